Context: an optimization exercise on an open-source flow, tuned for small area, a short achievable clock period and few clock cycles per item. The choices shown serve that exercise and are no tape-out recipe. Where RTL was checked, it was by simulation tests only, not by an equivalence proof against the original. Order is by start time. A run may have started before the one above it ended, and the first run may already hold edits. Not every run is shown, and edits may drop behaviour that the tests do not exercise. The RTL of run 1 was laid out without a check of its function. The flow treats the clock pin as an ideal source, which a real chip does not have.

**design.v**
```verilog
module fp32_round #(
    parameter W = 48
) (
    input  wire                sign,
    input  wire signed [10:0]  exp,
    input  wire [W-1:0]        sig,
    output reg  [31:0]         y
);
    integer          sh;
    reg [W-1:0]      shifted;
    reg [W-1:0]      lost_mask;
    reg              lost;
    reg [23:0]       m;
    reg              g;
    reg              s;
    reg              rup;
    reg [7:0]        efield;
    reg [30:0]       packed_r;
    always @* begin
        if (exp <= 0) begin
            sh = 1 - exp;
            if (sh > W) sh = W;
        end else begin
            sh = 0;
        end
        shifted   = sig >> sh;
        lost_mask = ~({W{1'b1}} << sh);
        lost      = |(sig & lost_mask);
        m   = shifted[W-1 -: 24];
        g   = shifted[W-25];
        s   = (|shifted[W-26:0]) | lost;
        rup = g & (s | m[0]);
        efield   = (exp <= 0) ? 8'd0 : exp[7:0];
        packed_r = {efield, m[22:0]} + {30'd0, rup};
        if (exp >= 255)
            y = {sign, 8'hFF, 23'd0};
        else
            y = {sign, packed_r};
    end
endmodule
module fp32_mul (
    input  wire [31:0] a,
    input  wire [31:0] b,
    output reg  [31:0] y
);
    wire        sa = a[31];
    wire        sb = b[31];
    wire [7:0]  ea = a[30:23];
    wire [7:0]  eb = b[30:23];
    wire [22:0] fa = a[22:0];
    wire [22:0] fb = b[22:0];
    wire a_zero = (ea == 8'd0)   && (fa == 23'd0);
    wire b_zero = (eb == 8'd0)   && (fb == 23'd0);
    wire a_inf  = (ea == 8'hFF)  && (fa == 23'd0);
    wire b_inf  = (eb == 8'hFF)  && (fb == 23'd0);
    wire a_nan  = (ea == 8'hFF)  && (fa != 23'd0);
    wire b_nan  = (eb == 8'hFF)  && (fb != 23'd0);
    wire        sy = sa ^ sb;
    wire [23:0] ma = {ea != 8'd0, fa};
    wire [23:0] mb = {eb != 8'd0, fb};
    wire [9:0]  xa = (ea == 8'd0) ? 10'd1 : {2'b00, ea};
    wire [9:0]  xb = (eb == 8'd0) ? 10'd1 : {2'b00, eb};
    wire [47:0] prod = ma * mb;
    reg [5:0]   lz;
    integer     i;
    always @* begin
        lz = 6'd0;
        for (i = 0; i < 48; i = i + 1)
            if (prod[i]) lz = 6'd47 - i[5:0];
    end
    wire [47:0]        norm = prod << lz;
    wire signed [10:0] e    = $signed({1'b0, xa}) + $signed({1'b0, xb})
                              - 11'sd126 - $signed({5'd0, lz});
    wire [31:0] rounded;
    fp32_round #(.W(48)) u_round (
        .sign (sy),
        .exp  (e),
        .sig  (norm),
        .y    (rounded)
    );
    always @* begin
        if (a_nan || b_nan || (a_inf && b_zero) || (a_zero && b_inf))
            y = 32'h7FC00000;
        else if (a_inf || b_inf)
            y = {sy, 8'hFF, 23'd0};
        else if (a_zero || b_zero)
            y = {sy, 31'd0};
        else
            y = rounded;
    end
endmodule
module fp32_add (
    input  wire [31:0] a,
    input  wire [31:0] b,
    input  wire        sub,
    output reg  [31:0] y
);
    wire [31:0] bb = {b[31] ^ sub, b[30:0]};
    wire a_inf = (a[30:23] == 8'hFF) && (a[22:0] == 23'd0);
    wire b_inf = (bb[30:23] == 8'hFF) && (bb[22:0] == 23'd0);
    wire a_nan = (a[30:23] == 8'hFF) && (a[22:0] != 23'd0);
    wire b_nan = (bb[30:23] == 8'hFF) && (bb[22:0] != 23'd0);
    wire        swap = bb[30:0] > a[30:0];
    wire [31:0] p    = swap ? bb : a;
    wire [31:0] q    = swap ? a  : bb;
    wire        eff_sub = p[31] ^ q[31];
    wire [23:0] mp = {p[30:23] != 8'd0, p[22:0]};
    wire [23:0] mq = {q[30:23] != 8'd0, q[22:0]};
    wire [7:0]  xp = (p[30:23] == 8'd0) ? 8'd1 : p[30:23];
    wire [7:0]  xq = (q[30:23] == 8'd0) ? 8'd1 : q[30:23];
    wire [7:0]  d  = xp - xq;
    wire [26:0] wq      = {mq, 3'b000};
    wire [26:0] q_shift = (d > 8'd26) ? 27'd0 : (wq >> d);
    wire [26:0] q_mask  = (d > 8'd26) ? {27{1'b1}} : ~({27{1'b1}} << d);
    wire        q_stk   = |(wq & q_mask);
    wire [26:0] q_al    = {q_shift[26:1], q_shift[0] | q_stk};
    wire [26:0] p_al    = {mp, 3'b000};
    wire [27:0] sum = eff_sub ? ({1'b0, p_al} - {1'b0, q_al})
                              : ({1'b0, p_al} + {1'b0, q_al});
    reg [4:0] lz;
    integer   i;
    always @* begin
        lz = 5'd0;
        for (i = 0; i < 28; i = i + 1)
            if (sum[i]) lz = 5'd27 - i[4:0];
    end
    wire [27:0]        norm = sum << lz;
    wire signed [10:0] e    = $signed({3'b000, xp}) + 11'sd1 - $signed({6'd0, lz});
    wire [31:0] rounded;
    fp32_round #(.W(28)) u_round (
        .sign (p[31]),
        .exp  (e),
        .sig  (norm),
        .y    (rounded)
    );
    always @* begin
        if (a_nan || b_nan || (a_inf && b_inf && (a[31] != bb[31])))
            y = 32'h7FC00000;
        else if (a_inf)
            y = a;
        else if (b_inf)
            y = bb;
        else if (sum == 28'd0)
            y = {a[31] & bb[31], 31'd0};
        else
            y = rounded;
    end
endmodule
module fft_bfly (
    input  wire        clk,
    input  wire        rst,
    input  wire        in_valid,
    output wire        in_ready,
    input  wire [31:0] in_ar,
    input  wire [31:0] in_ai,
    input  wire [31:0] in_br,
    input  wire [31:0] in_bi,
    input  wire [31:0] in_wr,
    input  wire [31:0] in_wi,
    output reg         out_valid,
    input  wire        out_ready,
    output reg  [31:0] out_xr,
    output reg  [31:0] out_xi,
    output reg  [31:0] out_yr,
    output reg  [31:0] out_yi
);
    wire [31:0] p_wr_br, p_wi_bi, p_wr_bi, p_wi_br;
    wire [31:0] tr, ti;
    wire [31:0] xr, xi, yr, yi;
    fp32_mul u_mul0 (.a(in_wr), .b(in_br), .y(p_wr_br));
    fp32_mul u_mul1 (.a(in_wi), .b(in_bi), .y(p_wi_bi));
    fp32_mul u_mul2 (.a(in_wr), .b(in_bi), .y(p_wr_bi));
    fp32_mul u_mul3 (.a(in_wi), .b(in_br), .y(p_wi_br));
    fp32_add u_tr (.a(p_wr_br), .b(p_wi_bi), .sub(1'b1), .y(tr));
    fp32_add u_ti (.a(p_wr_bi), .b(p_wi_br), .sub(1'b0), .y(ti));
    fp32_add u_xr (.a(in_ar), .b(tr), .sub(1'b0), .y(xr));
    fp32_add u_xi (.a(in_ai), .b(ti), .sub(1'b0), .y(xi));
    fp32_add u_yr (.a(in_ar), .b(tr), .sub(1'b1), .y(yr));
    fp32_add u_yi (.a(in_ai), .b(ti), .sub(1'b1), .y(yi));
    assign in_ready = !out_valid || out_ready;
    always @(posedge clk) begin
        if (rst) begin
            out_valid <= 1'b0;
        end else if (in_ready) begin
            out_valid <= in_valid;
        end
    end
    always @(posedge clk) begin
        if (in_valid && in_ready) begin
            out_xr <= xr;
            out_xi <= xi;
            out_yr <= yr;
            out_yi <= yi;
        end
    end
endmodule
```
**constraint.sdc**
```tcl
create_clock -name core_clock -period 85.0 [get_ports {clk}]
set_input_delay 17.0000 -clock core_clock [delete_from_list [all_inputs] [get_ports {clk}]]
set_output_delay 17.0000 -clock core_clock [all_outputs]
set_load 0.01 [all_outputs]
```
**run.sh**
```bash
#!/bin/bash
# synth_recipe.tcl (not shown) runs the flow's synth.tcl, then flattens the netlist and writes it again
# the make line also repeats each setting of config.mk as NAME=value (left out here)
make -C /OpenROAD-flow-scripts/flow DESIGN_CONFIG=/design/flow/config.mk WORK_HOME=/design/flow/orfs CLKGATE_MAP_FILE= SYNTH_SCRIPT=/design/flow/synth_recipe.tcl finish
```
**config.mk**
```make
export PLATFORM = sky130hd
export DESIGN_NAME = fft_bfly
export DESIGN_NICKNAME = fft_bfly
export VERILOG_FILES = /design/flow/design.v
export SDC_FILE = /design/flow/constraint.sdc
export NUM_CORES = 8
export LEC_CHECK = 0
export CAP_MARGIN = 20
export CORE_MARGIN = 2
export CORE_UTILIZATION = 40
export SETUP_SLACK_MARGIN = 5
export SLEW_MARGIN = 20
```
==> summary.txt, run 1 <==
Placed design
  • Port Buffers: 325
  • RePlAce Congestion: 1.06
  • Post-detail-place hpwl: 765000 µm

Timing
  • Final TNS setup: 0 ps
  • Minimum clock period: 76840 ps
  • Final hold violation count: 0
  • RSZ-0062 raised after global routing: true
  • Worst slew pin tran: between 1000 and 1500 ps
  • Final period utilization: 0.904
  • F_max: roughly 0.013 GHz
  • Endpoints failing setup: 0
  • Worst relative slew slack: 0.148
  • Clk_skew: 16.8 ps
  • Pins Over Slew Limit: 0

Setup path
  • Internal reg-to-reg setup slack: ~83000 ps
  • Crit Reg-Reg Startpoint: out_valid$_SDFFE_PP0N_
  • Critical setup path kind: in -> reg
  • Crit Reg-Reg Endpoint: out_yr[25]$_SDFFCE_PP1P_
  • Startpoint types: primary input
  • Most common cell on crit path: nor2_1
  • R2R depth: 3
  • Critical Path Sink Type: flop
  • Critical Path AT: 77080 ps
  • CP Max Fanout: 61
  • Crit path required time: 85240 ps
  • Crit path largest cell delay: 640 ps
  • CP max stage cell: fa_1

Synth
  • Post-synthesis instance total: 28100
  • EDFF count, synth: 128
  • Synth unique cells: slightly below 200
  • Post-synthesis sequential area ratio: 0.0190
  • Ys flop type: edfxtp_1
  • Synthesized flop and latch total: 129
  • Cell Area, Synth: 0.203 mm²
  • Ys async rst share: 0
  • Syn avg cell area: 7.23 µm²
  • Synth warnings: 5

CTS
  • TritonCTS clock tree: built
  • Total clock buffers created by CTS: 17
  • Clk root buf: clkbuf_16
  • Longest Clk Path Bufs: 2
  • Clock transition at path regs: about 80 ps
  • Clock latency (worst-skew pair): 520 ps
  • CTS sink cnt: 129
  • H-tree Lvls: 4

Global route
  • Antenna violations before repair: 68
  • First-pass GRT wire length: ~1500000 µm
  • Total Routing Usage GR: 0.367
  • Total congestion overflow: 0
  • Vias in the first global route: 223000
  • Largest net degree at the start of global routing: 99

Routing
  • Initial DRC count: 31300
  • # DRC: 0
  • Via/cell ratio: 6.69
  • Final wirelength: around 980000 µm
  • Routed len/inst: approximately 29 µm
  • DRT antenna net count: 0
  • Vias: 230000
  • First-pass detailed-route iteration total: 17

Min path
  • Hold path startpoint: out_valid$_SDFFE_PP0N_
  • Worst Hold Path EP: out_valid$_SDFFE_PP0N_
  • Worst Hold Depth: 2
  • Hold/Removal Path Class: reg -> reg

Floorplan
  • Chip Height: 717 µm
  • Row cnt: 261
  • Die X: 717 µm
  • Die Footprint: 0.514 mm²
  • Initial Utilization: 0.402
  • Ports: between 300 and 400
  • Core area: 0.506 mm²

Cells and area
  • Share of cells above drive strength 1: 0.0818
  • Most common cell after layout, fill and taps aside: inv_1
  • Most frequent cells in the layout: inv_1 (2795), nand2_1 (2383), and2_1 (2353)
  • NumNets Final: 30900
  • Syn-to-layout area delta: 5.51%

Run status
  • Outcome: finished clean

Job
  • Max-Cap Viols: 0
==> registers in the layout (all words and copies together) (netlist names) <==
signal     flops
out_xr        32
out_valid      1
out_xi        32
out_yi        32
out_yr        32
==> timing repair <==
action / 4_1_cts / 5_1_grt
pin swaps: 0 / 11
hold buffers: 0 / 0
setup buffers: 0 / 37
setup endpoints to repair: 19 / 124
gates resized for setup: 2 / 191
gates cloned: 0 / 3
==> final cells by class <==
cell class	count	area [µm²]
diodes	58	145
clock buffers	17	425
clock inverters	15	185
fillers	52900	291000
inverters	2849	10800
multi-input cells	23400	181000
flip-flops and latches	129	3860
well taps	6706	8390
repair buffers	1207	9540
repair inverters	2	10.0
==> logic make-up after synthesis <==
kind of cell	share of synthesized area
buf+inv	0.0960
simple gates	0.278
compound gates	0.279
flops	0.0190
fa+ha+maj	0.267
xor+xnor	0.0293
mux	0.0317
==> how the worst max path moves through the flow <==
stage | start | endpoint | slack [ps]
floorplan | in_br[24] | out_yr[22]$_SDFFCE_PP1P_ | 16560
global placement | in_wi[24] | out_xr[30]$_SDFFCE_PP1P_ | 4270
detailed placement | in_wi[24] | out_xr[20]$_SDFFCE_PP0P_ | 4300
CTS | in_wi[24] | out_yr[11]$_SDFFCE_PP0P_ | 5050
global route | in_wi[30] | out_yr[22]$_SDFFCE_PP1P_ | 4890
finish | in_wr[24] | out_yi[20]$_SDFFCE_PP0P_ | 8160
==> Yosys cell counts (247+ instances only) <==
| master | number | area [µm²] |
|---|---|---|
| o211ai_1 | 389 | 2920 |
| nor3_1 | 885 | 4430 |
| o22ai_1 | 276 | 1730 |
| mux2i_1 | 361 | 3610 |
| and2_1 | 2359 | 14800 |
| xnor2_1 | 432 | 3780 |
| a31oi_1 | 330 | 2060 |
| nand3_1 | 935 | 4680 |
| inv_1 | 2800 | 10500 |
| nand2_1 | 2394 | 8990 |
| nor2_1 | 2188 | 8210 |
| clkbuf_1 | 1279 | 4800 |
| a21o_1 | 307 | 2300 |
| fa_1 | 1970 | 39400 |
| o21ai_0 | 1448 | 7250 |
| a21oi_1 | 1585 | 7930 |
| a211oi_1 | 380 | 2850 |
| ha_1 | 1188 | 14900 |
| nand4_1 | 356 | 2230 |
| nor4_1 | 296 | 1850 |
| and3_1 | 247 | 1550 |
==> critical path, delay by kind of cell <==
family / cells / cell delay (ps)
and+or+nand+nor: 101 / 20170
buffers and inverters: 30 / 6000
xor gates and xnor gates: 8 / 2010
AOI/OAI and AO/OA: 92 / 20860
adders and majority gates: 25 / 9510
muxes: 3 / 1220
==> per-layer routing <==
layer | track usage | vias up | routed length [µm]
li1 | - | 99800 | -
met1 | 0.474 | 112000 | 385000
met2 | 0.581 | 14800 | 431000
met3 | 0.0876 | 3089 | 110000
met4 | 0.164 | 20 | 53600
met5 | 0 | - | 141
==> through the flow <==
stage	instances	instance area, µm²	setup slack [ps]	hold WS (ps)	utilization
5_1_grt	34300	215000	4890	576	0.424
2_1_floorplan	28100	203000	16560	593	-
3_5_place_dp	34200	213000	4300	528	0.421
4_1_cts	34300	213000	5050	540	0.422
6_report	34400	215000	8160	534	0.424
3_3_place_gp	34200	213000	4270	514	0.421
Power of run 1 is left out: the tool's default activity adds up to more than one toggle a clock period on the data nets, which glitch-free logic cannot reach.
==> run 2, diff against run 1 <==
==> design.v (replaced) <==
module fb_opnd (
    input  wire [7:0]        ex,
    input  wire [22:0]       f,
    input  wire              h,
    input  wire [4:0]        c,
    output wire              zero,
    output wire              inf,
    output wire              nan,
    output wire [23:0]       m,
    output wire signed [9:0] e
);
    wire ez = (ex == 8'd0);
    wire ef = (ex == 8'hFF);
    wire fz = (f == 23'd0);
    assign zero = ez & fz & ~h;
    assign inf  = ef & fz;
    assign nan  = ef & ~fz;
    assign m    = {h | ~ez, f};
    assign e    = ez ? 10'sd1 - $signed({5'd0, c}) : $signed({2'b00, ex});
endmodule
module fbm_mul (
    input  wire [23:0] a,
    input  wire [25:0] a3,
    input  wire [11:0] s1, s2, s3,
    output wire [47:22] p,
    output wire stl
);
  wire pp1 = ~((s1[0] & a[0]) | (s3[0] & a3[0]));
  wire pp2 = ~((s1[0] & a[1]) | (s2[0] & a[0]) | (s3[0] & a3[1]));
  wire pp3 = ~((s1[0] & a[2]) | (s2[0] & a[1]) | (s3[0] & a3[2]));
  wire pp4 = ~((s1[0] & a[3]) | (s2[0] & a[2]) | (s3[0] & a3[3]));
  wire pp5 = ~((s1[0] & a[4]) | (s2[0] & a[3]) | (s3[0] & a3[4]));
  wire pp6 = ~((s1[0] & a[5]) | (s2[0] & a[4]) | (s3[0] & a3[5]));
  wire pp7 = ~((s1[0] & a[6]) | (s2[0] & a[5]) | (s3[0] & a3[6]));
  wire pp8 = ~((s1[0] & a[7]) | (s2[0] & a[6]) | (s3[0] & a3[7]));
  wire pp9 = ~((s1[0] & a[8]) | (s2[0] & a[7]) | (s3[0] & a3[8]));
  wire pp10 = ~((s1[0] & a[9]) | (s2[0] & a[8]) | (s3[0] & a3[9]));
  wire pp11 = ~((s1[0] & a[10]) | (s2[0] & a[9]) | (s3[0] & a3[10]));
  wire pp12 = ~((s1[0] & a[11]) | (s2[0] & a[10]) | (s3[0] & a3[11]));
  wire pp13 = ~((s1[0] & a[12]) | (s2[0] & a[11]) | (s3[0] & a3[12]));
  wire pp14 = ~((s1[0] & a[13]) | (s2[0] & a[12]) | (s3[0] & a3[13]));
  wire pp15 = ~((s1[0] & a[14]) | (s2[0] & a[13]) | (s3[0] & a3[14]));
  wire pp16 = ~((s1[0] & a[15]) | (s2[0] & a[14]) | (s3[0] & a3[15]));
  wire pp17 = ~((s1[0] & a[16]) | (s2[0] & a[15]) | (s3[0] & a3[16]));
  wire pp18 = ~((s1[0] & a[17]) | (s2[0] & a[16]) | (s3[0] & a3[17]));
  wire pp19 = ~((s1[0] & a[18]) | (s2[0] & a[17]) | (s3[0] & a3[18]));
  wire pp20 = ~((s1[0] & a[19]) | (s2[0] & a[18]) | (s3[0] & a3[19]));
  wire pp21 = ~((s1[0] & a[20]) | (s2[0] & a[19]) | (s3[0] & a3[20]));
  wire pp22 = ~((s1[0] & a[21]) | (s2[0] & a[20]) | (s3[0] & a3[21]));
  wire pp23 = ~((s1[0] & a[22]) | (s2[0] & a[21]) | (s3[0] & a3[22]));
  wire pp24 = ~((s1[0] & a[23]) | (s2[0] & a[22]) | (s3[0] & a3[23]));
  wire pp25 = ~((s2[0] & a[23]) | (s3[0] & a3[24]));
  wire pp26 = ~((s3[0] & a3[25]));
  wire pp27 = ~((s1[1] & a[0]) | (s3[1] & a3[0]));
  wire pp28 = ~((s1[1] & a[1]) | (s2[1] & a[0]) | (s3[1] & a3[1]));
  wire pp29 = ~((s1[1] & a[2]) | (s2[1] & a[1]) | (s3[1] & a3[2]));
  wire pp30 = ~((s1[1] & a[3]) | (s2[1] & a[2]) | (s3[1] & a3[3]));
  wire pp31 = ~((s1[1] & a[4]) | (s2[1] & a[3]) | (s3[1] & a3[4]));
  wire pp32 = ~((s1[1] & a[5]) | (s2[1] & a[4]) | (s3[1] & a3[5]));
  wire pp33 = ~((s1[1] & a[6]) | (s2[1] & a[5]) | (s3[1] & a3[6]));
  wire pp34 = ~((s1[1] & a[7]) | (s2[1] & a[6]) | (s3[1] & a3[7]));
  wire pp35 = ~((s1[1] & a[8]) | (s2[1] & a[7]) | (s3[1] & a3[8]));
  wire pp36 = ~((s1[1] & a[9]) | (s2[1] & a[8]) | (s3[1] & a3[9]));
  wire pp37 = ~((s1[1] & a[10]) | (s2[1] & a[9]) | (s3[1] & a3[10]));
  wire pp38 = ~((s1[1] & a[11]) | (s2[1] & a[10]) | (s3[1] & a3[11]));
  wire pp39 = ~((s1[1] & a[12]) | (s2[1] & a[11]) | (s3[1] & a3[12]));
  wire pp40 = ~((s1[1] & a[13]) | (s2[1] & a[12]) | (s3[1] & a3[13]));
  wire pp41 = ~((s1[1] & a[14]) | (s2[1] & a[13]) | (s3[1] & a3[14]));
  wire pp42 = ~((s1[1] & a[15]) | (s2[1] & a[14]) | (s3[1] & a3[15]));
  wire pp43 = ~((s1[1] & a[16]) | (s2[1] & a[15]) | (s3[1] & a3[16]));
  wire pp44 = ~((s1[1] & a[17]) | (s2[1] & a[16]) | (s3[1] & a3[17]));
  wire pp45 = ~((s1[1] & a[18]) | (s2[1] & a[17]) | (s3[1] & a3[18]));
  wire pp46 = ~((s1[1] & a[19]) | (s2[1] & a[18]) | (s3[1] & a3[19]));
  wire pp47 = ~((s1[1] & a[20]) | (s2[1] & a[19]) | (s3[1] & a3[20]));
  wire pp48 = ~((s1[1] & a[21]) | (s2[1] & a[20]) | (s3[1] & a3[21]));
  wire pp49 = ~((s1[1] & a[22]) | (s2[1] & a[21]) | (s3[1] & a3[22]));
  wire pp50 = ~((s1[1] & a[23]) | (s2[1] & a[22]) | (s3[1] & a3[23]));
  wire pp51 = ~((s2[1] & a[23]) | (s3[1] & a3[24]));
  wire pp52 = ~((s3[1] & a3[25]));
  wire pp53 = ~((s1[2] & a[0]) | (s3[2] & a3[0]));
  wire pp54 = ~((s1[2] & a[1]) | (s2[2] & a[0]) | (s3[2] & a3[1]));
  wire pp55 = ~((s1[2] & a[2]) | (s2[2] & a[1]) | (s3[2] & a3[2]));
  wire pp56 = ~((s1[2] & a[3]) | (s2[2] & a[2]) | (s3[2] & a3[3]));
  wire pp57 = ~((s1[2] & a[4]) | (s2[2] & a[3]) | (s3[2] & a3[4]));
  wire pp58 = ~((s1[2] & a[5]) | (s2[2] & a[4]) | (s3[2] & a3[5]));
  wire pp59 = ~((s1[2] & a[6]) | (s2[2] & a[5]) | (s3[2] & a3[6]));
  wire pp60 = ~((s1[2] & a[7]) | (s2[2] & a[6]) | (s3[2] & a3[7]));
  wire pp61 = ~((s1[2] & a[8]) | (s2[2] & a[7]) | (s3[2] & a3[8]));
  wire pp62 = ~((s1[2] & a[9]) | (s2[2] & a[8]) | (s3[2] & a3[9]));
  wire pp63 = ~((s1[2] & a[10]) | (s2[2] & a[9]) | (s3[2] & a3[10]));
  wire pp64 = ~((s1[2] & a[11]) | (s2[2] & a[10]) | (s3[2] & a3[11]));
  wire pp65 = ~((s1[2] & a[12]) | (s2[2] & a[11]) | (s3[2] & a3[12]));
  wire pp66 = ~((s1[2] & a[13]) | (s2[2] & a[12]) | (s3[2] & a3[13]));
  wire pp67 = ~((s1[2] & a[14]) | (s2[2] & a[13]) | (s3[2] & a3[14]));
  wire pp68 = ~((s1[2] & a[15]) | (s2[2] & a[14]) | (s3[2] & a3[15]));
  wire pp69 = ~((s1[2] & a[16]) | (s2[2] & a[15]) | (s3[2] & a3[16]));
  wire pp70 = ~((s1[2] & a[17]) | (s2[2] & a[16]) | (s3[2] & a3[17]));
  wire pp71 = ~((s1[2] & a[18]) | (s2[2] & a[17]) | (s3[2] & a3[18]));
  wire pp72 = ~((s1[2] & a[19]) | (s2[2] & a[18]) | (s3[2] & a3[19]));
  wire pp73 = ~((s1[2] & a[20]) | (s2[2] & a[19]) | (s3[2] & a3[20]));
  wire pp74 = ~((s1[2] & a[21]) | (s2[2] & a[20]) | (s3[2] & a3[21]));
  wire pp75 = ~((s1[2] & a[22]) | (s2[2] & a[21]) | (s3[2] & a3[22]));
  wire pp76 = ~((s1[2] & a[23]) | (s2[2] & a[22]) | (s3[2] & a3[23]));
  wire pp77 = ~((s2[2] & a[23]) | (s3[2] & a3[24]));
  wire pp78 = ~((s3[2] & a3[25]));
  wire pp79 = ~((s1[3] & a[0]) | (s3[3] & a3[0]));
  wire pp80 = ~((s1[3] & a[1]) | (s2[3] & a[0]) | (s3[3] & a3[1]));
  wire pp81 = ~((s1[3] & a[2]) | (s2[3] & a[1]) | (s3[3] & a3[2]));
  wire pp82 = ~((s1[3] & a[3]) | (s2[3] & a[2]) | (s3[3] & a3[3]));
  wire pp83 = ~((s1[3] & a[4]) | (s2[3] & a[3]) | (s3[3] & a3[4]));
  wire pp84 = ~((s1[3] & a[5]) | (s2[3] & a[4]) | (s3[3] & a3[5]));
  wire pp85 = ~((s1[3] & a[6]) | (s2[3] & a[5]) | (s3[3] & a3[6]));
  wire pp86 = ~((s1[3] & a[7]) | (s2[3] & a[6]) | (s3[3] & a3[7]));
  wire pp87 = ~((s1[3] & a[8]) | (s2[3] & a[7]) | (s3[3] & a3[8]));
  wire pp88 = ~((s1[3] & a[9]) | (s2[3] & a[8]) | (s3[3] & a3[9]));
  wire pp89 = ~((s1[3] & a[10]) | (s2[3] & a[9]) | (s3[3] & a3[10]));
  wire pp90 = ~((s1[3] & a[11]) | (s2[3] & a[10]) | (s3[3] & a3[11]));
  wire pp91 = ~((s1[3] & a[12]) | (s2[3] & a[11]) | (s3[3] & a3[12]));
  wire pp92 = ~((s1[3] & a[13]) | (s2[3] & a[12]) | (s3[3] & a3[13]));
  wire pp93 = ~((s1[3] & a[14]) | (s2[3] & a[13]) | (s3[3] & a3[14]));
  wire pp94 = ~((s1[3] & a[15]) | (s2[3] & a[14]) | (s3[3] & a3[15]));
  wire pp95 = ~((s1[3] & a[16]) | (s2[3] & a[15]) | (s3[3] & a3[16]));
  wire pp96 = ~((s1[3] & a[17]) | (s2[3] & a[16]) | (s3[3] & a3[17]));
  wire pp97 = ~((s1[3] & a[18]) | (s2[3] & a[17]) | (s3[3] & a3[18]));
  wire pp98 = ~((s1[3] & a[19]) | (s2[3] & a[18]) | (s3[3] & a3[19]));
  wire pp99 = ~((s1[3] & a[20]) | (s2[3] & a[19]) | (s3[3] & a3[20]));
  wire pp100 = ~((s1[3] & a[21]) | (s2[3] & a[20]) | (s3[3] & a3[21]));
  wire pp101 = ~((s1[3] & a[22]) | (s2[3] & a[21]) | (s3[3] & a3[22]));
  wire pp102 = ~((s1[3] & a[23]) | (s2[3] & a[22]) | (s3[3] & a3[23]));
  wire pp103 = ~((s2[3] & a[23]) | (s3[3] & a3[24]));
  wire pp104 = ~((s3[3] & a3[25]));
  wire pp105 = ~((s1[4] & a[0]) | (s3[4] & a3[0]));
  wire pp106 = ~((s1[4] & a[1]) | (s2[4] & a[0]) | (s3[4] & a3[1]));
  wire pp107 = ~((s1[4] & a[2]) | (s2[4] & a[1]) | (s3[4] & a3[2]));
  wire pp108 = ~((s1[4] & a[3]) | (s2[4] & a[2]) | (s3[4] & a3[3]));
  wire pp109 = ~((s1[4] & a[4]) | (s2[4] & a[3]) | (s3[4] & a3[4]));
  wire pp110 = ~((s1[4] & a[5]) | (s2[4] & a[4]) | (s3[4] & a3[5]));
  wire pp111 = ~((s1[4] & a[6]) | (s2[4] & a[5]) | (s3[4] & a3[6]));
  wire pp112 = ~((s1[4] & a[7]) | (s2[4] & a[6]) | (s3[4] & a3[7]));
  wire pp113 = ~((s1[4] & a[8]) | (s2[4] & a[7]) | (s3[4] & a3[8]));
  wire pp114 = ~((s1[4] & a[9]) | (s2[4] & a[8]) | (s3[4] & a3[9]));
  wire pp115 = ~((s1[4] & a[10]) | (s2[4] & a[9]) | (s3[4] & a3[10]));
  wire pp116 = ~((s1[4] & a[11]) | (s2[4] & a[10]) | (s3[4] & a3[11]));
  wire pp117 = ~((s1[4] & a[12]) | (s2[4] & a[11]) | (s3[4] & a3[12]));
  wire pp118 = ~((s1[4] & a[13]) | (s2[4] & a[12]) | (s3[4] & a3[13]));
  wire pp119 = ~((s1[4] & a[14]) | (s2[4] & a[13]) | (s3[4] & a3[14]));
  wire pp120 = ~((s1[4] & a[15]) | (s2[4] & a[14]) | (s3[4] & a3[15]));
  wire pp121 = ~((s1[4] & a[16]) | (s2[4] & a[15]) | (s3[4] & a3[16]));
  wire pp122 = ~((s1[4] & a[17]) | (s2[4] & a[16]) | (s3[4] & a3[17]));
  wire pp123 = ~((s1[4] & a[18]) | (s2[4] & a[17]) | (s3[4] & a3[18]));
  wire pp124 = ~((s1[4] & a[19]) | (s2[4] & a[18]) | (s3[4] & a3[19]));
  wire pp125 = ~((s1[4] & a[20]) | (s2[4] & a[19]) | (s3[4] & a3[20]));
  wire pp126 = ~((s1[4] & a[21]) | (s2[4] & a[20]) | (s3[4] & a3[21]));
  wire pp127 = ~((s1[4] & a[22]) | (s2[4] & a[21]) | (s3[4] & a3[22]));
  wire pp128 = ~((s1[4] & a[23]) | (s2[4] & a[22]) | (s3[4] & a3[23]));
  wire pp129 = ~((s2[4] & a[23]) | (s3[4] & a3[24]));
  wire pp130 = ~((s3[4] & a3[25]));
  wire pp131 = ~((s1[5] & a[0]) | (s3[5] & a3[0]));
  wire pp132 = ~((s1[5] & a[1]) | (s2[5] & a[0]) | (s3[5] & a3[1]));
  wire pp133 = ~((s1[5] & a[2]) | (s2[5] & a[1]) | (s3[5] & a3[2]));
  wire pp134 = ~((s1[5] & a[3]) | (s2[5] & a[2]) | (s3[5] & a3[3]));
  wire pp135 = ~((s1[5] & a[4]) | (s2[5] & a[3]) | (s3[5] & a3[4]));
  wire pp136 = ~((s1[5] & a[5]) | (s2[5] & a[4]) | (s3[5] & a3[5]));
  wire pp137 = ~((s1[5] & a[6]) | (s2[5] & a[5]) | (s3[5] & a3[6]));
  wire pp138 = ~((s1[5] & a[7]) | (s2[5] & a[6]) | (s3[5] & a3[7]));
  wire pp139 = ~((s1[5] & a[8]) | (s2[5] & a[7]) | (s3[5] & a3[8]));
  wire pp140 = ~((s1[5] & a[9]) | (s2[5] & a[8]) | (s3[5] & a3[9]));
  wire pp141 = ~((s1[5] & a[10]) | (s2[5] & a[9]) | (s3[5] & a3[10]));
  wire pp142 = ~((s1[5] & a[11]) | (s2[5] & a[10]) | (s3[5] & a3[11]));
  wire pp143 = ~((s1[5] & a[12]) | (s2[5] & a[11]) | (s3[5] & a3[12]));
  wire pp144 = ~((s1[5] & a[13]) | (s2[5] & a[12]) | (s3[5] & a3[13]));
  wire pp145 = ~((s1[5] & a[14]) | (s2[5] & a[13]) | (s3[5] & a3[14]));
  wire pp146 = ~((s1[5] & a[15]) | (s2[5] & a[14]) | (s3[5] & a3[15]));
  wire pp147 = ~((s1[5] & a[16]) | (s2[5] & a[15]) | (s3[5] & a3[16]));
  wire pp148 = ~((s1[5] & a[17]) | (s2[5] & a[16]) | (s3[5] & a3[17]));
  wire pp149 = ~((s1[5] & a[18]) | (s2[5] & a[17]) | (s3[5] & a3[18]));
  wire pp150 = ~((s1[5] & a[19]) | (s2[5] & a[18]) | (s3[5] & a3[19]));
  wire pp151 = ~((s1[5] & a[20]) | (s2[5] & a[19]) | (s3[5] & a3[20]));
  wire pp152 = ~((s1[5] & a[21]) | (s2[5] & a[20]) | (s3[5] & a3[21]));
  wire pp153 = ~((s1[5] & a[22]) | (s2[5] & a[21]) | (s3[5] & a3[22]));
  wire pp154 = ~((s1[5] & a[23]) | (s2[5] & a[22]) | (s3[5] & a3[23]));
  wire pp155 = ~((s2[5] & a[23]) | (s3[5] & a3[24]));
  wire pp156 = ~((s3[5] & a3[25]));
  wire pp157 = ~((s1[6] & a[0]) | (s3[6] & a3[0]));
  wire pp158 = ~((s1[6] & a[1]) | (s2[6] & a[0]) | (s3[6] & a3[1]));
  wire pp159 = ~((s1[6] & a[2]) | (s2[6] & a[1]) | (s3[6] & a3[2]));
  wire pp160 = ~((s1[6] & a[3]) | (s2[6] & a[2]) | (s3[6] & a3[3]));
  wire pp161 = ~((s1[6] & a[4]) | (s2[6] & a[3]) | (s3[6] & a3[4]));
  wire pp162 = ~((s1[6] & a[5]) | (s2[6] & a[4]) | (s3[6] & a3[5]));
  wire pp163 = ~((s1[6] & a[6]) | (s2[6] & a[5]) | (s3[6] & a3[6]));
  wire pp164 = ~((s1[6] & a[7]) | (s2[6] & a[6]) | (s3[6] & a3[7]));
  wire pp165 = ~((s1[6] & a[8]) | (s2[6] & a[7]) | (s3[6] & a3[8]));
  wire pp166 = ~((s1[6] & a[9]) | (s2[6] & a[8]) | (s3[6] & a3[9]));
  wire pp167 = ~((s1[6] & a[10]) | (s2[6] & a[9]) | (s3[6] & a3[10]));
  wire pp168 = ~((s1[6] & a[11]) | (s2[6] & a[10]) | (s3[6] & a3[11]));
  wire pp169 = ~((s1[6] & a[12]) | (s2[6] & a[11]) | (s3[6] & a3[12]));
  wire pp170 = ~((s1[6] & a[13]) | (s2[6] & a[12]) | (s3[6] & a3[13]));
  wire pp171 = ~((s1[6] & a[14]) | (s2[6] & a[13]) | (s3[6] & a3[14]));
  wire pp172 = ~((s1[6] & a[15]) | (s2[6] & a[14]) | (s3[6] & a3[15]));
  wire pp173 = ~((s1[6] & a[16]) | (s2[6] & a[15]) | (s3[6] & a3[16]));
  wire pp174 = ~((s1[6] & a[17]) | (s2[6] & a[16]) | (s3[6] & a3[17]));
  wire pp175 = ~((s1[6] & a[18]) | (s2[6] & a[17]) | (s3[6] & a3[18]));
  wire pp176 = ~((s1[6] & a[19]) | (s2[6] & a[18]) | (s3[6] & a3[19]));
  wire pp177 = ~((s1[6] & a[20]) | (s2[6] & a[19]) | (s3[6] & a3[20]));
  wire pp178 = ~((s1[6] & a[21]) | (s2[6] & a[20]) | (s3[6] & a3[21]));
  wire pp179 = ~((s1[6] & a[22]) | (s2[6] & a[21]) | (s3[6] & a3[22]));
  wire pp180 = ~((s1[6] & a[23]) | (s2[6] & a[22]) | (s3[6] & a3[23]));
  wire pp181 = ~((s2[6] & a[23]) | (s3[6] & a3[24]));
  wire pp182 = ~((s3[6] & a3[25]));
  wire pp183 = ~((s1[7] & a[0]) | (s3[7] & a3[0]));
  wire pp184 = ~((s1[7] & a[1]) | (s2[7] & a[0]) | (s3[7] & a3[1]));
  wire pp185 = ~((s1[7] & a[2]) | (s2[7] & a[1]) | (s3[7] & a3[2]));
  wire pp186 = ~((s1[7] & a[3]) | (s2[7] & a[2]) | (s3[7] & a3[3]));
  wire pp187 = ~((s1[7] & a[4]) | (s2[7] & a[3]) | (s3[7] & a3[4]));
  wire pp188 = ~((s1[7] & a[5]) | (s2[7] & a[4]) | (s3[7] & a3[5]));
  wire pp189 = ~((s1[7] & a[6]) | (s2[7] & a[5]) | (s3[7] & a3[6]));
  wire pp190 = ~((s1[7] & a[7]) | (s2[7] & a[6]) | (s3[7] & a3[7]));
  wire pp191 = ~((s1[7] & a[8]) | (s2[7] & a[7]) | (s3[7] & a3[8]));
  wire pp192 = ~((s1[7] & a[9]) | (s2[7] & a[8]) | (s3[7] & a3[9]));
  wire pp193 = ~((s1[7] & a[10]) | (s2[7] & a[9]) | (s3[7] & a3[10]));
  wire pp194 = ~((s1[7] & a[11]) | (s2[7] & a[10]) | (s3[7] & a3[11]));
  wire pp195 = ~((s1[7] & a[12]) | (s2[7] & a[11]) | (s3[7] & a3[12]));
  wire pp196 = ~((s1[7] & a[13]) | (s2[7] & a[12]) | (s3[7] & a3[13]));
  wire pp197 = ~((s1[7] & a[14]) | (s2[7] & a[13]) | (s3[7] & a3[14]));
  wire pp198 = ~((s1[7] & a[15]) | (s2[7] & a[14]) | (s3[7] & a3[15]));
  wire pp199 = ~((s1[7] & a[16]) | (s2[7] & a[15]) | (s3[7] & a3[16]));
  wire pp200 = ~((s1[7] & a[17]) | (s2[7] & a[16]) | (s3[7] & a3[17]));
  wire pp201 = ~((s1[7] & a[18]) | (s2[7] & a[17]) | (s3[7] & a3[18]));
  wire pp202 = ~((s1[7] & a[19]) | (s2[7] & a[18]) | (s3[7] & a3[19]));
  wire pp203 = ~((s1[7] & a[20]) | (s2[7] & a[19]) | (s3[7] & a3[20]));
  wire pp204 = ~((s1[7] & a[21]) | (s2[7] & a[20]) | (s3[7] & a3[21]));
  wire pp205 = ~((s1[7] & a[22]) | (s2[7] & a[21]) | (s3[7] & a3[22]));
  wire pp206 = ~((s1[7] & a[23]) | (s2[7] & a[22]) | (s3[7] & a3[23]));
  wire pp207 = ~((s2[7] & a[23]) | (s3[7] & a3[24]));
  wire pp208 = ~((s3[7] & a3[25]));
  wire pp209 = ~((s1[8] & a[0]) | (s3[8] & a3[0]));
  wire pp210 = ~((s1[8] & a[1]) | (s2[8] & a[0]) | (s3[8] & a3[1]));
  wire pp211 = ~((s1[8] & a[2]) | (s2[8] & a[1]) | (s3[8] & a3[2]));
  wire pp212 = ~((s1[8] & a[3]) | (s2[8] & a[2]) | (s3[8] & a3[3]));
  wire pp213 = ~((s1[8] & a[4]) | (s2[8] & a[3]) | (s3[8] & a3[4]));
  wire pp214 = ~((s1[8] & a[5]) | (s2[8] & a[4]) | (s3[8] & a3[5]));
  wire pp215 = ~((s1[8] & a[6]) | (s2[8] & a[5]) | (s3[8] & a3[6]));
  wire pp216 = ~((s1[8] & a[7]) | (s2[8] & a[6]) | (s3[8] & a3[7]));
  wire pp217 = ~((s1[8] & a[8]) | (s2[8] & a[7]) | (s3[8] & a3[8]));
  wire pp218 = ~((s1[8] & a[9]) | (s2[8] & a[8]) | (s3[8] & a3[9]));
  wire pp219 = ~((s1[8] & a[10]) | (s2[8] & a[9]) | (s3[8] & a3[10]));
  wire pp220 = ~((s1[8] & a[11]) | (s2[8] & a[10]) | (s3[8] & a3[11]));
  wire pp221 = ~((s1[8] & a[12]) | (s2[8] & a[11]) | (s3[8] & a3[12]));
  wire pp222 = ~((s1[8] & a[13]) | (s2[8] & a[12]) | (s3[8] & a3[13]));
  wire pp223 = ~((s1[8] & a[14]) | (s2[8] & a[13]) | (s3[8] & a3[14]));
  wire pp224 = ~((s1[8] & a[15]) | (s2[8] & a[14]) | (s3[8] & a3[15]));
  wire pp225 = ~((s1[8] & a[16]) | (s2[8] & a[15]) | (s3[8] & a3[16]));
  wire pp226 = ~((s1[8] & a[17]) | (s2[8] & a[16]) | (s3[8] & a3[17]));
  wire pp227 = ~((s1[8] & a[18]) | (s2[8] & a[17]) | (s3[8] & a3[18]));
  wire pp228 = ~((s1[8] & a[19]) | (s2[8] & a[18]) | (s3[8] & a3[19]));
  wire pp229 = ~((s1[8] & a[20]) | (s2[8] & a[19]) | (s3[8] & a3[20]));
  wire pp230 = ~((s1[8] & a[21]) | (s2[8] & a[20]) | (s3[8] & a3[21]));
  wire pp231 = ~((s1[8] & a[22]) | (s2[8] & a[21]) | (s3[8] & a3[22]));
  wire pp232 = ~((s1[8] & a[23]) | (s2[8] & a[22]) | (s3[8] & a3[23]));
  wire pp233 = ~((s2[8] & a[23]) | (s3[8] & a3[24]));
  wire pp234 = ~((s3[8] & a3[25]));
  wire pp235 = ~((s1[9] & a[0]) | (s3[9] & a3[0]));
  wire pp236 = ~((s1[9] & a[1]) | (s2[9] & a[0]) | (s3[9] & a3[1]));
  wire pp237 = ~((s1[9] & a[2]) | (s2[9] & a[1]) | (s3[9] & a3[2]));
  wire pp238 = ~((s1[9] & a[3]) | (s2[9] & a[2]) | (s3[9] & a3[3]));
  wire pp239 = ~((s1[9] & a[4]) | (s2[9] & a[3]) | (s3[9] & a3[4]));
  wire pp240 = ~((s1[9] & a[5]) | (s2[9] & a[4]) | (s3[9] & a3[5]));
  wire pp241 = ~((s1[9] & a[6]) | (s2[9] & a[5]) | (s3[9] & a3[6]));
  wire pp242 = ~((s1[9] & a[7]) | (s2[9] & a[6]) | (s3[9] & a3[7]));
  wire pp243 = ~((s1[9] & a[8]) | (s2[9] & a[7]) | (s3[9] & a3[8]));
  wire pp244 = ~((s1[9] & a[9]) | (s2[9] & a[8]) | (s3[9] & a3[9]));
  wire pp245 = ~((s1[9] & a[10]) | (s2[9] & a[9]) | (s3[9] & a3[10]));
  wire pp246 = ~((s1[9] & a[11]) | (s2[9] & a[10]) | (s3[9] & a3[11]));
  wire pp247 = ~((s1[9] & a[12]) | (s2[9] & a[11]) | (s3[9] & a3[12]));
  wire pp248 = ~((s1[9] & a[13]) | (s2[9] & a[12]) | (s3[9] & a3[13]));
  wire pp249 = ~((s1[9] & a[14]) | (s2[9] & a[13]) | (s3[9] & a3[14]));
  wire pp250 = ~((s1[9] & a[15]) | (s2[9] & a[14]) | (s3[9] & a3[15]));
  wire pp251 = ~((s1[9] & a[16]) | (s2[9] & a[15]) | (s3[9] & a3[16]));
  wire pp252 = ~((s1[9] & a[17]) | (s2[9] & a[16]) | (s3[9] & a3[17]));
  wire pp253 = ~((s1[9] & a[18]) | (s2[9] & a[17]) | (s3[9] & a3[18]));
  wire pp254 = ~((s1[9] & a[19]) | (s2[9] & a[18]) | (s3[9] & a3[19]));
  wire pp255 = ~((s1[9] & a[20]) | (s2[9] & a[19]) | (s3[9] & a3[20]));
  wire pp256 = ~((s1[9] & a[21]) | (s2[9] & a[20]) | (s3[9] & a3[21]));
  wire pp257 = ~((s1[9] & a[22]) | (s2[9] & a[21]) | (s3[9] & a3[22]));
  wire pp258 = ~((s1[9] & a[23]) | (s2[9] & a[22]) | (s3[9] & a3[23]));
  wire pp259 = ~((s2[9] & a[23]) | (s3[9] & a3[24]));
  wire pp260 = ~((s3[9] & a3[25]));
  wire pp261 = ~((s1[10] & a[0]) | (s3[10] & a3[0]));
  wire pp262 = ~((s1[10] & a[1]) | (s2[10] & a[0]) | (s3[10] & a3[1]));
  wire pp263 = ~((s1[10] & a[2]) | (s2[10] & a[1]) | (s3[10] & a3[2]));
  wire pp264 = ~((s1[10] & a[3]) | (s2[10] & a[2]) | (s3[10] & a3[3]));
  wire pp265 = ~((s1[10] & a[4]) | (s2[10] & a[3]) | (s3[10] & a3[4]));
  wire pp266 = ~((s1[10] & a[5]) | (s2[10] & a[4]) | (s3[10] & a3[5]));
  wire pp267 = ~((s1[10] & a[6]) | (s2[10] & a[5]) | (s3[10] & a3[6]));
  wire pp268 = ~((s1[10] & a[7]) | (s2[10] & a[6]) | (s3[10] & a3[7]));
  wire pp269 = ~((s1[10] & a[8]) | (s2[10] & a[7]) | (s3[10] & a3[8]));
  wire pp270 = ~((s1[10] & a[9]) | (s2[10] & a[8]) | (s3[10] & a3[9]));
  wire pp271 = ~((s1[10] & a[10]) | (s2[10] & a[9]) | (s3[10] & a3[10]));
  wire pp272 = ~((s1[10] & a[11]) | (s2[10] & a[10]) | (s3[10] & a3[11]));
  wire pp273 = ~((s1[10] & a[12]) | (s2[10] & a[11]) | (s3[10] & a3[12]));
  wire pp274 = ~((s1[10] & a[13]) | (s2[10] & a[12]) | (s3[10] & a3[13]));
  wire pp275 = ~((s1[10] & a[14]) | (s2[10] & a[13]) | (s3[10] & a3[14]));
  wire pp276 = ~((s1[10] & a[15]) | (s2[10] & a[14]) | (s3[10] & a3[15]));
  wire pp277 = ~((s1[10] & a[16]) | (s2[10] & a[15]) | (s3[10] & a3[16]));
  wire pp278 = ~((s1[10] & a[17]) | (s2[10] & a[16]) | (s3[10] & a3[17]));
  wire pp279 = ~((s1[10] & a[18]) | (s2[10] & a[17]) | (s3[10] & a3[18]));
  wire pp280 = ~((s1[10] & a[19]) | (s2[10] & a[18]) | (s3[10] & a3[19]));
  wire pp281 = ~((s1[10] & a[20]) | (s2[10] & a[19]) | (s3[10] & a3[20]));
  wire pp282 = ~((s1[10] & a[21]) | (s2[10] & a[20]) | (s3[10] & a3[21]));
  wire pp283 = ~((s1[10] & a[22]) | (s2[10] & a[21]) | (s3[10] & a3[22]));
  wire pp284 = ~((s1[10] & a[23]) | (s2[10] & a[22]) | (s3[10] & a3[23]));
  wire pp285 = ~((s2[10] & a[23]) | (s3[10] & a3[24]));
  wire pp286 = ~((s3[10] & a3[25]));
  wire pp287 = ~((s1[11] & a[0]) | (s3[11] & a3[0]));
  wire pp288 = ~((s1[11] & a[1]) | (s2[11] & a[0]) | (s3[11] & a3[1]));
  wire pp289 = ~((s1[11] & a[2]) | (s2[11] & a[1]) | (s3[11] & a3[2]));
  wire pp290 = ~((s1[11] & a[3]) | (s2[11] & a[2]) | (s3[11] & a3[3]));
  wire pp291 = ~((s1[11] & a[4]) | (s2[11] & a[3]) | (s3[11] & a3[4]));
  wire pp292 = ~((s1[11] & a[5]) | (s2[11] & a[4]) | (s3[11] & a3[5]));
  wire pp293 = ~((s1[11] & a[6]) | (s2[11] & a[5]) | (s3[11] & a3[6]));
  wire pp294 = ~((s1[11] & a[7]) | (s2[11] & a[6]) | (s3[11] & a3[7]));
  wire pp295 = ~((s1[11] & a[8]) | (s2[11] & a[7]) | (s3[11] & a3[8]));
  wire pp296 = ~((s1[11] & a[9]) | (s2[11] & a[8]) | (s3[11] & a3[9]));
  wire pp297 = ~((s1[11] & a[10]) | (s2[11] & a[9]) | (s3[11] & a3[10]));
  wire pp298 = ~((s1[11] & a[11]) | (s2[11] & a[10]) | (s3[11] & a3[11]));
  wire pp299 = ~((s1[11] & a[12]) | (s2[11] & a[11]) | (s3[11] & a3[12]));
  wire pp300 = ~((s1[11] & a[13]) | (s2[11] & a[12]) | (s3[11] & a3[13]));
  wire pp301 = ~((s1[11] & a[14]) | (s2[11] & a[13]) | (s3[11] & a3[14]));
  wire pp302 = ~((s1[11] & a[15]) | (s2[11] & a[14]) | (s3[11] & a3[15]));
  wire pp303 = ~((s1[11] & a[16]) | (s2[11] & a[15]) | (s3[11] & a3[16]));
  wire pp304 = ~((s1[11] & a[17]) | (s2[11] & a[16]) | (s3[11] & a3[17]));
  wire pp305 = ~((s1[11] & a[18]) | (s2[11] & a[17]) | (s3[11] & a3[18]));
  wire pp306 = ~((s1[11] & a[19]) | (s2[11] & a[18]) | (s3[11] & a3[19]));
  wire pp307 = ~((s1[11] & a[20]) | (s2[11] & a[19]) | (s3[11] & a3[20]));
  wire pp308 = ~((s1[11] & a[21]) | (s2[11] & a[20]) | (s3[11] & a3[21]));
  wire pp309 = ~((s1[11] & a[22]) | (s2[11] & a[21]) | (s3[11] & a3[22]));
  wire pp310 = ~((s1[11] & a[23]) | (s2[11] & a[22]) | (s3[11] & a3[23]));
  wire pp311 = ~((s2[11] & a[23]) | (s3[11] & a3[24]));
  wire pp312 = ~((s3[11] & a3[25]));
  wire s313 = ~(pp19 ^ pp43);
  wire c314 = pp19 | pp43;
  wire s315, c316;
  fbm_mul_fa us315 (.a(pp20), .b(pp44), .ci(pp68), .s(s315), .co(c316));
  wire s317, c318;
  fbm_mul_fa us317 (.a(pp21), .b(pp45), .ci(pp69), .s(s317), .co(c318));
  wire s319 = ~(pp93 ^ pp117);
  wire c320 = pp93 | pp117;
  wire s321, c322;
  fbm_mul_fa us321 (.a(pp22), .b(pp46), .ci(pp70), .s(s321), .co(c322));
  wire s323, c324;
  fbm_mul_fa us323 (.a(pp94), .b(pp118), .ci(pp142), .s(s323), .co(c324));
  wire s325, c326;
  fbm_mul_fa us325 (.a(pp23), .b(pp47), .ci(pp71), .s(s325), .co(c326));
  wire s327, c328;
  fbm_mul_fa us327 (.a(pp95), .b(pp119), .ci(pp143), .s(s327), .co(c328));
  wire s329 = ~(pp167 ^ pp191);
  wire c330 = pp167 | pp191;
  wire s331, c332;
  fbm_mul_fa us331 (.a(pp24), .b(pp48), .ci(pp72), .s(s331), .co(c332));
  wire s333, c334;
  fbm_mul_fa us333 (.a(pp96), .b(pp120), .ci(pp144), .s(s333), .co(c334));
  wire s335, c336;
  fbm_mul_fa us335 (.a(pp168), .b(pp192), .ci(pp216), .s(s335), .co(c336));
  wire s337, c338;
  fbm_mul_fa us337 (.a(pp25), .b(pp49), .ci(pp73), .s(s337), .co(c338));
  wire s339, c340;
  fbm_mul_fa us339 (.a(pp97), .b(pp121), .ci(pp145), .s(s339), .co(c340));
  wire s341, c342;
  fbm_mul_fa us341 (.a(pp169), .b(pp193), .ci(pp217), .s(s341), .co(c342));
  wire s343, c344;
  fbm_mul_fa us343 (.a(pp26), .b(pp50), .ci(pp74), .s(s343), .co(c344));
  wire s345, c346;
  fbm_mul_fa us345 (.a(pp98), .b(pp122), .ci(pp146), .s(s345), .co(c346));
  wire s347, c348;
  fbm_mul_fa us347 (.a(pp170), .b(pp194), .ci(pp218), .s(s347), .co(c348));
  wire s349, c350;
  fbm_mul_fa us349 (.a(pp51), .b(pp75), .ci(pp99), .s(s349), .co(c350));
  wire s351, c352;
  fbm_mul_fa us351 (.a(pp123), .b(pp147), .ci(pp171), .s(s351), .co(c352));
  wire s353 = ~(pp195 ^ pp219);
  wire c354 = pp195 | pp219;
  wire s355, c356;
  fbm_mul_fa us355 (.a(pp52), .b(pp76), .ci(pp100), .s(s355), .co(c356));
  wire s357, c358;
  fbm_mul_fa us357 (.a(pp124), .b(pp148), .ci(pp172), .s(s357), .co(c358));
  wire s359 = ~(pp196 ^ pp220);
  wire c360 = pp196 | pp220;
  wire s361, c362;
  fbm_mul_fa us361 (.a(pp77), .b(pp101), .ci(pp125), .s(s361), .co(c362));
  wire s363, c364;
  fbm_mul_fa us363 (.a(pp149), .b(pp173), .ci(pp197), .s(s363), .co(c364));
  wire s365, c366;
  fbm_mul_fa us365 (.a(pp78), .b(pp102), .ci(pp126), .s(s365), .co(c366));
  wire s367 = ~(pp150 ^ pp174);
  wire c368 = pp150 | pp174;
  wire s369, c370;
  fbm_mul_fa us369 (.a(pp103), .b(pp127), .ci(pp151), .s(s369), .co(c370));
  wire s371 = ~(pp104 ^ pp128);
  wire c372 = pp104 | pp128;
  wire s373 = ~(pp13 ^ pp37);
  wire c374 = pp13 | pp37;
  wire s375, c376;
  fbm_mul_fa us375 (.a(pp14), .b(pp38), .ci(pp62), .s(s375), .co(c376));
  wire s377, c378;
  fbm_mul_fa us377 (.a(pp15), .b(pp39), .ci(pp63), .s(s377), .co(c378));
  wire s379 = ~(pp87 ^ pp111);
  wire c380 = pp87 | pp111;
  wire s381, c382;
  fbm_mul_fa us381 (.a(pp16), .b(pp40), .ci(pp64), .s(s381), .co(c382));
  wire s383, c384;
  fbm_mul_fa us383 (.a(pp88), .b(pp112), .ci(pp136), .s(s383), .co(c384));
  wire s385, c386;
  fbm_mul_fa us385 (.a(pp17), .b(pp41), .ci(pp65), .s(s385), .co(c386));
  wire s387, c388;
  fbm_mul_fa us387 (.a(pp89), .b(pp113), .ci(pp137), .s(s387), .co(c388));
  wire s389 = ~(pp161 ^ pp185);
  wire c390 = pp161 | pp185;
  wire s391, c392;
  fbm_mul_fa us391 (.a(pp18), .b(pp42), .ci(pp66), .s(s391), .co(c392));
  wire s393, c394;
  fbm_mul_fa us393 (.a(pp90), .b(pp114), .ci(pp138), .s(s393), .co(c394));
  wire s395, c396;
  fbm_mul_fa us395 (.a(pp162), .b(pp186), .ci(pp210), .s(s395), .co(c396));
  wire s397, c398;
  fbm_mul_fa us397 (.a(s313), .b(pp67), .ci(pp91), .s(s397), .co(c398));
  wire s399, c400;
  fbm_mul_fa us399 (.a(pp115), .b(pp139), .ci(pp163), .s(s399), .co(c400));
  wire s401, c402;
  fbm_mul_fa us401 (.a(pp187), .b(pp211), .ci(pp235), .s(s401), .co(c402));
  wire s403, c404;
  fbm_mul_fa us403 (.a(c314), .b(s315), .ci(pp92), .s(s403), .co(c404));
  wire s405, c406;
  fbm_mul_fa us405 (.a(pp116), .b(pp140), .ci(pp164), .s(s405), .co(c406));
  wire s407, c408;
  fbm_mul_fa us407 (.a(pp188), .b(pp212), .ci(pp236), .s(s407), .co(c408));
  wire s409, c410;
  fbm_mul_fa us409 (.a(c316), .b(s317), .ci(s319), .s(s409), .co(c410));
  wire s411, c412;
  fbm_mul_fa us411 (.a(pp141), .b(pp165), .ci(pp189), .s(s411), .co(c412));
  wire s413, c414;
  fbm_mul_fa us413 (.a(pp213), .b(pp237), .ci(pp261), .s(s413), .co(c414));
  wire s415, c416;
  fbm_mul_fa us415 (.a(c318), .b(c320), .ci(s321), .s(s415), .co(c416));
  wire s417, c418;
  fbm_mul_fa us417 (.a(s323), .b(pp166), .ci(pp190), .s(s417), .co(c418));
  wire s419, c420;
  fbm_mul_fa us419 (.a(pp214), .b(pp238), .ci(pp262), .s(s419), .co(c420));
  wire s421, c422;
  fbm_mul_fa us421 (.a(c322), .b(c324), .ci(s325), .s(s421), .co(c422));
  wire s423, c424;
  fbm_mul_fa us423 (.a(s327), .b(s329), .ci(pp215), .s(s423), .co(c424));
  wire s425, c426;
  fbm_mul_fa us425 (.a(pp239), .b(pp263), .ci(pp287), .s(s425), .co(c426));
  wire s427, c428;
  fbm_mul_fa us427 (.a(c326), .b(c328), .ci(c330), .s(s427), .co(c428));
  wire s429, c430;
  fbm_mul_fa us429 (.a(s331), .b(s333), .ci(s335), .s(s429), .co(c430));
  wire s431, c432;
  fbm_mul_fa us431 (.a(pp240), .b(pp264), .ci(pp288), .s(s431), .co(c432));
  wire s433, c434;
  fbm_mul_fa us433 (.a(c332), .b(c334), .ci(c336), .s(s433), .co(c434));
  wire s435, c436;
  fbm_mul_fa us435 (.a(s337), .b(s339), .ci(s341), .s(s435), .co(c436));
  wire s437, c438;
  fbm_mul_fa us437 (.a(pp241), .b(pp265), .ci(pp289), .s(s437), .co(c438));
  wire s439, c440;
  fbm_mul_fa us439 (.a(c338), .b(c340), .ci(c342), .s(s439), .co(c440));
  wire s441, c442;
  fbm_mul_fa us441 (.a(s343), .b(s345), .ci(s347), .s(s441), .co(c442));
  wire s443, c444;
  fbm_mul_fa us443 (.a(pp242), .b(pp266), .ci(pp290), .s(s443), .co(c444));
  wire s445, c446;
  fbm_mul_fa us445 (.a(c344), .b(c346), .ci(c348), .s(s445), .co(c446));
  wire s447, c448;
  fbm_mul_fa us447 (.a(s349), .b(s351), .ci(s353), .s(s447), .co(c448));
  wire s449, c450;
  fbm_mul_fa us449 (.a(pp243), .b(pp267), .ci(pp291), .s(s449), .co(c450));
  wire s451, c452;
  fbm_mul_fa us451 (.a(c350), .b(c352), .ci(c354), .s(s451), .co(c452));
  wire s453, c454;
  fbm_mul_fa us453 (.a(s355), .b(s357), .ci(s359), .s(s453), .co(c454));
  wire s455, c456;
  fbm_mul_fa us455 (.a(pp244), .b(pp268), .ci(pp292), .s(s455), .co(c456));
  wire s457, c458;
  fbm_mul_fa us457 (.a(c356), .b(c358), .ci(c360), .s(s457), .co(c458));
  wire s459, c460;
  fbm_mul_fa us459 (.a(s361), .b(s363), .ci(pp221), .s(s459), .co(c460));
  wire s461, c462;
  fbm_mul_fa us461 (.a(pp245), .b(pp269), .ci(pp293), .s(s461), .co(c462));
  wire s463, c464;
  fbm_mul_fa us463 (.a(c362), .b(c364), .ci(s365), .s(s463), .co(c464));
  wire s465, c466;
  fbm_mul_fa us465 (.a(s367), .b(pp198), .ci(pp222), .s(s465), .co(c466));
  wire s467, c468;
  fbm_mul_fa us467 (.a(pp246), .b(pp270), .ci(pp294), .s(s467), .co(c468));
  wire s469, c470;
  fbm_mul_fa us469 (.a(c366), .b(c368), .ci(s369), .s(s469), .co(c470));
  wire s471, c472;
  fbm_mul_fa us471 (.a(pp175), .b(pp199), .ci(pp223), .s(s471), .co(c472));
  wire s473, c474;
  fbm_mul_fa us473 (.a(pp247), .b(pp271), .ci(pp295), .s(s473), .co(c474));
  wire s475, c476;
  fbm_mul_fa us475 (.a(c370), .b(s371), .ci(pp152), .s(s475), .co(c476));
  wire s477, c478;
  fbm_mul_fa us477 (.a(pp176), .b(pp200), .ci(pp224), .s(s477), .co(c478));
  wire s479, c480;
  fbm_mul_fa us479 (.a(pp248), .b(pp272), .ci(pp296), .s(s479), .co(c480));
  wire s481, c482;
  fbm_mul_fa us481 (.a(c372), .b(pp129), .ci(pp153), .s(s481), .co(c482));
  wire s483, c484;
  fbm_mul_fa us483 (.a(pp177), .b(pp201), .ci(pp225), .s(s483), .co(c484));
  wire s485, c486;
  fbm_mul_fa us485 (.a(pp249), .b(pp273), .ci(pp297), .s(s485), .co(c486));
  wire s487, c488;
  fbm_mul_fa us487 (.a(pp130), .b(pp154), .ci(pp178), .s(s487), .co(c488));
  wire s489, c490;
  fbm_mul_fa us489 (.a(pp202), .b(pp226), .ci(pp250), .s(s489), .co(c490));
  wire s491 = ~(pp274 ^ pp298);
  wire c492 = pp274 | pp298;
  wire s493, c494;
  fbm_mul_fa us493 (.a(pp155), .b(pp179), .ci(pp203), .s(s493), .co(c494));
  wire s495, c496;
  fbm_mul_fa us495 (.a(pp227), .b(pp251), .ci(pp275), .s(s495), .co(c496));
  wire s497, c498;
  fbm_mul_fa us497 (.a(pp156), .b(pp180), .ci(pp204), .s(s497), .co(c498));
  wire s499 = ~(pp228 ^ pp252);
  wire c500 = pp228 | pp252;
  wire s501, c502;
  fbm_mul_fa us501 (.a(pp181), .b(pp205), .ci(pp229), .s(s501), .co(c502));
  wire s503 = ~(pp182 ^ pp206);
  wire c504 = pp182 | pp206;
  wire s505 = ~(pp9 ^ pp33);
  wire c506 = pp9 | pp33;
  wire s507, c508;
  fbm_mul_fa us507 (.a(pp10), .b(pp34), .ci(pp58), .s(s507), .co(c508));
  wire s509, c510;
  fbm_mul_fa us509 (.a(pp11), .b(pp35), .ci(pp59), .s(s509), .co(c510));
  wire s511 = ~(pp83 ^ pp107);
  wire c512 = pp83 | pp107;
  wire s513, c514;
  fbm_mul_fa us513 (.a(pp12), .b(pp36), .ci(pp60), .s(s513), .co(c514));
  wire s515, c516;
  fbm_mul_fa us515 (.a(pp84), .b(pp108), .ci(pp132), .s(s515), .co(c516));
  wire s517, c518;
  fbm_mul_fa us517 (.a(s373), .b(pp61), .ci(pp85), .s(s517), .co(c518));
  wire s519, c520;
  fbm_mul_fa us519 (.a(pp109), .b(pp133), .ci(pp157), .s(s519), .co(c520));
  wire s521, c522;
  fbm_mul_fa us521 (.a(c374), .b(s375), .ci(pp86), .s(s521), .co(c522));
  wire s523, c524;
  fbm_mul_fa us523 (.a(pp110), .b(pp134), .ci(pp158), .s(s523), .co(c524));
  wire s525, c526;
  fbm_mul_fa us525 (.a(c376), .b(s377), .ci(s379), .s(s525), .co(c526));
  wire s527, c528;
  fbm_mul_fa us527 (.a(pp135), .b(pp159), .ci(pp183), .s(s527), .co(c528));
  wire s529, c530;
  fbm_mul_fa us529 (.a(c378), .b(c380), .ci(s381), .s(s529), .co(c530));
  wire s531, c532;
  fbm_mul_fa us531 (.a(s383), .b(pp160), .ci(pp184), .s(s531), .co(c532));
  wire s533, c534;
  fbm_mul_fa us533 (.a(c382), .b(c384), .ci(s385), .s(s533), .co(c534));
  wire s535, c536;
  fbm_mul_fa us535 (.a(s387), .b(s389), .ci(pp209), .s(s535), .co(c536));
  wire s537, c538;
  fbm_mul_fa us537 (.a(c386), .b(c388), .ci(c390), .s(s537), .co(c538));
  wire s539, c540;
  fbm_mul_fa us539 (.a(s391), .b(s393), .ci(s395), .s(s539), .co(c540));
  wire s541, c542;
  fbm_mul_fa us541 (.a(c392), .b(c394), .ci(c396), .s(s541), .co(c542));
  wire s543, c544;
  fbm_mul_fa us543 (.a(s397), .b(s399), .ci(s401), .s(s543), .co(c544));
  wire s545, c546;
  fbm_mul_fa us545 (.a(c398), .b(c400), .ci(c402), .s(s545), .co(c546));
  wire s547, c548;
  fbm_mul_fa us547 (.a(s403), .b(s405), .ci(s407), .s(s547), .co(c548));
  wire s549, c550;
  fbm_mul_fa us549 (.a(c404), .b(c406), .ci(c408), .s(s549), .co(c550));
  wire s551, c552;
  fbm_mul_fa us551 (.a(s409), .b(s411), .ci(s413), .s(s551), .co(c552));
  wire s553, c554;
  fbm_mul_fa us553 (.a(c410), .b(c412), .ci(c414), .s(s553), .co(c554));
  wire s555, c556;
  fbm_mul_fa us555 (.a(s415), .b(s417), .ci(s419), .s(s555), .co(c556));
  wire s557, c558;
  fbm_mul_fa us557 (.a(c416), .b(c418), .ci(c420), .s(s557), .co(c558));
  wire s559, c560;
  fbm_mul_fa us559 (.a(s421), .b(s423), .ci(s425), .s(s559), .co(c560));
  wire s561, c562;
  fbm_mul_fa us561 (.a(c422), .b(c424), .ci(c426), .s(s561), .co(c562));
  wire s563, c564;
  fbm_mul_fa us563 (.a(s427), .b(s429), .ci(s431), .s(s563), .co(c564));
  wire s565, c566;
  fbm_mul_fa us565 (.a(c428), .b(c430), .ci(c432), .s(s565), .co(c566));
  wire s567, c568;
  fbm_mul_fa us567 (.a(s433), .b(s435), .ci(s437), .s(s567), .co(c568));
  wire s569, c570;
  fbm_mul_fa us569 (.a(c434), .b(c436), .ci(c438), .s(s569), .co(c570));
  wire s571, c572;
  fbm_mul_fa us571 (.a(s439), .b(s441), .ci(s443), .s(s571), .co(c572));
  wire s573, c574;
  fbm_mul_fa us573 (.a(c440), .b(c442), .ci(c444), .s(s573), .co(c574));
  wire s575, c576;
  fbm_mul_fa us575 (.a(s445), .b(s447), .ci(s449), .s(s575), .co(c576));
  wire s577, c578;
  fbm_mul_fa us577 (.a(c446), .b(c448), .ci(c450), .s(s577), .co(c578));
  wire s579, c580;
  fbm_mul_fa us579 (.a(s451), .b(s453), .ci(s455), .s(s579), .co(c580));
  wire s581, c582;
  fbm_mul_fa us581 (.a(c452), .b(c454), .ci(c456), .s(s581), .co(c582));
  wire s583, c584;
  fbm_mul_fa us583 (.a(s457), .b(s459), .ci(s461), .s(s583), .co(c584));
  wire s585, c586;
  fbm_mul_fa us585 (.a(c458), .b(c460), .ci(c462), .s(s585), .co(c586));
  wire s587, c588;
  fbm_mul_fa us587 (.a(s463), .b(s465), .ci(s467), .s(s587), .co(c588));
  wire s589, c590;
  fbm_mul_fa us589 (.a(c464), .b(c466), .ci(c468), .s(s589), .co(c590));
  wire s591, c592;
  fbm_mul_fa us591 (.a(s469), .b(s471), .ci(s473), .s(s591), .co(c592));
  wire s593, c594;
  fbm_mul_fa us593 (.a(c470), .b(c472), .ci(c474), .s(s593), .co(c594));
  wire s595, c596;
  fbm_mul_fa us595 (.a(s475), .b(s477), .ci(s479), .s(s595), .co(c596));
  wire s597, c598;
  fbm_mul_fa us597 (.a(c476), .b(c478), .ci(c480), .s(s597), .co(c598));
  wire s599, c600;
  fbm_mul_fa us599 (.a(s481), .b(s483), .ci(s485), .s(s599), .co(c600));
  wire s601, c602;
  fbm_mul_fa us601 (.a(c482), .b(c484), .ci(c486), .s(s601), .co(c602));
  wire s603, c604;
  fbm_mul_fa us603 (.a(s487), .b(s489), .ci(s491), .s(s603), .co(c604));
  wire s605, c606;
  fbm_mul_fa us605 (.a(c488), .b(c490), .ci(c492), .s(s605), .co(c606));
  wire s607, c608;
  fbm_mul_fa us607 (.a(s493), .b(s495), .ci(pp299), .s(s607), .co(c608));
  wire s609, c610;
  fbm_mul_fa us609 (.a(c494), .b(c496), .ci(s497), .s(s609), .co(c610));
  wire s611, c612;
  fbm_mul_fa us611 (.a(s499), .b(pp276), .ci(pp300), .s(s611), .co(c612));
  wire s613, c614;
  fbm_mul_fa us613 (.a(c498), .b(c500), .ci(s501), .s(s613), .co(c614));
  wire s615, c616;
  fbm_mul_fa us615 (.a(pp253), .b(pp277), .ci(pp301), .s(s615), .co(c616));
  wire s617, c618;
  fbm_mul_fa us617 (.a(c502), .b(s503), .ci(pp230), .s(s617), .co(c618));
  wire s619, c620;
  fbm_mul_fa us619 (.a(pp254), .b(pp278), .ci(pp302), .s(s619), .co(c620));
  wire s621, c622;
  fbm_mul_fa us621 (.a(c504), .b(pp207), .ci(pp231), .s(s621), .co(c622));
  wire s623, c624;
  fbm_mul_fa us623 (.a(pp255), .b(pp279), .ci(pp303), .s(s623), .co(c624));
  wire s625, c626;
  fbm_mul_fa us625 (.a(pp208), .b(pp232), .ci(pp256), .s(s625), .co(c626));
  wire s627 = ~(pp280 ^ pp304);
  wire c628 = pp280 | pp304;
  wire s629, c630;
  fbm_mul_fa us629 (.a(pp233), .b(pp257), .ci(pp281), .s(s629), .co(c630));
  wire s631 = ~(pp234 ^ pp258);
  wire c632 = pp234 | pp258;
  wire s633 = ~(pp7 ^ pp31);
  wire c634 = pp7 | pp31;
  wire s635, c636;
  fbm_mul_fa us635 (.a(pp8), .b(pp32), .ci(pp56), .s(s635), .co(c636));
  wire s637, c638;
  fbm_mul_fa us637 (.a(s505), .b(pp57), .ci(pp81), .s(s637), .co(c638));
  wire s639, c640;
  fbm_mul_fa us639 (.a(c506), .b(s507), .ci(pp82), .s(s639), .co(c640));
  wire s641, c642;
  fbm_mul_fa us641 (.a(c508), .b(s509), .ci(s511), .s(s641), .co(c642));
  wire s643, c644;
  fbm_mul_fa us643 (.a(c510), .b(c512), .ci(s513), .s(s643), .co(c644));
  wire s645, c646;
  fbm_mul_fa us645 (.a(c514), .b(c516), .ci(s517), .s(s645), .co(c646));
  wire s647, c648;
  fbm_mul_fa us647 (.a(c518), .b(c520), .ci(s521), .s(s647), .co(c648));
  wire s649, c650;
  fbm_mul_fa us649 (.a(c522), .b(c524), .ci(s525), .s(s649), .co(c650));
  wire s651, c652;
  fbm_mul_fa us651 (.a(c526), .b(c528), .ci(s529), .s(s651), .co(c652));
  wire s653, c654;
  fbm_mul_fa us653 (.a(c530), .b(c532), .ci(s533), .s(s653), .co(c654));
  wire s655, c656;
  fbm_mul_fa us655 (.a(c534), .b(c536), .ci(s537), .s(s655), .co(c656));
  wire s657, c658;
  fbm_mul_fa us657 (.a(c538), .b(c540), .ci(s541), .s(s657), .co(c658));
  wire s659, c660;
  fbm_mul_fa us659 (.a(c542), .b(c544), .ci(s545), .s(s659), .co(c660));
  wire s661, c662;
  fbm_mul_fa us661 (.a(c546), .b(c548), .ci(s549), .s(s661), .co(c662));
  wire s663, c664;
  fbm_mul_fa us663 (.a(c550), .b(c552), .ci(s553), .s(s663), .co(c664));
  wire s665, c666;
  fbm_mul_fa us665 (.a(c554), .b(c556), .ci(s557), .s(s665), .co(c666));
  wire s667, c668;
  fbm_mul_fa us667 (.a(c558), .b(c560), .ci(s561), .s(s667), .co(c668));
  wire s669, c670;
  fbm_mul_fa us669 (.a(c562), .b(c564), .ci(s565), .s(s669), .co(c670));
  wire s671, c672;
  fbm_mul_fa us671 (.a(c566), .b(c568), .ci(s569), .s(s671), .co(c672));
  wire s673, c674;
  fbm_mul_fa us673 (.a(c570), .b(c572), .ci(s573), .s(s673), .co(c674));
  wire s675, c676;
  fbm_mul_fa us675 (.a(c574), .b(c576), .ci(s577), .s(s675), .co(c676));
  wire s677, c678;
  fbm_mul_fa us677 (.a(c578), .b(c580), .ci(s581), .s(s677), .co(c678));
  wire s679, c680;
  fbm_mul_fa us679 (.a(c582), .b(c584), .ci(s585), .s(s679), .co(c680));
  wire s681, c682;
  fbm_mul_fa us681 (.a(c586), .b(c588), .ci(s589), .s(s681), .co(c682));
  wire s683, c684;
  fbm_mul_fa us683 (.a(c590), .b(c592), .ci(s593), .s(s683), .co(c684));
  wire s685, c686;
  fbm_mul_fa us685 (.a(c594), .b(c596), .ci(s597), .s(s685), .co(c686));
  wire s687, c688;
  fbm_mul_fa us687 (.a(c598), .b(c600), .ci(s601), .s(s687), .co(c688));
  wire s689, c690;
  fbm_mul_fa us689 (.a(c602), .b(c604), .ci(s605), .s(s689), .co(c690));
  wire s691, c692;
  fbm_mul_fa us691 (.a(c606), .b(c608), .ci(s609), .s(s691), .co(c692));
  wire s693, c694;
  fbm_mul_fa us693 (.a(c610), .b(c612), .ci(s613), .s(s693), .co(c694));
  wire s695, c696;
  fbm_mul_fa us695 (.a(c614), .b(c616), .ci(s617), .s(s695), .co(c696));
  wire s697, c698;
  fbm_mul_fa us697 (.a(c618), .b(c620), .ci(s621), .s(s697), .co(c698));
  wire s699, c700;
  fbm_mul_fa us699 (.a(c622), .b(c624), .ci(s625), .s(s699), .co(c700));
  wire s701, c702;
  fbm_mul_fa us701 (.a(c626), .b(c628), .ci(s629), .s(s701), .co(c702));
  wire s703, c704;
  fbm_mul_fa us703 (.a(c630), .b(s631), .ci(pp282), .s(s703), .co(c704));
  wire s705, c706;
  fbm_mul_fa us705 (.a(c632), .b(pp259), .ci(pp283), .s(s705), .co(c706));
  wire s707 = ~(pp260 ^ pp284);
  wire c708 = pp260 | pp284;
  wire s709 = ~(pp5 ^ pp29);
  wire c710 = pp5 | pp29;
  wire s711, c712;
  fbm_mul_fa us711 (.a(pp6), .b(pp30), .ci(pp54), .s(s711), .co(c712));
  wire s713, c714;
  fbm_mul_fa us713 (.a(s633), .b(pp55), .ci(pp79), .s(s713), .co(c714));
  wire s715, c716;
  fbm_mul_fa us715 (.a(c634), .b(s635), .ci(pp80), .s(s715), .co(c716));
  wire s717, c718;
  fbm_mul_fa us717 (.a(c636), .b(s637), .ci(pp105), .s(s717), .co(c718));
  wire s719, c720;
  fbm_mul_fa us719 (.a(c638), .b(s639), .ci(pp106), .s(s719), .co(c720));
  wire s721, c722;
  fbm_mul_fa us721 (.a(c640), .b(s641), .ci(pp131), .s(s721), .co(c722));
  wire s723, c724;
  fbm_mul_fa us723 (.a(c642), .b(s643), .ci(s515), .s(s723), .co(c724));
  wire s725, c726;
  fbm_mul_fa us725 (.a(c644), .b(s645), .ci(s519), .s(s725), .co(c726));
  wire s727, c728;
  fbm_mul_fa us727 (.a(c646), .b(s647), .ci(s523), .s(s727), .co(c728));
  wire s729, c730;
  fbm_mul_fa us729 (.a(c648), .b(s649), .ci(s527), .s(s729), .co(c730));
  wire s731, c732;
  fbm_mul_fa us731 (.a(c650), .b(s651), .ci(s531), .s(s731), .co(c732));
  wire s733, c734;
  fbm_mul_fa us733 (.a(c652), .b(s653), .ci(s535), .s(s733), .co(c734));
  wire s735, c736;
  fbm_mul_fa us735 (.a(c654), .b(s655), .ci(s539), .s(s735), .co(c736));
  wire s737, c738;
  fbm_mul_fa us737 (.a(c656), .b(s657), .ci(s543), .s(s737), .co(c738));
  wire s739, c740;
  fbm_mul_fa us739 (.a(c658), .b(s659), .ci(s547), .s(s739), .co(c740));
  wire s741, c742;
  fbm_mul_fa us741 (.a(c660), .b(s661), .ci(s551), .s(s741), .co(c742));
  wire s743, c744;
  fbm_mul_fa us743 (.a(c662), .b(s663), .ci(s555), .s(s743), .co(c744));
  wire s745, c746;
  fbm_mul_fa us745 (.a(c664), .b(s665), .ci(s559), .s(s745), .co(c746));
  wire s747, c748;
  fbm_mul_fa us747 (.a(c666), .b(s667), .ci(s563), .s(s747), .co(c748));
  wire s749, c750;
  fbm_mul_fa us749 (.a(c668), .b(s669), .ci(s567), .s(s749), .co(c750));
  wire s751, c752;
  fbm_mul_fa us751 (.a(c670), .b(s671), .ci(s571), .s(s751), .co(c752));
  wire s753, c754;
  fbm_mul_fa us753 (.a(c672), .b(s673), .ci(s575), .s(s753), .co(c754));
  wire s755, c756;
  fbm_mul_fa us755 (.a(c674), .b(s675), .ci(s579), .s(s755), .co(c756));
  wire s757, c758;
  fbm_mul_fa us757 (.a(c676), .b(s677), .ci(s583), .s(s757), .co(c758));
  wire s759, c760;
  fbm_mul_fa us759 (.a(c678), .b(s679), .ci(s587), .s(s759), .co(c760));
  wire s761, c762;
  fbm_mul_fa us761 (.a(c680), .b(s681), .ci(s591), .s(s761), .co(c762));
  wire s763, c764;
  fbm_mul_fa us763 (.a(c682), .b(s683), .ci(s595), .s(s763), .co(c764));
  wire s765, c766;
  fbm_mul_fa us765 (.a(c684), .b(s685), .ci(s599), .s(s765), .co(c766));
  wire s767, c768;
  fbm_mul_fa us767 (.a(c686), .b(s687), .ci(s603), .s(s767), .co(c768));
  wire s769, c770;
  fbm_mul_fa us769 (.a(c688), .b(s689), .ci(s607), .s(s769), .co(c770));
  wire s771, c772;
  fbm_mul_fa us771 (.a(c690), .b(s691), .ci(s611), .s(s771), .co(c772));
  wire s773, c774;
  fbm_mul_fa us773 (.a(c692), .b(s693), .ci(s615), .s(s773), .co(c774));
  wire s775, c776;
  fbm_mul_fa us775 (.a(c694), .b(s695), .ci(s619), .s(s775), .co(c776));
  wire s777, c778;
  fbm_mul_fa us777 (.a(c696), .b(s697), .ci(s623), .s(s777), .co(c778));
  wire s779, c780;
  fbm_mul_fa us779 (.a(c698), .b(s699), .ci(s627), .s(s779), .co(c780));
  wire s781, c782;
  fbm_mul_fa us781 (.a(c700), .b(s701), .ci(pp305), .s(s781), .co(c782));
  wire s783, c784;
  fbm_mul_fa us783 (.a(c702), .b(s703), .ci(pp306), .s(s783), .co(c784));
  wire s785, c786;
  fbm_mul_fa us785 (.a(c704), .b(s705), .ci(pp307), .s(s785), .co(c786));
  wire s787, c788;
  fbm_mul_fa us787 (.a(c706), .b(s707), .ci(pp308), .s(s787), .co(c788));
  wire s789, c790;
  fbm_mul_fa us789 (.a(c708), .b(pp285), .ci(pp309), .s(s789), .co(c790));
  wire s791 = ~(pp286 ^ pp310);
  wire c792 = pp286 | pp310;
  wire [47:0] xn = {pp312, c792, c790, c788, c786, c784, c782, c780, c778, c776, c774, c772, c770, c768, c766, c764, c762, c760, c758, c756, c754, c752, c750, c748, c746, c744, c742, c740, c738, c736, c734, c732, c730, c728, c726, c724, c722, c720, c718, c716, c714, c712, c710, s709, pp4, pp3, pp2, pp1};
  wire [47:0] yn = {1'b1, pp311, s791, s789, s787, s785, s783, s781, s779, s777, s775, s773, s771, s769, s767, s765, s763, s761, s759, s757, s755, s753, s751, s749, s747, s745, s743, s741, s739, s737, s735, s733, s731, s729, s727, s725, s723, s721, s719, s717, s715, s713, s711, pp53, pp28, pp27, 1'b1, 1'b1};
  wire [47:0] pp;
  wire [48:0] c;     
  assign c[0] = 1'b1;
  genvar k;
  generate for (k = 0; k < 48; k = k + 2) begin : rc
    wire g0 = xn[k] & yn[k], p0 = xn[k] ^ yn[k];
    fbm_mul_ccn u0 (.g(g0), .p(p0), .c(c[k]), .y(c[k+1]));
    assign pp[k] = ~(p0 ^ c[k]);
    wire g1n = ~(xn[k+1] & yn[k+1]), p1n = ~(xn[k+1] ^ yn[k+1]);
    fbm_mul_ccp u1 (.gn(g1n), .pn(p1n), .cn(c[k+1]), .y(c[k+2]));
    assign pp[k+1] = ~(p1n ^ c[k+1]);
  end endgenerate
  assign p = pp[47:22];
  assign stl = |pp[21:0];
endmodule
module fbm_mul_fa (input wire a, input wire b, input wire ci, output wire s, output wire co);
  assign s  = a ^ b ^ ci;
  assign co = (a & b) | (a & ci) | (b & ci);
endmodule
module fbm_mul_ccn (input wire g, input wire p, input wire c, output wire y);
  assign y = ~(g | (p & c));
endmodule
module fbm_mul_ccp (input wire gn, input wire pn, input wire cn, output wire y);
  assign y = ~(gn & (pn | cn));
endmodule
module fb_mround (
    input  wire [47:22]       p,
    input  wire               stl,        
    input  wire signed [10:0] e0,
    input  wire               s,
    input  wire               zero,
    input  wire               inf,
    input  wire               nan,
    output reg  [31:0]        y
);
    wire p47 = p[47];
    wire sub = (e0 < 11'sd1);                     
    wire signed [10:0] k0 = 11'sd1 - e0;          
    wire [4:0] sh = (k0 > 11'sd26) ? 5'd26 : k0[4:0];
    wire [25:0] pw   = p[47:22];
    wire [25:0] q    = pw >> sh;
    wire        lost = |(pw & ~({26{1'b1}} << sh));
    reg [23:0] n;
    reg        g, st;
    reg [7:0]  ef;
    always @* begin
        if (sub) begin
            n = q[24:1]; g = q[0]; st = lost | stl;
            ef = {7'd0, q[24]};
        end else if (p47) begin
            n = p[47:24]; g = p[23]; st = p[22] | stl;
            ef = e0[7:0] + 8'd1;
        end else begin
            n = p[46:23]; g = p[22]; st = stl;
            ef = e0[7:0];
        end
    end
    wire        rup = g & (st | n[0]);
    wire [30:0] r   = {ef, n[22:0]} + {30'd0, rup};
    wire        ovf = !sub && ((e0 > 11'sd254) || (e0 == 11'sd254 && p47));
    always @* begin
        if (nan)             y = 32'h7FC00000;
        else if (inf || ovf) y = {s, 8'hFF, 23'd0};
        else if (zero)       y = {s, 31'd0};
        else                 y = {s, r};
    end
endmodule
module fb_lzc27 (
    input  wire [26:0] x,
    output reg  [4:0]  n
);
    integer i;
    always @* begin
        n = 5'd27;
        for (i = 0; i < 27; i = i + 1)
            if (x[i]) n = 5'd26 - i[4:0];
    end
endmodule
module fb_align (
    input  wire [30:0] a,
    input  wire [30:0] b,
    output wire        swap,        
    output wire [7:0]  xp,          
    output wire [26:0] pa,
    output wire [26:0] qa
);
    assign swap = b > a;
    wire [30:0] p = swap ? b : a;
    wire [30:0] q = swap ? a : b;
    wire pz = (p[30:23] == 8'd0);
    wire qz = (q[30:23] == 8'd0);
    assign xp = pz ? 8'd1 : p[30:23];
    wire [7:0] xq = qz ? 8'd1 : q[30:23];
    wire [7:0] d  = xp - xq;
    assign pa = {~pz, p[22:0], 3'b000};
    wire [26:0] wq = {~qz, q[22:0], 3'b000};
    wire [4:0]  sh = (d > 8'd26) ? 5'd27 : d[4:0];
    wire [26:0] qs = wq >> sh;
    wire        lost = |(wq & ~({27{1'b1}} << sh));
    assign qa = {qs[26:1], qs[0] | lost};
endmodule
module fb_sum (
    input  wire [7:0]  xp,
    input  wire [26:0] pa,
    input  wire [26:0] qa,
    output wire [30:0] r,
    output wire        ovf
);
    wire [27:0] s = {1'b0, pa} + {1'b0, qa};
    wire [23:0] n  = s[27] ? s[27:4] : s[26:3];
    wire        g  = s[27] ? s[3] : s[2];
    wire        st = s[27] ? (|s[2:0]) : (|s[1:0]);
    wire [7:0]  ef = s[27] ? xp + 8'd1 : ((xp == 8'd1) ? {7'd0, s[26]} : xp);
    wire        rup = g & (st | n[0]);
    assign r   = {ef, n[22:0]} + {30'd0, rup};
    assign ovf = s[27] && (xp == 8'd254);
endmodule
module fb_diff (
    input  wire [7:0]  xp,
    input  wire [26:0] pa,
    input  wire [26:0] qa,
    output wire [30:0] r,
    output wire        zero
);
    wire [26:0] dd = pa - qa;
    wire [4:0]  lz;
    fb_lzc27 u_lzc (.x(dd), .n(lz));
    wire [7:0]  lim = xp - 8'd1;
    wire [4:0]  sh  = ({3'd0, lz} > lim) ? lim[4:0] : lz;
    wire [26:0] dn  = dd << sh;
    wire [23:0] n   = dn[26:3];
    wire        g   = dn[2];
    wire        st  = |dn[1:0];
    wire [7:0]  ef  = n[23] ? (xp - {3'd0, sh}) : 8'd0;
    wire        rup = g & (st | n[0]);
    assign r    = {ef, n[22:0]} + {30'd0, rup};
    assign zero = (dd == 27'd0);
endmodule
module fb_add (
    input  wire [31:0] a,
    input  wire [31:0] b,
    output reg  [31:0] y
);
    wire a_inf = (a[30:23] == 8'hFF) && (a[22:0] == 23'd0);
    wire b_inf = (b[30:23] == 8'hFF) && (b[22:0] == 23'd0);
    wire a_nan = (a[30:23] == 8'hFF) && (a[22:0] != 23'd0);
    wire b_nan = (b[30:23] == 8'hFF) && (b[22:0] != 23'd0);
    wire        swap;
    wire [7:0]  xp;
    wire [26:0] pa, qa;
    fb_align u_al (.a(a[30:0]), .b(b[30:0]), .swap(swap), .xp(xp), .pa(pa), .qa(qa));
    wire eff_sub = a[31] ^ b[31];
    wire sp = swap ? b[31] : a[31];
    wire [30:0] rs, rd;
    wire        ovf, dz;
    fb_sum  u_s (.xp(xp), .pa(pa), .qa(qa), .r(rs), .ovf(ovf));
    fb_diff u_d (.xp(xp), .pa(pa), .qa(qa), .r(rd), .zero(dz));
    always @* begin
        if (a_nan || b_nan || (a_inf && b_inf && eff_sub))
            y = 32'h7FC00000;
        else if (a_inf)
            y = a;
        else if (b_inf)
            y = b;
        else if (eff_sub)
            y = dz ? 32'd0 : {sp, rd};
        else
            y = ovf ? {sp, 8'hFF, 23'd0} : {sp, rs};
    end
endmodule
module fb_add2 (
    input  wire [31:0] a,
    input  wire [31:0] t,
    output reg  [31:0] x,
    output reg  [31:0] y
);
    wire a_inf = (a[30:23] == 8'hFF) && (a[22:0] == 23'd0);
    wire t_inf = (t[30:23] == 8'hFF) && (t[22:0] == 23'd0);
    wire a_nan = (a[30:23] == 8'hFF) && (a[22:0] != 23'd0);
    wire t_nan = (t[30:23] == 8'hFF) && (t[22:0] != 23'd0);
    wire        swap;
    wire [7:0]  xp;
    wire [26:0] pa, qa;
    fb_align u_al (.a(a[30:0]), .b(t[30:0]), .swap(swap), .xp(xp), .pa(pa), .qa(qa));
    wire [30:0] rs, rd;
    wire        ovf, dz;
    fb_sum  u_s (.xp(xp), .pa(pa), .qa(qa), .r(rs), .ovf(ovf));
    fb_diff u_d (.xp(xp), .pa(pa), .qa(qa), .r(rd), .zero(dz));
    wire sa = a[31];
    wire st = t[31];
    wire xsub = sa ^ st;             
    wire [31:0] sumv = ovf ? {sa, 8'hFF, 23'd0} : {sa, rs};
    wire [31:0] difx = dz ? 32'd0 : {swap ? st : sa, rd};
    wire [31:0] dify = dz ? 32'd0 : {swap ? ~st : sa, rd};
    always @* begin
        if (a_nan || t_nan || (a_inf && t_inf && xsub))
            x = 32'h7FC00000;
        else if (a_inf)
            x = a;
        else if (t_inf)
            x = t;
        else
            x = xsub ? difx : sumv;
        if (a_nan || t_nan || (a_inf && t_inf && !xsub))
            y = 32'h7FC00000;
        else if (a_inf)
            y = a;
        else if (t_inf)
            y = {~st, t[30:0]};
        else
            y = xsub ? sumv : dify;
    end
endmodule
module fft_bfly (
    input  wire        clk,
    input  wire        rst,
    input  wire        in_valid,
    output wire        in_ready,
    input  wire [31:0] in_ar,
    input  wire [31:0] in_ai,
    input  wire [31:0] in_br,
    input  wire [31:0] in_bi,
    input  wire [31:0] in_wr,
    input  wire [31:0] in_wi,
    output reg         out_valid,
    input  wire        out_ready,
    output reg  [31:0] out_xr,
    output reg  [31:0] out_xi,
    output reg  [31:0] out_yr,
    output reg  [31:0] out_yi
);
    reg  full;                        
    reg  pend;                        
    reg  rdy;                         
    wire adv = !full;                 
    wire ld0 = !full && !pend;        
    assign in_ready = rdy;
    reg  v0, v1, v2;
    wire push = adv && v2;
    wire pop  = out_valid && out_ready;
    wire acc  = in_valid && rdy;
    reg        s0_wr_s, s0_wi_s, s0_br_s, s0_bi_s;
    reg [7:0]  s0_wr_e, s0_wi_e, s0_br_e, s0_bi_e;
    reg [22:0] s0_wr_f, s0_wi_f, s0_br_f, s0_bi_f;
    reg        s0_wr_h, s0_wi_h, s0_br_h, s0_bi_h;     
    reg [4:0]  s0_wr_c, s0_wi_c, s0_br_c, s0_bi_c;     
    reg [31:0] s0_ar, s0_ai;
    wire n_wr = (s0_wr_e == 8'd0) && !s0_wr_h && (s0_wr_f != 23'd0);
    wire n_wi = (s0_wi_e == 8'd0) && !s0_wi_h && (s0_wi_f != 23'd0);
    wire n_br = (s0_br_e == 8'd0) && !s0_br_h && (s0_br_f != 23'd0);
    wire n_bi = (s0_bi_e == 8'd0) && !s0_bi_h && (s0_bi_f != 23'd0);
    wire m_wr = n_wr && !s0_wr_f[22] && (s0_wr_f[21:0] != 22'd0);
    wire m_wi = n_wi && !s0_wi_f[22] && (s0_wi_f[21:0] != 22'd0);
    wire m_br = n_br && !s0_br_f[22] && (s0_br_f[21:0] != 22'd0);
    wire m_bi = n_bi && !s0_bi_f[22] && (s0_bi_f[21:0] != 22'd0);
    wire in_sub = ((in_wr[30:23] == 8'd0) && (in_wr[22:0] != 23'd0)) ||
                  ((in_wi[30:23] == 8'd0) && (in_wi[22:0] != 23'd0)) ||
                  ((in_br[30:23] == 8'd0) && (in_br[22:0] != 23'd0)) ||
                  ((in_bi[30:23] == 8'd0) && (in_bi[22:0] != 23'd0));
    wire pend_nx = ld0 ? (acc && in_sub) : (pend && (m_wr || m_wi || m_br || m_bi));
    reg  full_nx, oval_nx;
    always @* begin
        full_nx = full; oval_nx = out_valid;
        if (push && !pop) begin
            oval_nx = 1'b1; full_nx = out_valid;
        end else if (pop && !push) begin
            oval_nx = full; full_nx = 1'b0;
        end
    end
    always @(posedge clk) begin
        if (rst) begin
            v0 <= 1'b0; v1 <= 1'b0; v2 <= 1'b0;
            out_valid <= 1'b0; full <= 1'b0; pend <= 1'b0; rdy <= 1'b1;
        end else begin
            if (ld0) v0 <= acc;
            if (adv) begin
                v1 <= v0 && !pend; v2 <= v1;
            end
            out_valid <= oval_nx; full <= full_nx;
            pend <= pend_nx;
            rdy  <= !full_nx && !pend_nx;
        end
    end
    always @(posedge clk) begin
        if (ld0) begin
            s0_ar <= in_ar; s0_ai <= in_ai;
            s0_wr_s <= in_wr[31]; s0_wr_e <= in_wr[30:23];
            s0_wi_s <= in_wi[31]; s0_wi_e <= in_wi[30:23];
            s0_br_s <= in_br[31]; s0_br_e <= in_br[30:23];
            s0_bi_s <= in_bi[31]; s0_bi_e <= in_bi[30:23];
        end
        if (ld0) begin
            s0_wr_f <= in_wr[22:0]; s0_wr_h <= 1'b0; s0_wr_c <= 5'd0;
        end else if (n_wr) begin
            s0_wr_f <= {s0_wr_f[21:0], 1'b0}; s0_wr_h <= s0_wr_f[22]; s0_wr_c <= s0_wr_c + 5'd1;
        end
        if (ld0) begin
            s0_wi_f <= in_wi[22:0]; s0_wi_h <= 1'b0; s0_wi_c <= 5'd0;
        end else if (n_wi) begin
            s0_wi_f <= {s0_wi_f[21:0], 1'b0}; s0_wi_h <= s0_wi_f[22]; s0_wi_c <= s0_wi_c + 5'd1;
        end
        if (ld0) begin
            s0_br_f <= in_br[22:0]; s0_br_h <= 1'b0; s0_br_c <= 5'd0;
        end else if (n_br) begin
            s0_br_f <= {s0_br_f[21:0], 1'b0}; s0_br_h <= s0_br_f[22]; s0_br_c <= s0_br_c + 5'd1;
        end
        if (ld0) begin
            s0_bi_f <= in_bi[22:0]; s0_bi_h <= 1'b0; s0_bi_c <= 5'd0;
        end else if (n_bi) begin
            s0_bi_f <= {s0_bi_f[21:0], 1'b0}; s0_bi_h <= s0_bi_f[22]; s0_bi_c <= s0_bi_c + 5'd1;
        end
    end
    wire              wr_z, wr_i, wr_n, wi_z, wi_i, wi_n;
    wire              br_z, br_i, br_n, bi_z, bi_i, bi_n;
    wire [23:0]       wr_m, wi_m, br_m, bi_m;
    wire signed [9:0] wr_e, wi_e, br_e, bi_e;
    fb_opnd u_nwr (.ex(s0_wr_e), .f(s0_wr_f), .h(s0_wr_h), .c(s0_wr_c), .zero(wr_z), .inf(wr_i), .nan(wr_n), .m(wr_m), .e(wr_e));
    fb_opnd u_nwi (.ex(s0_wi_e), .f(s0_wi_f), .h(s0_wi_h), .c(s0_wi_c), .zero(wi_z), .inf(wi_i), .nan(wi_n), .m(wi_m), .e(wi_e));
    fb_opnd u_nbr (.ex(s0_br_e), .f(s0_br_f), .h(s0_br_h), .c(s0_br_c), .zero(br_z), .inf(br_i), .nan(br_n), .m(br_m), .e(br_e));
    fb_opnd u_nbi (.ex(s0_bi_e), .f(s0_bi_f), .h(s0_bi_h), .c(s0_bi_c), .zero(bi_z), .inf(bi_i), .nan(bi_n), .m(bi_m), .e(bi_e));
    wire [25:0] br_m3 = {2'b00, br_m} + {1'b0, br_m, 1'b0};
    wire [25:0] bi_m3 = {2'b00, bi_m} + {1'b0, bi_m, 1'b0};
    wire [11:0] wr_s1, wr_s2, wr_s3, wi_s1, wi_s2, wi_s3;
    genvar k;
    generate
        for (k = 0; k < 12; k = k + 1) begin : dig
            assign wr_s1[k] = ~wr_m[2*k+1] &  wr_m[2*k];
            assign wr_s2[k] =  wr_m[2*k+1] & ~wr_m[2*k];
            assign wr_s3[k] =  wr_m[2*k+1] &  wr_m[2*k];
            assign wi_s1[k] = ~wi_m[2*k+1] &  wi_m[2*k];
            assign wi_s2[k] =  wi_m[2*k+1] & ~wi_m[2*k];
            assign wi_s3[k] =  wi_m[2*k+1] &  wi_m[2*k];
        end
    endgenerate
    wire [47:22] q1, q2, q3, q4;
    wire         l1, l2, l3, l4;
    fbm_mul u_m1 (.a(br_m), .a3(br_m3), .s1(wr_s1), .s2(wr_s2), .s3(wr_s3), .p(q1), .stl(l1));  
    fbm_mul u_m2 (.a(bi_m), .a3(bi_m3), .s1(wi_s1), .s2(wi_s2), .s3(wi_s3), .p(q2), .stl(l2));  
    fbm_mul u_m3 (.a(bi_m), .a3(bi_m3), .s1(wr_s1), .s2(wr_s2), .s3(wr_s3), .p(q3), .stl(l3));  
    fbm_mul u_m4 (.a(br_m), .a3(br_m3), .s1(wi_s1), .s2(wi_s2), .s3(wi_s3), .p(q4), .stl(l4));  
    wire signed [10:0] e1 = wr_e + br_e - 11'sd127;
    wire signed [10:0] e2 = wi_e + bi_e - 11'sd127;
    wire signed [10:0] e3 = wr_e + bi_e - 11'sd127;
    wire signed [10:0] e4 = wi_e + br_e - 11'sd127;
    wire [31:0] p1, p2, p3, p4;
    fb_mround u_r1 (.p(q1), .stl(l1), .e0(e1), .s(s0_wr_s ^ s0_br_s), .zero(wr_z | br_z), .inf(wr_i | br_i),
                    .nan(wr_n | br_n | (wr_i & br_z) | (wr_z & br_i)), .y(p1));
    fb_mround u_r2 (.p(q2), .stl(l2), .e0(e2), .s(s0_wi_s ^ s0_bi_s), .zero(wi_z | bi_z), .inf(wi_i | bi_i),
                    .nan(wi_n | bi_n | (wi_i & bi_z) | (wi_z & bi_i)), .y(p2));
    fb_mround u_r3 (.p(q3), .stl(l3), .e0(e3), .s(s0_wr_s ^ s0_bi_s), .zero(wr_z | bi_z), .inf(wr_i | bi_i),
                    .nan(wr_n | bi_n | (wr_i & bi_z) | (wr_z & bi_i)), .y(p3));
    fb_mround u_r4 (.p(q4), .stl(l4), .e0(e4), .s(s0_wi_s ^ s0_br_s), .zero(wi_z | br_z), .inf(wi_i | br_i),
                    .nan(wi_n | br_n | (wi_i & br_z) | (wi_z & br_i)), .y(p4));
    reg [31:0] s1_p1, s1_p2, s1_p3, s1_p4, s1_ar, s1_ai;
    always @(posedge clk) begin
        if (adv) begin
            s1_p1 <= p1; s1_p2 <= p2; s1_p3 <= p3; s1_p4 <= p4;
            s1_ar <= s0_ar; s1_ai <= s0_ai;
        end
    end
    wire [31:0] tr, ti;
    fb_add u_tr (.a(s1_p1), .b({~s1_p2[31], s1_p2[30:0]}), .y(tr));
    fb_add u_ti (.a(s1_p3), .b(s1_p4), .y(ti));
    reg [31:0] s2_tr, s2_ti, s2_ar, s2_ai;
    always @(posedge clk) begin
        if (adv) begin
            s2_tr <= tr; s2_ti <= ti;
            s2_ar <= s1_ar; s2_ai <= s1_ai;
        end
    end
    wire [31:0] xr, xi, yr, yi;
    fb_add2 u_r (.a(s2_ar), .t(s2_tr), .x(xr), .y(yr));
    fb_add2 u_i (.a(s2_ai), .t(s2_ti), .x(xi), .y(yi));
    reg [31:0] sp_xr, sp_xi, sp_yr, sp_yi;
    always @(posedge clk) begin
        if (push && out_valid) begin
            sp_xr <= xr; sp_xi <= xi;
            sp_yr <= yr; sp_yi <= yi;
        end
    end
    always @(posedge clk) begin
        if (pop || (push && !out_valid)) begin
            out_xr <= full ? sp_xr : xr; out_xi <= full ? sp_xi : xi;
            out_yr <= full ? sp_yr : yr; out_yi <= full ? sp_yi : yi;
        end
    end
endmodule
--- a/config.mk
+++ b/config.mk
@@ -11,2 +11,3 @@
 export SETUP_SLACK_MARGIN = 5
 export SLEW_MARGIN = 20
+export SYNTH_HIERARCHICAL = 1
==> run 2 against run 1 <==
Still clean on timing, DRC and antenna. Final area is 23% lower. First-iteration DRC count shrank 11%. Sequential cell count up 670. Core utilization up 0.49 points. Critical endpoint is now rdy$_SDFF_PP1_. Highest routed layer unchanged.
==> summary.txt, run 2 <==
Cells and area
  • Sequential cell area: 0.0237 mm²
  • NumNets Final: 19700
  • Syn-to-layout area delta: 6.62%
  • Multi-input logic area: 0.120 mm²
  • Most frequent cells in the layout: nand2_1 (1684), nor2_1 (1147), a222oi_1 (1118)
  • Most common cell after layout, fill and taps aside: nand2_1
  • Fill count: 38200
  • Share of cells above drive strength 1: 0.111

Global route
  • Vias in the first global route: 151000
  • Largest net degree at the start of global routing: 133
  • Total Routing Usage GR: 0.328
  • First-pass GRT wire length: a little under 1000000 µm
  • Total congestion overflow: 0
  • Antenna violations before repair: 18

Routing
  • Metal3 WL: 77500 µm
  • Final wirelength: between 600000 and 700000 µm
  • DR top layer: met5
  • DRT antenna net count: 0
  • # DRC: 0
  • Via/cell ratio: 6.96
  • Met2 wire length: 285000 µm
  • Routed len/inst: a little under 30 µm
  • First-pass detailed-route iteration total: 28
  • Initial DRC count: 27800
  • Met1 WL: 257000 µm
  • Vias: between 150k and 200k

Synth
  • Most common library cells after synthesis: nand2_1 (1685), nor2_1 (1156), clkbuf_1 (1127)
  • Synth warnings: 11
  • Post-synthesis instance total: 18500
  • Post-synthesis sequential area ratio: 0.154
  • Post-synth top area share: 0.150
  • Synth unique cells: 167
  • Syn avg cell area: 8.34 µm²
  • Area contributors post-synth: edfxtp_1 (15%), fa_1 (12%), a222oi_1 (7.3%)
  • Cell Area, Synth: 0.154 mm²
  • Synthesized flop and latch total: 799
  • EDFF count, synth: 768
  • Cell taking the most area after synthesis: edfxtp_1
  • Ys flop type: edfxtp_1
  • Ys async rst share: 0
  • Cell with the most instances after synthesis: nand2_1

Floorplan
  • Core area: around 0.38 mm²
  • Ports: between 300 and 400
  • Initial Utilization: 0.403
  • Die X: 625 µm
  • Die Footprint: 0.390 mm²
  • Row cnt: 227
  • Chip Height: 625 µm

Job
  • Max-Cap Viols: 0

Setup path
  • Critical setup path kind: in -> reg
  • Most common cell on crit path: nor2_1
  • Internal reg-to-reg setup slack: 66480 ps
  • Critical Path Sink Type: flop
  • Crit path largest cell delay: 890 ps
  • Critical Path AT: between 20000 and 25000 ps
  • Crit path required time: 85820 ps
  • Startpoint types: primary input
  • R2R depth: 55
  • CP max stage cell: o211ai_1
  • Worst-path cell chain: clkdlybuf4s50_1, nor4_1, buf_4, nand4_1, o211ai_1, a41oi_1, a21oi_1, nor2_1, nor2_1
  • CP Max Fanout: 2

Timing
  • Final TNS setup: 0 ps
  • Endpoints failing setup: 0
  • Final hold violation count: 0
  • F_max: 0.0505 GHz
  • RSZ-0062 raised after global routing: false
  • Clk_skew: between 80 and 90 ps
  • Minimum clock period: approximately 20000 ps
  • Worst relative slew slack: 0.102
  • Worst slew pin tran: 1340 ps
  • Pins Over Slew Limit: 0
  • Final period utilization: 0.233

CTS
  • Post-CTS setup buffers: 0
  • TritonCTS clock tree: built
  • Total clock buffers created by CTS: 104
  • CTS sink cnt: between 700 and 800
  • H-tree Lvls: 3
  • Clk root buf: clkbuf_16
  • PostCTS Resize Cnt: 0
  • Clock transition at path regs: 60 ps
  • Cts hold-fix bufs: 0
  • Longest Clk Path Bufs: 4
  • Clock latency (worst-skew pair): roughly 910 ps

Placed design
  • Post-detail-place hpwl: 483000 µm
  • RePlAce Congestion: 1.02
  • Port Buffers: 325

Min path
  • Worst Hold Depth: 0
  • Hold/Removal Path Class: reg -> reg

Run status
  • Outcome: finished clean
## run 2: cell types whose count changed in the layout (fill, tap and decap cells not counted), sizes merged, moves of 340 or more
cell,delta
nand3,-368
inv,-1712
nor2,-1023
ha,-340
and2,-2214
a21oi,-415
nand2,-695
nor3,-348
fa,-1076
edfxtp,+640
a222oi,+1071
buf,-499
o21ai,-560
## run 2: worst paths after layout
| check | start | end |
|---|---|---|
| max | in_wi[4] | rdy$_SDFF_PP1_ |
| min | s0_ai[28]$_DFFE_PP_ | s1_ai[28]$_DFFE_PN_ |
| max reg2reg | s1_p3[19]$_DFFE_PN_ | s2_ti[26]$_DFFE_PN_ |
| min reg2reg | s0_ai[28]$_DFFE_PP_ | s1_ai[28]$_DFFE_PN_ |
## run 2: metal layers
layer,up-vias,global-route usage
li1,69300,-
met1,76800,0.415
met2,10900,0.495
met3,2561,0.0825
met4,17,0.209
met5,-,0.00161
## run 2: area by class of cell
cell class / count / area share
antenna: 23 / 0.000350
clock buffer: 115 / 0.0161
clock inverter: 72 / 0.00565
inverter: 1113 / 0.0255
multi-input combinational: 15000 / 0.729
sequential: 799 / 0.144
tap: 5038 / 0.0383
timing repair buffer: 795 / 0.0413
## run 2: Yosys stat by module (local to each module, per instance), a selection
module / cell area (µm²) / flops+latches / cells
fb_add: 845 / 0 / 123
fb_align: 4760 / 0 / 742
fb_sum: 3400 / 0 / 503
fbm_mul: 5360 / 0 / 716
fb_mround: 4790 / 0 / 746
fb_add2: 1510 / 0 / 312
fb_opnd: 429 / 0 / 60
fbm_mul_fa: 20.0 / 0 / 1
fb_diff: 5520 / 0 / 787
fb_lzc27: 278 / 0 / 51
fft_bfly: 32500 / 799 / 2126
fbm_mul_ccp: 5.00 / 0 / 1
## run 2: per-stage QoR
step	std cells	hold WS (ps)	utilization	area, µm²	setup WS [ps]
after floorplan	18500	400	-	154000	62320
after global placement	22700	402	0.420	161000	63820
after detailed placement	22700	405	0.420	161000	63980
after CTS	22900	345	0.429	164000	64900
after global routing	22900	370	0.429	164000	64910
final	22900	362	0.429	164000	65190
## run 2: cells by family (layout without fill, tap and decap cells)
group	after synthesis	after routing	synth area share
and+or+nand+nor	5967	5967	0.204
AOI/OAI and AO/OA	5716	5716	0.283
buffers and inverters	2712	2095	0.0771
adders and majority gates	1746	1746	0.185
xor gates and xnor gates	903	903	0.0527
DFF	799	799	0.154
muxes	629	629	0.0441
other	8	39	0.000195
## run 2: critical path: cells and delay by family
family          cells  cell delay, ps
compound gates      3            1620
simple gates        4            1080
buf+inv             2             910
Testbench counts for the RTL of run 2, summed over its fixed seeds: cycles 16,032, items 16,000.
Power of run 2 is left out for the same reason.
==> run 3, diff against run 2 <==
--- a/design.v
+++ b/design.v
@@ -19,4 +19,32 @@
     assign e    = ez ? 10'sd1 - $signed({5'd0, c}) : $signed({2'b00, ex});
 endmodule
+module fb_pnorm (
+    input  wire [47:22]       p,
+    input  wire               stl,       
+    input  wire signed [10:0] e0,
+    input  wire               zero,      
+    input  wire               inf,       
+    input  wire               nan,       
+    output reg  [1:0]         cls,       
+    output wire signed [8:0]  e,
+    output wire [23:0]        n,
+    output wire               g,
+    output wire               st
+);
+    wire p47 = p[47];
+    assign n  = p47 ? p[47:24] : p[46:23];
+    assign g  = p47 ? p[23] : p[22];
+    assign st = p47 ? (p[22] | stl) : stl;
+    wire signed [10:0] ef = e0 + $signed({10'd0, p47});
+    assign e = ef[8:0];
+    always @* begin
+        if (nan)                     cls = 2'd3;
+        else if (inf)                cls = 2'd2;
+        else if (zero)               cls = 2'd1;
+        else if (ef > 11'sd254)      cls = 2'd2;    
+        else if (ef < -11'sd23)      cls = 2'd1;    
+        else                         cls = 2'd0;
+    end
+endmodule
 module fbm_mul (
     input  wire [23:0] a,
@@ -845,55 +873,22 @@
   assign y = ~(gn & (pn | cn));
 endmodule
-module fb_mround (
-    input  wire [47:22]       p,
-    input  wire               stl,        
-    input  wire signed [10:0] e0,
-    input  wire               s,
-    input  wire               zero,
-    input  wire               inf,
-    input  wire               nan,
-    output reg  [31:0]        y
+module fb_prnd (
+    input  wire        s,
+    input  wire [1:0]  cls,           
+    input  wire [7:0]  e,
+    input  wire [23:0] n,
+    input  wire        g,
+    input  wire        st,
+    output reg  [31:0] y
 );
-    wire p47 = p[47];
-    wire sub = (e0 < 11'sd1);                     
-    wire signed [10:0] k0 = 11'sd1 - e0;          
-    wire [4:0] sh = (k0 > 11'sd26) ? 5'd26 : k0[4:0];
-    wire [25:0] pw   = p[47:22];
-    wire [25:0] q    = pw >> sh;
-    wire        lost = |(pw & ~({26{1'b1}} << sh));
-    reg [23:0] n;
-    reg        g, st;
-    reg [7:0]  ef;
-    always @* begin
-        if (sub) begin
-            n = q[24:1]; g = q[0]; st = lost | stl;
-            ef = {7'd0, q[24]};
-        end else if (p47) begin
-            n = p[47:24]; g = p[23]; st = p[22] | stl;
-            ef = e0[7:0] + 8'd1;
-        end else begin
-            n = p[46:23]; g = p[22]; st = stl;
-            ef = e0[7:0];
-        end
-    end
     wire        rup = g & (st | n[0]);
-    wire [30:0] r   = {ef, n[22:0]} + {30'd0, rup};
-    wire        ovf = !sub && ((e0 > 11'sd254) || (e0 == 11'sd254 && p47));
-    always @* begin
-        if (nan)             y = 32'h7FC00000;
-        else if (inf || ovf) y = {s, 8'hFF, 23'd0};
-        else if (zero)       y = {s, 31'd0};
-        else                 y = {s, r};
-    end
-endmodule
-module fb_lzc27 (
-    input  wire [26:0] x,
-    output reg  [4:0]  n
-);
-    integer i;
+    wire [30:0] r   = {e[7:1], e[0] & n[23], n[22:0]} + {30'd0, rup};
     always @* begin
-        n = 5'd27;
-        for (i = 0; i < 27; i = i + 1)
-            if (x[i]) n = 5'd26 - i[4:0];
+        case (cls)
+            2'd0: y = {s, r};
+            2'd1: y = {s, 31'd0};
+            2'd2: y = {s, 8'hFF, 23'd0};
+            default: y = 32'h7FC00000;
+        endcase
     end
 endmodule
@@ -902,59 +897,43 @@
     input  wire [30:0] b,
     output wire        swap,        
-    output wire [7:0]  xp,          
+    output wire [7:0]  xp,
     output wire [26:0] pa,
     output wire [26:0] qa
 );
     assign swap = b > a;
-    wire [30:0] p = swap ? b : a;
-    wire [30:0] q = swap ? a : b;
-    wire pz = (p[30:23] == 8'd0);
-    wire qz = (q[30:23] == 8'd0);
-    assign xp = pz ? 8'd1 : p[30:23];
-    wire [7:0] xq = qz ? 8'd1 : q[30:23];
-    wire [7:0] d  = xp - xq;
-    assign pa = {~pz, p[22:0], 3'b000};
-    wire [26:0] wq = {~qz, q[22:0], 3'b000};
-    wire [4:0]  sh = (d > 8'd26) ? 5'd27 : d[4:0];
-    wire [26:0] qs = wq >> sh;
-    wire        lost = |(wq & ~({27{1'b1}} << sh));
-    assign qa = {qs[26:1], qs[0] | lost};
-endmodule
-module fb_sum (
-    input  wire [7:0]  xp,
-    input  wire [26:0] pa,
-    input  wire [26:0] qa,
-    output wire [30:0] r,
-    output wire        ovf
-);
-    wire [27:0] s = {1'b0, pa} + {1'b0, qa};
-    wire [23:0] n  = s[27] ? s[27:4] : s[26:3];
-    wire        g  = s[27] ? s[3] : s[2];
-    wire        st = s[27] ? (|s[2:0]) : (|s[1:0]);
-    wire [7:0]  ef = s[27] ? xp + 8'd1 : ((xp == 8'd1) ? {7'd0, s[26]} : xp);
-    wire        rup = g & (st | n[0]);
-    assign r   = {ef, n[22:0]} + {30'd0, rup};
-    assign ovf = s[27] && (xp == 8'd254);
+    wire az = (a[30:23] == 8'd0);
+    wire bz = (b[30:23] == 8'd0);
+    wire [7:0] xa = {a[30:24], a[23] | az};
+    wire [7:0] xb = {b[30:24], b[23] | bz};
+    wire [7:0] dab = xa - xb;
+    wire [7:0] dba = xb - xa;
+    wire [7:0] d   = swap ? dba : dab;
+    assign xp = swap ? xb : xa;
+    wire [23:0] mp = swap ? {~bz, b[22:0]} : {~az, a[22:0]};
+    wire [23:0] mq = swap ? {~az, a[22:0]} : {~bz, b[22:0]};
+    assign pa = {mp, 3'b000};
+    reg [26:0] x;
+    reg        st;
+    always @* begin
+        x = {mq, 3'b000};
+        st = 1'b0;
+        if (d[4]) begin st = st | (|x[15:0]); x = x >> 16; end
+        if (d[3]) begin st = st | (|x[7:0]);  x = x >> 8;  end
+        if (d[2]) begin st = st | (|x[3:0]);  x = x >> 4;  end
+        if (d[1]) begin st = st | (|x[1:0]);  x = x >> 2;  end
+        if (d[0]) begin st = st | x[0];       x = x >> 1;  end
+        if (d[7:5] != 3'd0) begin st = |mq; x = 27'd0; end
+    end
+    assign qa = {x[26:1], x[0] | st};
 endmodule
-module fb_diff (
-    input  wire [7:0]  xp,
-    input  wire [26:0] pa,
-    input  wire [26:0] qa,
-    output wire [30:0] r,
-    output wire        zero
+module fb_rnd (
+    input  wire [7:0]  ef,
+    input  wire [23:0] n,
+    input  wire        g,
+    input  wire        st,
+    output wire [30:0] r
 );
-    wire [26:0] dd = pa - qa;
-    wire [4:0]  lz;
-    fb_lzc27 u_lzc (.x(dd), .n(lz));
-    wire [7:0]  lim = xp - 8'd1;
-    wire [4:0]  sh  = ({3'd0, lz} > lim) ? lim[4:0] : lz;
-    wire [26:0] dn  = dd << sh;
-    wire [23:0] n   = dn[26:3];
-    wire        g   = dn[2];
-    wire        st  = |dn[1:0];
-    wire [7:0]  ef  = n[23] ? (xp - {3'd0, sh}) : 8'd0;
-    wire        rup = g & (st | n[0]);
-    assign r    = {ef, n[22:0]} + {30'd0, rup};
-    assign zero = (dd == 27'd0);
+    wire rup = g & (st | n[0]);
+    assign r = {ef + {7'd0, n[23]}, n[22:0]} + {30'd0, rup};
 endmodule
 module fb_add (
@@ -973,8 +952,22 @@
     wire eff_sub = a[31] ^ b[31];
     wire sp = swap ? b[31] : a[31];
-    wire [30:0] rs, rd;
-    wire        ovf, dz;
-    fb_sum  u_s (.xp(xp), .pa(pa), .qa(qa), .r(rs), .ovf(ovf));
-    fb_diff u_d (.xp(xp), .pa(pa), .qa(qa), .r(rd), .zero(dz));
+    wire [27:0] s;
+    wire        co;
+    fb_bk #(.W(27)) u_add (.a(pa), .b(qa ^ {27{eff_sub}}), .ci(eff_sub), .s(s[26:0]), .co(co));
+    assign s[27] = co & ~eff_sub;
+    reg [4:0] lz;
+    integer i;
+    always @* begin
+        lz = 5'd28;
+        for (i = 0; i < 28; i = i + 1)
+            if (s[i]) lz = 5'd27 - i[4:0];
+    end
+    wire [4:0]  sh = ({3'd0, lz} > xp) ? xp[4:0] : lz;
+    wire [27:0] sn = s << sh;
+    wire [7:0]  ef = xp - {3'd0, sh};           
+    wire [30:0] r;
+    fb_rnd u_rnd (.ef(ef), .n(sn[27:4]), .g(sn[3]), .st(|sn[2:0]), .r(r));
+    wire ovf = (r[30:23] == 8'hFF);
+    wire zero = (s == 28'd0);
     always @* begin
         if (a_nan || b_nan || (a_inf && b_inf && eff_sub))
@@ -984,8 +977,10 @@
         else if (b_inf)
             y = b;
-        else if (eff_sub)
-            y = dz ? 32'd0 : {sp, rd};
+        else if (zero)
+            y = {a[31] & b[31], 31'd0};
+        else if (ovf)
+            y = {sp, 8'hFF, 23'd0};
         else
-            y = ovf ? {sp, 8'hFF, 23'd0} : {sp, rs};
+            y = {sp, r};
     end
 endmodule
@@ -1004,12 +999,33 @@
     wire [26:0] pa, qa;
     fb_align u_al (.a(a[30:0]), .b(t[30:0]), .swap(swap), .xp(xp), .pa(pa), .qa(qa));
-    wire [30:0] rs, rd;
-    wire        ovf, dz;
-    fb_sum  u_s (.xp(xp), .pa(pa), .qa(qa), .r(rs), .ovf(ovf));
-    fb_diff u_d (.xp(xp), .pa(pa), .qa(qa), .r(rd), .zero(dz));
+    wire [26:0] s;
+    wire        sc;
+    fb_rca #(.W(27)) u_s (.a(pa), .b(qa), .ci(1'b0), .s(s), .co(sc));
+    wire [7:0]  sef = xp - {7'd0, ~sc};
+    wire [30:0] rs;
+    fb_rnd u_rs (.ef(sef), .n(sc ? {1'b1, s[26:4]} : s[26:3]), .g(sc ? s[3] : s[2]),
+                 .st(sc ? (|s[2:0]) : (|s[1:0])), .r(rs));
+    wire sovf = (rs[30:23] == 8'hFF);
+    wire [26:0] d;
+    wire        dc;
+    fb_bk #(.W(27)) u_d (.a(pa), .b(~qa), .ci(1'b1), .s(d), .co(dc));
+    reg [4:0] lz;
+    integer i;
+    always @* begin
+        lz = 5'd27;
+        for (i = 0; i < 27; i = i + 1)
+            if (d[i]) lz = 5'd26 - i[4:0];
+    end
+    wire [7:0]  lim = xp - 8'd1;
+    wire [4:0]  sh  = ({3'd0, lz} > lim) ? lim[4:0] : lz;
+    wire [26:0] dn  = d << sh;
+    wire [7:0]  def = lim - {3'd0, sh};
+    wire [30:0] rd;
+    fb_rnd u_rd (.ef(def), .n(dn[26:3]), .g(dn[2]), .st(|dn[1:0]), .r(rd));
+    wire dz = (d == 27'd0);
     wire sa = a[31];
     wire st = t[31];
     wire xsub = sa ^ st;             
-    wire [31:0] sumv = ovf ? {sa, 8'hFF, 23'd0} : {sa, rs};
+    wire [31:0] sumv = sovf ? {sa, 8'hFF, 23'd0} : {sa, rs};
     wire [31:0] difx = dz ? 32'd0 : {swap ? st : sa, rd};
     wire [31:0] dify = dz ? 32'd0 : {swap ? ~st : sa, rd};
@@ -1033,4 +1049,67 @@
     end
 endmodule
+module fb_bk #(parameter W = 8) (
+    input  wire [W-1:0] a,
+    input  wire [W-1:0] b,
+    input  wire         ci,
+    output wire [W-1:0] s,
+    output wire         co
+);
+    wire [W-1:0] g0 = a & b;
+    wire [W-1:0] p0 = a ^ b;
+    reg  [W-1:0] gg, pp;
+    integer l, i;
+    always @* begin
+        gg = g0; pp = p0;
+        gg[0] = g0[0] | (p0[0] & ci);
+        for (l = 1; l < W; l = l * 2)
+            for (i = 0; i < W; i = i + 1)
+                if ((i % (2 * l)) == (2 * l - 1)) begin
+                    gg[i] = gg[i] | (pp[i] & gg[i - l]);
+                    pp[i] = pp[i] & pp[i - l];
+                end
+        for (l = 16; l >= 1; l = l / 2)
+            for (i = 0; i < W; i = i + 1)
+                if (2 * l < W && i >= 3 * l - 1 && ((i - (3 * l - 1)) % (2 * l)) == 0) begin
+                    gg[i] = gg[i] | (pp[i] & gg[i - l]);
+                    pp[i] = pp[i] & pp[i - l];
+                end
+    end
+    assign s  = p0 ^ {gg[W-2:0], ci};
+    assign co = gg[W-1];
+endmodule
+module fb_rca #(parameter W = 8) (
+    input  wire [W-1:0] a,
+    input  wire [W-1:0] b,
+    input  wire         ci,
+    output wire [W-1:0] s,
+    output wire         co
+);
+    wire [W:0] c;                   
+    assign c[0] = ci;
+    genvar k;
+    generate
+        for (k = 0; k < W; k = k + 1) begin : bit_
+            if (k % 2 == 0) begin : ev
+                wire g = a[k] & b[k];
+                wire p = a[k] ^ b[k];
+                fb_ccn u (.g(g), .p(p), .c(c[k]), .y(c[k+1]));
+                assign s[k] = p ^ c[k];
+            end else begin : od
+                wire gn = ~(a[k] & b[k]);
+                wire pn = ~(a[k] ^ b[k]);
+                fb_ccp u (.gn(gn), .pn(pn), .cn(c[k]), .y(c[k+1]));
+                assign s[k] = pn ^ c[k];
+            end
+        end
+    endgenerate
+    assign co = (W % 2 == 0) ? c[W] : ~c[W];
+endmodule
+module fb_ccn (input wire g, input wire p, input wire c, output wire y);
+    assign y = ~(g | (p & c));
+endmodule
+module fb_ccp (input wire gn, input wire pn, input wire cn, output wire y);
+    assign y = ~(gn & (pn | cn));
+endmodule
 module fft_bfly (
     input  wire        clk,
@@ -1052,13 +1131,17 @@
 );
     reg  full;                        
-    reg  pend;                        
+    reg  busy;                        
+    reg  more;                        
     reg  rdy;                         
+    reg  sub;                         
+    wire pend;                        
     wire adv = !full;                 
-    wire ld0 = !full && !pend;        
-    assign in_ready = rdy;
+    wire ld1 = !full && !busy;        
+    wire ld0 = ld1 && !pend;          
+    assign in_ready = rdy && !(v0 && sub);
     reg  v0, v1, v2;
     wire push = adv && v2;
     wire pop  = out_valid && out_ready;
-    wire acc  = in_valid && rdy;
+    wire acc  = in_valid && rdy && !(v0 && sub);
     reg        s0_wr_s, s0_wi_s, s0_br_s, s0_bi_s;
     reg [7:0]  s0_wr_e, s0_wi_e, s0_br_e, s0_bi_e;
@@ -1071,38 +1154,20 @@
     wire n_br = (s0_br_e == 8'd0) && !s0_br_h && (s0_br_f != 23'd0);
     wire n_bi = (s0_bi_e == 8'd0) && !s0_bi_h && (s0_bi_f != 23'd0);
-    wire m_wr = n_wr && !s0_wr_f[22] && (s0_wr_f[21:0] != 22'd0);
-    wire m_wi = n_wi && !s0_wi_f[22] && (s0_wi_f[21:0] != 22'd0);
-    wire m_br = n_br && !s0_br_f[22] && (s0_br_f[21:0] != 22'd0);
-    wire m_bi = n_bi && !s0_bi_f[22] && (s0_bi_f[21:0] != 22'd0);
+    wire f_wr = (s0_wr_f[22:19] == 4'd0);
+    wire f_wi = (s0_wi_f[22:19] == 4'd0);
+    wire f_br = (s0_br_f[22:19] == 4'd0);
+    wire f_bi = (s0_bi_f[22:19] == 4'd0);
+    wire m_wr = n_wr && (f_wr || (!s0_wr_f[22] && (s0_wr_f[21:0] != 22'd0)));
+    wire m_wi = n_wi && (f_wi || (!s0_wi_f[22] && (s0_wi_f[21:0] != 22'd0)));
+    wire m_br = n_br && (f_br || (!s0_br_f[22] && (s0_br_f[21:0] != 22'd0)));
+    wire m_bi = n_bi && (f_bi || (!s0_bi_f[22] && (s0_bi_f[21:0] != 22'd0)));
     wire in_sub = ((in_wr[30:23] == 8'd0) && (in_wr[22:0] != 23'd0)) ||
                   ((in_wi[30:23] == 8'd0) && (in_wi[22:0] != 23'd0)) ||
                   ((in_br[30:23] == 8'd0) && (in_br[22:0] != 23'd0)) ||
                   ((in_bi[30:23] == 8'd0) && (in_bi[22:0] != 23'd0));
-    wire pend_nx = ld0 ? (acc && in_sub) : (pend && (m_wr || m_wi || m_br || m_bi));
-    reg  full_nx, oval_nx;
-    always @* begin
-        full_nx = full; oval_nx = out_valid;
-        if (push && !pop) begin
-            oval_nx = 1'b1; full_nx = out_valid;
-        end else if (pop && !push) begin
-            oval_nx = full; full_nx = 1'b0;
-        end
-    end
-    always @(posedge clk) begin
-        if (rst) begin
-            v0 <= 1'b0; v1 <= 1'b0; v2 <= 1'b0;
-            out_valid <= 1'b0; full <= 1'b0; pend <= 1'b0; rdy <= 1'b1;
-        end else begin
-            if (ld0) v0 <= acc;
-            if (adv) begin
-                v1 <= v0 && !pend; v2 <= v1;
-            end
-            out_valid <= oval_nx; full <= full_nx;
-            pend <= pend_nx;
-            rdy  <= !full_nx && !pend_nx;
-        end
-    end
+    assign pend = v0 && (n_wr || n_wi || n_br || n_bi);
     always @(posedge clk) begin
         if (ld0) begin
+            sub <= in_sub;
             s0_ar <= in_ar; s0_ai <= in_ai;
             s0_wr_s <= in_wr[31]; s0_wr_e <= in_wr[30:23];
@@ -1114,20 +1179,36 @@
             s0_wr_f <= in_wr[22:0]; s0_wr_h <= 1'b0; s0_wr_c <= 5'd0;
         end else if (n_wr) begin
-            s0_wr_f <= {s0_wr_f[21:0], 1'b0}; s0_wr_h <= s0_wr_f[22]; s0_wr_c <= s0_wr_c + 5'd1;
+            if (f_wr) begin
+                s0_wr_f <= {s0_wr_f[18:0], 4'd0}; s0_wr_c <= s0_wr_c + 5'd4;
+            end else begin
+                s0_wr_f <= {s0_wr_f[21:0], 1'b0}; s0_wr_h <= s0_wr_f[22]; s0_wr_c <= s0_wr_c + 5'd1;
+            end
         end
         if (ld0) begin
             s0_wi_f <= in_wi[22:0]; s0_wi_h <= 1'b0; s0_wi_c <= 5'd0;
         end else if (n_wi) begin
-            s0_wi_f <= {s0_wi_f[21:0], 1'b0}; s0_wi_h <= s0_wi_f[22]; s0_wi_c <= s0_wi_c + 5'd1;
+            if (f_wi) begin
+                s0_wi_f <= {s0_wi_f[18:0], 4'd0}; s0_wi_c <= s0_wi_c + 5'd4;
+            end else begin
+                s0_wi_f <= {s0_wi_f[21:0], 1'b0}; s0_wi_h <= s0_wi_f[22]; s0_wi_c <= s0_wi_c + 5'd1;
+            end
         end
         if (ld0) begin
             s0_br_f <= in_br[22:0]; s0_br_h <= 1'b0; s0_br_c <= 5'd0;
         end else if (n_br) begin
-            s0_br_f <= {s0_br_f[21:0], 1'b0}; s0_br_h <= s0_br_f[22]; s0_br_c <= s0_br_c + 5'd1;
+            if (f_br) begin
+                s0_br_f <= {s0_br_f[18:0], 4'd0}; s0_br_c <= s0_br_c + 5'd4;
+            end else begin
+                s0_br_f <= {s0_br_f[21:0], 1'b0}; s0_br_h <= s0_br_f[22]; s0_br_c <= s0_br_c + 5'd1;
+            end
         end
         if (ld0) begin
             s0_bi_f <= in_bi[22:0]; s0_bi_h <= 1'b0; s0_bi_c <= 5'd0;
         end else if (n_bi) begin
-            s0_bi_f <= {s0_bi_f[21:0], 1'b0}; s0_bi_h <= s0_bi_f[22]; s0_bi_c <= s0_bi_c + 5'd1;
+            if (f_bi) begin
+                s0_bi_f <= {s0_bi_f[18:0], 4'd0}; s0_bi_c <= s0_bi_c + 5'd4;
+            end else begin
+                s0_bi_f <= {s0_bi_f[21:0], 1'b0}; s0_bi_h <= s0_bi_f[22]; s0_bi_c <= s0_bi_c + 5'd1;
+            end
         end
     end
@@ -1164,23 +1245,124 @@
     wire signed [10:0] e3 = wr_e + bi_e - 11'sd127;
     wire signed [10:0] e4 = wi_e + br_e - 11'sd127;
-    wire [31:0] p1, p2, p3, p4;
-    fb_mround u_r1 (.p(q1), .stl(l1), .e0(e1), .s(s0_wr_s ^ s0_br_s), .zero(wr_z | br_z), .inf(wr_i | br_i),
-                    .nan(wr_n | br_n | (wr_i & br_z) | (wr_z & br_i)), .y(p1));
-    fb_mround u_r2 (.p(q2), .stl(l2), .e0(e2), .s(s0_wi_s ^ s0_bi_s), .zero(wi_z | bi_z), .inf(wi_i | bi_i),
-                    .nan(wi_n | bi_n | (wi_i & bi_z) | (wi_z & bi_i)), .y(p2));
-    fb_mround u_r3 (.p(q3), .stl(l3), .e0(e3), .s(s0_wr_s ^ s0_bi_s), .zero(wr_z | bi_z), .inf(wr_i | bi_i),
-                    .nan(wr_n | bi_n | (wr_i & bi_z) | (wr_z & bi_i)), .y(p3));
-    fb_mround u_r4 (.p(q4), .stl(l4), .e0(e4), .s(s0_wi_s ^ s0_br_s), .zero(wi_z | br_z), .inf(wi_i | br_i),
-                    .nan(wi_n | br_n | (wi_i & br_z) | (wi_z & br_i)), .y(p4));
-    reg [31:0] s1_p1, s1_p2, s1_p3, s1_p4, s1_ar, s1_ai;
+    wire [1:0]        c1, c2, c3, c4;
+    wire signed [8:0] x1, x2, x3, x4;
+    wire [23:0]       n1, n2, n3, n4;
+    wire              g1, g2, g3, g4, t1, t2, t3, t4;
+    fb_pnorm u_p1 (.p(q1), .stl(l1), .e0(e1), .zero(wr_z | br_z), .inf(wr_i | br_i),
+                   .nan(wr_n | br_n | (wr_i & br_z) | (wr_z & br_i)), .cls(c1), .e(x1), .n(n1), .g(g1), .st(t1));
+    fb_pnorm u_p2 (.p(q2), .stl(l2), .e0(e2), .zero(wi_z | bi_z), .inf(wi_i | bi_i),
+                   .nan(wi_n | bi_n | (wi_i & bi_z) | (wi_z & bi_i)), .cls(c2), .e(x2), .n(n2), .g(g2), .st(t2));
+    fb_pnorm u_p3 (.p(q3), .stl(l3), .e0(e3), .zero(wr_z | bi_z), .inf(wr_i | bi_i),
+                   .nan(wr_n | bi_n | (wr_i & bi_z) | (wr_z & bi_i)), .cls(c3), .e(x3), .n(n3), .g(g3), .st(t3));
+    fb_pnorm u_p4 (.p(q4), .stl(l4), .e0(e4), .zero(wi_z | br_z), .inf(wi_i | br_i),
+                   .nan(wi_n | br_n | (wi_i & br_z) | (wi_z & br_i)), .cls(c4), .e(x4), .n(n4), .g(g4), .st(t4));
+    wire u1 = (c1 == 2'd0) && (x1 < 9'sd1);
+    wire u2 = (c2 == 2'd0) && (x2 < 9'sd1);
+    wire u3 = (c3 == 2'd0) && (x3 < 9'sd1);
+    wire u4 = (c4 == 2'd0) && (x4 < 9'sd1);
+    reg               s1_s1, s1_s2, s1_s3, s1_s4;
+    reg [1:0]         s1_c1, s1_c2, s1_c3, s1_c4;
+    reg signed [8:0]  s1_x1, s1_x2, s1_x3, s1_x4;
+    reg [23:0]        s1_n1, s1_n2, s1_n3, s1_n4;
+    reg               s1_g1, s1_g2, s1_g3, s1_g4;
+    reg               s1_t1, s1_t2, s1_t3, s1_t4;
+    reg [31:0]        s1_ar, s1_ai;
+    wire h1 = (s1_c1 == 2'd0) && (s1_x1 < 9'sd1);
+    wire h2 = (s1_c2 == 2'd0) && (s1_x2 < 9'sd1);
+    wire h3 = (s1_c3 == 2'd0) && (s1_x3 < 9'sd1);
+    wire h4 = (s1_c4 == 2'd0) && (s1_x4 < 9'sd1);
+    wire b1 = (s1_x1 < -9'sd2);
+    wire b2 = (s1_x2 < -9'sd2);
+    wire b3 = (s1_x3 < -9'sd2);
+    wire b4 = (s1_x4 < -9'sd2);
+    wire r1 = h1 && ((s1_x1 < -9'sd3) || (s1_x1 == -9'sd2) || (s1_x1 == -9'sd1));
+    wire r2 = h2 && ((s1_x2 < -9'sd3) || (s1_x2 == -9'sd2) || (s1_x2 == -9'sd1));
+    wire r3 = h3 && ((s1_x3 < -9'sd3) || (s1_x3 == -9'sd2) || (s1_x3 == -9'sd1));
+    wire r4 = h4 && ((s1_x4 < -9'sd3) || (s1_x4 == -9'sd2) || (s1_x4 == -9'sd1));
     always @(posedge clk) begin
-        if (adv) begin
-            s1_p1 <= p1; s1_p2 <= p2; s1_p3 <= p3; s1_p4 <= p4;
+        if (ld1) begin
             s1_ar <= s0_ar; s1_ai <= s0_ai;
+            s1_s1 <= s0_wr_s ^ s0_br_s; s1_c1 <= c1;
+            s1_s2 <= s0_wi_s ^ s0_bi_s; s1_c2 <= c2;
+            s1_s3 <= s0_wr_s ^ s0_bi_s; s1_c3 <= c3;
+            s1_s4 <= s0_wi_s ^ s0_br_s; s1_c4 <= c4;
+        end
+        if (ld1) begin
+            s1_x1 <= x1; s1_n1 <= n1; s1_g1 <= g1; s1_t1 <= t1;
+        end else if (h1) begin
+            if (b1) begin
+                s1_x1 <= s1_x1 + 9'sd4; s1_n1 <= s1_n1 >> 4; s1_g1 <= s1_n1[3];
+                s1_t1 <= s1_t1 | s1_g1 | (|s1_n1[2:0]);
+            end else begin
+                s1_x1 <= s1_x1 + 9'sd1; s1_n1 <= s1_n1 >> 1; s1_g1 <= s1_n1[0];
+                s1_t1 <= s1_t1 | s1_g1;
+            end
+        end
+        if (ld1) begin
+            s1_x2 <= x2; s1_n2 <= n2; s1_g2 <= g2; s1_t2 <= t2;
+        end else if (h2) begin
+            if (b2) begin
+                s1_x2 <= s1_x2 + 9'sd4; s1_n2 <= s1_n2 >> 4; s1_g2 <= s1_n2[3];
+                s1_t2 <= s1_t2 | s1_g2 | (|s1_n2[2:0]);
+            end else begin
+                s1_x2 <= s1_x2 + 9'sd1; s1_n2 <= s1_n2 >> 1; s1_g2 <= s1_n2[0];
+                s1_t2 <= s1_t2 | s1_g2;
+            end
+        end
+        if (ld1) begin
+            s1_x3 <= x3; s1_n3 <= n3; s1_g3 <= g3; s1_t3 <= t3;
+        end else if (h3) begin
+            if (b3) begin
+                s1_x3 <= s1_x3 + 9'sd4; s1_n3 <= s1_n3 >> 4; s1_g3 <= s1_n3[3];
+                s1_t3 <= s1_t3 | s1_g3 | (|s1_n3[2:0]);
+            end else begin
+                s1_x3 <= s1_x3 + 9'sd1; s1_n3 <= s1_n3 >> 1; s1_g3 <= s1_n3[0];
+                s1_t3 <= s1_t3 | s1_g3;
+            end
+        end
+        if (ld1) begin
+            s1_x4 <= x4; s1_n4 <= n4; s1_g4 <= g4; s1_t4 <= t4;
+        end else if (h4) begin
+            if (b4) begin
+                s1_x4 <= s1_x4 + 9'sd4; s1_n4 <= s1_n4 >> 4; s1_g4 <= s1_n4[3];
+                s1_t4 <= s1_t4 | s1_g4 | (|s1_n4[2:0]);
+            end else begin
+                s1_x4 <= s1_x4 + 9'sd1; s1_n4 <= s1_n4 >> 1; s1_g4 <= s1_n4[0];
+                s1_t4 <= s1_t4 | s1_g4;
+            end
         end
     end
+    wire more_nx = !ld0 && pend && (m_wr || m_wi || m_br || m_bi);
+    wire busy_nx = ld1 ? (v0 && !pend && (u1 || u2 || u3 || u4)) : (busy && (r1 || r2 || r3 || r4));
+    reg  full_nx, oval_nx;
+    always @* begin
+        full_nx = full; oval_nx = out_valid;
+        if (push && !pop) begin
+            oval_nx = 1'b1; full_nx = out_valid;
+        end else if (pop && !push) begin
+            oval_nx = full; full_nx = 1'b0;
+        end
+    end
+    always @(posedge clk) begin
+        if (rst) begin
+            v0 <= 1'b0; v1 <= 1'b0; v2 <= 1'b0;
+            out_valid <= 1'b0; full <= 1'b0; more <= 1'b0; busy <= 1'b0; rdy <= 1'b1;
+        end else begin
+            if (ld0) v0 <= acc;
+            if (ld1) v1 <= v0 && !pend;
+            if (adv) v2 <= v1 && !busy;
+            out_valid <= oval_nx; full <= full_nx;
+            more <= more_nx; busy <= busy_nx;
+            rdy  <= !full_nx && !busy_nx && !more_nx;
+        end
+    end
+    wire [31:0] p1, p2, p3, p4;
+    fb_prnd u_r1 (.s(s1_s1), .cls(s1_c1), .e(s1_x1[7:0]), .n(s1_n1), .g(s1_g1), .st(s1_t1), .y(p1));
+    fb_prnd u_r2 (.s(s1_s2), .cls(s1_c2), .e(s1_x2[7:0]), .n(s1_n2), .g(s1_g2), .st(s1_t2), .y(p2));
+    fb_prnd u_r3 (.s(s1_s3), .cls(s1_c3), .e(s1_x3[7:0]), .n(s1_n3), .g(s1_g3), .st(s1_t3), .y(p3));
+    fb_prnd u_r4 (.s(s1_s4), .cls(s1_c4), .e(s1_x4[7:0]), .n(s1_n4), .g(s1_g4), .st(s1_t4), .y(p4));
     wire [31:0] tr, ti;
-    fb_add u_tr (.a(s1_p1), .b({~s1_p2[31], s1_p2[30:0]}), .y(tr));
-    fb_add u_ti (.a(s1_p3), .b(s1_p4), .y(ti));
+    fb_add u_tr (.a(p1), .b({~p2[31], p2[30:0]}), .y(tr));
+    fb_add u_ti (.a(p3), .b(p4), .y(ti));
     reg [31:0] s2_tr, s2_ti, s2_ar, s2_ai;
     always @(posedge clk) begin
==> run 3 against run 2 <==
Still clean. Register-to-register slack gained 690 ps. Setup slack gained 560 ps. Final area shrank 16%. Core utilization grew 0.35 points. First-iteration DRC count shrank 15%. Cell count shrank 20%. Routed wire length shrank 24%. Count of clock-buffer cells in the layout is the same. Area after synthesis shrank 17%. Critical path type is now reg -> out. Critical endpoint is now in_ready. Largest cell class unchanged.
==> summary.txt, run 3 <==
Run status
  • Outcome: finished clean

Timing
  • Worst relative slew slack: 0.165
  • Minimum clock period: 19250 ps
  • Worst slew pin tran: 1240 ps
  • Endpoints failing setup: 0
  • Pins Over Slew Limit: 0
  • Final TNS setup: 0 ps
  • F_max: just over 0.05 GHz
  • Clk_skew: 138 ps
  • RSZ-0062 raised after global routing: false
  • Final period utilization: 0.226
  • Final hold violation count: 0

CTS
  • Clock latency (worst-skew pair): 930 ps
  • Cts hold-fix bufs: 0
  • TritonCTS clock tree: built
  • CTS sink cnt: 824
  • Clock transition at path regs: 70 ps
  • Post-CTS setup buffers: 0
  • Longest Clk Path Bufs: 4
  • H-tree Lvls: 3
  • Clk root buf: clkbuf_16
  • Total clock buffers created by CTS: 100
  • PostCTS Resize Cnt: 0

Setup path
  • Critical Path Sink Type: output port
  • Internal reg-to-reg setup slack: roughly 67000 ps
  • CP max stage cell: clkdlybuf4s50_1
  • Critical Path AT: 2250 ps
  • Critical setup path kind: reg -> out
  • Crit path largest cell delay: 680 ps
  • R2R depth: 56
  • Crit Reg-Reg Startpoint: s1_n1[6]$_DFFE_PP_
  • Crit path required time: around 70000 ps
  • CP Max Fanout: 2
  • Startpoint types: flop
  • Critical Path Source: rdy$_SDFF_PP1_
  • Worst-path cell chain: a21boi_0, clkdlybuf4s50_1

Floorplan
  • Initial Utilization: 0.401
  • Chip Height: 571 µm
  • Row cnt: 208
  • Core area: 0.320 mm²
  • Die X: 571 µm
  • Ports: 326
  • Die Footprint: around 0.33 mm²

Min path
  • Hold/Removal Path Class: reg -> reg
  • Hold path startpoint: s1_ar[19]$_DFFE_PP_
  • Worst Hold Depth: 0

Routing
  • Via/cell ratio: a little under 7
  • DRT antenna net count: 0
  • Initial DRC count: 23500
  • Vias: 124000
  • Final wirelength: approximately 510000 µm
  • First-pass detailed-route iteration total: 28
  • Routed len/inst: 27.9 µm
  • # DRC: 0

Cells and area
  • Most common cell after layout, fill and taps aside: nand2_1
  • Share of cells above drive strength 1: 0.0953
  • Most frequent cells in the layout: nand2_1 (1282), inv_1 (1119), a222oi_1 (1106)
  • Fill count: around 31000
  • NumNets Final: 16000
  • Syn-to-layout area delta: 7.94%
  • Sequential cell area: ~0.024 mm²
  • Multi-input logic area: between 0.09 and 0.1 mm²

Global route
  • Total Routing Usage GR: 0.301
  • Antenna violations before repair: 21
  • Total congestion overflow: 0
  • Vias in the first global route: between 100k and 150k
  • First-pass GRT wire length: between 700000 and 800000 µm
  • Largest net degree at the start of global routing: 112

Synth
  • Syn avg cell area: 8.86 µm²
  • Cell Area, Synth: 0.128 mm²
  • Synth warnings: 13
  • Post-synthesis instance total: between 10000 and 15000

Placed design
  • Port Buffers: 325
  • Post-detail-place hpwl: 360000 µm
  • RePlAce Congestion: 0.983

Job
  • Max-Cap Viols: 0
run 3: through the flow:
| step | util | std cells | setup WS [ps] | hold slack, ps | area [µm²] |
|---|---|---|---|---|---|
| 3_5_place_dp | 0.422 | 18100 | 64990 | 405 | 135000 |
| 5_1_grt | 0.433 | 18300 | 65580 | 409 | 139000 |
| 4_1_cts | 0.433 | 18300 | 65720 | 370 | 139000 |
| 3_3_place_gp | 0.422 | 18100 | 65010 | 401 | 135000 |
| 6_report | 0.433 | 18300 | 65750 | 395 | 139000 |
| 2_1_floorplan | - | 14500 | 62320 | 400 | 128000 |
run 3: final cells by class:
cell class | instances | area share
Antenna cell | 7 | 0.000126
Clock buffer | 115 | 0.0187
Clock inverter | 66 | 0.00618
Inverter | 1134 | 0.0309
Multi-Input combinational cell | 11300 | 0.687
Sequential cell | 824 | 0.176
Tap cell | 4200 | 0.0379
Timing Repair Buffer | 687 | 0.0431
run 3: path summary, 6_finish.rpt:
| kind | to |
|---|---|
| worst max-delay path | in_ready |
| worst min-delay path | s2_ar[19]$_DFFE_PN_ |
| worst max register to register | s2_tr[11]$_DFFE_PN_ |
| worst min register to register | s2_ar[19]$_DFFE_PN_ |
run 3: worst max-delay path: cells and delay by family, from the launching register on:
family	cells	cell delay, ps
buffers and inverters	1	680
AOI/OAI and AO/OA	1	320
DFF	1	400
run 3: metal layers:
layer / up-vias / track usage / wire (µm)
li1: 53900 / - / -
met1: 59400 / 0.390 / 200000
met3: 2009 / 0.0921 / 64200
met4: 10 / 0.158 / 32300
met5: - / 0.00426 / 237
met2: 8563 / 0.450 / 215000
Testbench counts for the RTL of run 3, summed over its fixed seeds: cycles 16,032, items 16,000.
Power of run 3 is left out for the same reason.
==> run 4, diff against run 3 <==
--- a/design.v
+++ b/design.v
@@ -2,6 +2,5 @@
     input  wire [7:0]        ex,
     input  wire [22:0]       f,
-    input  wire              h,
-    input  wire [4:0]        c,
+    input  wire              sub,
     output wire              zero,
     output wire              inf,
@@ -13,9 +12,9 @@
     wire ef = (ex == 8'hFF);
     wire fz = (f == 23'd0);
-    assign zero = ez & fz & ~h;
+    assign zero = ez & ~sub;
     assign inf  = ef & fz;
     assign nan  = ef & ~fz;
-    assign m    = {h | ~ez, f};
-    assign e    = ez ? 10'sd1 - $signed({5'd0, c}) : $signed({2'b00, ex});
+    assign m    = {1'b1, f};
+    assign e    = sub ? 10'sd1 - $signed({2'b00, ex}) : $signed({2'b00, ex});
 endmodule
 module fb_pnorm (
@@ -77,6 +76,6 @@
   wire pp22 = ~((s1[0] & a[21]) | (s2[0] & a[20]) | (s3[0] & a3[21]));
   wire pp23 = ~((s1[0] & a[22]) | (s2[0] & a[21]) | (s3[0] & a3[22]));
-  wire pp24 = ~((s1[0] & a[23]) | (s2[0] & a[22]) | (s3[0] & a3[23]));
-  wire pp25 = ~((s2[0] & a[23]) | (s3[0] & a3[24]));
+  wire pp24 = ~((s1[0]) | (s2[0] & a[22]) | (s3[0] & a3[23]));
+  wire pp25 = ~((s2[0]) | (s3[0] & a3[24]));
   wire pp26 = ~((s3[0] & a3[25]));
   wire pp27 = ~((s1[1] & a[0]) | (s3[1] & a3[0]));
@@ -103,6 +102,6 @@
   wire pp48 = ~((s1[1] & a[21]) | (s2[1] & a[20]) | (s3[1] & a3[21]));
   wire pp49 = ~((s1[1] & a[22]) | (s2[1] & a[21]) | (s3[1] & a3[22]));
-  wire pp50 = ~((s1[1] & a[23]) | (s2[1] & a[22]) | (s3[1] & a3[23]));
-  wire pp51 = ~((s2[1] & a[23]) | (s3[1] & a3[24]));
+  wire pp50 = ~((s1[1]) | (s2[1] & a[22]) | (s3[1] & a3[23]));
+  wire pp51 = ~((s2[1]) | (s3[1] & a3[24]));
   wire pp52 = ~((s3[1] & a3[25]));
   wire pp53 = ~((s1[2] & a[0]) | (s3[2] & a3[0]));
@@ -129,6 +128,6 @@
   wire pp74 = ~((s1[2] & a[21]) | (s2[2] & a[20]) | (s3[2] & a3[21]));
   wire pp75 = ~((s1[2] & a[22]) | (s2[2] & a[21]) | (s3[2] & a3[22]));
-  wire pp76 = ~((s1[2] & a[23]) | (s2[2] & a[22]) | (s3[2] & a3[23]));
-  wire pp77 = ~((s2[2] & a[23]) | (s3[2] & a3[24]));
+  wire pp76 = ~((s1[2]) | (s2[2] & a[22]) | (s3[2] & a3[23]));
+  wire pp77 = ~((s2[2]) | (s3[2] & a3[24]));
   wire pp78 = ~((s3[2] & a3[25]));
   wire pp79 = ~((s1[3] & a[0]) | (s3[3] & a3[0]));
@@ -155,6 +154,6 @@
   wire pp100 = ~((s1[3] & a[21]) | (s2[3] & a[20]) | (s3[3] & a3[21]));
   wire pp101 = ~((s1[3] & a[22]) | (s2[3] & a[21]) | (s3[3] & a3[22]));
-  wire pp102 = ~((s1[3] & a[23]) | (s2[3] & a[22]) | (s3[3] & a3[23]));
-  wire pp103 = ~((s2[3] & a[23]) | (s3[3] & a3[24]));
+  wire pp102 = ~((s1[3]) | (s2[3] & a[22]) | (s3[3] & a3[23]));
+  wire pp103 = ~((s2[3]) | (s3[3] & a3[24]));
   wire pp104 = ~((s3[3] & a3[25]));
   wire pp105 = ~((s1[4] & a[0]) | (s3[4] & a3[0]));
@@ -181,6 +180,6 @@
   wire pp126 = ~((s1[4] & a[21]) | (s2[4] & a[20]) | (s3[4] & a3[21]));
   wire pp127 = ~((s1[4] & a[22]) | (s2[4] & a[21]) | (s3[4] & a3[22]));
-  wire pp128 = ~((s1[4] & a[23]) | (s2[4] & a[22]) | (s3[4] & a3[23]));
-  wire pp129 = ~((s2[4] & a[23]) | (s3[4] & a3[24]));
+  wire pp128 = ~((s1[4]) | (s2[4] & a[22]) | (s3[4] & a3[23]));
+  wire pp129 = ~((s2[4]) | (s3[4] & a3[24]));
   wire pp130 = ~((s3[4] & a3[25]));
   wire pp131 = ~((s1[5] & a[0]) | (s3[5] & a3[0]));
@@ -207,6 +206,6 @@
   wire pp152 = ~((s1[5] & a[21]) | (s2[5] & a[20]) | (s3[5] & a3[21]));
   wire pp153 = ~((s1[5] & a[22]) | (s2[5] & a[21]) | (s3[5] & a3[22]));
-  wire pp154 = ~((s1[5] & a[23]) | (s2[5] & a[22]) | (s3[5] & a3[23]));
-  wire pp155 = ~((s2[5] & a[23]) | (s3[5] & a3[24]));
+  wire pp154 = ~((s1[5]) | (s2[5] & a[22]) | (s3[5] & a3[23]));
+  wire pp155 = ~((s2[5]) | (s3[5] & a3[24]));
   wire pp156 = ~((s3[5] & a3[25]));
   wire pp157 = ~((s1[6] & a[0]) | (s3[6] & a3[0]));
@@ -233,6 +232,6 @@
   wire pp178 = ~((s1[6] & a[21]) | (s2[6] & a[20]) | (s3[6] & a3[21]));
   wire pp179 = ~((s1[6] & a[22]) | (s2[6] & a[21]) | (s3[6] & a3[22]));
-  wire pp180 = ~((s1[6] & a[23]) | (s2[6] & a[22]) | (s3[6] & a3[23]));
-  wire pp181 = ~((s2[6] & a[23]) | (s3[6] & a3[24]));
+  wire pp180 = ~((s1[6]) | (s2[6] & a[22]) | (s3[6] & a3[23]));
+  wire pp181 = ~((s2[6]) | (s3[6] & a3[24]));
   wire pp182 = ~((s3[6] & a3[25]));
   wire pp183 = ~((s1[7] & a[0]) | (s3[7] & a3[0]));
@@ -259,6 +258,6 @@
   wire pp204 = ~((s1[7] & a[21]) | (s2[7] & a[20]) | (s3[7] & a3[21]));
   wire pp205 = ~((s1[7] & a[22]) | (s2[7] & a[21]) | (s3[7] & a3[22]));
-  wire pp206 = ~((s1[7] & a[23]) | (s2[7] & a[22]) | (s3[7] & a3[23]));
-  wire pp207 = ~((s2[7] & a[23]) | (s3[7] & a3[24]));
+  wire pp206 = ~((s1[7]) | (s2[7] & a[22]) | (s3[7] & a3[23]));
+  wire pp207 = ~((s2[7]) | (s3[7] & a3[24]));
   wire pp208 = ~((s3[7] & a3[25]));
   wire pp209 = ~((s1[8] & a[0]) | (s3[8] & a3[0]));
@@ -285,6 +284,6 @@
   wire pp230 = ~((s1[8] & a[21]) | (s2[8] & a[20]) | (s3[8] & a3[21]));
   wire pp231 = ~((s1[8] & a[22]) | (s2[8] & a[21]) | (s3[8] & a3[22]));
-  wire pp232 = ~((s1[8] & a[23]) | (s2[8] & a[22]) | (s3[8] & a3[23]));
-  wire pp233 = ~((s2[8] & a[23]) | (s3[8] & a3[24]));
+  wire pp232 = ~((s1[8]) | (s2[8] & a[22]) | (s3[8] & a3[23]));
+  wire pp233 = ~((s2[8]) | (s3[8] & a3[24]));
   wire pp234 = ~((s3[8] & a3[25]));
   wire pp235 = ~((s1[9] & a[0]) | (s3[9] & a3[0]));
@@ -311,6 +310,6 @@
   wire pp256 = ~((s1[9] & a[21]) | (s2[9] & a[20]) | (s3[9] & a3[21]));
   wire pp257 = ~((s1[9] & a[22]) | (s2[9] & a[21]) | (s3[9] & a3[22]));
-  wire pp258 = ~((s1[9] & a[23]) | (s2[9] & a[22]) | (s3[9] & a3[23]));
-  wire pp259 = ~((s2[9] & a[23]) | (s3[9] & a3[24]));
+  wire pp258 = ~((s1[9]) | (s2[9] & a[22]) | (s3[9] & a3[23]));
+  wire pp259 = ~((s2[9]) | (s3[9] & a3[24]));
   wire pp260 = ~((s3[9] & a3[25]));
   wire pp261 = ~((s1[10] & a[0]) | (s3[10] & a3[0]));
@@ -337,32 +336,32 @@
   wire pp282 = ~((s1[10] & a[21]) | (s2[10] & a[20]) | (s3[10] & a3[21]));
   wire pp283 = ~((s1[10] & a[22]) | (s2[10] & a[21]) | (s3[10] & a3[22]));
-  wire pp284 = ~((s1[10] & a[23]) | (s2[10] & a[22]) | (s3[10] & a3[23]));
-  wire pp285 = ~((s2[10] & a[23]) | (s3[10] & a3[24]));
+  wire pp284 = ~((s1[10]) | (s2[10] & a[22]) | (s3[10] & a3[23]));
+  wire pp285 = ~((s2[10]) | (s3[10] & a3[24]));
   wire pp286 = ~((s3[10] & a3[25]));
-  wire pp287 = ~((s1[11] & a[0]) | (s3[11] & a3[0]));
-  wire pp288 = ~((s1[11] & a[1]) | (s2[11] & a[0]) | (s3[11] & a3[1]));
-  wire pp289 = ~((s1[11] & a[2]) | (s2[11] & a[1]) | (s3[11] & a3[2]));
-  wire pp290 = ~((s1[11] & a[3]) | (s2[11] & a[2]) | (s3[11] & a3[3]));
-  wire pp291 = ~((s1[11] & a[4]) | (s2[11] & a[3]) | (s3[11] & a3[4]));
-  wire pp292 = ~((s1[11] & a[5]) | (s2[11] & a[4]) | (s3[11] & a3[5]));
-  wire pp293 = ~((s1[11] & a[6]) | (s2[11] & a[5]) | (s3[11] & a3[6]));
-  wire pp294 = ~((s1[11] & a[7]) | (s2[11] & a[6]) | (s3[11] & a3[7]));
-  wire pp295 = ~((s1[11] & a[8]) | (s2[11] & a[7]) | (s3[11] & a3[8]));
-  wire pp296 = ~((s1[11] & a[9]) | (s2[11] & a[8]) | (s3[11] & a3[9]));
-  wire pp297 = ~((s1[11] & a[10]) | (s2[11] & a[9]) | (s3[11] & a3[10]));
-  wire pp298 = ~((s1[11] & a[11]) | (s2[11] & a[10]) | (s3[11] & a3[11]));
-  wire pp299 = ~((s1[11] & a[12]) | (s2[11] & a[11]) | (s3[11] & a3[12]));
-  wire pp300 = ~((s1[11] & a[13]) | (s2[11] & a[12]) | (s3[11] & a3[13]));
-  wire pp301 = ~((s1[11] & a[14]) | (s2[11] & a[13]) | (s3[11] & a3[14]));
-  wire pp302 = ~((s1[11] & a[15]) | (s2[11] & a[14]) | (s3[11] & a3[15]));
-  wire pp303 = ~((s1[11] & a[16]) | (s2[11] & a[15]) | (s3[11] & a3[16]));
-  wire pp304 = ~((s1[11] & a[17]) | (s2[11] & a[16]) | (s3[11] & a3[17]));
-  wire pp305 = ~((s1[11] & a[18]) | (s2[11] & a[17]) | (s3[11] & a3[18]));
-  wire pp306 = ~((s1[11] & a[19]) | (s2[11] & a[18]) | (s3[11] & a3[19]));
-  wire pp307 = ~((s1[11] & a[20]) | (s2[11] & a[19]) | (s3[11] & a3[20]));
-  wire pp308 = ~((s1[11] & a[21]) | (s2[11] & a[20]) | (s3[11] & a3[21]));
-  wire pp309 = ~((s1[11] & a[22]) | (s2[11] & a[21]) | (s3[11] & a3[22]));
-  wire pp310 = ~((s1[11] & a[23]) | (s2[11] & a[22]) | (s3[11] & a3[23]));
-  wire pp311 = ~((s2[11] & a[23]) | (s3[11] & a3[24]));
+  wire pp287 = ~((s3[11] & a3[0]));
+  wire pp288 = ~((s2[11] & a[0]) | (s3[11] & a3[1]));
+  wire pp289 = ~((s2[11] & a[1]) | (s3[11] & a3[2]));
+  wire pp290 = ~((s2[11] & a[2]) | (s3[11] & a3[3]));
+  wire pp291 = ~((s2[11] & a[3]) | (s3[11] & a3[4]));
+  wire pp292 = ~((s2[11] & a[4]) | (s3[11] & a3[5]));
+  wire pp293 = ~((s2[11] & a[5]) | (s3[11] & a3[6]));
+  wire pp294 = ~((s2[11] & a[6]) | (s3[11] & a3[7]));
+  wire pp295 = ~((s2[11] & a[7]) | (s3[11] & a3[8]));
+  wire pp296 = ~((s2[11] & a[8]) | (s3[11] & a3[9]));
+  wire pp297 = ~((s2[11] & a[9]) | (s3[11] & a3[10]));
+  wire pp298 = ~((s2[11] & a[10]) | (s3[11] & a3[11]));
+  wire pp299 = ~((s2[11] & a[11]) | (s3[11] & a3[12]));
+  wire pp300 = ~((s2[11] & a[12]) | (s3[11] & a3[13]));
+  wire pp301 = ~((s2[11] & a[13]) | (s3[11] & a3[14]));
+  wire pp302 = ~((s2[11] & a[14]) | (s3[11] & a3[15]));
+  wire pp303 = ~((s2[11] & a[15]) | (s3[11] & a3[16]));
+  wire pp304 = ~((s2[11] & a[16]) | (s3[11] & a3[17]));
+  wire pp305 = ~((s2[11] & a[17]) | (s3[11] & a3[18]));
+  wire pp306 = ~((s2[11] & a[18]) | (s3[11] & a3[19]));
+  wire pp307 = ~((s2[11] & a[19]) | (s3[11] & a3[20]));
+  wire pp308 = ~((s2[11] & a[20]) | (s3[11] & a3[21]));
+  wire pp309 = ~((s2[11] & a[21]) | (s3[11] & a3[22]));
+  wire pp310 = ~((s2[11] & a[22]) | (s3[11] & a3[23]));
+  wire pp311 = ~((s2[11]) | (s3[11] & a3[24]));
   wire pp312 = ~((s3[11] & a3[25]));
   wire s313 = ~(pp19 ^ pp43);
@@ -874,5 +873,4 @@
 endmodule
 module fb_prnd (
-    input  wire        s,
     input  wire [1:0]  cls,           
     input  wire [7:0]  e,
@@ -880,16 +878,13 @@
     input  wire        g,
     input  wire        st,
-    output reg  [31:0] y
+    output wire [30:0] r,             
+    output wire        inf,
+    output wire        nan
 );
     wire        rup = g & (st | n[0]);
-    wire [30:0] r   = {e[7:1], e[0] & n[23], n[22:0]} + {30'd0, rup};
-    always @* begin
-        case (cls)
-            2'd0: y = {s, r};
-            2'd1: y = {s, 31'd0};
-            2'd2: y = {s, 8'hFF, 23'd0};
-            default: y = 32'h7FC00000;
-        endcase
-    end
+    wire [30:0] v   = {e[7:1], e[0] & n[23], n[22:0]} + {30'd0, rup};
+    assign r   = v & {31{cls != 2'd1}};
+    assign inf = (cls == 2'd2);
+    assign nan = (cls == 2'd3);
 endmodule
 module fb_align (
@@ -938,12 +933,12 @@
 endmodule
 module fb_add (
-    input  wire [31:0] a,
+    input  wire [31:0] a,             
+    input  wire        a_inf,
+    input  wire        a_nan,
     input  wire [31:0] b,
+    input  wire        b_inf,
+    input  wire        b_nan,
     output reg  [31:0] y
 );
-    wire a_inf = (a[30:23] == 8'hFF) && (a[22:0] == 23'd0);
-    wire b_inf = (b[30:23] == 8'hFF) && (b[22:0] == 23'd0);
-    wire a_nan = (a[30:23] == 8'hFF) && (a[22:0] != 23'd0);
-    wire b_nan = (b[30:23] == 8'hFF) && (b[22:0] != 23'd0);
     wire        swap;
     wire [7:0]  xp;
@@ -974,7 +969,7 @@
             y = 32'h7FC00000;
         else if (a_inf)
-            y = a;
+            y = {a[31], 8'hFF, 23'd0};
         else if (b_inf)
-            y = b;
+            y = {b[31], 8'hFF, 23'd0};
         else if (zero)
             y = {a[31] & b[31], 31'd0};
@@ -1123,5 +1118,5 @@
     input  wire [31:0] in_wr,
     input  wire [31:0] in_wi,
-    output reg         out_valid,
+    output wire        out_valid,
     input  wire        out_ready,
     output reg  [31:0] out_xr,
@@ -1133,81 +1128,100 @@
     reg  busy;                        
     reg  more;                        
-    reg  rdy;                         
-    reg  sub;                         
+    reg  rdyn;                        
+    reg  nr_wr, nr_wi, nr_br, nr_bi;
+    reg  bk_wr, bk_wi, bk_br, bk_bi;  
+    reg  ov;                          
+    reg  ovn;                         
     wire pend;                        
     wire adv = !full;                 
     wire ld1 = !full && !busy;        
     wire ld0 = ld1 && !pend;          
-    assign in_ready = rdy && !(v0 && sub);
+    wire blk = bk_wr || bk_wi || bk_br || bk_bi;
+    assign in_ready  = !(nr_wr || nr_wi || nr_br || nr_bi);
+    assign out_valid = !ovn;
     reg  v0, v1, v2;
     wire push = adv && v2;
-    wire pop  = out_valid && out_ready;
-    wire acc  = in_valid && rdy && !(v0 && sub);
+    wire pop  = ov && out_ready;
+    wire acc  = in_valid && !rdyn && !blk;
     reg        s0_wr_s, s0_wi_s, s0_br_s, s0_bi_s;
     reg [7:0]  s0_wr_e, s0_wi_e, s0_br_e, s0_bi_e;
     reg [22:0] s0_wr_f, s0_wi_f, s0_br_f, s0_bi_f;
     reg        s0_wr_h, s0_wi_h, s0_br_h, s0_bi_h;     
-    reg [4:0]  s0_wr_c, s0_wi_c, s0_br_c, s0_bi_c;     
     reg [31:0] s0_ar, s0_ai;
-    wire n_wr = (s0_wr_e == 8'd0) && !s0_wr_h && (s0_wr_f != 23'd0);
-    wire n_wi = (s0_wi_e == 8'd0) && !s0_wi_h && (s0_wi_f != 23'd0);
-    wire n_br = (s0_br_e == 8'd0) && !s0_br_h && (s0_br_f != 23'd0);
-    wire n_bi = (s0_bi_e == 8'd0) && !s0_bi_h && (s0_bi_f != 23'd0);
+    wire n_wr = bk_wr && !s0_wr_h;
+    wire n_wi = bk_wi && !s0_wi_h;
+    wire n_br = bk_br && !s0_br_h;
+    wire n_bi = bk_bi && !s0_bi_h;
     wire f_wr = (s0_wr_f[22:19] == 4'd0);
     wire f_wi = (s0_wi_f[22:19] == 4'd0);
     wire f_br = (s0_br_f[22:19] == 4'd0);
     wire f_bi = (s0_bi_f[22:19] == 4'd0);
-    wire m_wr = n_wr && (f_wr || (!s0_wr_f[22] && (s0_wr_f[21:0] != 22'd0)));
-    wire m_wi = n_wi && (f_wi || (!s0_wi_f[22] && (s0_wi_f[21:0] != 22'd0)));
-    wire m_br = n_br && (f_br || (!s0_br_f[22] && (s0_br_f[21:0] != 22'd0)));
-    wire m_bi = n_bi && (f_bi || (!s0_bi_f[22] && (s0_bi_f[21:0] != 22'd0)));
-    wire in_sub = ((in_wr[30:23] == 8'd0) && (in_wr[22:0] != 23'd0)) ||
-                  ((in_wi[30:23] == 8'd0) && (in_wi[22:0] != 23'd0)) ||
-                  ((in_br[30:23] == 8'd0) && (in_br[22:0] != 23'd0)) ||
-                  ((in_bi[30:23] == 8'd0) && (in_bi[22:0] != 23'd0));
-    assign pend = v0 && (n_wr || n_wi || n_br || n_bi);
+    wire m_wr = n_wr && (f_wr || !s0_wr_f[22]);
+    wire m_wi = n_wi && (f_wi || !s0_wi_f[22]);
+    wire m_br = n_br && (f_br || !s0_br_f[22]);
+    wire m_bi = n_bi && (f_bi || !s0_bi_f[22]);
+    wire in_s_wr = (in_wr[30:23] == 8'd0) && (in_wr[22:0] != 23'd0);
+    wire in_s_wi = (in_wi[30:23] == 8'd0) && (in_wi[22:0] != 23'd0);
+    wire in_s_br = (in_br[30:23] == 8'd0) && (in_br[22:0] != 23'd0);
+    wire in_s_bi = (in_bi[30:23] == 8'd0) && (in_bi[22:0] != 23'd0);
+    assign pend = n_wr || n_wi || n_br || n_bi;
     always @(posedge clk) begin
         if (ld0) begin
-            sub <= in_sub;
             s0_ar <= in_ar; s0_ai <= in_ai;
-            s0_wr_s <= in_wr[31]; s0_wr_e <= in_wr[30:23];
-            s0_wi_s <= in_wi[31]; s0_wi_e <= in_wi[30:23];
-            s0_br_s <= in_br[31]; s0_br_e <= in_br[30:23];
-            s0_bi_s <= in_bi[31]; s0_bi_e <= in_bi[30:23];
+            s0_wr_s <= in_wr[31];
+            s0_wi_s <= in_wi[31];
+            s0_br_s <= in_br[31];
+            s0_bi_s <= in_bi[31];
         end
+        s0_wr_f <= ({23{ld0}} & in_wr[22:0]) |
+                    ({23{!ld0 &&  n_wr &&  f_wr}} & {s0_wr_f[18:0], 4'd0}) |
+                    ({23{!ld0 &&  n_wr && !f_wr}} & {s0_wr_f[21:0], 1'b0}) |
+                    ({23{!ld0 && !n_wr}} & s0_wr_f);
         if (ld0) begin
-            s0_wr_f <= in_wr[22:0]; s0_wr_h <= 1'b0; s0_wr_c <= 5'd0;
+            s0_wr_h <= 1'b0; s0_wr_e <= in_wr[30:23];
         end else if (n_wr) begin
             if (f_wr) begin
-                s0_wr_f <= {s0_wr_f[18:0], 4'd0}; s0_wr_c <= s0_wr_c + 5'd4;
+                s0_wr_e[4:0] <= s0_wr_e[4:0] + 5'd4;
             end else begin
-                s0_wr_f <= {s0_wr_f[21:0], 1'b0}; s0_wr_h <= s0_wr_f[22]; s0_wr_c <= s0_wr_c + 5'd1;
+                s0_wr_h <= s0_wr_f[22]; s0_wr_e[4:0] <= s0_wr_e[4:0] + 5'd1;
             end
         end
+        s0_wi_f <= ({23{ld0}} & in_wi[22:0]) |
+                    ({23{!ld0 &&  n_wi &&  f_wi}} & {s0_wi_f[18:0], 4'd0}) |
+                    ({23{!ld0 &&  n_wi && !f_wi}} & {s0_wi_f[21:0], 1'b0}) |
+                    ({23{!ld0 && !n_wi}} & s0_wi_f);
         if (ld0) begin
-            s0_wi_f <= in_wi[22:0]; s0_wi_h <= 1'b0; s0_wi_c <= 5'd0;
+            s0_wi_h <= 1'b0; s0_wi_e <= in_wi[30:23];
         end else if (n_wi) begin
             if (f_wi) begin
-                s0_wi_f <= {s0_wi_f[18:0], 4'd0}; s0_wi_c <= s0_wi_c + 5'd4;
+                s0_wi_e[4:0] <= s0_wi_e[4:0] + 5'd4;
             end else begin
-                s0_wi_f <= {s0_wi_f[21:0], 1'b0}; s0_wi_h <= s0_wi_f[22]; s0_wi_c <= s0_wi_c + 5'd1;
+                s0_wi_h <= s0_wi_f[22]; s0_wi_e[4:0] <= s0_wi_e[4:0] + 5'd1;
             end
         end
+        s0_br_f <= ({23{ld0}} & in_br[22:0]) |
+                    ({23{!ld0 &&  n_br &&  f_br}} & {s0_br_f[18:0], 4'd0}) |
+                    ({23{!ld0 &&  n_br && !f_br}} & {s0_br_f[21:0], 1'b0}) |
+                    ({23{!ld0 && !n_br}} & s0_br_f);
         if (ld0) begin
-            s0_br_f <= in_br[22:0]; s0_br_h <= 1'b0; s0_br_c <= 5'd0;
+            s0_br_h <= 1'b0; s0_br_e <= in_br[30:23];
         end else if (n_br) begin
             if (f_br) begin
-                s0_br_f <= {s0_br_f[18:0], 4'd0}; s0_br_c <= s0_br_c + 5'd4;
+                s0_br_e[4:0] <= s0_br_e[4:0] + 5'd4;
             end else begin
-                s0_br_f <= {s0_br_f[21:0], 1'b0}; s0_br_h <= s0_br_f[22]; s0_br_c <= s0_br_c + 5'd1;
+                s0_br_h <= s0_br_f[22]; s0_br_e[4:0] <= s0_br_e[4:0] + 5'd1;
             end
         end
+        s0_bi_f <= ({23{ld0}} & in_bi[22:0]) |
+                    ({23{!ld0 &&  n_bi &&  f_bi}} & {s0_bi_f[18:0], 4'd0}) |
+                    ({23{!ld0 &&  n_bi && !f_bi}} & {s0_bi_f[21:0], 1'b0}) |
+                    ({23{!ld0 && !n_bi}} & s0_bi_f);
         if (ld0) begin
-            s0_bi_f <= in_bi[22:0]; s0_bi_h <= 1'b0; s0_bi_c <= 5'd0;
+            s0_bi_h <= 1'b0; s0_bi_e <= in_bi[30:23];
         end else if (n_bi) begin
             if (f_bi) begin
-                s0_bi_f <= {s0_bi_f[18:0], 4'd0}; s0_bi_c <= s0_bi_c + 5'd4;
+                s0_bi_e[4:0] <= s0_bi_e[4:0] + 5'd4;
             end else begin
-                s0_bi_f <= {s0_bi_f[21:0], 1'b0}; s0_bi_h <= s0_bi_f[22]; s0_bi_c <= s0_bi_c + 5'd1;
+                s0_bi_h <= s0_bi_f[22]; s0_bi_e[4:0] <= s0_bi_e[4:0] + 5'd1;
             end
         end
@@ -1217,32 +1231,38 @@
     wire [23:0]       wr_m, wi_m, br_m, bi_m;
     wire signed [9:0] wr_e, wi_e, br_e, bi_e;
-    fb_opnd u_nwr (.ex(s0_wr_e), .f(s0_wr_f), .h(s0_wr_h), .c(s0_wr_c), .zero(wr_z), .inf(wr_i), .nan(wr_n), .m(wr_m), .e(wr_e));
-    fb_opnd u_nwi (.ex(s0_wi_e), .f(s0_wi_f), .h(s0_wi_h), .c(s0_wi_c), .zero(wi_z), .inf(wi_i), .nan(wi_n), .m(wi_m), .e(wi_e));
-    fb_opnd u_nbr (.ex(s0_br_e), .f(s0_br_f), .h(s0_br_h), .c(s0_br_c), .zero(br_z), .inf(br_i), .nan(br_n), .m(br_m), .e(br_e));
-    fb_opnd u_nbi (.ex(s0_bi_e), .f(s0_bi_f), .h(s0_bi_h), .c(s0_bi_c), .zero(bi_z), .inf(bi_i), .nan(bi_n), .m(bi_m), .e(bi_e));
-    wire [25:0] br_m3 = {2'b00, br_m} + {1'b0, br_m, 1'b0};
-    wire [25:0] bi_m3 = {2'b00, bi_m} + {1'b0, bi_m, 1'b0};
+    fb_opnd u_nwr (.ex(s0_wr_e), .f(s0_wr_f), .sub(bk_wr), .zero(wr_z), .inf(wr_i), .nan(wr_n), .m(wr_m), .e(wr_e));
+    fb_opnd u_nwi (.ex(s0_wi_e), .f(s0_wi_f), .sub(bk_wi), .zero(wi_z), .inf(wi_i), .nan(wi_n), .m(wi_m), .e(wi_e));
+    fb_opnd u_nbr (.ex(s0_br_e), .f(s0_br_f), .sub(bk_br), .zero(br_z), .inf(br_i), .nan(br_n), .m(br_m), .e(br_e));
+    fb_opnd u_nbi (.ex(s0_bi_e), .f(s0_bi_f), .sub(bk_bi), .zero(bi_z), .inf(bi_i), .nan(bi_n), .m(bi_m), .e(bi_e));
+    wire [23:0] br_mh = {1'b1, br_m[22:0]};
+    wire [23:0] bi_mh = {1'b1, bi_m[22:0]};
+    wire [23:0] wr_mh = {1'b1, wr_m[22:0]};
+    wire [23:0] wi_mh = {1'b1, wi_m[22:0]};
+    wire [25:0] br_m3 = {2'b00, br_mh} + {1'b0, br_mh, 1'b0};
+    wire [25:0] bi_m3 = {2'b00, bi_mh} + {1'b0, bi_mh, 1'b0};
     wire [11:0] wr_s1, wr_s2, wr_s3, wi_s1, wi_s2, wi_s3;
     genvar k;
     generate
         for (k = 0; k < 12; k = k + 1) begin : dig
-            assign wr_s1[k] = ~wr_m[2*k+1] &  wr_m[2*k];
-            assign wr_s2[k] =  wr_m[2*k+1] & ~wr_m[2*k];
-            assign wr_s3[k] =  wr_m[2*k+1] &  wr_m[2*k];
-            assign wi_s1[k] = ~wi_m[2*k+1] &  wi_m[2*k];
-            assign wi_s2[k] =  wi_m[2*k+1] & ~wi_m[2*k];
-            assign wi_s3[k] =  wi_m[2*k+1] &  wi_m[2*k];
+            assign wr_s1[k] = ~wr_mh[2*k+1] &  wr_mh[2*k];
+            assign wr_s2[k] =  wr_mh[2*k+1] & ~wr_mh[2*k];
+            assign wr_s3[k] =  wr_mh[2*k+1] &  wr_mh[2*k];
+            assign wi_s1[k] = ~wi_mh[2*k+1] &  wi_mh[2*k];
+            assign wi_s2[k] =  wi_mh[2*k+1] & ~wi_mh[2*k];
+            assign wi_s3[k] =  wi_mh[2*k+1] &  wi_mh[2*k];
         end
     endgenerate
     wire [47:22] q1, q2, q3, q4;
     wire         l1, l2, l3, l4;
-    fbm_mul u_m1 (.a(br_m), .a3(br_m3), .s1(wr_s1), .s2(wr_s2), .s3(wr_s3), .p(q1), .stl(l1));  
-    fbm_mul u_m2 (.a(bi_m), .a3(bi_m3), .s1(wi_s1), .s2(wi_s2), .s3(wi_s3), .p(q2), .stl(l2));  
-    fbm_mul u_m3 (.a(bi_m), .a3(bi_m3), .s1(wr_s1), .s2(wr_s2), .s3(wr_s3), .p(q3), .stl(l3));  
-    fbm_mul u_m4 (.a(br_m), .a3(br_m3), .s1(wi_s1), .s2(wi_s2), .s3(wi_s3), .p(q4), .stl(l4));  
-    wire signed [10:0] e1 = wr_e + br_e - 11'sd127;
-    wire signed [10:0] e2 = wi_e + bi_e - 11'sd127;
-    wire signed [10:0] e3 = wr_e + bi_e - 11'sd127;
-    wire signed [10:0] e4 = wi_e + br_e - 11'sd127;
+    fbm_mul u_m1 (.a(br_mh), .a3(br_m3), .s1(wr_s1), .s2(wr_s2), .s3(wr_s3), .p(q1), .stl(l1));  
+    fbm_mul u_m2 (.a(bi_mh), .a3(bi_m3), .s1(wi_s1), .s2(wi_s2), .s3(wi_s3), .p(q2), .stl(l2));  
+    fbm_mul u_m3 (.a(bi_mh), .a3(bi_m3), .s1(wr_s1), .s2(wr_s2), .s3(wr_s3), .p(q3), .stl(l3));  
+    fbm_mul u_m4 (.a(br_mh), .a3(br_m3), .s1(wi_s1), .s2(wi_s2), .s3(wi_s3), .p(q4), .stl(l4));  
+    wire signed [10:0] wr_u = wr_e - 11'sd127;
+    wire signed [10:0] wi_u = wi_e - 11'sd127;
+    wire signed [10:0] e1 = wr_u + br_e;
+    wire signed [10:0] e2 = wi_u + bi_e;
+    wire signed [10:0] e3 = wr_u + bi_e;
+    wire signed [10:0] e4 = wi_u + br_e;
     wire [1:0]        c1, c2, c3, c4;
     wire signed [8:0] x1, x2, x3, x4;
@@ -1288,46 +1308,54 @@
             s1_s4 <= s0_wi_s ^ s0_br_s; s1_c4 <= c4;
         end
+        {s1_n1, s1_g1} <= ({25{ld1}} & {n1, g1}) |
+                             ({25{!ld1 &&  h1 &&  b1}} & {4'd0, s1_n1[23:3]}) |
+                             ({25{!ld1 &&  h1 && !b1}} & {1'b0, s1_n1}) |
+                             ({25{!ld1 && !h1}} & {s1_n1, s1_g1});
         if (ld1) begin
-            s1_x1 <= x1; s1_n1 <= n1; s1_g1 <= g1; s1_t1 <= t1;
+            s1_x1 <= x1; s1_t1 <= t1;
         end else if (h1) begin
             if (b1) begin
-                s1_x1 <= s1_x1 + 9'sd4; s1_n1 <= s1_n1 >> 4; s1_g1 <= s1_n1[3];
-                s1_t1 <= s1_t1 | s1_g1 | (|s1_n1[2:0]);
+                s1_x1 <= s1_x1 + 9'sd4; s1_t1 <= s1_t1 | s1_g1 | (|s1_n1[2:0]);
             end else begin
-                s1_x1 <= s1_x1 + 9'sd1; s1_n1 <= s1_n1 >> 1; s1_g1 <= s1_n1[0];
-                s1_t1 <= s1_t1 | s1_g1;
+                s1_x1 <= s1_x1 + 9'sd1; s1_t1 <= s1_t1 | s1_g1;
             end
         end
+        {s1_n2, s1_g2} <= ({25{ld1}} & {n2, g2}) |
+                             ({25{!ld1 &&  h2 &&  b2}} & {4'd0, s1_n2[23:3]}) |
+                             ({25{!ld1 &&  h2 && !b2}} & {1'b0, s1_n2}) |
+                             ({25{!ld1 && !h2}} & {s1_n2, s1_g2});
         if (ld1) begin
-            s1_x2 <= x2; s1_n2 <= n2; s1_g2 <= g2; s1_t2 <= t2;
+            s1_x2 <= x2; s1_t2 <= t2;
         end else if (h2) begin
             if (b2) begin
-                s1_x2 <= s1_x2 + 9'sd4; s1_n2 <= s1_n2 >> 4; s1_g2 <= s1_n2[3];
-                s1_t2 <= s1_t2 | s1_g2 | (|s1_n2[2:0]);
+                s1_x2 <= s1_x2 + 9'sd4; s1_t2 <= s1_t2 | s1_g2 | (|s1_n2[2:0]);
             end else begin
-                s1_x2 <= s1_x2 + 9'sd1; s1_n2 <= s1_n2 >> 1; s1_g2 <= s1_n2[0];
-                s1_t2 <= s1_t2 | s1_g2;
+                s1_x2 <= s1_x2 + 9'sd1; s1_t2 <= s1_t2 | s1_g2;
             end
         end
+        {s1_n3, s1_g3} <= ({25{ld1}} & {n3, g3}) |
+                             ({25{!ld1 &&  h3 &&  b3}} & {4'd0, s1_n3[23:3]}) |
+                             ({25{!ld1 &&  h3 && !b3}} & {1'b0, s1_n3}) |
+                             ({25{!ld1 && !h3}} & {s1_n3, s1_g3});
         if (ld1) begin
-            s1_x3 <= x3; s1_n3 <= n3; s1_g3 <= g3; s1_t3 <= t3;
+            s1_x3 <= x3; s1_t3 <= t3;
         end else if (h3) begin
             if (b3) begin
-                s1_x3 <= s1_x3 + 9'sd4; s1_n3 <= s1_n3 >> 4; s1_g3 <= s1_n3[3];
-                s1_t3 <= s1_t3 | s1_g3 | (|s1_n3[2:0]);
+                s1_x3 <= s1_x3 + 9'sd4; s1_t3 <= s1_t3 | s1_g3 | (|s1_n3[2:0]);
             end else begin
-                s1_x3 <= s1_x3 + 9'sd1; s1_n3 <= s1_n3 >> 1; s1_g3 <= s1_n3[0];
-                s1_t3 <= s1_t3 | s1_g3;
+                s1_x3 <= s1_x3 + 9'sd1; s1_t3 <= s1_t3 | s1_g3;
             end
         end
+        {s1_n4, s1_g4} <= ({25{ld1}} & {n4, g4}) |
+                             ({25{!ld1 &&  h4 &&  b4}} & {4'd0, s1_n4[23:3]}) |
+                             ({25{!ld1 &&  h4 && !b4}} & {1'b0, s1_n4}) |
+                             ({25{!ld1 && !h4}} & {s1_n4, s1_g4});
         if (ld1) begin
-            s1_x4 <= x4; s1_n4 <= n4; s1_g4 <= g4; s1_t4 <= t4;
+            s1_x4 <= x4; s1_t4 <= t4;
         end else if (h4) begin
             if (b4) begin
-                s1_x4 <= s1_x4 + 9'sd4; s1_n4 <= s1_n4 >> 4; s1_g4 <= s1_n4[3];
-                s1_t4 <= s1_t4 | s1_g4 | (|s1_n4[2:0]);
+                s1_x4 <= s1_x4 + 9'sd4; s1_t4 <= s1_t4 | s1_g4 | (|s1_n4[2:0]);
             end else begin
-                s1_x4 <= s1_x4 + 9'sd1; s1_n4 <= s1_n4 >> 1; s1_g4 <= s1_n4[0];
-                s1_t4 <= s1_t4 | s1_g4;
+                s1_x4 <= s1_x4 + 9'sd1; s1_t4 <= s1_t4 | s1_g4;
             end
         end
@@ -1337,32 +1365,44 @@
     reg  full_nx, oval_nx;
     always @* begin
-        full_nx = full; oval_nx = out_valid;
+        full_nx = full; oval_nx = ov;
         if (push && !pop) begin
-            oval_nx = 1'b1; full_nx = out_valid;
+            oval_nx = 1'b1; full_nx = ov;
         end else if (pop && !push) begin
             oval_nx = full; full_nx = 1'b0;
         end
     end
+    wire v0_nx  = ld0 ? acc : v0;
     always @(posedge clk) begin
         if (rst) begin
             v0 <= 1'b0; v1 <= 1'b0; v2 <= 1'b0;
-            out_valid <= 1'b0; full <= 1'b0; more <= 1'b0; busy <= 1'b0; rdy <= 1'b1;
+            bk_wr <= 1'b0; bk_wi <= 1'b0; bk_br <= 1'b0; bk_bi <= 1'b0;
+            ov <= 1'b0; ovn <= 1'b1; full <= 1'b0; more <= 1'b0; busy <= 1'b0; rdyn <= 1'b0;
+            nr_wr <= 1'b0; nr_wi <= 1'b0; nr_br <= 1'b0; nr_bi <= 1'b0;
         end else begin
-            if (ld0) v0 <= acc;
+            v0 <= v0_nx;
             if (ld1) v1 <= v0 && !pend;
             if (adv) v2 <= v1 && !busy;
-            out_valid <= oval_nx; full <= full_nx;
+            ov <= oval_nx; ovn <= !oval_nx; full <= full_nx;
             more <= more_nx; busy <= busy_nx;
-            rdy  <= !full_nx && !busy_nx && !more_nx;
+            rdyn <= full_nx || busy_nx || more_nx;
+            nr_wr <= full_nx || busy_nx || more_nx || (ld0 ? acc && in_s_wr : bk_wr);
+            nr_wi <= full_nx || busy_nx || more_nx || (ld0 ? acc && in_s_wi : bk_wi);
+            nr_br <= full_nx || busy_nx || more_nx || (ld0 ? acc && in_s_br : bk_br);
+            nr_bi <= full_nx || busy_nx || more_nx || (ld0 ? acc && in_s_bi : bk_bi);
+            if (ld0) begin
+                bk_wr <= acc && in_s_wr; bk_wi <= acc && in_s_wi;
+                bk_br <= acc && in_s_br; bk_bi <= acc && in_s_bi;
+            end
         end
     end
-    wire [31:0] p1, p2, p3, p4;
-    fb_prnd u_r1 (.s(s1_s1), .cls(s1_c1), .e(s1_x1[7:0]), .n(s1_n1), .g(s1_g1), .st(s1_t1), .y(p1));
-    fb_prnd u_r2 (.s(s1_s2), .cls(s1_c2), .e(s1_x2[7:0]), .n(s1_n2), .g(s1_g2), .st(s1_t2), .y(p2));
-    fb_prnd u_r3 (.s(s1_s3), .cls(s1_c3), .e(s1_x3[7:0]), .n(s1_n3), .g(s1_g3), .st(s1_t3), .y(p3));
-    fb_prnd u_r4 (.s(s1_s4), .cls(s1_c4), .e(s1_x4[7:0]), .n(s1_n4), .g(s1_g4), .st(s1_t4), .y(p4));
+    wire [30:0] p1, p2, p3, p4;
+    wire        i1, i2, i3, i4, z1, z2, z3, z4;
+    fb_prnd u_r1 (.cls(s1_c1), .e(s1_x1[7:0]), .n(s1_n1), .g(s1_g1), .st(s1_t1), .r(p1), .inf(i1), .nan(z1));
+    fb_prnd u_r2 (.cls(s1_c2), .e(s1_x2[7:0]), .n(s1_n2), .g(s1_g2), .st(s1_t2), .r(p2), .inf(i2), .nan(z2));
+    fb_prnd u_r3 (.cls(s1_c3), .e(s1_x3[7:0]), .n(s1_n3), .g(s1_g3), .st(s1_t3), .r(p3), .inf(i3), .nan(z3));
+    fb_prnd u_r4 (.cls(s1_c4), .e(s1_x4[7:0]), .n(s1_n4), .g(s1_g4), .st(s1_t4), .r(p4), .inf(i4), .nan(z4));
     wire [31:0] tr, ti;
-    fb_add u_tr (.a(p1), .b({~p2[31], p2[30:0]}), .y(tr));
-    fb_add u_ti (.a(p3), .b(p4), .y(ti));
+    fb_add u_tr (.a({s1_s1, p1}), .a_inf(i1), .a_nan(z1), .b({~s1_s2, p2}), .b_inf(i2), .b_nan(z2), .y(tr));
+    fb_add u_ti (.a({s1_s3, p3}), .a_inf(i3), .a_nan(z3), .b({s1_s4, p4}), .b_inf(i4), .b_nan(z4), .y(ti));
     reg [31:0] s2_tr, s2_ti, s2_ar, s2_ai;
     always @(posedge clk) begin
@@ -1377,14 +1417,17 @@
     reg [31:0] sp_xr, sp_xi, sp_yr, sp_yi;
     always @(posedge clk) begin
-        if (push && out_valid) begin
+        if (push && ov) begin
             sp_xr <= xr; sp_xi <= xi;
             sp_yr <= yr; sp_yi <= yi;
         end
     end
+    wire hd_sp  = pop && full;
+    wire hd_new = (pop && !full) || (push && !ov);
+    wire hd_old = !pop && !(push && !ov);
     always @(posedge clk) begin
-        if (pop || (push && !out_valid)) begin
-            out_xr <= full ? sp_xr : xr; out_xi <= full ? sp_xi : xi;
-            out_yr <= full ? sp_yr : yr; out_yi <= full ? sp_yi : yi;
-        end
+        out_xr <= ({32{hd_sp}} & sp_xr) | ({32{hd_new}} & xr) | ({32{hd_old}} & out_xr);
+        out_xi <= ({32{hd_sp}} & sp_xi) | ({32{hd_new}} & xi) | ({32{hd_old}} & out_xi);
+        out_yr <= ({32{hd_sp}} & sp_yr) | ({32{hd_new}} & yr) | ({32{hd_old}} & out_yr);
+        out_yi <= ({32{hd_sp}} & sp_yi) | ({32{hd_new}} & yi) | ({32{hd_old}} & out_yi);
     end
 endmodule
==> flow/run.sh (new file) <==
#!/bin/bash
# Layout flow: the standard flow (standard.sh, all steps), with the
# input and output port buffers made of sky130_fd_sc_hd__buf_2 instead of
# the cell the resizer picks by default (a slow clock-delay buffer).
# The make output goes to standard_flow.log; each tool's own logs are under
# orfs/logs/.
set -euo pipefail
cd "$(dirname "$0")/.."
export BUFFER_PORTS_ARGS="-buffer_cell sky130_fd_sc_hd__buf_2"
bash standard.sh > standard_flow.log 2>&1
==> standard.sh (new file) <==
#!/bin/bash
# synth_recipe.tcl (not shown) runs the flow's synth.tcl, then flattens the netlist and writes it again
# the make line also repeats each setting of config.mk as NAME=value (left out here)
make -C /OpenROAD-flow-scripts/flow DESIGN_CONFIG=/design/flow/config.mk WORK_HOME=/design/flow/orfs CLKGATE_MAP_FILE= SYNTH_SCRIPT=/design/flow/synth_recipe.tcl "${@:-finish}"
removed: run.sh
==> run 4 against run 3 <==
Setup slack improved by 480 ps. Synthesized cell count up 0.42%. Die area is 2.5% lower. Via count is 0.60% higher. Cell count is 0.59% lower. Still clean. Count of clock-buffer cells in the layout up 8. Area after synthesis fell by 2.5%. Critical path depth rose by 4. Routed wire length is 0.92% lower. Fmax rose by 2.6%.
==> summary.txt, run 4 <==
CTS
  • CTS sink cnt: 812
  • Longest Clk Path Bufs: 4
  • Clock transition at path regs: approximately 60 ps
  • Post-CTS setup buffers: 0
  • Clk root buf: clkbuf_16
  • PostCTS Resize Cnt: 0
  • H-tree Lvls: 3
  • Clock latency (worst-skew pair): between 800 and 900 ps
  • Cts hold-fix bufs: 0
  • TritonCTS clock tree: built
  • Total clock buffers created by CTS: 97

Min path
  • Hold/Removal Path Class: reg -> reg
  • Worst Hold Depth: 0
  • Hold path startpoint: s1_ai[12]$_DFFE_PP_
  • Worst Hold Path EP: s2_ai[12]$_DFFE_PN_

Setup path
  • Internal reg-to-reg setup slack: 66780 ps
  • Crit path largest cell delay: 900 ps
  • Critical Path Sink Type: flop
  • CP Max Fanout: 88
  • Worst-path cell chain: buf_2, mux2i_1, nor2_4, buf_4, a222oi_1, inv_1
  • R2R depth: 49
  • Crit Reg-Reg Endpoint: s2_ti[21]$_DFFE_PN_
  • Critical setup path kind: in -> reg
  • Critical Path AT: between 15000 and 20000 ps
  • Crit Reg-Reg Startpoint: s1_n4[2]$_DFF_P_
  • Crit path required time: 85820 ps
  • CP max stage cell: buf_4
  • Startpoint types: primary input

Timing
  • Worst relative slew slack: 0.179
  • Final TNS setup: 0 ps
  • F_max: approximately 0.053 GHz
  • RSZ-0062 raised after global routing: false
  • Endpoints failing setup: 0
  • Final hold violation count: 0
  • Pins Over Slew Limit: 0
  • Minimum clock period: 18770 ps
  • Final period utilization: 0.221
  • Worst slew pin tran: 1220 ps
  • Clk_skew: 101 ps

Cells and area
  • Share of cells above drive strength 1: 0.111
  • Syn-to-layout area delta: 6.12%
  • Fill count: 30900
  • NumNets Final: 15900
  • Cell Count, Final, Fillers Out: 18200
  • Most common cell after layout, fill and taps aside: inv_1
  • Most frequent cells in the layout: inv_1 (1186), nand2_1 (1180), a222oi_1 (1110)
  • Multi-input logic area: roughly 0.095 mm²
  • Sequential cell area: 0.0210 mm²

Placed design
  • Post-detail-place hpwl: 350000 µm
  • RePlAce Congestion: 0.983
  • Port Buffers: between 300 and 400
  • Placed Cells: about 18000

Job
  • Max-Cap Viols: 0

Synth
  • Syn avg cell area: ~8.6 µm²
  • Synth warnings: 12
  • Cell Area, Synth: 0.125 mm²
  • Post-synthesis instance total: 14500

Floorplan
  • Die Footprint: 0.317 mm²
  • Initial Utilization: 0.402
  • Chip Height: approximately 560 µm
  • Core area: a little over 0.3 mm²
  • Ports: approximately 330
  • Die X: between 500 and 600 µm
  • Row cnt: between 200 and 250

Global route
  • Total Routing Usage GR: 0.306
  • Largest net degree at the start of global routing: between 100 and 150
  • Antenna violations before repair: 14
  • First-pass GRT wire length: 760000 µm
  • Total congestion overflow: 0
  • Vias in the first global route: between 100k and 150k

Routing
  • Routed len/inst: around 28 µm
  • Vias: between 100k and 150k
  • DRT antenna net count: 0
  • First-pass detailed-route iteration total: 28
  • Final wirelength: 507000 µm
  • # DRC: 0
  • Via/cell ratio: 6.84
  • Initial DRC count: 23500

Run status
  • Outcome: finished clean
[run 4: stage by stage]
step,worst slack (ps),hold WS [ps],instance area [µm²],utilization
final,66230,331,133000,0.426
after global routing,65450,351,133000,0.426
after CTS,66340,330,133000,0.426
after detailed placement,65420,405,130000,0.416
after global placement,65430,403,130000,0.416
after floorplan,66710,400,125000,-
[run 4: worst max-delay path: cells and delay by family]
| family | cells | cell delay [ps] |
|---|---|---|
| simple gates | 1 | 770 |
| compound gates | 1 | 160 |
| mux | 1 | 200 |
| buf+inv | 3 | 1320 |
[run 4: final cells by class]
cell class              instances  share of cell area
clock inverters                54             0.00436
clock buffers                 123              0.0199
diodes                          8            0.000151
flip-flops and latches        812               0.158
repair buffers                675              0.0322
well taps                    4140              0.0390
multi-input cells           11200               0.712
inverters                    1204              0.0343
[run 4: layer usage]
metal	global-route usage	wire (µm)
met5	0.00181	121
met4	0.128	26800
met3	0.0933	65800
met2	0.458	213000
met1	0.407	202000
[run 4: worst max-delay path by stage]
stage                                 from                   to  depth (start not counted)  slack, ps
final                            out_ready   out_yi[21]$_DFF_P_                          6      66230
after global routing      s1_n3[0]$_DFF_P_  s2_ti[21]$_DFFE_PN_                         52      65450
after CTS                        out_ready    out_xi[0]$_DFF_P_                          6      66340
after detailed placement         out_ready    out_yi[2]$_DFF_P_                          6      65420
after global placement           out_ready   out_xi[31]$_DFF_P_                          6      65430
after floorplan                   in_valid     nr_wr$_SDFF_PP0_                          6      66710
Testbench counts for the RTL of run 4, summed over its fixed seeds: cycles 16,032, items 16,000.
Power of run 4 is left out for the same reason.
==> run 5, diff against run 4 <==
--- a/design.v
+++ b/design.v
@@ -365,5 +365,6 @@
   wire pp311 = ~((s2[11]) | (s3[11] & a3[24]));
   wire pp312 = ~((s3[11] & a3[25]));
-  wire s313 = ~(pp19 ^ pp43);
+  wire s313;
+  fbm_mul_xn us313 (.a(pp19), .b(pp43), .y(s313));
   wire c314 = pp19 | pp43;
   wire s315, c316;
@@ -371,5 +372,6 @@
   wire s317, c318;
   fbm_mul_fa us317 (.a(pp21), .b(pp45), .ci(pp69), .s(s317), .co(c318));
-  wire s319 = ~(pp93 ^ pp117);
+  wire s319;
+  fbm_mul_xn us319 (.a(pp93), .b(pp117), .y(s319));
   wire c320 = pp93 | pp117;
   wire s321, c322;
@@ -381,5 +383,6 @@
   wire s327, c328;
   fbm_mul_fa us327 (.a(pp95), .b(pp119), .ci(pp143), .s(s327), .co(c328));
-  wire s329 = ~(pp167 ^ pp191);
+  wire s329;
+  fbm_mul_xn us329 (.a(pp167), .b(pp191), .y(s329));
   wire c330 = pp167 | pp191;
   wire s331, c332;
@@ -405,5 +408,6 @@
   wire s351, c352;
   fbm_mul_fa us351 (.a(pp123), .b(pp147), .ci(pp171), .s(s351), .co(c352));
-  wire s353 = ~(pp195 ^ pp219);
+  wire s353;
+  fbm_mul_xn us353 (.a(pp195), .b(pp219), .y(s353));
   wire c354 = pp195 | pp219;
   wire s355, c356;
@@ -411,5 +415,6 @@
   wire s357, c358;
   fbm_mul_fa us357 (.a(pp124), .b(pp148), .ci(pp172), .s(s357), .co(c358));
-  wire s359 = ~(pp196 ^ pp220);
+  wire s359;
+  fbm_mul_xn us359 (.a(pp196), .b(pp220), .y(s359));
   wire c360 = pp196 | pp220;
   wire s361, c362;
@@ -419,11 +424,14 @@
   wire s365, c366;
   fbm_mul_fa us365 (.a(pp78), .b(pp102), .ci(pp126), .s(s365), .co(c366));
-  wire s367 = ~(pp150 ^ pp174);
+  wire s367;
+  fbm_mul_xn us367 (.a(pp150), .b(pp174), .y(s367));
   wire c368 = pp150 | pp174;
   wire s369, c370;
   fbm_mul_fa us369 (.a(pp103), .b(pp127), .ci(pp151), .s(s369), .co(c370));
-  wire s371 = ~(pp104 ^ pp128);
+  wire s371;
+  fbm_mul_xn us371 (.a(pp104), .b(pp128), .y(s371));
   wire c372 = pp104 | pp128;
-  wire s373 = ~(pp13 ^ pp37);
+  wire s373;
+  fbm_mul_xn us373 (.a(pp13), .b(pp37), .y(s373));
   wire c374 = pp13 | pp37;
   wire s375, c376;
@@ -431,5 +439,6 @@
   wire s377, c378;
   fbm_mul_fa us377 (.a(pp15), .b(pp39), .ci(pp63), .s(s377), .co(c378));
-  wire s379 = ~(pp87 ^ pp111);
+  wire s379;
+  fbm_mul_xn us379 (.a(pp87), .b(pp111), .y(s379));
   wire c380 = pp87 | pp111;
   wire s381, c382;
@@ -441,5 +450,6 @@
   wire s387, c388;
   fbm_mul_fa us387 (.a(pp89), .b(pp113), .ci(pp137), .s(s387), .co(c388));
-  wire s389 = ~(pp161 ^ pp185);
+  wire s389;
+  fbm_mul_xn us389 (.a(pp161), .b(pp185), .y(s389));
   wire c390 = pp161 | pp185;
   wire s391, c392;
@@ -543,5 +553,6 @@
   wire s489, c490;
   fbm_mul_fa us489 (.a(pp202), .b(pp226), .ci(pp250), .s(s489), .co(c490));
-  wire s491 = ~(pp274 ^ pp298);
+  wire s491;
+  fbm_mul_xn us491 (.a(pp274), .b(pp298), .y(s491));
   wire c492 = pp274 | pp298;
   wire s493, c494;
@@ -551,11 +562,14 @@
   wire s497, c498;
   fbm_mul_fa us497 (.a(pp156), .b(pp180), .ci(pp204), .s(s497), .co(c498));
-  wire s499 = ~(pp228 ^ pp252);
+  wire s499;
+  fbm_mul_xn us499 (.a(pp228), .b(pp252), .y(s499));
   wire c500 = pp228 | pp252;
   wire s501, c502;
   fbm_mul_fa us501 (.a(pp181), .b(pp205), .ci(pp229), .s(s501), .co(c502));
-  wire s503 = ~(pp182 ^ pp206);
+  wire s503;
+  fbm_mul_xn us503 (.a(pp182), .b(pp206), .y(s503));
   wire c504 = pp182 | pp206;
-  wire s505 = ~(pp9 ^ pp33);
+  wire s505;
+  fbm_mul_xn us505 (.a(pp9), .b(pp33), .y(s505));
   wire c506 = pp9 | pp33;
   wire s507, c508;
@@ -563,5 +577,6 @@
   wire s509, c510;
   fbm_mul_fa us509 (.a(pp11), .b(pp35), .ci(pp59), .s(s509), .co(c510));
-  wire s511 = ~(pp83 ^ pp107);
+  wire s511;
+  fbm_mul_xn us511 (.a(pp83), .b(pp107), .y(s511));
   wire c512 = pp83 | pp107;
   wire s513, c514;
@@ -679,11 +694,14 @@
   wire s625, c626;
   fbm_mul_fa us625 (.a(pp208), .b(pp232), .ci(pp256), .s(s625), .co(c626));
-  wire s627 = ~(pp280 ^ pp304);
+  wire s627;
+  fbm_mul_xn us627 (.a(pp280), .b(pp304), .y(s627));
   wire c628 = pp280 | pp304;
   wire s629, c630;
   fbm_mul_fa us629 (.a(pp233), .b(pp257), .ci(pp281), .s(s629), .co(c630));
-  wire s631 = ~(pp234 ^ pp258);
+  wire s631;
+  fbm_mul_xn us631 (.a(pp234), .b(pp258), .y(s631));
   wire c632 = pp234 | pp258;
-  wire s633 = ~(pp7 ^ pp31);
+  wire s633;
+  fbm_mul_xn us633 (.a(pp7), .b(pp31), .y(s633));
   wire c634 = pp7 | pp31;
   wire s635, c636;
@@ -759,7 +777,9 @@
   wire s705, c706;
   fbm_mul_fa us705 (.a(c632), .b(pp259), .ci(pp283), .s(s705), .co(c706));
-  wire s707 = ~(pp260 ^ pp284);
+  wire s707;
+  fbm_mul_xn us707 (.a(pp260), .b(pp284), .y(s707));
   wire c708 = pp260 | pp284;
-  wire s709 = ~(pp5 ^ pp29);
+  wire s709;
+  fbm_mul_xn us709 (.a(pp5), .b(pp29), .y(s709));
   wire c710 = pp5 | pp29;
   wire s711, c712;
@@ -843,5 +863,6 @@
   wire s789, c790;
   fbm_mul_fa us789 (.a(c708), .b(pp285), .ci(pp309), .s(s789), .co(c790));
-  wire s791 = ~(pp286 ^ pp310);
+  wire s791;
+  fbm_mul_xn us791 (.a(pp286), .b(pp310), .y(s791));
   wire c792 = pp286 | pp310;
   wire [47:0] xn = {pp312, c792, c790, c788, c786, c784, c782, c780, c778, c776, c774, c772, c770, c768, c766, c764, c762, c760, c758, c756, c754, c752, c750, c748, c746, c744, c742, c740, c738, c736, c734, c732, c730, c728, c726, c724, c722, c720, c718, c716, c714, c712, c710, s709, pp4, pp3, pp2, pp1};
@@ -855,5 +876,7 @@
     fbm_mul_ccn u0 (.g(g0), .p(p0), .c(c[k]), .y(c[k+1]));
     assign pp[k] = ~(p0 ^ c[k]);
-    wire g1n = ~(xn[k+1] & yn[k+1]), p1n = ~(xn[k+1] ^ yn[k+1]);
+    wire g1n = ~(xn[k+1] & yn[k+1]);
+    wire p1n;
+    fbm_mul_xn u2 (.a(xn[k+1]), .b(yn[k+1]), .y(p1n));
     fbm_mul_ccp u1 (.gn(g1n), .pn(p1n), .cn(c[k+1]), .y(c[k+2]));
     assign pp[k+1] = ~(p1n ^ c[k+1]);
@@ -862,4 +885,7 @@
   assign stl = |pp[21:0];
 endmodule
+module fbm_mul_xn (input wire a, input wire b, output wire y);
+  assign y = ~(a ^ b);
+endmodule
 module fbm_mul_fa (input wire a, input wire b, input wire ci, output wire s, output wire co);
   assign s  = a ^ b ^ ci;
@@ -1093,5 +1119,6 @@
             end else begin : od
                 wire gn = ~(a[k] & b[k]);
-                wire pn = ~(a[k] ^ b[k]);
+                wire pn;
+                fb_xn ux (.a(a[k]), .b(b[k]), .y(pn));
                 fb_ccp u (.gn(gn), .pn(pn), .cn(c[k]), .y(c[k+1]));
                 assign s[k] = pn ^ c[k];
@@ -1101,4 +1128,7 @@
     assign co = (W % 2 == 0) ? c[W] : ~c[W];
 endmodule
+module fb_xn (input wire a, input wire b, output wire y);
+    assign y = ~(a ^ b);
+endmodule
 module fb_ccn (input wire g, input wire p, input wire c, output wire y);
     assign y = ~(g | (p & c));
==> flow/run.sh (replaced) <==
#!/bin/bash
# Layout flow: the standard flow (standard.sh, all steps) with three
# layout choices passed to it through the environment:
#  - the input and output port buffers are sky130_fd_sc_hd__buf_2 instead of
#    the cell the resizer picks by default (a slow clock-delay buffer);
#  - each operand's and result's 32 pins stay together on the die's edge
#    (flow/io.tcl), so that logic that reads a whole operand stays local;
#  - clock-tree sinks are clustered up to 20 flip-flops within 100 um.
# The make output goes to standard_flow.log; each tool's own logs are under
# orfs/logs/.
set -euo pipefail
cd "$(dirname "$0")/.."
export BUFFER_PORTS_ARGS="-buffer_cell sky130_fd_sc_hd__buf_2"
export IO_CONSTRAINTS="$PWD/flow/io.tcl"
export CTS_ARGS="-sink_clustering_enable -sink_clustering_size 20 -sink_clustering_max_diameter 100 -repair_clock_nets"
bash standard.sh > standard_flow.log 2>&1
==> flow/io.tcl (new file) <==
# Pin constraints: keep each operand's and result's 32 pins together on the
# die's edge, so that logic that reads a whole operand stays local.
set_io_pin_constraint -group -order -pin_names {{in_wr[0]} {in_wr[1]} {in_wr[2]} {in_wr[3]} {in_wr[4]} {in_wr[5]} {in_wr[6]} {in_wr[7]} {in_wr[8]} {in_wr[9]} {in_wr[10]} {in_wr[11]} {in_wr[12]} {in_wr[13]} {in_wr[14]} {in_wr[15]} {in_wr[16]} {in_wr[17]} {in_wr[18]} {in_wr[19]} {in_wr[20]} {in_wr[21]} {in_wr[22]} {in_wr[23]} {in_wr[24]} {in_wr[25]} {in_wr[26]} {in_wr[27]} {in_wr[28]} {in_wr[29]} {in_wr[30]} {in_wr[31]}}
set_io_pin_constraint -group -order -pin_names {{in_wi[0]} {in_wi[1]} {in_wi[2]} {in_wi[3]} {in_wi[4]} {in_wi[5]} {in_wi[6]} {in_wi[7]} {in_wi[8]} {in_wi[9]} {in_wi[10]} {in_wi[11]} {in_wi[12]} {in_wi[13]} {in_wi[14]} {in_wi[15]} {in_wi[16]} {in_wi[17]} {in_wi[18]} {in_wi[19]} {in_wi[20]} {in_wi[21]} {in_wi[22]} {in_wi[23]} {in_wi[24]} {in_wi[25]} {in_wi[26]} {in_wi[27]} {in_wi[28]} {in_wi[29]} {in_wi[30]} {in_wi[31]}}
set_io_pin_constraint -group -order -pin_names {{in_br[0]} {in_br[1]} {in_br[2]} {in_br[3]} {in_br[4]} {in_br[5]} {in_br[6]} {in_br[7]} {in_br[8]} {in_br[9]} {in_br[10]} {in_br[11]} {in_br[12]} {in_br[13]} {in_br[14]} {in_br[15]} {in_br[16]} {in_br[17]} {in_br[18]} {in_br[19]} {in_br[20]} {in_br[21]} {in_br[22]} {in_br[23]} {in_br[24]} {in_br[25]} {in_br[26]} {in_br[27]} {in_br[28]} {in_br[29]} {in_br[30]} {in_br[31]}}
set_io_pin_constraint -group -order -pin_names {{in_bi[0]} {in_bi[1]} {in_bi[2]} {in_bi[3]} {in_bi[4]} {in_bi[5]} {in_bi[6]} {in_bi[7]} {in_bi[8]} {in_bi[9]} {in_bi[10]} {in_bi[11]} {in_bi[12]} {in_bi[13]} {in_bi[14]} {in_bi[15]} {in_bi[16]} {in_bi[17]} {in_bi[18]} {in_bi[19]} {in_bi[20]} {in_bi[21]} {in_bi[22]} {in_bi[23]} {in_bi[24]} {in_bi[25]} {in_bi[26]} {in_bi[27]} {in_bi[28]} {in_bi[29]} {in_bi[30]} {in_bi[31]}}
set_io_pin_constraint -group -order -pin_names {{in_ar[0]} {in_ar[1]} {in_ar[2]} {in_ar[3]} {in_ar[4]} {in_ar[5]} {in_ar[6]} {in_ar[7]} {in_ar[8]} {in_ar[9]} {in_ar[10]} {in_ar[11]} {in_ar[12]} {in_ar[13]} {in_ar[14]} {in_ar[15]} {in_ar[16]} {in_ar[17]} {in_ar[18]} {in_ar[19]} {in_ar[20]} {in_ar[21]} {in_ar[22]} {in_ar[23]} {in_ar[24]} {in_ar[25]} {in_ar[26]} {in_ar[27]} {in_ar[28]} {in_ar[29]} {in_ar[30]} {in_ar[31]}}
set_io_pin_constraint -group -order -pin_names {{in_ai[0]} {in_ai[1]} {in_ai[2]} {in_ai[3]} {in_ai[4]} {in_ai[5]} {in_ai[6]} {in_ai[7]} {in_ai[8]} {in_ai[9]} {in_ai[10]} {in_ai[11]} {in_ai[12]} {in_ai[13]} {in_ai[14]} {in_ai[15]} {in_ai[16]} {in_ai[17]} {in_ai[18]} {in_ai[19]} {in_ai[20]} {in_ai[21]} {in_ai[22]} {in_ai[23]} {in_ai[24]} {in_ai[25]} {in_ai[26]} {in_ai[27]} {in_ai[28]} {in_ai[29]} {in_ai[30]} {in_ai[31]}}
set_io_pin_constraint -group -order -pin_names {{out_xr[0]} {out_xr[1]} {out_xr[2]} {out_xr[3]} {out_xr[4]} {out_xr[5]} {out_xr[6]} {out_xr[7]} {out_xr[8]} {out_xr[9]} {out_xr[10]} {out_xr[11]} {out_xr[12]} {out_xr[13]} {out_xr[14]} {out_xr[15]} {out_xr[16]} {out_xr[17]} {out_xr[18]} {out_xr[19]} {out_xr[20]} {out_xr[21]} {out_xr[22]} {out_xr[23]} {out_xr[24]} {out_xr[25]} {out_xr[26]} {out_xr[27]} {out_xr[28]} {out_xr[29]} {out_xr[30]} {out_xr[31]}}
set_io_pin_constraint -group -order -pin_names {{out_xi[0]} {out_xi[1]} {out_xi[2]} {out_xi[3]} {out_xi[4]} {out_xi[5]} {out_xi[6]} {out_xi[7]} {out_xi[8]} {out_xi[9]} {out_xi[10]} {out_xi[11]} {out_xi[12]} {out_xi[13]} {out_xi[14]} {out_xi[15]} {out_xi[16]} {out_xi[17]} {out_xi[18]} {out_xi[19]} {out_xi[20]} {out_xi[21]} {out_xi[22]} {out_xi[23]} {out_xi[24]} {out_xi[25]} {out_xi[26]} {out_xi[27]} {out_xi[28]} {out_xi[29]} {out_xi[30]} {out_xi[31]}}
set_io_pin_constraint -group -order -pin_names {{out_yr[0]} {out_yr[1]} {out_yr[2]} {out_yr[3]} {out_yr[4]} {out_yr[5]} {out_yr[6]} {out_yr[7]} {out_yr[8]} {out_yr[9]} {out_yr[10]} {out_yr[11]} {out_yr[12]} {out_yr[13]} {out_yr[14]} {out_yr[15]} {out_yr[16]} {out_yr[17]} {out_yr[18]} {out_yr[19]} {out_yr[20]} {out_yr[21]} {out_yr[22]} {out_yr[23]} {out_yr[24]} {out_yr[25]} {out_yr[26]} {out_yr[27]} {out_yr[28]} {out_yr[29]} {out_yr[30]} {out_yr[31]}}
set_io_pin_constraint -group -order -pin_names {{out_yi[0]} {out_yi[1]} {out_yi[2]} {out_yi[3]} {out_yi[4]} {out_yi[5]} {out_yi[6]} {out_yi[7]} {out_yi[8]} {out_yi[9]} {out_yi[10]} {out_yi[11]} {out_yi[12]} {out_yi[13]} {out_yi[14]} {out_yi[15]} {out_yi[16]} {out_yi[17]} {out_yi[18]} {out_yi[19]} {out_yi[20]} {out_yi[21]} {out_yi[22]} {out_yi[23]} {out_yi[24]} {out_yi[25]} {out_yi[26]} {out_yi[27]} {out_yi[28]} {out_yi[29]} {out_yi[30]} {out_yi[31]}}
==> run 5 against run 4 <==
Critical endpoint is now in_ready. Area after synthesis shrank 0.53%. Sequential share of layout area grew 0.28 points. Cell count shrank 1.8%. Final area shrank 1.7%. Highest routed layer unchanged. Still clean on timing, DRC and antenna. Worst hold slack gained 29 ps. Setup slack lost 240 ps.
==> summary.txt, run 5 <==
Run status
  • Outcome: finished clean

Floorplan
  • Die X: 562 µm
  • Initial Utilization: 0.403
  • Core area: 0.309 mm²
  • Ports: 326
  • Chip Height: 562 µm
  • Row cnt: 204
  • Die Footprint: 0.316 mm²

Cells and area
  • Fin util: 0.422
  • Most common cell after layout, fill and taps aside: nand2_1
  • Share of cells above drive strength 1: 0.119
  • Cell Count, Final, Fillers Out: roughly 18000
  • Syn-to-layout area delta: 4.84%
  • Most frequent cells in the layout: nand2_1 (1262), a222oi_1 (1110), fa_1 (952)
  • NumNets Final: roughly 15000

Global route
  • Largest net degree at the start of global routing: 122
  • Total congestion overflow: 0
  • First-pass GRT wire length: 751000 µm
  • Antenna violations before repair: 11
  • Vias in the first global route: 117000
  • Total Routing Usage GR: 0.304

Routing
  • DRT antenna net count: 0
  • Metal3 WL: 63200 µm
  • Final wirelength: between 500000 and 600000 µm
  • Met1 WL: 201000 µm
  • DR top layer: met5
  • First-pass detailed-route iteration total: 32
  • Via/cell ratio: 6.86
  • # DRC: 0
  • Met2 wire length: 211000 µm
  • Initial DRC count: 23200
  • Routed len/inst: 28.1 µm
  • Vias: 123000

CTS
  • CTS sink cnt: 812
  • Total clock buffers created by CTS: 58
  • PostCTS Resize Cnt: 0
  • Longest Clk Path Bufs: 3
  • Clock latency (worst-skew pair): 820 ps
  • Clk root buf: clkbuf_16
  • Clock transition at path regs: about 80 ps
  • Cts hold-fix bufs: 0
  • TritonCTS clock tree: built
  • Post-CTS setup buffers: 0
  • H-tree Lvls: 2

Placed design
  • RePlAce Congestion: ~0.99
  • Post-detail-place hpwl: between 300000 and 400000 µm
  • Port Buffers: 325
  • Placed Cells: roughly 18000

Timing
  • Worst relative slew slack: 0.222
  • Clk_skew: approximately 110 ps
  • Final TNS setup: 0 ps
  • Hold_ws: 361 ps
  • Pins Over Slew Limit: 0
  • Final hold violation count: 0
  • F_max: around 0.053 GHz
  • Minimum clock period: between 15000 and 20000 ps
  • Final period utilization: 0.224
  • Endpoints failing setup: 0
  • Worst slew pin tran: 1160 ps
  • RSZ-0062 raised after global routing: false

Min path
  • Hold/Removal Path Class: reg -> reg

Synth
  • Cell Area, Synth: approximately 0.12 mm²
  • Syn avg cell area: 8.69 µm²
  • Synth warnings: 12
  • Post-synthesis instance total: roughly 14000

Setup path
  • Internal reg-to-reg setup slack: around 67000 ps
  • Worst-path cell chain: nor4_1, buf_2
  • Startpoint types: flop
  • Crit path largest cell delay: 520 ps
  • Critical Path Sink Type: output port
  • CP Max Fanout: 1
  • Critical Path AT: approximately 2000 ps
  • Crit path required time: 68000 ps
  • CP max stage cell: nor4_1
  • Critical setup path kind: reg -> out

Job
  • Max-Cap Viols: 0
## run 5: changes by cell type in the layout (fill, tap and decap cells not counted), sizes merged, moves of 43 or more
cell	before	now
nand2	1182	1272
or2	35	124
a211oi	119	167
nor2	577	646
clkbuf	123	80
o22ai	126	36
a21oi	933	1019
inv	1211	686
ha	750	552
nand3	545	496
xnor2	413	605
a22o	26	74
## run 5: worst max-delay path, delay by kind of cell (launching register included)
kind | cells | cell delay [ps]
buf+inv | 1 | 260
flops | 1 | 440
simple gates | 1 | 520
## run 5: worst paths after layout
check        cells past startpoint                start             endpoint
max reg2reg                     56     s1_n4[0]$_DFF_P_   s2_ti[4]$_DFFE_PN_
min                              0  s0_ai[15]$_DFFE_PP_  s1_ai[15]$_DFFE_PP_
max                              2     nr_br$_SDFF_PP0_             in_ready
min reg2reg                      0  s0_ai[15]$_DFFE_PP_  s1_ai[15]$_DFFE_PP_
## run 5: layer usage
metal	GRT usage	vias to the layer above
li1	-	53400
met1	0.401	59100
met2	0.449	8309
met3	0.0980	1850
met4	0.139	20
met5	0.0166	-
## run 5: through the flow
step           setup WS [ps]  cell area, µm²
4_1_cts                65950          130000
5_1_grt                65510          130000
3_3_place_gp           65510          129000
6_report               65990          130000
2_1_floorplan          66550          125000
3_5_place_dp           65480          129000
## run 5: cell type report
class	count	area, µm²
clock buffer	80	1540
fill	30700	179000
inverter	673	2550
antenna	5	12.5
multi-input combinational	11500	95400
sequential	812	21000
tap	4120	5150
timing repair buffer	685	4340
clock inverter	27	408
Testbench counts for the RTL of run 5, summed over its fixed seeds: cycles 16,032, items 16,000.
Power of run 5 is left out for the same reason.
==> run 6, diff against run 5 <==
--- a/design.v
+++ b/design.v
@@ -927,7 +927,6 @@
     wire [7:0] xa = {a[30:24], a[23] | az};
     wire [7:0] xb = {b[30:24], b[23] | bz};
-    wire [7:0] dab = xa - xb;
-    wire [7:0] dba = xb - xa;
-    wire [7:0] d   = swap ? dba : dab;
+    wire [8:0] dd  = {1'b0, xa} - {1'b0, xb};
+    wire [7:0] d   = dd[8] ? (~dd[7:0] + 8'd1) : dd[7:0];
     assign xp = swap ? xb : xa;
     wire [23:0] mp = swap ? {~bz, b[22:0]} : {~az, a[22:0]};
@@ -1159,5 +1158,5 @@
     reg  more;                        
     reg  rdyn;                        
-    reg  nr_wr, nr_wi, nr_br, nr_bi;
+    reg  nr_w, nr_b;
     reg  bk_wr, bk_wi, bk_br, bk_bi;  
     reg  ov;                          
@@ -1168,5 +1167,5 @@
     wire ld0 = ld1 && !pend;          
     wire blk = bk_wr || bk_wi || bk_br || bk_bi;
-    assign in_ready  = !(nr_wr || nr_wi || nr_br || nr_bi);
+    assign in_ready  = !(nr_w || nr_b);
     assign out_valid = !ovn;
     reg  v0, v1, v2;
@@ -1269,6 +1268,7 @@
     wire [23:0] wr_mh = {1'b1, wr_m[22:0]};
     wire [23:0] wi_mh = {1'b1, wi_m[22:0]};
-    wire [25:0] br_m3 = {2'b00, br_mh} + {1'b0, br_mh, 1'b0};
-    wire [25:0] bi_m3 = {2'b00, bi_mh} + {1'b0, bi_mh, 1'b0};
+    wire [25:0] br_m3, bi_m3;
+    fb_rca #(.W(25)) u_3r (.a({1'b0, br_mh}), .b({br_mh, 1'b0}), .ci(1'b0), .s(br_m3[24:0]), .co(br_m3[25]));
+    fb_rca #(.W(25)) u_3i (.a({1'b0, bi_mh}), .b({bi_mh, 1'b0}), .ci(1'b0), .s(bi_m3[24:0]), .co(bi_m3[25]));
     wire [11:0] wr_s1, wr_s2, wr_s3, wi_s1, wi_s2, wi_s3;
     genvar k;
@@ -1408,5 +1408,5 @@
             bk_wr <= 1'b0; bk_wi <= 1'b0; bk_br <= 1'b0; bk_bi <= 1'b0;
             ov <= 1'b0; ovn <= 1'b1; full <= 1'b0; more <= 1'b0; busy <= 1'b0; rdyn <= 1'b0;
-            nr_wr <= 1'b0; nr_wi <= 1'b0; nr_br <= 1'b0; nr_bi <= 1'b0;
+            nr_w <= 1'b0; nr_b <= 1'b0;
         end else begin
             v0 <= v0_nx;
@@ -1416,8 +1416,6 @@
             more <= more_nx; busy <= busy_nx;
             rdyn <= full_nx || busy_nx || more_nx;
-            nr_wr <= full_nx || busy_nx || more_nx || (ld0 ? acc && in_s_wr : bk_wr);
-            nr_wi <= full_nx || busy_nx || more_nx || (ld0 ? acc && in_s_wi : bk_wi);
-            nr_br <= full_nx || busy_nx || more_nx || (ld0 ? acc && in_s_br : bk_br);
-            nr_bi <= full_nx || busy_nx || more_nx || (ld0 ? acc && in_s_bi : bk_bi);
+            nr_w <= full_nx || busy_nx || more_nx || (ld0 ? acc && (in_s_wr || in_s_wi) : (bk_wr || bk_wi));
+            nr_b <= full_nx || busy_nx || more_nx || (ld0 ? acc && (in_s_br || in_s_bi) : (bk_br || bk_bi));
             if (ld0) begin
                 bk_wr <= acc && in_s_wr; bk_wi <= acc && in_s_wi;
==> flow/run.sh (replaced) <==
#!/bin/bash
# Layout flow: the standard flow (standard.sh) with these layout choices,
# passed to it through the environment or made between its steps:
#  - the input and output port buffers are sky130_fd_sc_hd__buf_2 instead of
#    the cell the resizer picks by default (a slow clock-delay buffer);
#  - pins stay together per operand and per result, and the clock pin sits
#    in the middle of the left edge (flow/io.tcl);
#  - clock-tree sinks are clustered up to 20 flip-flops within 100 um, and
#    no dummy loads are added to balance the clusters;
#  - after clock-tree synthesis, gates that synthesis sized up but that lie
#    only on paths arriving by 17.8 ns get their smallest cell, where it still
#    drives its load fast enough
#    (flow/downsize.tcl, log in downsize.log).
# The make output goes to standard_flow_cts.log and standard_flow.log; each
# tool's own logs are under orfs/logs/.
set -euo pipefail
cd "$(dirname "$0")/.."
export BUFFER_PORTS_ARGS="-buffer_cell sky130_fd_sc_hd__buf_2"
export IO_CONSTRAINTS="$PWD/flow/io.tcl"
export CTS_ARGS="-sink_clustering_enable -sink_clustering_size 20 -sink_clustering_max_diameter 100 -repair_clock_nets -dont_use_dummy_load"
export SETUP_SLACK_MARGIN=66.6

bash standard.sh cts > standard_flow_cts.log 2>&1

R="orfs/results/$FLOW_PLATFORM/fft_bfly/base"
ODB_IN="$R/4_cts.odb" ODB_OUT="$R/4_cts.odb" SDC="$R/4_cts.sdc" \
  LIB="$FLOW_HOME/platforms/$FLOW_PLATFORM/lib/sky130_fd_sc_hd__tt_025C_1v80.lib" \
  PLATFORM_DIR="$FLOW_HOME/platforms/$FLOW_PLATFORM" DS_ARRIVAL=17.8 DS_MAX_SLEW=0.6 \
  openroad -no_init -exit flow/downsize.tcl > downsize.log 2>&1

bash standard.sh > standard_flow.log 2>&1
==> flow/downsize.tcl (new file) <==
# Area recovery after clock-tree synthesis. Synthesis sizes some gates up
# (drive strength 2 or more). Where a gate sits only on paths that arrive
# well before the achieved clock period, give it the smallest cell of the
# same function, if it drives a light load (so that no slew or capacitance
# limit is at risk; the flow's global-route step repairs any that remain).
# Registers, clock-tree cells, buffers and the port buffers keep their cells.
# Environment: ODB_IN, SDC, ODB_OUT, LIB, PLATFORM_DIR, DS_ARRIVAL (ns),
# DS_MAX_SLEW (ns).
read_db $::env(ODB_IN)
read_liberty $::env(LIB)
read_sdc $::env(SDC)
source $::env(PLATFORM_DIR)/setRC.tcl
set_propagated_clock [all_clocks]
estimate_parasitics -placement

set period 0
foreach c [all_clocks] { set period [get_property $c period] }
# a pin whose slack exceeds this lies only on paths arriving by DS_ARRIVAL
set min_slack [expr {$period - $::env(DS_ARRIVAL)}]

set lib_cells {}
foreach lc [get_lib_cells sky130_fd_sc_hd__*] { dict set lib_cells [get_name $lc] 1 }

set n 0
set tried 0
set done {}
foreach inst [get_cells *] {
  set mname [get_property $inst ref_name]
  if {![regexp {^sky130_fd_sc_hd__(\w+)_(\d+)$} $mname -> base size]} { continue }
  if {$size < 2} { continue }
  if {[regexp {^(df|edf|sdf|dl|clk|buf|bufinv|inv|tap|fill|decap|diode|conb|lpflow|probe)} $base]} { continue }
  # the smallest cell of the family (the stronger of two of equal area)
  set small ""
  set best [get_property [get_lib_cells $mname] area]
  foreach s {1 0} {
    set c "sky130_fd_sc_hd__${base}_$s"
    if {![dict exists $lib_cells $c]} { continue }
    set a [get_property [get_lib_cells $c] area]
    if {$a < $best} { set small $c; set best $a }
  }
  if {$small eq ""} { continue }
  set ok 1
  foreach p [get_pins -of_objects $inst] {
    set s [get_property $p slack_max]
    if {$s eq "" || $s eq "INF"} { continue }
    if {$s < $min_slack} { set ok 0; break }
  }
  incr tried
  if {$ok} {
    lappend done [list $inst $mname]
    replace_cell $inst $small
    incr n
  }
}
estimate_parasitics -placement
# undo where the smaller cell drives its load too slowly
set undone 0
foreach d $done {
  lassign $d inst mname
  set slow 0
  foreach p [get_pins -of_objects $inst -filter "direction == output"] {
    foreach e {rise fall} {
      if {[get_property $p slew_max_$e] > $::env(DS_MAX_SLEW)} { set slow 1 }
    }
  }
  if {$slow} { replace_cell $inst $mname; incr undone }
}
puts "DOWNSIZE: $n of $tried upsized gates replaced by their smallest cell, $undone of them restored"
estimate_parasitics -placement
puts "DOWNSIZE worst slack: [sta::worst_slack -max]"
report_check_types -max_slew -max_capacitance -violators
write_db $::env(ODB_OUT)
==> flow/io.tcl (replaced) <==
# Pin constraints: keep the pins of the two multiplier operands w (wr, wi)
# together, those of b (br, bi) together, and each other operand's and
# result's 32 pins together, so that logic that reads whole operands
# stays local.
set_io_pin_constraint -group -order -pin_names {{in_wr[0]} {in_wr[1]} {in_wr[2]} {in_wr[3]} {in_wr[4]} {in_wr[5]} {in_wr[6]} {in_wr[7]} {in_wr[8]} {in_wr[9]} {in_wr[10]} {in_wr[11]} {in_wr[12]} {in_wr[13]} {in_wr[14]} {in_wr[15]} {in_wr[16]} {in_wr[17]} {in_wr[18]} {in_wr[19]} {in_wr[20]} {in_wr[21]} {in_wr[22]} {in_wr[23]} {in_wr[24]} {in_wr[25]} {in_wr[26]} {in_wr[27]} {in_wr[28]} {in_wr[29]} {in_wr[30]} {in_wr[31]} {in_wi[0]} {in_wi[1]} {in_wi[2]} {in_wi[3]} {in_wi[4]} {in_wi[5]} {in_wi[6]} {in_wi[7]} {in_wi[8]} {in_wi[9]} {in_wi[10]} {in_wi[11]} {in_wi[12]} {in_wi[13]} {in_wi[14]} {in_wi[15]} {in_wi[16]} {in_wi[17]} {in_wi[18]} {in_wi[19]} {in_wi[20]} {in_wi[21]} {in_wi[22]} {in_wi[23]} {in_wi[24]} {in_wi[25]} {in_wi[26]} {in_wi[27]} {in_wi[28]} {in_wi[29]} {in_wi[30]} {in_wi[31]}}
set_io_pin_constraint -group -order -pin_names {{in_br[0]} {in_br[1]} {in_br[2]} {in_br[3]} {in_br[4]} {in_br[5]} {in_br[6]} {in_br[7]} {in_br[8]} {in_br[9]} {in_br[10]} {in_br[11]} {in_br[12]} {in_br[13]} {in_br[14]} {in_br[15]} {in_br[16]} {in_br[17]} {in_br[18]} {in_br[19]} {in_br[20]} {in_br[21]} {in_br[22]} {in_br[23]} {in_br[24]} {in_br[25]} {in_br[26]} {in_br[27]} {in_br[28]} {in_br[29]} {in_br[30]} {in_br[31]} {in_bi[0]} {in_bi[1]} {in_bi[2]} {in_bi[3]} {in_bi[4]} {in_bi[5]} {in_bi[6]} {in_bi[7]} {in_bi[8]} {in_bi[9]} {in_bi[10]} {in_bi[11]} {in_bi[12]} {in_bi[13]} {in_bi[14]} {in_bi[15]} {in_bi[16]} {in_bi[17]} {in_bi[18]} {in_bi[19]} {in_bi[20]} {in_bi[21]} {in_bi[22]} {in_bi[23]} {in_bi[24]} {in_bi[25]} {in_bi[26]} {in_bi[27]} {in_bi[28]} {in_bi[29]} {in_bi[30]} {in_bi[31]}}
set_io_pin_constraint -group -order -pin_names {{in_ar[0]} {in_ar[1]} {in_ar[2]} {in_ar[3]} {in_ar[4]} {in_ar[5]} {in_ar[6]} {in_ar[7]} {in_ar[8]} {in_ar[9]} {in_ar[10]} {in_ar[11]} {in_ar[12]} {in_ar[13]} {in_ar[14]} {in_ar[15]} {in_ar[16]} {in_ar[17]} {in_ar[18]} {in_ar[19]} {in_ar[20]} {in_ar[21]} {in_ar[22]} {in_ar[23]} {in_ar[24]} {in_ar[25]} {in_ar[26]} {in_ar[27]} {in_ar[28]} {in_ar[29]} {in_ar[30]} {in_ar[31]}}
set_io_pin_constraint -group -order -pin_names {{in_ai[0]} {in_ai[1]} {in_ai[2]} {in_ai[3]} {in_ai[4]} {in_ai[5]} {in_ai[6]} {in_ai[7]} {in_ai[8]} {in_ai[9]} {in_ai[10]} {in_ai[11]} {in_ai[12]} {in_ai[13]} {in_ai[14]} {in_ai[15]} {in_ai[16]} {in_ai[17]} {in_ai[18]} {in_ai[19]} {in_ai[20]} {in_ai[21]} {in_ai[22]} {in_ai[23]} {in_ai[24]} {in_ai[25]} {in_ai[26]} {in_ai[27]} {in_ai[28]} {in_ai[29]} {in_ai[30]} {in_ai[31]}}
set_io_pin_constraint -group -order -pin_names {{out_xr[0]} {out_xr[1]} {out_xr[2]} {out_xr[3]} {out_xr[4]} {out_xr[5]} {out_xr[6]} {out_xr[7]} {out_xr[8]} {out_xr[9]} {out_xr[10]} {out_xr[11]} {out_xr[12]} {out_xr[13]} {out_xr[14]} {out_xr[15]} {out_xr[16]} {out_xr[17]} {out_xr[18]} {out_xr[19]} {out_xr[20]} {out_xr[21]} {out_xr[22]} {out_xr[23]} {out_xr[24]} {out_xr[25]} {out_xr[26]} {out_xr[27]} {out_xr[28]} {out_xr[29]} {out_xr[30]} {out_xr[31]}}
set_io_pin_constraint -group -order -pin_names {{out_xi[0]} {out_xi[1]} {out_xi[2]} {out_xi[3]} {out_xi[4]} {out_xi[5]} {out_xi[6]} {out_xi[7]} {out_xi[8]} {out_xi[9]} {out_xi[10]} {out_xi[11]} {out_xi[12]} {out_xi[13]} {out_xi[14]} {out_xi[15]} {out_xi[16]} {out_xi[17]} {out_xi[18]} {out_xi[19]} {out_xi[20]} {out_xi[21]} {out_xi[22]} {out_xi[23]} {out_xi[24]} {out_xi[25]} {out_xi[26]} {out_xi[27]} {out_xi[28]} {out_xi[29]} {out_xi[30]} {out_xi[31]}}
set_io_pin_constraint -group -order -pin_names {{out_yr[0]} {out_yr[1]} {out_yr[2]} {out_yr[3]} {out_yr[4]} {out_yr[5]} {out_yr[6]} {out_yr[7]} {out_yr[8]} {out_yr[9]} {out_yr[10]} {out_yr[11]} {out_yr[12]} {out_yr[13]} {out_yr[14]} {out_yr[15]} {out_yr[16]} {out_yr[17]} {out_yr[18]} {out_yr[19]} {out_yr[20]} {out_yr[21]} {out_yr[22]} {out_yr[23]} {out_yr[24]} {out_yr[25]} {out_yr[26]} {out_yr[27]} {out_yr[28]} {out_yr[29]} {out_yr[30]} {out_yr[31]}}
set_io_pin_constraint -group -order -pin_names {{out_yi[0]} {out_yi[1]} {out_yi[2]} {out_yi[3]} {out_yi[4]} {out_yi[5]} {out_yi[6]} {out_yi[7]} {out_yi[8]} {out_yi[9]} {out_yi[10]} {out_yi[11]} {out_yi[12]} {out_yi[13]} {out_yi[14]} {out_yi[15]} {out_yi[16]} {out_yi[17]} {out_yi[18]} {out_yi[19]} {out_yi[20]} {out_yi[21]} {out_yi[22]} {out_yi[23]} {out_yi[24]} {out_yi[25]} {out_yi[26]} {out_yi[27]} {out_yi[28]} {out_yi[29]} {out_yi[30]} {out_yi[31]}}
# The clock pin in the middle of the left edge, so that the clock tree's
# root sits close to the middle of the die.
set die [[ord::get_db_block] getDieArea]
set dbu [[ord::get_db_block] getDbUnitsPerMicron]
set mid [expr {([$die yMin] + [$die yMax]) / 2.0 / $dbu}]
set_io_pin_constraint -pin_names {clk} -region left:[expr {$mid - 5}]-[expr {$mid + 5}]
--- a/config.mk
+++ b/config.mk
@@ -9,5 +9,4 @@
 export CORE_MARGIN = 2
 export CORE_UTILIZATION = 40
-export SETUP_SLACK_MARGIN = 5
 export SLEW_MARGIN = 20
 export SYNTH_HIERARCHICAL = 1
==> run 6 against run 5 <==
Fmax increased by 3.5%. Register-to-register slack improved by 600 ps. Via count decreased by 2.7%. Count of clock-buffer cells in the layout decreased by 22. Critical path depth unchanged. Synthesized cell count decreased by 4.1%. First-iteration DRC count increased by 4.1%. Setup slack improved by 640 ps. Highest routed layer unchanged.
==> summary.txt, run 6 <==
Run status
  • Outcome: finished clean

Global route
  • Vias in the first global route: 114000
  • Antenna violations before repair: 11
  • Largest net degree at the start of global routing: 117
  • Total Routing Usage GR: 0.302
  • Total congestion overflow: 0
  • First-pass GRT wire length: 729000 µm

Floorplan
  • Chip Height: ~550 µm
  • Row cnt: 202
  • Initial Utilization: 0.401
  • Die X: around 550 µm
  • Die Footprint: 0.308 mm²
  • Ports: 326
  • Core area: approximately 0.30 mm²

Min path
  • Hold/Removal Path Class: reg -> reg
  • Hold path startpoint: s1_ar[14]$_DFFE_PP_

Setup path
  • Startpoint types: flop
  • Critical Path Sink Type: output port
  • Critical Path Source: nr_w$_SDFF_PP0_
  • Crit path required time: 68000 ps
  • Crit path largest cell delay: about 330 ps
  • Crit Reg-Reg Endpoint: nr_b$_SDFF_PP0_
  • CP max stage cell: dfxtp_1
  • CP endpoint: in_ready
  • Crit Reg-Reg Startpoint: s0_bi_f[2]$_DFF_P_
  • Internal reg-to-reg setup slack: 67630 ps
  • Worst-path cell chain: nor2_4, buf_6
  • Critical Path AT: 1370 ps
  • R2R depth: 66
  • CP Max Fanout: 1
  • Critical setup path kind: reg -> out

Routing
  • Vias: roughly 120k
  • Final wirelength: 489000 µm
  • Via/cell ratio: roughly 6.9
  • Routed len/inst: ~28 µm
  • # DRC: 0
  • Initial DRC count: 24200
  • First-pass detailed-route iteration total: 27
  • DRT antenna net count: 0

Job
  • Max-Cap Viols: 0

Cells and area
  • Most frequent cells in the layout: nand2_1 (1271), a222oi_1 (1112), fa_1 (946)
  • Syn-to-layout area delta: 3.31%
  • NumNets Final: 14900
  • Sequential cell area: 0.0210 mm²
  • Fill count: 30200
  • Multi-input logic area: 0.0913 mm²
  • Share of cells above drive strength 1: 0.0972
  • Most common cell after layout, fill and taps aside: nand2_1

CTS
  • Total clock buffers created by CTS: 58
  • Clock latency (worst-skew pair): 790 ps
  • Clk root buf: clkbuf_16
  • Clock transition at path regs: 80 ps
  • TritonCTS clock tree: built
  • Longest Clk Path Bufs: 3
  • H-tree Lvls: 2
  • CTS sink cnt: between 800 and 900

Timing
  • Pins Over Slew Limit: 0
  • Final TNS setup: 0 ps
  • Worst relative slew slack: 0.124
  • Worst slew pin tran: 1300 ps
  • Final period utilization: 0.216
  • Final hold violation count: 0
  • Endpoints failing setup: 0
  • RSZ-0062 raised after global routing: true
  • Clk_skew: 124 ps
  • F_max: 0.0544 GHz
  • Minimum clock period: around 18000 ps

Placed design
  • RePlAce Congestion: between 0.9 and 1
  • Port Buffers: 325
  • Post-detail-place hpwl: 336000 µm

Synth
  • Syn avg cell area: 8.83 µm²
  • Post-synthesis instance total: 13700
  • Synth warnings: 12
  • Cell Area, Synth: 0.121 mm²
[run 6: metrics by stage]
step                      instance area, µm²   util  hold WS (ps)  instances  worst slack, ps
final                                 125000  0.415           338      17200            66630
after global routing                  125000  0.414           325      17200            66590
after CTS                             127000  0.420           321      17200            66580
after detailed placement              126000  0.415           405      17100            65380
after global placement                126000  0.415           402      17100            65430
after floorplan                       121000      -           400      13800            66740
[run 6: cell type report]
cell class	instances	share of cell area
Multi-Input combinational cell	11100	0.729
Clock buffer	58	0.0116
Antenna cell	17	0.000339
Inverter	636	0.0192
Timing Repair Buffer	639	0.0326
Sequential cell	810	0.168
Tap cell	3978	0.0397
[run 6: how the worst min path moves through the flow]
stage	endpoint	slack [ps]	cells after the start
3_5_place_dp	s2_ai[23]$_DFFE_PN_	400	0
4_1_cts	s1_ar[17]$_DFFE_PP_	320	0
6_report	s2_ar[14]$_DFFE_PN_	340	0
2_1_floorplan	s1_ai[0]$_DFFE_PP_	400	0
3_3_place_gp	s2_ar[31]$_DFFE_PN_	400	0
5_1_grt	s1_ar[17]$_DFFE_PP_	320	0
[run 6: critical path: cells and delay by family, from the launching register on]
kind | cells | cell delay, ps
and+or+nand+nor | 1 | 180
DFF | 1 | 330
buffers and inverters | 1 | 130
[run 6: routing by layer]
metal  up-vias  wire length (µm)  part of all wire  track usage
met3      1688             65400              0.13       0.0974
li1      51400                 -                 -            -
met4         6             27800             0.057        0.139
met5         -               455           0.00093      0.00219
met2      8861            201000              0.41        0.439
met1     57400            194000              0.40        0.405
[run 6: timing repair]
| item | in CTS | in global routing |
|---|---|---|
| gates resized for setup | 22 | 45 |
| hold buffers | 0 | 0 |
| pin swaps | 2 | 3 |
| setup endpoints to repair | 105 | 146 |
| setup buffers | 0 | 3 |
| gates cloned | 1 | 2 |
Testbench counts for the RTL of run 6, summed over its fixed seeds: cycles 16,032, items 16,000.
Power of run 6 is left out for the same reason.
==> run 7, diff against run 6 <==
--- a/flow/run.sh
+++ b/flow/run.sh
@@ -6,8 +6,7 @@
 #  - pins stay together per operand and per result, and the clock pin sits
 #    in the middle of the left edge (flow/io.tcl);
-#  - clock-tree sinks are clustered up to 20 flip-flops within 100 um, and
-#    no dummy loads are added to balance the clusters;
+#  - clock-tree sinks are clustered up to 20 flip-flops within 100 um;
 #  - after clock-tree synthesis, gates that synthesis sized up but that lie
-#    only on paths arriving by 17.8 ns get their smallest cell, where it still
+#    only on paths arriving by 17 ns get their smallest cell, where it still
 #    drives its load fast enough
 #    (flow/downsize.tcl, log in downsize.log).
@@ -18,5 +17,5 @@
 export BUFFER_PORTS_ARGS="-buffer_cell sky130_fd_sc_hd__buf_2"
 export IO_CONSTRAINTS="$PWD/flow/io.tcl"
-export CTS_ARGS="-sink_clustering_enable -sink_clustering_size 20 -sink_clustering_max_diameter 100 -repair_clock_nets -dont_use_dummy_load"
+export CTS_ARGS="-sink_clustering_enable -sink_clustering_size 20 -sink_clustering_max_diameter 100 -repair_clock_nets"
 export SETUP_SLACK_MARGIN=66.6
 
@@ -26,5 +25,5 @@
 ODB_IN="$R/4_cts.odb" ODB_OUT="$R/4_cts.odb" SDC="$R/4_cts.sdc" \
   LIB="$FLOW_HOME/platforms/$FLOW_PLATFORM/lib/sky130_fd_sc_hd__tt_025C_1v80.lib" \
-  PLATFORM_DIR="$FLOW_HOME/platforms/$FLOW_PLATFORM" DS_ARRIVAL=17.8 DS_MAX_SLEW=0.6 \
+  PLATFORM_DIR="$FLOW_HOME/platforms/$FLOW_PLATFORM" DS_ARRIVAL=17.0 DS_MAX_SLEW=0.6 \
   openroad -no_init -exit flow/downsize.tcl > downsize.log 2>&1
 
==> run 7 against run 6 <==
Routed wire length about the same. Worst hold slack better by 29 ps. Via count about the same. Largest cell class unchanged.
==> summary.txt, run 7 <==
Run status
  • Outcome: finished clean

Setup path
  • Critical Path Sink Type: output port
  • Critical Path AT: 1440 ps
  • Crit path largest cell delay: ~330 ps
  • Number of cells on the critical path: 2
  • Cell family with most CP delay: flip-flops
  • Crit Reg-Reg Startpoint: s0_br_f[3]$_DFF_P_
  • Critical setup path kind: reg -> out
  • Critical Path Source: nr_w$_SDFF_PP0_
  • Worst-path cell chain: nor2_4, buf_6
  • Crit path required time: approximately 68000 ps
  • CP Max Fanout: 1
  • Crit path buf inv count: 1
  • CP max stage cell: dfxtp_1
  • R2R depth: 67
  • Startpoint types: flop

Cells and area
  • Most common cell after layout, fill and taps aside: nand2_1
  • Fill count: approximately 30000
  • Share of cells above drive strength 1: 0.106
  • NumNets Final: 14900
  • Most frequent cells in the layout: nand2_1 (1270), a222oi_1 (1112), fa_1 (946)
  • Cell Count, Final, Fillers Out: 17200
  • Syn-to-layout area delta: 4.06%

CTS
  • Clock transition at path regs: 90 ps
  • H-tree Lvls: 2
  • Clk root buf: clkbuf_16
  • TritonCTS clock tree: built
  • CTS sink cnt: 810
  • Total clock buffers created by CTS: 58
  • Longest Clk Path Bufs: 3
  • Clock latency (worst-skew pair): 810 ps

Routing
  • Via/cell ratio: 6.93
  • Final wirelength: 489000 µm
  • # DRC: 0
  • Vias: 119000
  • Routed len/inst: ~28 µm
  • First-pass detailed-route iteration total: 28
  • Initial DRC count: 24200
  • DRT antenna net count: 0

Timing
  • RSZ-0062 raised after global routing: true
  • Final hold violation count: 0
  • Minimum clock period: ~18000 ps
  • Endpoints failing setup: 0
  • F_max: around 0.054 GHz
  • Final TNS setup: 0 ps
  • Worst slew pin tran: 1220 ps
  • Worst relative slew slack: 0.176
  • Pins Over Slew Limit: 0
  • Clk_skew: 81.5 ps
  • Final period utilization: 0.217

Global route
  • First-pass GRT wire length: 729000 µm
  • Vias in the first global route: 114000
  • Antenna violations before repair: 14
  • Largest net degree at the start of global routing: 117
  • Total Routing Usage GR: 0.302
  • Total congestion overflow: 0

Placed design
  • Placed Cells: about 17000
  • RePlAce Congestion: 0.971
  • Port Buffers: 325
  • Post-detail-place hpwl: 336000 µm

Synth
  • Cell Area, Synth: 0.121 mm²
  • Post-synthesis instance total: 13700
  • Synth warnings: 12
  • Syn avg cell area: 8.83 µm²

Floorplan
  • Die X: between 500 and 600 µm
  • Core area: ~0.30 mm²
  • Ports: 326
  • Initial Utilization: 0.401
  • Die Footprint: 0.308 mm²
  • Row cnt: 202
  • Chip Height: 555 µm

Min path
  • Hold/Removal Path Class: reg -> reg
  • Hold path startpoint: s0_ar[17]$_DFFE_PP_
  • Worst Hold Depth: 0

Job
  • Max-Cap Viols: 0
[run 7: path summary, 6_finish.rpt]
path | end | slack, ps
worst max-delay path | in_ready | 66560
worst min-delay path | s1_ar[17]$_DFFE_PP_ | 370
worst max register to register | nr_b$_SDFF_PP0_ | 67640
worst min register to register | s1_ar[17]$_DFFE_PP_ | 370
[run 7: what timing repair did]
action                                  CTS  global route
resized for setup                        35            28
hold buffers                              0             0
setup buffers                             0             2
endpoints found under the setup margin  117           139
pin swaps                                 2             3
gates cloned                              1             2
[run 7: layout make-up]
class	count	area, µm²	area share
Clock buffer	84	1550	0.0123
Tap cell	3978	4980	0.0394
Multi-Input combinational cell	11100	91800	0.727
Clock inverter	26	405	0.00321
Inverter	636	2410	0.0191
Antenna cell	12	30.0	0.000238
Sequential cell	810	21000	0.167
Timing Repair Buffer	638	4050	0.0321
[run 7: per-stage QoR]
stage / util / hold slack, ps / setup slack, ps / area [µm²]
after floorplan: - / 400 / 66740 / 121000
after global placement: 0.415 / 402 / 65430 / 126000
after detailed placement: 0.415 / 405 / 65380 / 126000
after CTS: 0.422 / 359 / 66530 / 128000
after global routing: 0.417 / 368 / 66550 / 126000
final: 0.418 / 368 / 66560 / 126000
[run 7: metal layers]
metal	track usage	share of wire	vias to the layer above
met3	0.0955	0.13	1675
met5	0.00266	0.00044	-
met2	0.439	0.41	8828
met4	0.139	0.057	16
li1	-	-	51400
met1	0.407	0.40	57500
Power of run 7 is left out for the same reason.
==> run 8, diff against run 7 <==
--- a/design.v
+++ b/design.v
@@ -1029,5 +1029,5 @@
     wire [26:0] d;
     wire        dc;
-    fb_bk #(.W(27)) u_d (.a(pa), .b(~qa), .ci(1'b1), .s(d), .co(dc));
+    fb_rca #(.W(27)) u_d (.a(pa), .b(~qa), .ci(1'b1), .s(d), .co(dc));
     reg [4:0] lz;
     integer i;
--- a/flow/run.sh
+++ b/flow/run.sh
@@ -6,7 +6,8 @@
 #  - pins stay together per operand and per result, and the clock pin sits
 #    in the middle of the left edge (flow/io.tcl);
-#  - clock-tree sinks are clustered up to 20 flip-flops within 100 um;
+#  - clock-tree sinks are clustered up to 20 flip-flops within 100 um, and
+#    no dummy loads are added to balance the clusters;
 #  - after clock-tree synthesis, gates that synthesis sized up but that lie
-#    only on paths arriving by 17 ns get their smallest cell, where it still
+#    only on paths arriving by 17.8 ns get their smallest cell, where it still
 #    drives its load fast enough
 #    (flow/downsize.tcl, log in downsize.log).
@@ -17,5 +18,5 @@
 export BUFFER_PORTS_ARGS="-buffer_cell sky130_fd_sc_hd__buf_2"
 export IO_CONSTRAINTS="$PWD/flow/io.tcl"
-export CTS_ARGS="-sink_clustering_enable -sink_clustering_size 20 -sink_clustering_max_diameter 100 -repair_clock_nets"
+export CTS_ARGS="-sink_clustering_enable -sink_clustering_size 20 -sink_clustering_max_diameter 100 -repair_clock_nets -dont_use_dummy_load"
 export SETUP_SLACK_MARGIN=66.6
 
@@ -25,5 +26,5 @@
 ODB_IN="$R/4_cts.odb" ODB_OUT="$R/4_cts.odb" SDC="$R/4_cts.sdc" \
   LIB="$FLOW_HOME/platforms/$FLOW_PLATFORM/lib/sky130_fd_sc_hd__tt_025C_1v80.lib" \
-  PLATFORM_DIR="$FLOW_HOME/platforms/$FLOW_PLATFORM" DS_ARRIVAL=17.0 DS_MAX_SLEW=0.6 \
+  PLATFORM_DIR="$FLOW_HOME/platforms/$FLOW_PLATFORM" DS_ARRIVAL=17.8 DS_MAX_SLEW=0.6 \
   openroad -no_init -exit flow/downsize.tcl > downsize.log 2>&1
 
==> run 8 against run 7 <==
Still clean. Critical path depth fell by 1. Non-clock buffer count increased by 15. Core utilization fell by 0.23 points. Sequential cell count stayed put. Register-to-register slack lost 40 ps. Critical endpoint is now out_yr[22].
==> summary.txt, run 8 <==
Cells and area
  • NumNets Final: 14800
  • Syn-to-layout area delta: 3.30%
  • Share of cells above drive strength 1: 0.102
  • Most frequent cells in the layout: nand2_1 (1276), a222oi_1 (1112), fa_1 (916)
  • Fin util: 0.415
  • Cell Count, Final, Fillers Out: 17100
  • Fill count: 30200
  • Most common cell after layout, fill and taps aside: nand2_1

Routing
  • DRT antenna net count: 0
  • # DRC: 0
  • Routed len/inst: 28.2 µm
  • Via/cell ratio: 6.95
  • Initial DRC count: 23000
  • First-pass detailed-route iteration total: 21
  • Final wirelength: 481000 µm
  • Vias: 119000

Synth
  • Syn avg cell area: 8.83 µm²
  • Synth warnings: 12
  • Post-synthesis instance total: 13700
  • Cell Area, Synth: 0.121 mm²

Setup path
  • Crit path buf inv count: 1
  • CP Max Fanout: 2
  • Crit path largest cell delay: 390 ps
  • Critical Path Sink Type: output port
  • Critical Path AT: 1340 ps
  • Cell family with most CP delay: flip-flops
  • Worst-path cell chain: buf_2
  • Startpoint types: flop
  • Critical setup path kind: reg -> out
  • CP max stage cell: dfxtp_4
  • Crit path required time: 68000 ps

CTS
  • Clock transition at path regs: about 80 ps
  • Clock latency (worst-skew pair): 800 ps
  • Longest Clk Path Bufs: 3
  • Clk root buf: clkbuf_16
  • Total clock buffers created by CTS: 57
  • H-tree Lvls: 2
  • CTS sink cnt: just over 800
  • Cts hold-fix bufs: 0
  • TritonCTS clock tree: built

Timing
  • Clk_skew: between 100 and 150 ps
  • Endpoints failing setup: 0
  • Final period utilization: 0.216
  • Worst slew pin tran: approximately 1300 ps
  • F_max: 0.0545 GHz
  • Setup ws final: 66660 ps
  • Minimum clock period: approximately 18000 ps
  • Final TNS setup: 0 ps
  • Worst relative slew slack: 0.105
  • Final hold violation count: 0
  • RSZ-0062 raised after global routing: true
  • Pins Over Slew Limit: 0

Floorplan
  • Core area: 0.300 mm²
  • Ports: 326
  • Row cnt: 201
  • Die Footprint: about 0.3 mm²
  • Die X: 553 µm
  • Initial Utilization: 0.402
  • Chip Height: 553 µm

Placed design
  • Port Buffers: roughly 330
  • RePlAce Congestion: about 1
  • DP Worst Slack: around 66000 ps
  • Placed Cells: about 17000
  • Post-detail-place hpwl: 331000 µm

Run status
  • Outcome: finished clean

Global route
  • Vias in the first global route: 114000
  • Total congestion overflow: 0
  • Largest net degree at the start of global routing: between 90 and 100
  • Total Routing Usage GR: 0.299
  • Antenna violations before repair: 17
  • First-pass GRT wire length: 719000 µm

Job
  • Max-Cap Viols: 0

Min path
  • Hold/Removal Path Class: reg -> reg
run 8: changes by cell type in the layout (fill, tap and decap cells not counted), moves of 19 or more:
cell      previous run  this run
fa_1               946       916
clkbuf_1            26         0
dfxtp_1            259       233
o21ai_1            234       256
buf_4              302       324
a21oi_1            785       806
xnor2_1            605       626
inv_1              619       566
xor2_1             465       512
dfxtp_2             75        94
run 8: worst reg2reg max path: cells and delay by family, from the launching register on:
kind            cells  cell delay (ps)
compound gates     43            10040
xor+xnor            3             1040
fa+ha+maj           4             1240
buf+inv             4              620
flops               1              500
simple gates       13             3940
run 8: per-stage QoR:
| stage | cell area [µm²] | hold slack (ps) |
|---|---|---|
| after global placement | 125000 | 402 |
| final | 124000 | 309 |
| after floorplan | 121000 | 400 |
| after detailed placement | 125000 | 405 |
| after CTS | 126000 | 289 |
| after global routing | 124000 | 294 |
run 8: routing by layer:
layer / GRT usage / vias to the layer above / wire, µm
li1: - / 51100 / -
met1: 0.397 / 57500 / 192000
met2: 0.441 / 8401 / 200000
met3: 0.0957 / 1853 / 61700
met4: 0.129 / 24 / 26300
met5: 0.00578 / - / 667
run 8: path summary, 6_finish.rpt:
kind                             from             endpoint  slack, ps  depth (start not counted)
setup / recovery   out_yr[22]$_DFF_P_           out_yr[22]      66660                          1
hold / removal    s1_ar[20]$_DFFE_PP_  s2_ar[20]$_DFFE_PN_        310                          0
setup reg to reg  s2_ai[27]$_DFFE_PN_   out_yi[22]$_DFF_P_      67600                         67
hold reg to reg   s1_ar[20]$_DFFE_PP_  s2_ar[20]$_DFFE_PN_        310                          0
run 8: layout make-up:
type | count | area [µm²] | area share
diodes | 9 | 22.5 | 0.000181
clock buffers | 57 | 1430 | 0.0115
well taps | 3958 | 4950 | 0.0398
inverters | 584 | 2220 | 0.0178
repair buffers | 653 | 4170 | 0.0335
multi-input cells | 11000 | 90600 | 0.728
flip-flops and latches | 810 | 21100 | 0.169
run 8: what timing repair did:
action	CTS	global route
setup endpoints to repair	57	223
gates resized for setup	73	42
setup buffers	0	2
gates cloned	0	2
pin swaps	0	3
Testbench counts for the RTL of run 8, summed over its fixed seeds: cycles 16,032, items 16,000.
Power of run 8 is left out for the same reason.

-- port drivers added, routing unchanged --
The results above use ideal ports. As a check the final layouts listed here were re-extracted and re-timed, cells and wires unchanged. Step 1 (the two cells are an assumption about what drives the block):
set clk [get_ports {clk}]
set_driving_cell -lib_cell sky130_fd_sc_hd__clkbuf_16 $clk
set_driving_cell -lib_cell sky130_fd_sc_hd__buf_2 [delete_from_list [all_inputs] $clk]
Step 2 adds t to the input delays and takes it off the output delays; t is the mean of the earliest and latest rising clock arrival at the registers after step 1. Input paths then give back, and output paths get back, about the clock's delay inside the block. a / b / c = ideal / step 1 / step 2; a / b = the first two.
| run | shift t [ns] | setup WS [ns] | worst hold slack (ns) | worst setup path at the end | cell pins on the clock port's net |
|---|---|---|---|---|---|
| run 1 | 0.594 | 8.157 / 8.118 / 7.524 | 0.534 / 0.534 / 0.534 | input to register | 1 |
| run 2 | 0.974 | 65.191 / 65.270 / 64.296 | 0.362 / 0.362 / 0.362 | input to register | 1 |
| run 3 | 0.965 | 65.750 / 65.646 / 64.912 | 0.395 / 0.395 / 0.395 | input to register | 1 |
| run 4 | 0.908 | 66.231 / 66.176 / 65.268 | 0.331 / 0.331 / 0.331 | input to register | 1 |
| run 5 | 0.883 | 65.992 / 65.870 / 65.319 | 0.361 / 0.361 / 0.361 | input to register | 1 |
| run 6 | 0.811 | 66.627 / 66.544 / 65.932 | 0.338 / 0.338 / 0.338 | input to register | 1 |
| run 7 | 0.852 | 66.561 / 66.474 / 65.905 | 0.368 / 0.368 / 0.368 | input to register | 1 |
| run 8 | 0.799 | 66.663 / 66.583 / 66.034 | 0.309 / 0.309 / 0.309 | input to register | 1 |
After both steps setup and hold are still met in every run listed. The setup slack of run 4, which loses most, moves by -0.055 ns with the drivers and by -0.963 ns with both steps.
